This is an optimization exercise on Yosys and OpenROAD, whose aim is small area, not a production implementation.
At most, simulation tests tie the RTL to the original design; equivalence was not proved.
Runs are listed by start time; runs that overlapped did not see each other's results, and the first one shown may already differ from the original design.
The series may have gaps, and a smaller design here may also do less where the tests do not look.
No functional check of the RTL was part of runs 2, 3 and 6.

$ cat flow/run.sh
#!/bin/bash
# synth_recipe.tcl (not shown) runs the flow's synth.tcl, then flattens the netlist and writes it again
# the make line also repeats each setting of config.mk as NAME=value (left out here)
make -C /OpenROAD-flow-scripts/flow DESIGN_CONFIG=/design/flow/config.mk WORK_HOME=/design/flow/orfs CLKGATE_MAP_FILE= SYNTH_SCRIPT=/design/flow/synth_recipe.tcl finish
$ cat flow/config.mk
export PLATFORM = sky130hd
export DESIGN_NAME = psfc
export DESIGN_NICKNAME = psfc
export VERILOG_FILES = /design/flow/design.v
export SDC_FILE = /design/flow/constraint.sdc
export NUM_CORES = 4
export LEC_CHECK = 0
export CAP_MARGIN = 20
export CORE_MARGIN = 2
export CORE_UTILIZATION = 25
export PLACE_DENSITY = 0.35
export SLEW_MARGIN = 20
$ cat flow/constraint.sdc
create_clock -name core_clock -period 25.0 [get_ports {clk}]
set_input_delay 5.0000 -clock core_clock [delete_from_list [all_inputs] [get_ports {clk}]]
set_output_delay 5.0000 -clock core_clock [all_outputs]
set_load 0.01 [all_outputs]
$ cat flow/design.v
module psfc (
    input  logic        clk,
    input  logic        rst,
    input  logic [7:0]  bus_addr,
    input  logic        bus_wr,
    input  logic        bus_rd,
    input  logic [31:0] bus_wdata,
    output logic [31:0] bus_rdata,
    output logic        irq,
    output logic [7:0]  tx_data,
    output logic        tx_valid,
    input  logic        tx_ready,
    input  logic [7:0]  rx_data,
    input  logic        rx_valid,
    output logic        rx_ready,
    input  logic        lnk_err
);
    localparam logic [31:0] ID_VALUE   = 32'h5053_0001;
    localparam logic [7:0]  SYNC       = 8'hAA;
    localparam logic [7:0]  ACK_SUCCESS = 8'h80;
    localparam logic [1:0] S_IDLE   = 2'd0;
    localparam logic [1:0] S_TX     = 2'd1;
    localparam logic [1:0] S_RX     = 2'd2;
    localparam logic [1:0] S_SETTLE = 2'd3;
    localparam logic [3:0] OP_ENC_RAW  = 4'h1;
    localparam logic [3:0] OP_ENC_NUM  = 4'h2;
    localparam logic [3:0] OP_DECODE   = 4'h3;
    localparam logic [3:0] OP_XFER     = 4'h4;
    localparam logic [3:0] OP_REMOTE   = 4'h5;
    localparam logic [3:0] OP_OUTPUT   = 4'h6;
    localparam logic [3:0] OP_SET_MAXV = 4'h7;
    localparam logic [3:0] OP_SET_IMAX = 4'h8;
    localparam logic [3:0] OP_STATUS   = 4'h9;
    localparam logic [3:0] OP_RAMP     = 4'hA;
    localparam logic [3:0] OP_VALIDATE = 4'hB;
    localparam logic [3:0] OP_UNPACK   = 4'hC;
    localparam logic [2:0] E_NONE     = 3'd0;
    localparam logic [2:0] E_ENCODING = 3'd1;
    localparam logic [2:0] E_FRAME    = 3'd2;
    localparam logic [2:0] E_COMM     = 3'd3;
    localparam logic [2:0] E_NACK     = 3'd4;
    localparam logic [2:0] E_ILLEGAL  = 3'd5;
    localparam logic [2:0] E_ARGUMENT = 3'd6;
    localparam logic [3:0] D_LEN       = 4'd1;
    localparam logic [3:0] D_SYNC      = 4'd2;
    localparam logic [3:0] D_CHK       = 4'd3;
    localparam logic [3:0] D_TIMEOUT   = 4'd4;
    localparam logic [3:0] D_LINK      = 4'd5;
    localparam logic [3:0] D_NACK      = 4'd6;
    localparam logic [3:0] D_PAYLEN    = 4'd7;
    localparam logic [3:0] D_BAD_OP    = 4'd8;
    localparam logic [3:0] D_BAD_SUB   = 4'd9;
    localparam logic [3:0] D_RSVD_BITS = 4'd10;
    localparam logic [3:0] D_BAD_FLAG  = 4'd11;
    localparam logic [3:0] D_ZERO_STEP = 4'd12;
    localparam logic [3:0] D_RANGE     = 4'd13;
    localparam logic [3:0] D_BAD_FIELD = 4'd14;
    localparam logic [5:0] A_ID        = 6'h00;
    localparam logic [5:0] A_CMD       = 6'h01;
    localparam logic [5:0] A_STATUS    = 6'h02;
    localparam logic [5:0] A_CFG       = 6'h03;
    localparam logic [5:0] A_DEV_ADDR  = 6'h04;
    localparam logic [5:0] A_ARG       = 6'h05;
    localparam logic [5:0] A_PAYLEN    = 6'h06;
    localparam logic [5:0] A_RXLEN     = 6'h07;
    localparam logic [5:0] A_RX_TMO    = 6'h08;
    localparam logic [5:0] A_RAMP_FROM = 6'h09;
    localparam logic [5:0] A_RAMP_TO   = 6'h0A;
    localparam logic [5:0] A_RAMP_STEP = 6'h0B;
    localparam logic [5:0] A_RAMP_OFF  = 6'h0C;
    localparam logic [5:0] A_SETTLE    = 6'h0D;
    localparam logic [5:0] A_RAMP_POS  = 6'h0E;
    localparam logic [5:0] A_RAMP_CNT  = 6'h0F;
    localparam logic [5:0] A_ERR_INFO  = 6'h10;
    localparam logic [5:0] A_RESULT    = 6'h11;
    localparam logic [5:0] A_DEC_HDR   = 6'h12;
    localparam logic [5:0] A_DEC_FLAGS = 6'h13;
    localparam logic [5:0] A_CUR_MEAS  = 6'h14;
    localparam logic [5:0] A_VOLT_MEAS = 6'h15;
    localparam logic [5:0] A_IMAX      = 6'h16;
    localparam logic [5:0] A_VMAX      = 6'h17;
    localparam logic [5:0] A_VSET      = 6'h18;
    localparam logic [5:0] A_TXBUF     = 6'h20;    
    localparam logic [5:0] A_RXBUF     = 6'h28;    
    localparam logic [5:0] A_PAYBUF    = 6'h30;    
    function automatic logic [7:0] checksum25(input logic [207:0] f);
        logic [7:0] s;
        s = 8'd0;
        for (int i = 0; i < 25; i++) s = s + f[8*i +: 8];
        checksum25 = s;
    endfunction
    function automatic logic [4:0] nbytes(input logic [31:0] v);
        if (v[31:24] != 8'd0)      nbytes = 5'd4;
        else if (v[23:16] != 8'd0) nbytes = 5'd3;
        else if (v[15:8] != 8'd0)  nbytes = 5'd2;
        else                       nbytes = 5'd1;
    endfunction
    function automatic logic [207:0] build_frame(input logic [7:0] dev,
                                                 input logic [7:0] sub,
                                                 input logic [175:0] pay);
        logic [207:0] f;
        f = {8'd0, pay, sub, dev, SYNC};
        f[207:200] = checksum25(f);
        build_frame = f;
    endfunction
    function automatic logic sub_in_set(input logic [7:0] s);
        sub_in_set = (s == 8'h20) || (s == 8'h21) || (s == 8'h22) ||
               (s == 8'h23) || (s == 8'h24) || (s == 8'h26);
    endfunction
    logic [31:0]  cmd_q;
    logic [1:0]   st;
    logic         done, fv, busy_wr, stray;
    logic [2:0]   err;
    logic [1:0]   cfg;               
    logic [7:0]   dev_addr;
    logic [31:0]  arg;
    logic [4:0]   paylen;
    logic [4:0]   rxlen;
    logic [31:0]  rx_timeout;
    logic [31:0]  ramp_from, ramp_to, ramp_step, ramp_offset, settle;
    logic [31:0]  ramp_pos, ramp_cnt;
    logic [3:0]   ei_detail;
    logic [7:0]   ei_sub;
    logic [3:0]   ei_op;
    logic [31:0]  result;
    logic [31:0]  dec_hdr;
    logic [7:0]   chk_calc, chk_rcv;
    logic         chk_ok, ack_ok, out_on;
    logic [15:0]  cur_meas;
    logic [31:0]  volt_meas;
    logic [15:0]  imax;
    logic [31:0]  vmax, vset;
    logic [207:0] txbuf;             
    logic [207:0] rxbuf;             
    logic [175:0] paybuf;            
    logic [3:0]   opr;
    logic [4:0]   txidx;
    logic         rxw;
    logic [31:0]  tmr;
    logic [31:0]  scnt;
    logic [31:0]  r_t, r_s, r_o, r_d;
    logic         r_up;
    logic [31:0]  r_v, r_c;
    logic         r_final;
    wire [5:0]  wa   = bus_addr[7:2];
    wire        busy = (st != S_IDLE);
    wire addr_is_reg = (wa <= A_VSET) ||
                       (wa >= A_TXBUF  && wa <= A_TXBUF + 6'd6) ||
                       (wa >= A_RXBUF  && wa <= A_RXBUF + 6'd6) ||
                       (wa >= A_PAYBUF && wa <= A_PAYBUF + 6'd5);
    wire        host_wr = bus_wr && !busy && (wa != A_STATUS);
    wire        accept  = host_wr && (wa == A_CMD);
    wire [3:0]  c_op   = bus_wdata[3:0];
    wire        c_buf  = bus_wdata[4];
    wire [7:0]  c_sub  = bus_wdata[15:8];
    wire [4:0]  c_off  = bus_wdata[20:16];
    wire [2:0]  c_wid  = bus_wdata[23:21];
    wire        c_rsvd = (bus_wdata[7:5] != 3'd0) || (bus_wdata[31:24] != 8'd0);
    wire          rx_store = rxw && (rxlen < 5'd26) && rx_valid;
    logic [207:0] rxbuf_nx;
    always_comb begin
        rxbuf_nx = rxbuf;
        if (rx_store) rxbuf_nx[8*rxlen +: 8] = rx_data;
    end
    wire [4:0] rxlen_nx = rxlen + {4'd0, rx_store};
    wire [7:0] dc_calc   = checksum25(rxbuf_nx);
    wire [7:0] dc_rcv    = rxbuf_nx[207:200];
    wire       dc_chk_ok = (dc_calc == dc_rcv);
    wire       dc_sync   = (rxbuf_nx[7:0] == SYNC);
    wire       dc_chkbad = cfg[0] && !dc_chk_ok;
    wire       dc_ack_ok = (rxbuf_nx[31:24] == ACK_SUCCESS);
    wire [7:0] tx_calc = checksum25(txbuf);
    wire [207:0] up_buf = c_buf ? txbuf : rxbuf;
    wire [5:0]   up_end = {1'b0, c_off} + {3'd0, c_wid};
    wire         up_bad = (c_wid == 3'd0) || (c_wid > 3'd4) || (up_end > 6'd26);
    logic [31:0] up_val;
    always_comb begin
        up_val = 32'd0;
        for (int i = 0; i < 4; i++) begin
            if (i < c_wid && ({1'b0, c_off} + 6'(i)) < 6'd26)
                up_val[8*i +: 8] = up_buf[8*(c_off + 5'(i)) +: 8];
        end
    end
    logic       x_end, x_fail, x_to_rx;
    logic [3:0] x_det;
    wire [32:0] tmr_inc = {1'b0, tmr} + 33'd1;
    always_comb begin
        x_end   = 1'b0;
        x_fail  = 1'b0;
        x_det   = 4'd0;
        x_to_rx = 1'b0;
        if (st == S_TX) begin
            if (lnk_err) begin
                x_end = 1'b1; x_fail = 1'b1; x_det = D_LINK;
            end else if (tx_ready && txidx == 5'd25) begin
                if (rxlen_nx == 5'd26) x_end = 1'b1;
                else                   x_to_rx = 1'b1;
            end
        end else if (st == S_RX) begin
            if (lnk_err) begin
                x_end = 1'b1; x_fail = 1'b1; x_det = D_LINK;
            end else if (rxlen_nx == 5'd26) begin
                x_end = 1'b1;
            end else if (rx_timeout != 32'd0 && tmr_inc >= {1'b0, rx_timeout}) begin
                x_end = 1'b1; x_fail = 1'b1; x_det = D_TIMEOUT;
            end
        end
    end
    logic [7:0] ctx_sub;
    always_comb begin
        case (opr)
            OP_XFER:     ctx_sub = txbuf[23:16];
            OP_REMOTE:   ctx_sub = 8'h20;
            OP_OUTPUT:   ctx_sub = 8'h21;
            OP_SET_MAXV: ctx_sub = 8'h22;
            OP_SET_IMAX: ctx_sub = 8'h24;
            OP_STATUS:   ctx_sub = 8'h26;
            default:     ctx_sub = 8'h23;
        endcase
    end
    wire         rs_first = accept;    
    wire [31:0]  rs_v  = rs_first ? ramp_from : (st == S_SETTLE ? r_v : r_c);
    wire [31:0]  rs_t  = rs_first ? ramp_to     : r_t;
    wire [31:0]  rs_s  = rs_first ? ramp_step   : r_s;
    wire [31:0]  rs_o  = rs_first ? ramp_offset : r_o;
    wire         rs_up = rs_first ? (ramp_to > ramp_from) : r_up;
    logic [31:0] rs_c;
    logic        rs_final;
    wire  [32:0] rs_sum  = {1'b0, rs_v} + {1'b0, rs_s};
    wire  [31:0] rs_diff = rs_v - rs_s;
    always_comb begin
        if (rs_up) begin
            if (rs_sum >= {1'b0, rs_t}) begin rs_c = rs_t;          rs_final = 1'b1; end
            else                        begin rs_c = rs_sum[31:0];  rs_final = 1'b0; end
        end else begin
            if (rs_v < rs_s || rs_diff <= rs_t) begin rs_c = rs_t;    rs_final = 1'b1; end
            else                                begin rs_c = rs_diff; rs_final = 1'b0; end
        end
    end
    wire [33:0] rs_w34   = {2'b00, rs_c} + {{2{rs_o[31]}}, rs_o};
    wire        rs_range = rs_w34[33] || rs_w34[32];
    wire [31:0] rs_w     = rs_w34[31:0];
    logic         fin;             
    logic [2:0]   fin_err;
    logic [3:0]   fin_det;
    logic [7:0]   fin_sub;
    logic         do_build;        
    logic [7:0]   bld_sub;
    logic [175:0] bld_pay;
    logic         do_pay;          
    logic [4:0]   bld_len;
    logic         do_start;        
    logic         dec_len_fail;    
    logic         do_dec;          
    logic         dec_good;        
    logic         do_val;          
    logic         do_unpack;       
    logic         ramp_acc;        
    logic         do_rstep;        
    logic         ramp_rec;        
    logic         go_settle;
    always_comb begin
        fin = 1'b0; fin_err = E_NONE; fin_det = 4'd0; fin_sub = 8'd0;
        do_build = 1'b0; bld_sub = 8'd0; bld_pay = 176'd0;
        do_pay = 1'b0; bld_len = 5'd0;
        do_start = 1'b0;
        dec_len_fail = 1'b0; do_dec = 1'b0; dec_good = 1'b0;
        do_val = 1'b0; do_unpack = 1'b0;
        ramp_acc = 1'b0; do_rstep = 1'b0; ramp_rec = 1'b0; go_settle = 1'b0;
        if (accept) begin
            if (c_op == 4'h0 || c_op >= 4'hD) begin
                fin = 1'b1; fin_err = E_ILLEGAL; fin_det = D_BAD_OP;
            end else if (c_rsvd) begin
                fin = 1'b1; fin_err = E_ILLEGAL; fin_det = D_RSVD_BITS;
            end else begin
                case (c_op)
                    OP_ENC_RAW: begin
                        if (!sub_in_set(c_sub)) begin
                            fin = 1'b1; fin_err = E_ILLEGAL; fin_det = D_BAD_SUB; fin_sub = c_sub;
                        end else if (paylen > 5'd22) begin
                            fin = 1'b1; fin_err = E_ENCODING; fin_det = D_PAYLEN; fin_sub = c_sub;
                        end else begin
                            fin = 1'b1;
                            do_build = 1'b1; bld_sub = c_sub;
                            for (int i = 0; i < 22; i++)
                                if (i < paylen) bld_pay[8*i +: 8] = paybuf[8*i +: 8];
                        end
                    end
                    OP_ENC_NUM: begin
                        if (!sub_in_set(c_sub)) begin
                            fin = 1'b1; fin_err = E_ILLEGAL; fin_det = D_BAD_SUB; fin_sub = c_sub;
                        end else begin
                            fin = 1'b1;
                            do_build = 1'b1; bld_sub = c_sub; bld_pay = {144'd0, arg};
                            do_pay = 1'b1; bld_len = nbytes(arg);
                        end
                    end
                    OP_DECODE: begin
                        fin = 1'b1;
                        if (rxlen != 5'd26) begin
                            dec_len_fail = 1'b1; fin_err = E_FRAME; fin_det = D_LEN;
                        end else begin
                            do_dec = 1'b1;
                            if (!dc_sync)       begin fin_err = E_FRAME; fin_det = D_SYNC; end
                            else if (dc_chkbad) begin fin_err = E_FRAME; fin_det = D_CHK;  end
                            else                dec_good = 1'b1;
                        end
                    end
                    OP_XFER: begin
                        do_start = 1'b1;
                    end
                    OP_REMOTE, OP_OUTPUT: begin
                        if (arg > 32'd1) begin
                            fin = 1'b1; fin_err = E_ARGUMENT; fin_det = D_BAD_FLAG;
                            fin_sub = (c_op == OP_REMOTE) ? 8'h20 : 8'h21;
                        end else begin
                            do_build = 1'b1; bld_sub = (c_op == OP_REMOTE) ? 8'h20 : 8'h21;
                            bld_pay = {168'd0, arg[7:0]};
                            do_pay = 1'b1; bld_len = 5'd1;
                            do_start = 1'b1;
                        end
                    end
                    OP_SET_MAXV, OP_SET_IMAX: begin
                        do_build = 1'b1; bld_sub = (c_op == OP_SET_MAXV) ? 8'h22 : 8'h24;
                        bld_pay = {144'd0, arg};
                        do_pay = 1'b1; bld_len = nbytes(arg);
                        do_start = 1'b1;
                    end
                    OP_STATUS: begin
                        do_build = 1'b1; bld_sub = 8'h26; bld_pay = 176'd0;
                        do_pay = 1'b1; bld_len = 5'd0;
                        do_start = 1'b1;
                    end
                    OP_RAMP: begin
                        ramp_acc = 1'b1;
                        if (ramp_from == ramp_to) begin
                            fin = 1'b1;
                        end else if (ramp_step == 32'd0) begin
                            fin = 1'b1; fin_err = E_ARGUMENT; fin_det = D_ZERO_STEP; fin_sub = 8'h23;
                        end else begin
                            do_rstep = 1'b1;
                            if (rs_range) begin
                                fin = 1'b1; fin_err = E_ARGUMENT; fin_det = D_RANGE; fin_sub = 8'h23;
                            end else begin
                                do_build = 1'b1; bld_sub = 8'h23; bld_pay = {144'd0, rs_w};
                                do_pay = 1'b1; bld_len = nbytes(rs_w);
                                do_start = 1'b1;
                            end
                        end
                    end
                    OP_VALIDATE: begin
                        fin = 1'b1; do_val = 1'b1;
                    end
                    OP_UNPACK: begin
                        fin = 1'b1;
                        if (up_bad) begin
                            fin_err = E_ARGUMENT; fin_det = D_BAD_FIELD;
                        end else begin
                            do_unpack = 1'b1;
                        end
                    end
                    default: ;
                endcase
            end
        end else if (x_end) begin
            if (x_fail) begin
                fin = 1'b1; fin_err = E_COMM; fin_det = x_det; fin_sub = ctx_sub;
            end else if (opr == OP_XFER) begin
                fin = 1'b1;
            end else begin
                do_dec = 1'b1;
                if (!dc_sync) begin
                    fin = 1'b1; fin_det = D_SYNC; fin_sub = ctx_sub;
                    fin_err = (opr == OP_RAMP) ? E_COMM : E_FRAME;
                end else if (dc_chkbad) begin
                    fin = 1'b1; fin_det = D_CHK; fin_sub = ctx_sub;
                    fin_err = (opr == OP_RAMP) ? E_COMM : E_FRAME;
                end else begin
                    dec_good = 1'b1;
                    if (opr != OP_STATUS && !dc_ack_ok) begin
                        fin = 1'b1; fin_err = E_NACK; fin_det = D_NACK; fin_sub = ctx_sub;
                    end else if (opr != OP_RAMP) begin
                        fin = 1'b1;
                    end else begin
                        ramp_rec = 1'b1;
                        if (r_d != 32'd0) begin
                            go_settle = 1'b1;
                        end else if (r_final) begin
                            fin = 1'b1;
                        end else begin
                            do_rstep = 1'b1;
                        end
                    end
                end
            end
        end else if (st == S_SETTLE && scnt <= 32'd1) begin
            if (r_final) fin = 1'b1;
            else         do_rstep = 1'b1;
        end
        if (do_rstep && !accept) begin
            if (rs_range) begin
                fin = 1'b1; fin_err = E_ARGUMENT; fin_det = D_RANGE; fin_sub = 8'h23;
            end else begin
                do_build = 1'b1; bld_sub = 8'h23; bld_pay = {144'd0, rs_w};
                do_pay = 1'b1; bld_len = nbytes(rs_w);
                do_start = 1'b1;
            end
        end
    end
    wire [207:0] bld_frame = build_frame(dev_addr, bld_sub, bld_pay);
    wire [3:0]   fin_op    = accept ? c_op : opr;
    always_ff @(posedge clk) begin
        if (rst) begin
            cmd_q <= 32'd0; st <= S_IDLE;
            done <= 1'b0; fv <= 1'b0; busy_wr <= 1'b0; stray <= 1'b0; err <= E_NONE;
            cfg <= 2'd0; dev_addr <= 8'd0; arg <= 32'd0; paylen <= 5'd0; rxlen <= 5'd0;
            rx_timeout <= 32'd0; ramp_from <= 32'd0; ramp_to <= 32'd0;
            ramp_step <= 32'd500; ramp_offset <= 32'd0; settle <= 32'd0;
            ramp_pos <= 32'd0; ramp_cnt <= 32'd0;
            ei_detail <= 4'd0; ei_sub <= 8'd0; ei_op <= 4'd0;
            result <= 32'd0; dec_hdr <= 32'd0;
            chk_calc <= 8'd0; chk_rcv <= 8'd0; chk_ok <= 1'b0; ack_ok <= 1'b0; out_on <= 1'b0;
            cur_meas <= 16'd0; volt_meas <= 32'd0; imax <= 16'd0; vmax <= 32'd0; vset <= 32'd0;
            txbuf <= 208'd0; rxbuf <= 208'd0; paybuf <= 176'd0;
            opr <= 4'd0; txidx <= 5'd0; rxw <= 1'b0; tmr <= 32'd0; scnt <= 32'd0;
            r_t <= 32'd0; r_s <= 32'd0; r_o <= 32'd0; r_d <= 32'd0; r_up <= 1'b0;
            r_v <= 32'd0; r_c <= 32'd0; r_final <= 1'b0;
        end else begin
            if (bus_wr) begin
                if (wa == A_STATUS) begin
                    if (bus_wdata[1])  done    <= 1'b0;
                    if (bus_wdata[16]) busy_wr <= 1'b0;
                    if (bus_wdata[17]) stray   <= 1'b0;
                end else if (busy) begin
                    if (addr_is_reg) busy_wr <= 1'b1;
                end else begin
                    case (wa)
                        A_CFG:       cfg         <= bus_wdata[1:0];
                        A_DEV_ADDR:  dev_addr    <= bus_wdata[7:0];
                        A_ARG:       arg         <= bus_wdata;
                        A_PAYLEN:    paylen      <= bus_wdata[4:0];
                        A_RXLEN:     rxlen       <= bus_wdata[4:0];
                        A_RX_TMO:    rx_timeout  <= bus_wdata;
                        A_RAMP_FROM: ramp_from   <= bus_wdata;
                        A_RAMP_TO:   ramp_to     <= bus_wdata;
                        A_RAMP_STEP: ramp_step   <= bus_wdata;
                        A_RAMP_OFF:  ramp_offset <= bus_wdata;
                        A_SETTLE:    settle      <= bus_wdata;
                        6'h20: txbuf[31:0]    <= bus_wdata;
                        6'h21: txbuf[63:32]   <= bus_wdata;
                        6'h22: txbuf[95:64]   <= bus_wdata;
                        6'h23: txbuf[127:96]  <= bus_wdata;
                        6'h24: txbuf[159:128] <= bus_wdata;
                        6'h25: txbuf[191:160] <= bus_wdata;
                        6'h26: txbuf[207:192] <= bus_wdata[15:0];
                        6'h28: rxbuf[31:0]    <= bus_wdata;
                        6'h29: rxbuf[63:32]   <= bus_wdata;
                        6'h2A: rxbuf[95:64]   <= bus_wdata;
                        6'h2B: rxbuf[127:96]  <= bus_wdata;
                        6'h2C: rxbuf[159:128] <= bus_wdata;
                        6'h2D: rxbuf[191:160] <= bus_wdata;
                        6'h2E: rxbuf[207:192] <= bus_wdata[15:0];
                        6'h30: paybuf[31:0]    <= bus_wdata;
                        6'h31: paybuf[63:32]   <= bus_wdata;
                        6'h32: paybuf[95:64]   <= bus_wdata;
                        6'h33: paybuf[127:96]  <= bus_wdata;
                        6'h34: paybuf[159:128] <= bus_wdata;
                        6'h35: paybuf[175:160] <= bus_wdata[15:0];
                        default: ;
                    endcase
                end
            end
            if (rx_valid) begin
                if (rx_store) begin
                    rxbuf <= rxbuf_nx;
                    rxlen <= rxlen_nx;
                end else begin
                    stray <= 1'b1;
                end
            end
            if (accept) begin
                cmd_q <= bus_wdata;
                opr   <= c_op;
                done  <= 1'b0;
                err   <= E_NONE;
                ei_detail <= 4'd0; ei_sub <= 8'd0; ei_op <= 4'd0;
            end
            if (ramp_acc) begin
                r_t <= ramp_to; r_s <= ramp_step; r_o <= ramp_offset; r_d <= settle;
                r_v <= ramp_from; ramp_pos <= ramp_from; ramp_cnt <= 32'd0;
                r_up <= (ramp_to > ramp_from);
            end
            if (do_build) txbuf <= bld_frame;
            if (do_pay) begin
                paybuf <= bld_pay;
                paylen <= bld_len;
            end
            if (dec_len_fail) fv <= 1'b0;
            if (do_dec) begin
                fv       <= 1'b0;
                chk_calc <= dc_calc;
                chk_rcv  <= dc_rcv;
                chk_ok   <= dc_chk_ok;
            end
            if (dec_good) begin
                fv        <= 1'b1;
                dec_hdr   <= {rxbuf_nx[79:72], rxbuf_nx[31:24], rxbuf_nx[23:16], rxbuf_nx[15:8]};
                ack_ok    <= dc_ack_ok;
                out_on    <= !(rxbuf_nx[79:72] == 8'd0 || rxbuf_nx[79:72] == 8'd128);
                cur_meas  <= rxbuf_nx[39:24];
                volt_meas <= rxbuf_nx[71:40];
                imax      <= rxbuf_nx[95:80];
                vmax      <= rxbuf_nx[127:96];
                vset      <= rxbuf_nx[159:128];
            end
            if (do_val) begin
                if (c_buf) begin
                    chk_calc <= tx_calc;
                    chk_rcv  <= txbuf[207:200];
                    chk_ok   <= (tx_calc == txbuf[207:200]);
                end else begin
                    chk_calc <= dc_calc;
                    chk_rcv  <= dc_rcv;
                    chk_ok   <= dc_chk_ok;
                end
            end
            if (do_unpack) result <= up_val;
            if (st == S_TX && tx_ready && !lnk_err) txidx <= txidx + 5'd1;
            if (x_to_rx) tmr <= 32'd0;
            if (st == S_RX && !x_end) tmr <= tmr + 32'd1;
            if (x_end) rxw <= 1'b0;
            if (ramp_rec) begin
                ramp_cnt <= ramp_cnt + 32'd1;
                ramp_pos <= r_c;
                r_v      <= r_c;
            end
            if (go_settle) scnt <= r_d;
            if (st == S_SETTLE) scnt <= (scnt > 32'd1) ? scnt - 32'd1 : 32'd0;
            if (do_rstep) begin
                r_c     <= rs_c;
                r_final <= rs_final;
            end
            if (do_start) begin
                rxbuf <= 208'd0;
                rxlen <= 5'd0;
                rxw   <= 1'b1;
                txidx <= 5'd0;
                tmr   <= 32'd0;
            end
            if (fin) begin
                done <= 1'b1;
                err  <= fin_err;
                if (fin_err != E_NONE) begin
                    ei_detail <= fin_det;
                    ei_sub    <= fin_sub;
                    ei_op     <= fin_op;
                end
                rxw  <= 1'b0;
                scnt <= 32'd0;
            end
            if (do_start)        st <= S_TX;
            else if (fin)        st <= S_IDLE;
            else if (go_settle)  st <= S_SETTLE;
            else if (x_to_rx)    st <= S_RX;
        end
    end
    assign irq      = done && cfg[1];
    assign tx_valid = (st == S_TX);
    assign tx_data  = (txidx < 5'd26) ? txbuf[8*txidx +: 8] : 8'd0;
    assign rx_ready = 1'b1;
    always_comb begin
        bus_rdata = 32'd0;
        case (wa)
            A_ID:        bus_rdata = ID_VALUE;
            A_CMD:       bus_rdata = cmd_q;
            A_STATUS:    bus_rdata = {14'd0, stray, busy_wr, 5'd0, 1'b0, st,
                                      1'b0, err, 1'b0, fv, done, busy};
            A_CFG:       bus_rdata = {30'd0, cfg};
            A_DEV_ADDR:  bus_rdata = {24'd0, dev_addr};
            A_ARG:       bus_rdata = arg;
            A_PAYLEN:    bus_rdata = {27'd0, paylen};
            A_RXLEN:     bus_rdata = {27'd0, rxlen};
            A_RX_TMO:    bus_rdata = rx_timeout;
            A_RAMP_FROM: bus_rdata = ramp_from;
            A_RAMP_TO:   bus_rdata = ramp_to;
            A_RAMP_STEP: bus_rdata = ramp_step;
            A_RAMP_OFF:  bus_rdata = ramp_offset;
            A_SETTLE:    bus_rdata = settle;
            A_RAMP_POS:  bus_rdata = ramp_pos;
            A_RAMP_CNT:  bus_rdata = ramp_cnt;
            A_ERR_INFO:  bus_rdata = {12'd0, ei_op, ei_sub, 4'd0, ei_detail};
            A_RESULT:    bus_rdata = result;
            A_DEC_HDR:   bus_rdata = dec_hdr;
            A_DEC_FLAGS: bus_rdata = {13'd0, out_on, ack_ok, chk_ok, chk_rcv, chk_calc};
            A_CUR_MEAS:  bus_rdata = {16'd0, cur_meas};
            A_VOLT_MEAS: bus_rdata = volt_meas;
            A_IMAX:      bus_rdata = {16'd0, imax};
            A_VMAX:      bus_rdata = vmax;
            A_VSET:      bus_rdata = vset;
            6'h20: bus_rdata = txbuf[31:0];
            6'h21: bus_rdata = txbuf[63:32];
            6'h22: bus_rdata = txbuf[95:64];
            6'h23: bus_rdata = txbuf[127:96];
            6'h24: bus_rdata = txbuf[159:128];
            6'h25: bus_rdata = txbuf[191:160];
            6'h26: bus_rdata = {16'd0, txbuf[207:192]};
            6'h28: bus_rdata = rxbuf[31:0];
            6'h29: bus_rdata = rxbuf[63:32];
            6'h2A: bus_rdata = rxbuf[95:64];
            6'h2B: bus_rdata = rxbuf[127:96];
            6'h2C: bus_rdata = rxbuf[159:128];
            6'h2D: bus_rdata = rxbuf[191:160];
            6'h2E: bus_rdata = {16'd0, rxbuf[207:192]};
            6'h30: bus_rdata = paybuf[31:0];
            6'h31: bus_rdata = paybuf[63:32];
            6'h32: bus_rdata = paybuf[95:64];
            6'h33: bus_rdata = paybuf[127:96];
            6'h34: bus_rdata = paybuf[159:128];
            6'h35: bus_rdata = {16'd0, paybuf[175:160]};
            default: bus_rdata = 32'd0;
        endcase
    end
    wire unused_rd = bus_rd;
endmodule
==> results of run 1 <==
routing by layer:
layer | GRT usage [%] | routed length [um] | vias to the layer above
met4 | 29.9 | 72300 | 36
met3 | 11.8 | 89000 | 1514
met2 | 57.3 | 339000 | 7455
met1 | 52.6 | 342000 | 56800
li1 | - | - | 43762
met5 | 0.386 | 476 | -
metrics by stage:
| step | setup WS, ns | util, % | cells |
|---|---|---|---|
| after global routing | 0.255 | 29.1 | 17634 |
| after CTS | 1.36 | 29.1 | 17608 |
| after detailed placement | 0.398 | 27.4 | 17258 |
| after global placement | 0.175 | 27.4 | 17251 |
| after floorplan | 3.44 | - | 12346 |
| final | 1.05 | 29.2 | 17707 |
area by class of cell:
class | count | area [um2]
diodes | 95 | 238
inverters | 581 | 2190
clock inverters | 47 | 656
fillers | 42163 | 278000
flip-flops and latches | 1396 | 28000
clock buffers | 303 | 5890
well taps | 5220 | 6530
multi-input cells | 9384 | 65500
repair buffers | 681 | 5510
worst paths after layout:
path / cells after the start / slack [ns] / start / end
setup reg to reg: 60 / 4.74 / rxlen[0] / txbuf[207]
setup / recovery: 70 / 1.05 / bus_addr[5] / txbuf[207]
hold / removal: 2 / 0.45 / r_t[27] / r_t[27]
hold reg to reg: 2 / 0.45 / r_t[27] / r_t[27]
logic make-up after synthesis:
kind of cell	after synthesis	synth area share, %
AOI/OAI and AO/OA	3235	21.6
muxes	560	9.15
DFF	1396	28.3
buffers and inverters	1566	6.09
other	2	0.00761
xor gates and xnor gates	288	2.62
adders and majority gates	723	12.4
and+or+nand+nor	4574	19.8
placed cells by master (no fill, tap or decap), types with 266 or more instances in the layout:
cell type and n:
sky130_fd_sc_hd__inv_1 575, sky130_fd_sc_hd__nand3_1 275, sky130_fd_sc_hd__buf_4 564, sky130_fd_sc_hd__a21oi_1 1198, sky130_fd_sc_hd__mux4_2 266, sky130_fd_sc_hd__a22oi_1 430
sky130_fd_sc_hd__o21ai_0 346, sky130_fd_sc_hd__fa_1 421, sky130_fd_sc_hd__nand2_1 2264, sky130_fd_sc_hd__ha_1 300, sky130_fd_sc_hd__nor2_1 1140, sky130_fd_sc_hd__dfxtp_1 1394
worst max-delay path: cells and delay by family:
family / cells / cell delay, ns
compound gates: 26 / 7.32
xor+xnor: 6 / 1.43
simple gates: 11 / 3.02
fa+ha+maj: 12 / 5.35
buf+inv: 14 / 2.50
mux: 1 / 0.15
Yosys cell counts (all sizes together), types with 43 or more instances:
cell type     n  area (um2)
nand2      2276        8540
dfxtp      1396       27900
a21oi      1209        6070
nor2       1188        4470
clkbuf      833        3130
inv         578        2170
a22oi       430        3230
fa          421        8430
o21ai       358        1800
ha          300        3750
nand3       280        1410
mux4        266        5990
mux2i       221        2210
xnor2       215        1890
a211oi      195        1460
a221oi      188        1650
nor3        181         922
a311oi      166        1450
nand4       154         963
buf         152         696
and3        128         801
a22o        121        1060
a21o         88         661
nor4         83         519
a221o        76         761
mux2         73         822
a31oi        69         438
xor2         69         604
and2         68         430
o22ai        63         394
nand2b       51         319
nor2b        47         294
o21bai       43         323
==> results by group, run 1 <==
Routing
  • DRC errors left: 0
  • Vias per cell: roughly 6.2
  • Drt pass-1 iters: 9
  • Total number of vias: 109567
  • Remaining antenna violation count after routing: 0
  • Starting DRC count in detailed routing: 16605
  • Wirelength, routed: 843 mm
  • Routed wire per std cell: between 40 and 50 um

Floorplan
  • Y dimension of the die: roughly 630 um
  • Core ar.: 393000 um2
  • Die Footprint: between 300000 and 400000 um2
  • Die W: 632 um
  • Top-Level Pins: 98
  • Effective utilization at floorplan: between 20% and 30%
  • Number of rows created at floorplan: 230

Timing
  • Setup TNS after final layout: 0 ns
  • Number of setup violations in the final report: 0
  • Crit share post-route: ~96%
  • Worst slew margin relative to its limit: approximately 5.9%
  • Peak Freq: 41.7 MHz
  • Count of final max-slew check failures: 0
  • Clock skew after layout: 0.0984 ns
  • Worst Hold Margin: 0.454 ns
  • Tightest Pin Transition: 1.41 ns
  • Setup repair after global routing missed its margin: no
  • Hold violation total from the final report: 0
  • Final worst path period need: roughly 24 ns

Global routing
  • Global-route total usage across every layer: 40.7%
  • Wire length of the first global-routing pass: 1070 mm
  • Pin count of the biggest net entering global routing: 175
  • Overflow after GRT: 0
  • Vias in the first global route: around 100000
  • Initial antenna violation count: about 170

Critical path
  • CP arrival: around 25 ns
  • Required time of the critical path: 25.90 ns
  • Cell with the largest stage delay on the worst path: sky130_fd_sc_hd__o31ai_1
  • Worst Setup Start Kind: input port
  • Most prevalent standard cell on the critical path: sky130_fd_sc_hd__fa_1
  • Worst setup EP type: flip-flop
  • Crit Path Category: input port to flip-flop
  • Stage delay of the slowest cell on the critical path: 0.89 ns
  • Maximum net fanout on the critical path: 59

Synth
  • Synth Warn #: 1
  • Post-synthesis cell type count: roughly 110
  • Predominant post-synthesis flop cell: sky130_fd_sc_hd__dfxtp_1
  • Asr flop ratio synth: 0%
  • Synth Register Bits: 1396
  • Part of the Yosys area used for sequential elements: between 20% and 30%
  • Mean instance size in the synthesized netlist: 7.99 um2
  • Number of enable-type register cells in the synthesized netlist: 0
  • Mapped Cells: approximately 12000
  • Summed instance area of the synthesized netlist: 98600 um2

Final layout
  • Final Cell Area: around 110000 um2
  • Final layout net count: 13016
  • Layout cell share with drive strength beyond 1: between 10% and 20%
  • Largest registers ranked by flip-flop count: rxbuf (208), txbuf (208), paybuf (176)
  • Post-synthesis to final-layout area growth: 16.0%

Placed design
  • Port-buffer cells: 93
  • DP Area: 108000 um2
  • Sum of net half-perimeters after detailed placement: 650 mm
  • Final weighted congestion of routability-driven global placement: roughly 1.1

Clock tree
  • Number of hold buffers added after CTS: 0
  • Register clock-pin slew on the reported worst setup and hold paths: 0.06 ns
  • Number of buffers created by CTS: 196
  • TritonCTS clock tree: built
  • Worst-case clock buffer depth: 4
  • Clock tree sinks: 1396
  • Post-CTS resize count: 0
  • H-tree depth reported by CTS: 4
  • Clk Latency, worst-skew pair: 1.01 ns
  • CTS root buffer: sky130_fd_sc_hd__clkbuf_16
  • Post CTS Setup Buffer Count: 0

Hold path
  • Type of the most critical hold path: flip-flop to flip-flop

Run status
  • Outcome: no timing/DRC/antenna violations

Run
  • Number of maximum-capacitance constraint violations: 0
Power of run 1 is not shown: the default activity estimate is doubtful for this run.
==> run 2, diff against run 1 <==
==> flow/design.v (replaced) <==
module psfc (
    input  logic        clk,
    input  logic        rst,
    input  logic [7:0]  bus_addr,
    input  logic        bus_wr,
    input  logic        bus_rd,
    input  logic [31:0] bus_wdata,
    output logic [31:0] bus_rdata,
    output logic        irq,
    output logic [7:0]  tx_data,
    output logic        tx_valid,
    input  logic        tx_ready,
    input  logic [7:0]  rx_data,
    input  logic        rx_valid,
    output logic        rx_ready,
    input  logic        lnk_err
);
    localparam logic [31:0] ID_VALUE = 32'h5053_0001;
    localparam logic [7:0]  SYNC     = 8'hAA;
    localparam logic [1:0] S_IDLE   = 2'd0;
    localparam logic [1:0] S_TX     = 2'd1;
    localparam logic [1:0] S_RX     = 2'd2;
    localparam logic [1:0] S_SETTLE = 2'd3;
    localparam logic [3:0] OP_ENC_RAW  = 4'h1;
    localparam logic [3:0] OP_ENC_NUM  = 4'h2;
    localparam logic [3:0] OP_DECODE   = 4'h3;
    localparam logic [3:0] OP_XFER     = 4'h4;
    localparam logic [3:0] OP_REMOTE   = 4'h5;
    localparam logic [3:0] OP_OUTPUT   = 4'h6;
    localparam logic [3:0] OP_SET_MAXV = 4'h7;
    localparam logic [3:0] OP_SET_IMAX = 4'h8;
    localparam logic [3:0] OP_STATUS   = 4'h9;
    localparam logic [3:0] OP_RAMP     = 4'hA;
    localparam logic [3:0] OP_VALIDATE = 4'hB;
    localparam logic [3:0] OP_UNPACK   = 4'hC;
    localparam logic [2:0] E_NONE     = 3'd0;
    localparam logic [2:0] E_ENCODING = 3'd1;
    localparam logic [2:0] E_FRAME    = 3'd2;
    localparam logic [2:0] E_COMM     = 3'd3;
    localparam logic [2:0] E_NACK     = 3'd4;
    localparam logic [2:0] E_ILLEGAL  = 3'd5;
    localparam logic [2:0] E_ARGUMENT = 3'd6;
    localparam logic [3:0] D_LEN       = 4'd1;
    localparam logic [3:0] D_SYNC      = 4'd2;
    localparam logic [3:0] D_CHK       = 4'd3;
    localparam logic [3:0] D_TIMEOUT   = 4'd4;
    localparam logic [3:0] D_LINK      = 4'd5;
    localparam logic [3:0] D_NACK      = 4'd6;
    localparam logic [3:0] D_PAYLEN    = 4'd7;
    localparam logic [3:0] D_BAD_OP    = 4'd8;
    localparam logic [3:0] D_BAD_SUB   = 4'd9;
    localparam logic [3:0] D_RSVD_BITS = 4'd10;
    localparam logic [3:0] D_BAD_FLAG  = 4'd11;
    localparam logic [3:0] D_ZERO_STEP = 4'd12;
    localparam logic [3:0] D_RANGE     = 4'd13;
    localparam logic [3:0] D_BAD_FIELD = 4'd14;
    localparam logic [5:0] A_ID        = 6'h00;
    localparam logic [5:0] A_CMD       = 6'h01;
    localparam logic [5:0] A_STATUS    = 6'h02;
    localparam logic [5:0] A_CFG       = 6'h03;
    localparam logic [5:0] A_DEV_ADDR  = 6'h04;
    localparam logic [5:0] A_ARG       = 6'h05;
    localparam logic [5:0] A_PAYLEN    = 6'h06;
    localparam logic [5:0] A_RXLEN     = 6'h07;
    localparam logic [5:0] A_RX_TMO    = 6'h08;
    localparam logic [5:0] A_RAMP_FROM = 6'h09;
    localparam logic [5:0] A_RAMP_TO   = 6'h0A;
    localparam logic [5:0] A_RAMP_STEP = 6'h0B;
    localparam logic [5:0] A_RAMP_OFF  = 6'h0C;
    localparam logic [5:0] A_SETTLE    = 6'h0D;
    localparam logic [5:0] A_RAMP_POS  = 6'h0E;
    localparam logic [5:0] A_RAMP_CNT  = 6'h0F;
    localparam logic [5:0] A_ERR_INFO  = 6'h10;
    localparam logic [5:0] A_RESULT    = 6'h11;
    localparam logic [5:0] A_DEC_HDR   = 6'h12;
    localparam logic [5:0] A_DEC_FLAGS = 6'h13;
    localparam logic [5:0] A_CUR_MEAS  = 6'h14;
    localparam logic [5:0] A_VOLT_MEAS = 6'h15;
    localparam logic [5:0] A_IMAX      = 6'h16;
    localparam logic [5:0] A_VMAX      = 6'h17;
    localparam logic [5:0] A_VSET      = 6'h18;
    function automatic logic [4:0] nbytes(input logic [31:0] v);
        if (v[31:24] != 8'd0)      nbytes = 5'd4;
        else if (v[23:16] != 8'd0) nbytes = 5'd3;
        else if (v[15:8] != 8'd0)  nbytes = 5'd2;
        else                       nbytes = 5'd1;
    endfunction
    function automatic logic sub_in_set(input logic [7:0] s);
        sub_in_set = (s == 8'h20) || (s == 8'h21) || (s == 8'h22) ||
               (s == 8'h23) || (s == 8'h24) || (s == 8'h26);
    endfunction
    logic [31:0]  cmd_q;
    logic [1:0]   st;
    logic         done, fv, busy_wr, stray;
    logic [1:0]   cfg;
    logic [7:0]   dev_addr;
    logic [31:0]  arg;
    logic [4:0]   paylen;
    logic [4:0]   rxlen;
    logic [31:0]  rx_timeout;
    logic [31:0]  ramp_from, ramp_to, ramp_step, ramp_offset, settle;
    logic [31:0]  ramp_pos, ramp_cnt;
    logic [3:0]   ei_detail;
    logic [7:0]   ei_sub;
    logic [31:0]  result;
    logic [31:0]  dec_hdr;
    logic [7:0]   chk_calc, chk_rcv;
    logic         chk_ok;
    logic [7:0]   cur_hi;
    logic [31:0]  volt_meas;
    logic [15:0]  imax;
    logic [31:0]  vmax, vset;
    logic [207:0] txbuf;
    logic [207:0] rxbuf;
    logic [175:0] paybuf;
    logic [7:0]   tsum, rsum;        
    logic [4:0]   txidx;
    logic [31:0]  cnt;               
    logic [31:0]  r_c;
    logic         r_final;
    wire [3:0] opr = cmd_q[3:0];
    wire [5:0] wa   = bus_addr[7:2];
    wire       busy = (st != S_IDLE);
    wire       in_x = st[0] ^ st[1];           
    wire addr_is_reg = (wa <= A_VSET) ||
                       (wa >= 6'h20 && wa <= 6'h26) ||
                       (wa >= 6'h28 && wa <= 6'h2E) ||
                       (wa >= 6'h30 && wa <= 6'h35);
    wire host_wr = bus_wr && !busy && (wa != A_STATUS);
    wire accept  = host_wr && (wa == A_CMD);
    wire wr_tx   = host_wr && (wa[5:3] == 3'b100) && (wa[2:0] != 3'd7);
    wire wr_rx   = host_wr && (wa[5:3] == 3'b101) && (wa[2:0] != 3'd7);
    wire [3:0] c_op   = bus_wdata[3:0];
    wire       c_buf  = bus_wdata[4];
    wire [7:0] c_sub  = bus_wdata[15:8];
    wire [4:0] c_off  = bus_wdata[20:16];
    wire [2:0] c_wid  = bus_wdata[23:21];
    wire       c_rsvd = (bus_wdata[7:5] != 3'd0) || (bus_wdata[31:24] != 8'd0);
    wire       c_bad  = (c_op == 4'h0) || (c_op >= 4'hD);
    wire [2:0] err_v;
    logic [31:0] rd;
    always_comb begin
        case (wa)
            A_ID:        rd = ID_VALUE;
            A_CMD:       rd = cmd_q;
            A_STATUS:    rd = {14'd0, stray, busy_wr, 6'd0, st, 1'b0, err_v, 1'b0, fv, done, busy};
            A_CFG:       rd = {30'd0, cfg};
            A_DEV_ADDR:  rd = {24'd0, dev_addr};
            A_ARG:       rd = arg;
            A_PAYLEN:    rd = {27'd0, paylen};
            A_RXLEN:     rd = {27'd0, rxlen};
            A_RX_TMO:    rd = rx_timeout;
            A_RAMP_FROM: rd = ramp_from;
            A_RAMP_TO:   rd = ramp_to;
            A_RAMP_STEP: rd = ramp_step;
            A_RAMP_OFF:  rd = ramp_offset;
            A_SETTLE:    rd = settle;
            A_RAMP_POS:  rd = ramp_pos;
            A_RAMP_CNT:  rd = ramp_cnt;
            A_ERR_INFO:  rd = {12'd0, (ei_detail != 4'd0) ? opr : 4'd0, ei_sub, 4'd0, ei_detail};
            A_RESULT:    rd = result;
            A_DEC_HDR:   rd = dec_hdr;
            A_DEC_FLAGS: rd = {13'd0, (dec_hdr[30:24] != 7'd0), (dec_hdr[23:16] == 8'h80),
                                chk_ok, chk_rcv, chk_calc};
            A_CUR_MEAS:  rd = {16'd0, cur_hi, dec_hdr[23:16]};
            A_VOLT_MEAS: rd = volt_meas;
            A_IMAX:      rd = {16'd0, imax};
            A_VMAX:      rd = vmax;
            A_VSET:      rd = vset;
            6'h20: rd = txbuf[31:0];
            6'h21: rd = txbuf[63:32];
            6'h22: rd = txbuf[95:64];
            6'h23: rd = txbuf[127:96];
            6'h24: rd = txbuf[159:128];
            6'h25: rd = txbuf[191:160];
            6'h26: rd = {16'd0, txbuf[207:192]};
            6'h28: rd = rxbuf[31:0];
            6'h29: rd = rxbuf[63:32];
            6'h2A: rd = rxbuf[95:64];
            6'h2B: rd = rxbuf[127:96];
            6'h2C: rd = rxbuf[159:128];
            6'h2D: rd = rxbuf[191:160];
            6'h2E: rd = {16'd0, rxbuf[207:192]};
            6'h30: rd = paybuf[31:0];
            6'h31: rd = paybuf[63:32];
            6'h32: rd = paybuf[95:64];
            6'h33: rd = paybuf[127:96];
            6'h34: rd = paybuf[159:128];
            6'h35: rd = {16'd0, paybuf[175:160]};
            default: rd = 32'd0;
        endcase
    end
    assign bus_rdata = rd;
    logic [2:0] err_c;
    always_comb begin
        case (ei_detail)
            D_LEN:                           err_c = E_FRAME;
            D_SYNC, D_CHK:                   err_c = (opr == OP_RAMP) ? E_COMM : E_FRAME;
            D_TIMEOUT, D_LINK:               err_c = E_COMM;
            D_NACK:                          err_c = E_NACK;
            D_PAYLEN:                        err_c = E_ENCODING;
            D_BAD_OP, D_BAD_SUB, D_RSVD_BITS: err_c = E_ILLEGAL;
            D_BAD_FLAG, D_ZERO_STEP, D_RANGE, D_BAD_FIELD: err_c = E_ARGUMENT;
            default:                         err_c = E_NONE;
        endcase
    end
    assign err_v = err_c;
    wire       rx_store = in_x && (rxlen < 5'd26) && rx_valid;
    wire [4:0] rxlen_nx = rxlen + {4'd0, rx_store};
    wire       rx_last  = (rxlen_nx == 5'd26);
    wire       w6   = (wa[2:0] == 3'd6);
    wire [7:0] nb1  = w6 ? 8'd0 : bus_wdata[15:8];
    wire [7:0] nb2  = w6 ? 8'd0 : bus_wdata[23:16];
    wire [7:0] nb3  = w6 ? 8'd0 : bus_wdata[31:24];
    wire [7:0] ob1  = w6 ? 8'd0 : rd[15:8];
    wire [7:0] ob2  = rd[23:16];
    wire [7:0] ob3  = rd[31:24];
    wire [7:0] wdelta = bus_wdata[7:0] + nb1 + nb2 + nb3 - rd[7:0] - ob1 - ob2 - ob3;
    wire [7:0] sdelta = rx_store ? ((rxlen < 5'd25) ? rx_data : 8'd0) : wdelta;
    wire [7:0] sbase  = wr_tx ? tsum : rsum;
    wire [7:0] snext  = sbase + sdelta;
    wire [7:0] dc_rcv  = (rx_store && rxlen == 5'd25) ? rx_data : rxbuf[207:200];
    wire       val_tx  = accept && (c_op == OP_VALIDATE) && c_buf;
    wire [7:0] ck_calc = val_tx ? tsum : rsum;
    wire [7:0] ck_rcv  = val_tx ? txbuf[207:200] : dc_rcv;
    wire       ck_eq   = (ck_calc == ck_rcv);
    wire       dc_sync = (rxbuf[7:0] == SYNC);
    wire       dc_chkbad = cfg[0] && !ck_eq;
    wire       dc_ack_ok = (rxbuf[31:24] == 8'h80);
    wire [4:0]   up_off = busy ? txidx : c_off;
    wire         up_tx  = busy || c_buf;
    wire [5:0]   up_end = {1'b0, c_off} + {3'd0, c_wid};
    wire         up_bad = (c_wid == 3'd0) || (c_wid > 3'd4) || (up_end > 6'd26);
    logic [151:0] us16;                                                           
    always_comb begin
        for (int j = 0; j < 19; j++) begin
            if (j < 10 && up_off[4])
                us16[8*j +: 8] = up_tx ? txbuf[8*(j+16) +: 8] : rxbuf[8*(j+16) +: 8];
            else
                us16[8*j +: 8] = up_tx ? txbuf[8*j +: 8] : rxbuf[8*j +: 8];
        end
    end
    wire [87:0]  us8  = up_off[3] ? us16[151:64] : us16[87:0];                     
    wire [55:0]  us4  = up_off[2] ? us8[87:32]   : us8[55:0];                      
    wire [39:0]  us2  = up_off[1] ? us4[55:16]   : us4[39:0];                      
    wire [31:0]  us1  = up_off[0] ? us2[39:8]    : us2[31:0];
    wire [31:0]  up_val = {us1[31:24] & {8{c_wid > 3'd3}},
                           us1[23:16] & {8{c_wid > 3'd2}},
                           us1[15:8]  & {8{c_wid > 3'd1}},
                           us1[7:0]};
    wire cnt_hit = (cnt[31:1] == 31'd0);
    logic x_end, x_fail, x_to_rx;
    logic [3:0] x_det;
    always_comb begin
        x_end = 1'b0; x_fail = 1'b0; x_det = 4'd0; x_to_rx = 1'b0;
        if (in_x) begin
            if (lnk_err) begin
                x_end = 1'b1; x_fail = 1'b1; x_det = D_LINK;
            end else if (st == S_TX) begin
                if (tx_ready && txidx == 5'd25) begin
                    if (rx_last) x_end = 1'b1;
                    else         x_to_rx = 1'b1;
                end
            end else if (rx_last) begin
                x_end = 1'b1;
            end else if (rx_timeout != 32'd0 && cnt_hit) begin
                x_end = 1'b1; x_fail = 1'b1; x_det = D_TIMEOUT;
            end
        end
    end
    wire [31:0] rs_v  = accept ? ramp_from : r_c;
    wire        rs_up = (ramp_to > ramp_from);
    wire [32:0] rs_r33   = {1'b0, rs_v} + {1'b0, ramp_step ^ {32{!rs_up}}} + {32'd0, !rs_up};
    wire [31:0] rs_r     = rs_r33[31:0];
    wire        rs_final = rs_up ? (rs_r33[32] || rs_r >= ramp_to)
                                 : (!rs_r33[32] || rs_r <= ramp_to);
    wire [31:0] rs_c     = rs_final ? ramp_to : rs_r;
    wire [33:0] rs_w34   = {2'b00, rs_c} + {{2{ramp_offset[31]}}, ramp_offset};
    wire        rs_range = rs_w34[33] || rs_w34[32];
    wire [31:0] rs_w     = rs_w34[31:0];
    logic       fin;
    logic [3:0] fin_det;
    logic       do_build, do_start, dec_len_fail, do_dec, dec_good, do_val, do_unpack;
    logic       ramp_acc, do_rstep, ramp_rec, go_settle;
    always_comb begin
        fin = 1'b0; fin_det = 4'd0;
        do_build = 1'b0; do_start = 1'b0;
        dec_len_fail = 1'b0; do_dec = 1'b0; dec_good = 1'b0;
        do_val = 1'b0; do_unpack = 1'b0;
        ramp_acc = 1'b0; do_rstep = 1'b0; ramp_rec = 1'b0; go_settle = 1'b0;
        if (accept) begin
            fin = 1'b1;
            if (c_bad) begin
                fin_det = D_BAD_OP;
            end else if (c_rsvd) begin
                fin_det = D_RSVD_BITS;
            end else begin
                case (c_op)
                    OP_ENC_RAW: begin
                        if (!sub_in_set(c_sub))  fin_det = D_BAD_SUB;
                        else if (paylen > 5'd22) fin_det = D_PAYLEN;
                        else                     do_build = 1'b1;
                    end
                    OP_ENC_NUM: begin
                        if (!sub_in_set(c_sub)) fin_det = D_BAD_SUB;
                        else                    do_build = 1'b1;
                    end
                    OP_DECODE: begin
                        if (rxlen != 5'd26) begin
                            dec_len_fail = 1'b1; fin_det = D_LEN;
                        end else begin
                            do_dec = 1'b1;
                            if (!dc_sync)       fin_det = D_SYNC;
                            else if (dc_chkbad) fin_det = D_CHK;
                            else                dec_good = 1'b1;
                        end
                    end
                    OP_XFER: begin
                        fin = 1'b0; do_start = 1'b1;
                    end
                    OP_REMOTE, OP_OUTPUT: begin
                        if (arg[31:1] != 31'd0) fin_det = D_BAD_FLAG;
                        else begin fin = 1'b0; do_build = 1'b1; do_start = 1'b1; end
                    end
                    OP_SET_MAXV, OP_SET_IMAX, OP_STATUS: begin
                        fin = 1'b0; do_build = 1'b1; do_start = 1'b1;
                    end
                    OP_RAMP: begin
                        ramp_acc = 1'b1;
                        if (ramp_from == ramp_to) ;
                        else if (ramp_step == 32'd0) fin_det = D_ZERO_STEP;
                        else begin
                            do_rstep = 1'b1;
                            if (rs_range) fin_det = D_RANGE;
                            else begin fin = 1'b0; do_build = 1'b1; do_start = 1'b1; end
                        end
                    end
                    OP_VALIDATE: do_val = 1'b1;
                    OP_UNPACK: begin
                        if (up_bad) fin_det = D_BAD_FIELD;
                        else        do_unpack = 1'b1;
                    end
                    default: ;
                endcase
            end
        end else if (x_end) begin
            if (x_fail) begin
                fin = 1'b1; fin_det = x_det;
            end else if (opr == OP_XFER) begin
                fin = 1'b1;
            end else begin
                do_dec = 1'b1;
                if (!dc_sync) begin
                    fin = 1'b1; fin_det = D_SYNC;
                end else if (dc_chkbad) begin
                    fin = 1'b1; fin_det = D_CHK;
                end else begin
                    dec_good = 1'b1;
                    if (opr != OP_STATUS && !dc_ack_ok) begin
                        fin = 1'b1; fin_det = D_NACK;
                    end else if (opr != OP_RAMP) begin
                        fin = 1'b1;
                    end else begin
                        ramp_rec = 1'b1;
                        if (settle != 32'd0) go_settle = 1'b1;
                        else if (r_final)    fin = 1'b1;
                        else                 do_rstep = 1'b1;
                    end
                end
            end
        end else if (st == S_SETTLE && cnt_hit) begin
            if (r_final) fin = 1'b1;
            else         do_rstep = 1'b1;
        end
        if (do_rstep && !accept) begin
            if (rs_range) begin
                fin = 1'b1; fin_det = D_RANGE;
            end else begin
                do_build = 1'b1; do_start = 1'b1;
            end
        end
    end
    wire [3:0] cur_op = accept ? c_op : opr;
    logic [7:0] op_sub;
    always_comb begin
        case (cur_op)
            OP_ENC_RAW, OP_ENC_NUM: op_sub = c_sub;
            OP_XFER:     op_sub = txbuf[23:16];
            OP_REMOTE:   op_sub = 8'h20;
            OP_OUTPUT:   op_sub = 8'h21;
            OP_SET_MAXV: op_sub = 8'h22;
            OP_SET_IMAX: op_sub = 8'h24;
            OP_STATUS:   op_sub = 8'h26;
            OP_RAMP:     op_sub = 8'h23;
            default:     op_sub = 8'h00;
        endcase
    end
    wire [7:0] fin_sub = (accept && (c_bad || c_rsvd)) ? 8'd0 : op_sub;
    wire is_raw = accept && (c_op == OP_ENC_RAW);
    wire [31:0] lo32 = !accept ? rs_w :
                       (c_op == OP_RAMP) ? rs_w :
                       (c_op == OP_STATUS) ? 32'd0 : arg;
    logic [175:0] bld_pay;
    always_comb begin
        for (int i = 0; i < 22; i++) begin
            if (i < 4)
                bld_pay[8*i +: 8] = is_raw ? (paybuf[8*i +: 8] & {8{5'(i) < paylen}}) : lo32[8*i +: 8];
            else
                bld_pay[8*i +: 8] = paybuf[8*i +: 8] & {8{is_raw && (5'(i) < paylen)}};
        end
    end
    wire [4:0] bld_len = (accept && c_op == OP_STATUS) ? 5'd0 : nbytes(lo32);
    logic [7:0] bld_chk;
    always_comb begin
        bld_chk = SYNC + dev_addr + op_sub;
        for (int i = 0; i < 22; i++) bld_chk = bld_chk + bld_pay[8*i +: 8];
    end
    wire        nrst  = !rst;
    wire        clr   = rst || do_start;                
    wire [31:0] wz    = bus_wdata & {32{nrst}};
    wire [31:0] wzc   = bus_wdata & {32{!clr}};
    wire [31:0] wz500 = (bus_wdata & {32{nrst}}) | (32'd500 & {32{rst}});
    wire        build_q = do_build && nrst;
    wire        pay_q   = do_build && !is_raw && nrst;
    wire [31:0] wzp   = bus_wdata & {32{!(rst || pay_q)}};
    wire [31:0] wzb   = bus_wdata & {32{nrst && !do_build}};
    wire        rx_store_q = rx_store && !clr;
    wire [31:0] rx_col = rx_store_q ? {4{rx_data}} : wzc;     
    wire        w1c   = bus_wr && (wa == A_STATUS);
    wire hw_cfg  = host_wr && (wa == A_CFG);
    wire hw_dev  = host_wr && (wa == A_DEV_ADDR);
    wire hw_arg  = host_wr && (wa == A_ARG);
    wire hw_pln  = host_wr && (wa == A_PAYLEN);
    wire hw_rln  = host_wr && (wa == A_RXLEN);
    wire hw_tmo  = host_wr && (wa == A_RX_TMO);
    wire hw_from = host_wr && (wa == A_RAMP_FROM);
    wire hw_to   = host_wr && (wa == A_RAMP_TO);
    wire hw_step = host_wr && (wa == A_RAMP_STEP);
    wire hw_off  = host_wr && (wa == A_RAMP_OFF);
    wire hw_set  = host_wr && (wa == A_SETTLE);
    logic [1:0] st_nx;
    always_comb begin
        st_nx = st;
        if (do_start)       st_nx = S_TX;
        else if (fin)       st_nx = S_IDLE;
        else if (go_settle) st_nx = S_SETTLE;
        else if (x_to_rx)   st_nx = S_RX;
    end
    always_ff @(posedge clk) begin
        st      <= st_nx & {2{nrst}};
        done    <= nrst && (fin || (done && !accept && !(w1c && bus_wdata[1])));
        busy_wr <= nrst && ((bus_wr && busy && !w1c && addr_is_reg) ||
                            (busy_wr && !(w1c && bus_wdata[16])));
        stray   <= nrst && ((rx_valid && !rx_store) || (stray && !(w1c && bus_wdata[17])));
        if (rst || dec_len_fail || do_dec) fv <= dec_good && nrst;
        if (rst || accept)  cmd_q       <= wz;
        if (rst || hw_cfg)  cfg         <= wz[1:0];
        if (rst || hw_dev)  dev_addr    <= wz[7:0];
        if (rst || hw_arg)  arg         <= wz;
        if (rst || hw_tmo)  rx_timeout  <= wz;
        if (rst || hw_from) ramp_from   <= wz;
        if (rst || hw_to)   ramp_to     <= wz;
        if (rst || hw_step) ramp_step   <= wz500;
        if (rst || hw_off)  ramp_offset <= wz;
        if (rst || hw_set)  settle      <= wz;
        if (rst || hw_pln || pay_q) paylen <= pay_q ? bld_len : wz[4:0];
        if (clr || hw_rln || rx_store) rxlen <= (rx_store && !clr) ? rxlen_nx : wzc[4:0];
        if (rst || ramp_acc || ramp_rec)
            ramp_pos <= (ramp_acc ? ramp_from : r_c) & {32{nrst}};
        if (rst || ramp_acc || ramp_rec)
            ramp_cnt <= (ramp_cnt + 32'd1) & {32{!(rst || ramp_acc)}};
        if (rst || accept || fin) begin
            ei_detail <= fin_det & {4{nrst}};
            ei_sub    <= fin_sub & {8{nrst && (fin_det != 4'd0)}};
        end
        if (rst || do_unpack) result <= up_val & {32{nrst}};
        if (rst || dec_good) begin
            dec_hdr   <= {rxbuf[79:72], rxbuf[31:24], rxbuf[23:16], rxbuf[15:8]} & {32{nrst}};
            cur_hi    <= rxbuf[39:32]   & {8{nrst}};
            volt_meas <= rxbuf[71:40]   & {32{nrst}};
            imax      <= rxbuf[95:80]   & {16{nrst}};
            vmax      <= rxbuf[127:96]  & {32{nrst}};
            vset      <= rxbuf[159:128] & {32{nrst}};
        end
        if (rst || do_dec || do_val) begin
            chk_calc <= ck_calc & {8{nrst}};
            chk_rcv  <= ck_rcv  & {8{nrst}};
            chk_ok   <= ck_eq && nrst;
        end
        if (rst || wr_tx || build_q) tsum <= build_q ? bld_chk : (snext & {8{nrst}});
        if (clr || wr_rx || rx_store) rsum <= snext & {8{!clr}};
    end
    wire [207:0] bld_frame = {bld_chk, bld_pay, op_sub, dev_addr, SYNC};
    genvar gk;
    generate
        for (gk = 0; gk < 7; gk++) begin : g_word
            localparam int W = (gk == 6) ? 16 : 32;
            wire tx_we = rst || build_q || (wr_tx && wa[2:0] == 3'(gk));
            always_ff @(posedge clk)
                if (tx_we) txbuf[32*gk +: W] <= (bld_frame[32*gk +: W] & {W{build_q}}) | wzb[W-1:0];
        end
        for (gk = 0; gk < 26; gk++) begin : g_rxbyte
            wire st_i = rx_store && (rxlen == 5'(gk));
            wire rx_we = clr || st_i || (wr_rx && wa[2:0] == 3'(gk / 4));
            always_ff @(posedge clk)
                if (rx_we) rxbuf[8*gk +: 8] <= rx_col[8*(gk % 4) +: 8];
        end
        for (gk = 0; gk < 6; gk++) begin : g_payword
            localparam int W = (gk == 5) ? 16 : 32;
            wire pb_we = rst || pay_q || (host_wr && wa == 6'h30 + 6'(gk));
            if (gk == 0) begin : g_lo
                always_ff @(posedge clk)
                    if (pb_we) paybuf[31:0] <= (lo32 & {32{pay_q}}) | wzp;
            end else begin : g_hi
                always_ff @(posedge clk)
                    if (pb_we) paybuf[32*gk +: W] <= wzp[W-1:0];
            end
        end
    endgenerate
    always_ff @(posedge clk) begin
        if (do_start)                                txidx <= 5'd0;
        else if (st == S_TX && tx_ready && !lnk_err) txidx <= txidx + 5'd1;
        if (go_settle)       cnt <= settle;
        else if (st == S_TX) cnt <= rx_timeout;
        else                 cnt <= cnt - 32'd1;
        if (do_rstep) begin
            r_c     <= rs_c;
            r_final <= rs_final;
        end
    end
    assign irq      = done && cfg[1];
    assign tx_valid = (st == S_TX);
    assign tx_data  = us1[7:0];
    assign rx_ready = 1'b1;
    wire unused_rd = bus_rd;
endmodule
==> results by group, run 2 <==
Critical path
  • Reg2Reg Setup Slack: 3.90 ns (-0.84 ns)
  • Maximum net fanout on the critical path: 7 (-88%)
  • Cell with the largest stage delay on the worst path: sky130_fd_sc_hd__or4_1
  • Required time of the critical path: 25.60 ns (-0.30 ns)
  • Stage delay of the slowest cell on the critical path: 0.87 ns (-0.02 ns)
  • CP arrival: 24.26 ns (-0.59 ns)
  • Worst setup EP type: flip-flop
  • Most prevalent standard cell on the critical path: sky130_fd_sc_hd__fa_1
  • Crit Path Category: input port to flip-flop
  • Worst path depth: 72 (+2.9%)
  • Top delay family on crit path: compound AO/OA/AOI/OAI gates
  • Worst Setup Start Kind: input port
  • Buffers plus inverters on the worst setup path: 12 (-2)
  • Cell count of the worst reg-to-reg path: 73 (+22%)

Run status
  • Outcome: no timing/DRC/antenna violations

Routing
  • DRC errors left: 0 (unchanged)
  • Detailed-route wire length on metal 1: 231 mm (-33%)
  • Routed wire per std cell: 56.1 um (+18%)
  • Vias per cell: 6.28 (+1.5%)
  • Starting DRC count in detailed routing: 12529 (-25%)
  • Wirelength, routed: 611 mm (-28%)
  • Drt pass-1 iters: 9 (unchanged)
  • Total number of vias: 68390 (-38%)
  • Met2 WL: 252 mm (-26%)
  • Uppermost layer routed: met5
  • Remaining antenna violation count after routing: 0 (unchanged)
  • Met3 wire len: 71.1 mm (-20%)

Clock tree
  • H-tree depth reported by CTS: 4 (unchanged)
  • Number of hold buffers added after CTS: 0 (unchanged)
  • Worst-case clock buffer depth: 4 (unchanged)
  • Number of buffers created by CTS: 166 (-15%)
  • Clock tree sinks: 1237 (-11%)
  • Post CTS Setup Buffer Count: 0 (unchanged)
  • Register clock-pin slew on the reported worst setup and hold paths: 0.06 ns (about the same)
  • Post-CTS resize count: 0 (unchanged)
  • Clk Latency, worst-skew pair: 0.93 ns (-0.08 ns)
  • CTS root buffer: sky130_fd_sc_hd__clkbuf_16
  • TritonCTS clock tree: built

Global routing
  • Overflow after GRT: 0 (unchanged)
  • Pin count of the biggest net entering global routing: 87 (-50%)
  • Wire length of the first global-routing pass: 749 mm (-30%)
  • Vias in the first global route: 62055 (-38%)
  • Initial antenna violation count: 136 (-20%)
  • Global-route total usage across every layer: 40.6% (-0.12 points)

Timing
  • Setup repair after global routing missed its margin: no
  • Setup TNS after final layout: 0 ns (unchanged)
  • Clock skew after layout: 0.0772 ns (-0.0212 ns)
  • Crit share post-route: 94.6% (-1.2 points)
  • Tightest Pin Transition: 1.34 ns (-0.0684 ns)
  • Hold violation total from the final report: 0 (unchanged)
  • Final worst path period need: 23.66 ns (-0.296 ns)
  • Number of setup violations in the final report: 0 (unchanged)
  • Setup slack of the critical path after layout: 1.34 ns (+0.296 ns)
  • Worst Hold Margin: 0.531 ns (+0.0773 ns)
  • Count of final max-slew check failures: 0 (unchanged)
  • Peak Freq: 42.3 MHz (+1.3%)
  • Worst slew margin relative to its limit: 10.0% (+4.1 points)

Floorplan
  • Top-Level Pins: 98 (unchanged)
  • Effective utilization at floorplan: 25.1% (-0.027 points)
  • Die W: 541 um (-14%)
  • Die Footprint: 293000 um2 (-27%)
  • Y dimension of the die: 541 um (-14%)
  • Core ar.: 288000 um2 (-27%)
  • Number of rows created at floorplan: 197 (-14%)

Synth
  • Leading cell type by number of instances after synthesis: sky130_fd_sc_hd__edfxtp_1
  • Number of enable-type register cells in the synthesized netlist: 1195 (+1195)
  • Predominant post-synthesis flop cell: sky130_fd_sc_hd__edfxtp_1
  • Area fraction of the dominant cell type after synthesis: 49.7% (+21 points)
  • Synth Warn #: 19 (+18)
  • Mean instance size in the synthesized netlist: 10.9 um2 (+36%)
  • Most area-hungry cell type in the Yosys netlist: sky130_fd_sc_hd__edfxtp_1
  • Leading cell types by count after synthesis: sky130_fd_sc_hd__edfxtp_1, sky130_fd_sc_hd__nand2_1, sky130_fd_sc_hd__a21oi_1
  • Summed instance area of the synthesized netlist: 72200 um2 (-27%)
  • Asr flop ratio synth: 0% (unchanged)
  • Part of the Yosys area used for sequential elements: 50.9% (+23 points)
  • Top cells by area in the synthesized netlist: sky130_fd_sc_hd__edfxtp_1, sky130_fd_sc_hd__fa_1, sky130_fd_sc_hd__nand2_1
  • Synth Register Bits: 1237 (-11%)
  • Mapped Cells: 6643 (-46%)
  • Post-synthesis cell type count: 87 (-18%)

Hold path
  • Worst hold path cell count: 2 (unchanged)
  • Type of the most critical hold path: flip-flop to flip-flop

Run
  • Number of maximum-capacitance constraint violations: 0 (unchanged)

Final layout
  • Filler Cell Count: 29760 (-29%)
  • Post-synthesis to final-layout area growth: 19.2%
  • Most frequent standard cell in the layout excluding fill and tap cells: sky130_fd_sc_hd__edfxtp_1
  • Layout cell share with drive strength beyond 1: 13.8% (+2.0 points)
  • Most frequent cells in the layout: sky130_fd_sc_hd__edfxtp_1, sky130_fd_sc_hd__nand2_1, sky130_fd_sc_hd__a21oi_1
  • Largest registers ranked by flip-flop count: rxbuf (208), txbuf (208), paybuf (176)
  • Final layout net count: 7302 (-44%)

Placed design
  • Worst setup slack before clock tree synthesis: 0.759 ns (+0.360 ns)
  • Final weighted congestion of routability-driven global placement: 1.08 (+1.3%)
  • Port-buffer cells: 93 (unchanged)
  • Sum of net half-perimeters after detailed placement: 472 mm (-27%)
run 2: cell types whose count changed in the layout (fill, tap and decap cells not counted), moves of 156 or more:
cell	change
sky130_fd_sc_hd__nor2b_1	+156
sky130_fd_sc_hd__nor2_1	-835
sky130_fd_sc_hd__mux4_2	-186
sky130_fd_sc_hd__a21oi_1	-644
sky130_fd_sc_hd__dfxtp_1	-1352
sky130_fd_sc_hd__inv_1	-291
sky130_fd_sc_hd__nand2_1	-1416
sky130_fd_sc_hd__a311oi_1	-161
sky130_fd_sc_hd__buf_4	-168
sky130_fd_sc_hd__edfxtp_1	+1195
sky130_fd_sc_hd__fa_1	-241
run 2: metal layers:
| layer | GRT usage [%] | vias to the layer above |
|---|---|---|
| met5 | 0 | - |
| met2 | 57.9 | 5703 |
| met4 | 31.6 | 32 |
| met3 | 14.6 | 1426 |
| li1 | - | 25391 |
| met1 | 49.5 | 35838 |
run 2: area by class of cell:
type                    count  area, um2  share of cell area (%)
clock inverters           101       1210                    1.40
diodes                     95        238                   0.276
flip-flops and latches   1237      36700                    42.7
repair buffers            498       4070                    4.73
clock buffers             194       4300                    5.00
inverters                 287       1080                    1.25
multi-input cells        4701      33700                    39.2
well taps                3781       4730                    5.50
run 2: worst paths after layout:
kind	startpoint	end
min	settle[19]	cnt[19]
max	bus_addr[5]	txbuf[207]
max reg2reg	ramp_from[29]	txbuf[207]
min reg2reg	settle[19]	cnt[19]
run 2: cell families after synthesis:
kind of cell,Yosys count,synth area share (%)
buf+inv,705,3.70
other cells,1,0.00519
xor+xnor,225,2.82
simple gates,2199,14.8
flops,1237,50.9
compound gates,1704,15.3
fa+ha+maj,356,8.04
mux,216,4.46
run 2: worst register-to-register path, delay by kind of cell (launching register included):
family | cells | cell delay [ns]
compound gates | 23 | 6.26
xor+xnor | 10 | 1.94
fa+ha+maj | 14 | 6.06
buf+inv | 12 | 2.05
flops | 1 | 0.65
mux | 1 | 0.20
simple gates | 13 | 3.62
run 2: through the flow:
stage | utilization (%) | instances | cell area (um2)
floorplan | - | 6643 | 72200
CTS | 29.8 | 10791 | 85700
finish | 29.9 | 10894 | 86000
global route | 29.9 | 10824 | 85900
global placement | 27.8 | 10494 | 80100
detailed placement | 27.9 | 10496 | 80200
Power of run 2 is not shown: the default activity estimate is doubtful for this run.
==> run 3, diff against run 2 <==
--- a/flow/config.mk
+++ b/flow/config.mk
@@ -7,6 +7,8 @@
 export LEC_CHECK = 0
 export CAP_MARGIN = 20
 export CORE_MARGIN = 2
-export CORE_UTILIZATION = 25
-export PLACE_DENSITY = 0.35
+export CORE_UTILIZATION = 60
+export CTS_BUF_LIST = sky130_fd_sc_hd__clkbuf_4 sky130_fd_sc_hd__clkbuf_8
+export GPL_TIMING_DRIVEN = 0
+export PLACE_DENSITY = 0.7
 export SLEW_MARGIN = 20
==> results by group, run 3 <==
Global routing
  • Pin count of the biggest net entering global routing: 51
  • Vias in the first global route: just over 80000
  • Overflow after GRT: 3245
  • Global-route total usage across every layer: 91.7%
  • Wire length of the first global-routing pass: roughly 770 mm

Floorplan
  • Top-Level Pins: 98 (unchanged)
  • Die W: 351 um (-35%)
  • Number of rows created at floorplan: 127 (-36%)
  • Y dimension of the die: 351 um (-35%)
  • Effective utilization at floorplan: 60.3% (+35 points)

Placed design
  • Final weighted congestion of routability-driven global placement: 1.56 (+45%)
  • Sum of net half-perimeters after detailed placement: 402 mm (-15%)
  • Placed Cells incl. Taps: 8425 (-20%)
  • Worst setup slack before clock tree synthesis: -0.961 ns (-1.72 ns)
  • Port-buffer cells: 85 (-8.6%)

Clock tree
  • Number of hold buffers added after CTS: 0 (unchanged)
  • Number of buffers created by CTS: 206 (+24%)
  • CTS root buffer: sky130_fd_sc_hd__clkbuf_8
  • H-tree depth reported by CTS: 4 (unchanged)
  • Clock tree sinks: 1237 (unchanged)
  • Worst-case clock buffer depth: 3 (-1)

Synth
  • Part of the Yosys area used for sequential elements: 50.9% (unchanged)
  • Summed instance area of the synthesized netlist: 72200 um2 (unchanged)
  • Area fraction of the dominant cell type after synthesis: 49.7% (unchanged)
  • Asr flop ratio synth: 0% (unchanged)
  • Top cells by area in the synthesized netlist: sky130_fd_sc_hd__edfxtp_1, sky130_fd_sc_hd__fa_1, sky130_fd_sc_hd__nand2_1
  • Mapped Cells: 6643 (unchanged)
  • Synth Warn #: 19 (unchanged)
  • Most area-hungry cell type in the Yosys netlist: sky130_fd_sc_hd__edfxtp_1
  • Predominant post-synthesis flop cell: sky130_fd_sc_hd__edfxtp_1
  • Number of enable-type register cells in the synthesized netlist: 1195 (unchanged)
  • Synth Register Bits: 1237 (unchanged)
  • Leading cell type by number of instances after synthesis: sky130_fd_sc_hd__edfxtp_1
  • Mean instance size in the synthesized netlist: 10.9 um2 (unchanged)
  • Post-synthesis cell type count: 87 (unchanged)
  • Leading cell types by count after synthesis: sky130_fd_sc_hd__edfxtp_1, sky130_fd_sc_hd__nand2_1, sky130_fd_sc_hd__a21oi_1

Run status
  • Outcome: stopped before the end
  • Last stage reached: 5_1_grt
  • Err: [ERROR GRT-0116] Global routing finished with congestion. Check the congestion regions in the DRC Viewer.
## run 3: what timing repair did
action / 4_1_cts
gates resized for setup: 1
cloned: 0
endpoints found under the setup margin: 2
setup buffers: 0
## run 3: logic make-up after synthesis
logic type	count (synthesis)	synth area share, %
compound gates	1704	15.3
xor+xnor	225	2.82
fa+ha+maj	356	8.04
buf+inv	705	3.70
flops	1237	50.9
mux	216	4.46
other cells	1	0.00519
simple gates	2199	14.8
## run 3: metrics by stage
step / utilization [%] / cell area [um2] / hold WS, ns / setup TNS (ns)
3_3_place_gp: 62.7 / 75100 / 0.502 / -3.31
2_1_floorplan: - / 72200 / 0.466 / 0
4_1_cts: 67.7 / 81000 / 0.517 / 0
3_5_place_dp: 64.2 / 76800 / 0.508 / -1.92
## run 3: metal layers
layer | GRT overflow | GRT usage [%]
met1 | 304 | 90.5
met2 | 1682 | 101
met3 | 364 | 85.1
met4 | 864 | 89.9
met5 | 31 | 74.1
## run 3: how the worst max path moves through the flow
stage	cells after the start	slack, ns	endpoint
2_1_floorplan	68	4.92	txbuf[207]
3_3_place_gp	68	-1.66	txbuf[207]
3_5_place_dp	67	-0.96	txbuf[207]
4_1_cts	68	0.08	txbuf[207]
==> run 4, diff against run 3 <==
--- a/flow/design.v
+++ b/flow/design.v
@@ -114,6 +114,10 @@
     logic [207:0] rxbuf;
     logic [175:0] paybuf;
     logic [7:0]   tsum, rsum;        
+    logic         pv;                
+    logic         rv;                
+    logic         dv;                
+    logic         cv;                
     logic [4:0]   txidx;
     logic [31:0]  cnt;               
     logic [31:0]  r_c;
@@ -138,57 +142,48 @@
     wire       c_rsvd = (bus_wdata[7:5] != 3'd0) || (bus_wdata[31:24] != 8'd0);
     wire       c_bad  = (c_op == 4'h0) || (c_op >= 4'hD);
     wire [2:0] err_v;
+    logic [31:0] rw [0:63];
+    logic        rok [0:63];
     logic [31:0] rd;
     always_comb begin
-        case (wa)
-            A_ID:        rd = ID_VALUE;
-            A_CMD:       rd = cmd_q;
-            A_STATUS:    rd = {14'd0, stray, busy_wr, 6'd0, st, 1'b0, err_v, 1'b0, fv, done, busy};
-            A_CFG:       rd = {30'd0, cfg};
-            A_DEV_ADDR:  rd = {24'd0, dev_addr};
-            A_ARG:       rd = arg;
-            A_PAYLEN:    rd = {27'd0, paylen};
-            A_RXLEN:     rd = {27'd0, rxlen};
-            A_RX_TMO:    rd = rx_timeout;
-            A_RAMP_FROM: rd = ramp_from;
-            A_RAMP_TO:   rd = ramp_to;
-            A_RAMP_STEP: rd = ramp_step;
-            A_RAMP_OFF:  rd = ramp_offset;
-            A_SETTLE:    rd = settle;
-            A_RAMP_POS:  rd = ramp_pos;
-            A_RAMP_CNT:  rd = ramp_cnt;
-            A_ERR_INFO:  rd = {12'd0, (ei_detail != 4'd0) ? opr : 4'd0, ei_sub, 4'd0, ei_detail};
-            A_RESULT:    rd = result;
-            A_DEC_HDR:   rd = dec_hdr;
-            A_DEC_FLAGS: rd = {13'd0, (dec_hdr[30:24] != 7'd0), (dec_hdr[23:16] == 8'h80),
-                                chk_ok, chk_rcv, chk_calc};
-            A_CUR_MEAS:  rd = {16'd0, cur_hi, dec_hdr[23:16]};
-            A_VOLT_MEAS: rd = volt_meas;
-            A_IMAX:      rd = {16'd0, imax};
-            A_VMAX:      rd = vmax;
-            A_VSET:      rd = vset;
-            6'h20: rd = txbuf[31:0];
-            6'h21: rd = txbuf[63:32];
-            6'h22: rd = txbuf[95:64];
-            6'h23: rd = txbuf[127:96];
-            6'h24: rd = txbuf[159:128];
-            6'h25: rd = txbuf[191:160];
-            6'h26: rd = {16'd0, txbuf[207:192]};
-            6'h28: rd = rxbuf[31:0];
-            6'h29: rd = rxbuf[63:32];
-            6'h2A: rd = rxbuf[95:64];
-            6'h2B: rd = rxbuf[127:96];
-            6'h2C: rd = rxbuf[159:128];
-            6'h2D: rd = rxbuf[191:160];
-            6'h2E: rd = {16'd0, rxbuf[207:192]};
-            6'h30: rd = paybuf[31:0];
-            6'h31: rd = paybuf[63:32];
-            6'h32: rd = paybuf[95:64];
-            6'h33: rd = paybuf[127:96];
-            6'h34: rd = paybuf[159:128];
-            6'h35: rd = {16'd0, paybuf[175:160]};
-            default: rd = 32'd0;
-        endcase
+        for (int i = 0; i < 64; i++) begin rw[i] = 32'd0; rok[i] = 1'b1; end
+        rw[A_ID]        = ID_VALUE;
+        rw[A_CMD]       = cmd_q;
+        rw[A_STATUS]    = {14'd0, stray, busy_wr, 6'd0, st, 1'b0, err_v, 1'b0, fv, done, busy};
+        rw[A_CFG]       = {30'd0, cfg};
+        rw[A_DEV_ADDR]  = {24'd0, dev_addr};
+        rw[A_ARG]       = arg;
+        rw[A_PAYLEN]    = {27'd0, paylen};
+        rw[A_RXLEN]     = {27'd0, rxlen};
+        rw[A_RX_TMO]    = rx_timeout;
+        rw[A_RAMP_FROM] = ramp_from;
+        rw[A_RAMP_TO]   = ramp_to;
+        rw[A_RAMP_STEP] = ramp_step;
+        rw[A_RAMP_OFF]  = ramp_offset;
+        rw[A_SETTLE]    = settle;
+        rw[A_RAMP_POS]  = ramp_pos;                    rok[A_RAMP_POS]  = pv;
+        rw[A_RAMP_CNT]  = ramp_cnt;
+        rw[A_ERR_INFO]  = {12'd0, (ei_detail != 4'd0) ? opr : 4'd0, ei_sub, 4'd0, ei_detail};
+        rw[A_RESULT]    = result;                      rok[A_RESULT]    = rv;
+        rw[A_DEC_HDR]   = dec_hdr;                     rok[A_DEC_HDR]   = dv;
+        rw[A_DEC_FLAGS] = {13'd0, dv && (dec_hdr[30:24] != 7'd0), dv && (dec_hdr[23:16] == 8'h80),
+                           {chk_ok, chk_rcv, chk_calc} & {17{cv}}};
+        rw[A_CUR_MEAS]  = {16'd0, cur_hi, dec_hdr[23:16]}; rok[A_CUR_MEAS] = dv;
+        rw[A_VOLT_MEAS] = volt_meas;                   rok[A_VOLT_MEAS] = dv;
+        rw[A_IMAX]      = {16'd0, imax};               rok[A_IMAX]      = dv;
+        rw[A_VMAX]      = vmax;                        rok[A_VMAX]      = dv;
+        rw[A_VSET]      = vset;                        rok[A_VSET]      = dv;
+        for (int k = 0; k < 6; k++) begin
+            rw[6'h20 + k] = txbuf[32*k +: 32];
+            rw[6'h28 + k] = rxbuf[32*k +: 32];
+        end
+        rw[6'h26] = {16'd0, txbuf[207:192]};
+        rw[6'h2E] = {16'd0, rxbuf[207:192]};
+        for (int k = 0; k < 5; k++) rw[6'h30 + k] = paybuf[32*k +: 32];
+        rw[6'h35] = {16'd0, paybuf[175:160]};
+        rd = 32'd0;
+        for (int i = 0; i < 64; i++)
+            rd = rd | (rw[i] & {32{(wa == 6'(i)) && rok[i]}});
     end
     assign bus_rdata = rd;
     logic [2:0] err_c;
@@ -208,17 +203,19 @@
     wire       rx_store = in_x && (rxlen < 5'd26) && rx_valid;
     wire [4:0] rxlen_nx = rxlen + {4'd0, rx_store};
     wire       rx_last  = (rxlen_nx == 5'd26);
-    wire       w6   = (wa[2:0] == 3'd6);
-    wire [7:0] nb1  = w6 ? 8'd0 : bus_wdata[15:8];
-    wire [7:0] nb2  = w6 ? 8'd0 : bus_wdata[23:16];
-    wire [7:0] nb3  = w6 ? 8'd0 : bus_wdata[31:24];
-    wire [7:0] ob1  = w6 ? 8'd0 : rd[15:8];
-    wire [7:0] ob2  = rd[23:16];
-    wire [7:0] ob3  = rd[31:24];
-    wire [7:0] wdelta = bus_wdata[7:0] + nb1 + nb2 + nb3 - rd[7:0] - ob1 - ob2 - ob3;
-    wire [7:0] sdelta = rx_store ? ((rxlen < 5'd25) ? rx_data : 8'd0) : wdelta;
+    wire       hwb  = wr_tx || wr_rx;
+    wire       hw4  = hwb && (wa[2:0] != 3'd6);
+    wire [7:0] nb0  = bus_wdata[7:0]   & {8{hwb}};
+    wire [7:0] nb1  = bus_wdata[15:8]  & {8{hw4}};
+    wire [7:0] nb2  = bus_wdata[23:16] & {8{hw4}};
+    wire [7:0] nb3  = bus_wdata[31:24] & {8{hw4}};
+    wire [7:0] ob0  = ~rd[7:0]   & {8{hwb}};
+    wire [7:0] ob1  = ~rd[15:8]  & {8{hw4}};
+    wire [7:0] ob2  = ~rd[23:16] & {8{hw4}};
+    wire [7:0] ob3  = ~rd[31:24] & {8{hw4}};
+    wire [7:0] ocor = {5'd0, hw4, 1'b0, hwb && !hw4};    
+    wire [7:0] rx_add = (rx_store && rxlen < 5'd25) ? rx_data : 8'd0;
     wire [7:0] sbase  = wr_tx ? tsum : rsum;
-    wire [7:0] snext  = sbase + sdelta;
     wire [7:0] dc_rcv  = (rx_store && rxlen == 5'd25) ? rx_data : rxbuf[207:200];
     wire       val_tx  = accept && (c_op == OP_VALIDATE) && c_buf;
     wire [7:0] ck_calc = val_tx ? tsum : rsum;
@@ -268,7 +265,7 @@
             end
         end
     end
-    wire [31:0] rs_v  = accept ? ramp_from : r_c;
+    wire [31:0] rs_v  = busy ? r_c : ramp_from;    
     wire        rs_up = (ramp_to > ramp_from);
     wire [32:0] rs_r33   = {1'b0, rs_v} + {1'b0, ramp_step ^ {32{!rs_up}}} + {32'd0, !rs_up};
     wire [31:0] rs_r     = rs_r33[31:0];
@@ -380,7 +377,7 @@
             end
         end
     end
-    wire [3:0] cur_op = accept ? c_op : opr;
+    wire [3:0] cur_op = busy ? opr : c_op;
     logic [7:0] op_sub;
     always_comb begin
         case (cur_op)
@@ -397,7 +394,7 @@
     end
     wire [7:0] fin_sub = (accept && (c_bad || c_rsvd)) ? 8'd0 : op_sub;
     wire is_raw = accept && (c_op == OP_ENC_RAW);
-    wire [31:0] lo32 = !accept ? rs_w :
+    wire [31:0] lo32 = busy ? rs_w :
                        (c_op == OP_RAMP) ? rs_w :
                        (c_op == OP_STATUS) ? 32'd0 : arg;
     logic [175:0] bld_pay;
@@ -409,12 +406,24 @@
                 bld_pay[8*i +: 8] = paybuf[8*i +: 8] & {8{is_raw && (5'(i) < paylen)}};
         end
     end
-    wire [4:0] bld_len = (accept && c_op == OP_STATUS) ? 5'd0 : nbytes(lo32);
-    logic [7:0] bld_chk;
+    wire [4:0] bld_len = (!busy && c_op == OP_STATUS) ? 5'd0 : nbytes(lo32);
+    wire        t_bld = do_build;
+    logic [7:0] tsumo;
     always_comb begin
-        bld_chk = SYNC + dev_addr + op_sub;
-        for (int i = 0; i < 22; i++) bld_chk = bld_chk + bld_pay[8*i +: 8];
+        tsumo = (t_bld ? SYNC : sbase)
+              + (t_bld ? dev_addr : (nb0 | rx_add))
+              + (t_bld ? op_sub : nb1)
+              + (t_bld ? bld_pay[7:0]   : nb2)
+              + (t_bld ? bld_pay[15:8]  : nb3)
+              + (t_bld ? bld_pay[23:16] : ob0)
+              + (t_bld ? bld_pay[31:24] : ob1)
+              + (bld_pay[39:32] | (ob2  & {8{!t_bld}}))
+              + (bld_pay[47:40] | (ob3  & {8{!t_bld}}))
+              + (bld_pay[55:48] | (ocor & {8{!t_bld}}));
+        for (int i = 7; i < 22; i++) tsumo = tsumo + bld_pay[8*i +: 8];
     end
+    wire [7:0] bld_chk = tsumo;
+    wire [7:0] snext   = tsumo;
     wire        nrst  = !rst;
     wire        clr   = rst || do_start;                
     wire [31:0] wz    = bus_wdata & {32{nrst}};
@@ -465,29 +474,31 @@
         if (rst || hw_set)  settle      <= wz;
         if (rst || hw_pln || pay_q) paylen <= pay_q ? bld_len : wz[4:0];
         if (clr || hw_rln || rx_store) rxlen <= (rx_store && !clr) ? rxlen_nx : wzc[4:0];
-        if (rst || ramp_acc || ramp_rec)
-            ramp_pos <= (ramp_acc ? ramp_from : r_c) & {32{nrst}};
-        if (rst || ramp_acc || ramp_rec)
-            ramp_cnt <= (ramp_cnt + 32'd1) & {32{!(rst || ramp_acc)}};
+        pv <= nrst && (pv || ramp_acc);
+        rv <= nrst && (rv || do_unpack);
+        dv <= nrst && (dv || dec_good);
+        cv <= nrst && (cv || do_dec || do_val);
+        if (ramp_acc || ramp_rec) ramp_pos <= rs_v;
+        ramp_cnt <= (ramp_cnt + {31'd0, ramp_rec}) & {32{!(rst || ramp_acc)}};
         if (rst || accept || fin) begin
             ei_detail <= fin_det & {4{nrst}};
             ei_sub    <= fin_sub & {8{nrst && (fin_det != 4'd0)}};
         end
-        if (rst || do_unpack) result <= up_val & {32{nrst}};
-        if (rst || dec_good) begin
-            dec_hdr   <= {rxbuf[79:72], rxbuf[31:24], rxbuf[23:16], rxbuf[15:8]} & {32{nrst}};
-            cur_hi    <= rxbuf[39:32]   & {8{nrst}};
-            volt_meas <= rxbuf[71:40]   & {32{nrst}};
-            imax      <= rxbuf[95:80]   & {16{nrst}};
-            vmax      <= rxbuf[127:96]  & {32{nrst}};
-            vset      <= rxbuf[159:128] & {32{nrst}};
+        if (do_unpack) result <= up_val;
+        if (dec_good) begin
+            dec_hdr   <= {rxbuf[79:72], rxbuf[31:24], rxbuf[23:16], rxbuf[15:8]};
+            cur_hi    <= rxbuf[39:32];
+            volt_meas <= rxbuf[71:40];
+            imax      <= rxbuf[95:80];
+            vmax      <= rxbuf[127:96];
+            vset      <= rxbuf[159:128];
         end
-        if (rst || do_dec || do_val) begin
-            chk_calc <= ck_calc & {8{nrst}};
-            chk_rcv  <= ck_rcv  & {8{nrst}};
-            chk_ok   <= ck_eq && nrst;
+        if (do_dec || do_val) begin
+            chk_calc <= ck_calc;
+            chk_rcv  <= ck_rcv;
+            chk_ok   <= ck_eq;
         end
-        if (rst || wr_tx || build_q) tsum <= build_q ? bld_chk : (snext & {8{nrst}});
+        if (rst || wr_tx || build_q) tsum <= tsumo & {8{nrst}};
         if (clr || wr_rx || rx_store) rsum <= snext & {8{!clr}};
     end
     wire [207:0] bld_frame = {bld_chk, bld_pay, op_sub, dev_addr, SYNC};
==> flow/config.mk (replaced) <==
export PLATFORM = sky130hd
export DESIGN_NAME = psfc
export DESIGN_NICKNAME = psfc
export VERILOG_FILES = /design/flow/design.v
export SDC_FILE = /design/flow/constraint.sdc
export NUM_CORES = 4
export LEC_CHECK = 0
export CAP_MARGIN = 20
export CORE_MARGIN = 2
export CORE_UTILIZATION = 33
export CTS_CLUSTER_DIAMETER = 60
export CTS_CLUSTER_SIZE = 25
export PLACE_DENSITY = 0.45
export SLEW_MARGIN = 20
==> results by group, run 4 <==
Global routing
  • Initial antenna violation count: 84
  • Vias in the first global route: 59294
  • Pin count of the biggest net entering global routing: roughly 110
  • Overflow after GRT: 0
  • Wire length of the first global-routing pass: 657 mm
  • Global-route total usage across every layer: 47.3%

Synth
  • Most area-hungry cell type in the Yosys netlist: sky130_fd_sc_hd__edfxtp_1
  • Summed instance area of the synthesized netlist: 70400 um2 (-2.5%)
  • Number of enable-type register cells in the synthesized netlist: 1163 (-2.7%)
  • Mapped Cells: 6242 (-6.0%)
  • Top cells by area in the synthesized netlist: sky130_fd_sc_hd__edfxtp_1, sky130_fd_sc_hd__fa_1, sky130_fd_sc_hd__nand2_1
  • Synth Register Bits: 1241 (+0.32%)
  • Synth Warn #: 21 (+2)
  • Leading cell type by number of instances after synthesis: sky130_fd_sc_hd__edfxtp_1
  • Asr flop ratio synth: 0% (unchanged)
  • Leading cell types by count after synthesis: sky130_fd_sc_hd__edfxtp_1, sky130_fd_sc_hd__nand2_1, sky130_fd_sc_hd__a21oi_1
  • Part of the Yosys area used for sequential elements: 51.8% (+0.96 points)
  • Post-synthesis cell type count: 116 (+33%)
  • Predominant post-synthesis flop cell: sky130_fd_sc_hd__edfxtp_1
  • Area fraction of the dominant cell type after synthesis: 49.6% (-0.093 points)
  • Mean instance size in the synthesized netlist: 11.3 um2 (+3.8%)

Floorplan
  • Number of rows created at floorplan: 169 (+33%)
  • Core ar.: roughly 210000 um2
  • Die Footprint: 217000 um2
  • Effective utilization at floorplan: 33.2% (-27 points)
  • Y dimension of the die: 466 um (+33%)
  • Top-Level Pins: 98 (unchanged)
  • Die W: 466 um (+33%)

Routing
  • Routed wire per std cell: ~56 um
  • Starting DRC count in detailed routing: 13724
  • Total number of vias: a little under 70000
  • Remaining antenna violation count after routing: 0
  • Vias per cell: 7.18
  • Drt pass-1 iters: 7
  • DRC errors left: 0
  • Wirelength, routed: between 500 and 600 mm

Critical path
  • Required time of the critical path: 25.61 ns
  • Stage delay of the slowest cell on the critical path: 1.08 ns
  • Worst Setup Start Kind: flip-flop
  • Worst setup EP type: flip-flop
  • Maximum net fanout on the critical path: 26
  • Cell with the largest stage delay on the worst path: sky130_fd_sc_hd__o31ai_2
  • Crit Path Category: flip-flop to flip-flop
  • Reg2Reg Setup Slack: 3.27 ns
  • CP arrival: 22.34 ns

Timing
  • Worst slew margin relative to its limit: 8.71%
  • Crit share post-route: ~87%
  • Peak Freq: 46.0 MHz
  • Count of final max-slew check failures: 0
  • Setup repair after global routing missed its margin: no
  • Tightest Pin Transition: roughly 1.4 ns
  • Setup TNS after final layout: 0 ns
  • Hold violation total from the final report: 0
  • Clock skew after layout: 0.0445 ns
  • Number of setup violations in the final report: 0
  • Final worst path period need: 21.73 ns

Clock tree
  • Register clock-pin slew on the reported worst setup and hold paths: 0.07 ns
  • Worst-case clock buffer depth: 3 (unchanged)
  • TritonCTS clock tree: built
  • Clk Latency, worst-skew pair: roughly 0.86 ns
  • CTS root buffer: sky130_fd_sc_hd__clkbuf_16
  • H-tree depth reported by CTS: 4 (unchanged)
  • Clock tree sinks: 1241 (+0.32%)
  • Post CTS Setup Buffer Count: 0 (unchanged)
  • Number of hold buffers added after CTS: 0 (unchanged)
  • Number of buffers created by CTS: 153 (-26%)
  • Post-CTS resize count: 0 (-1)

Final layout
  • Final Cell Area: 81700 um2
  • Most frequent cells in the layout: sky130_fd_sc_hd__edfxtp_1, sky130_fd_sc_hd__nand2_1, sky130_fd_sc_hd__a21oi_1
  • Most frequent standard cell in the layout excluding fill and tap cells: sky130_fd_sc_hd__edfxtp_1
  • Filler Cell Count: roughly 21000
  • Post-synthesis to final-layout area growth: 16.1%
  • Core utilization of the finished layout: 38.5%
  • Layout cell share with drive strength beyond 1: 14.5%
  • Final layout net count: 6760
  • Largest registers ranked by flip-flop count: rxbuf (208), txbuf (208), paybuf (176)

Placed design
  • Sum of net half-perimeters after detailed placement: 399 mm (-0.76%)
  • DP Area: 76300 um2 (-0.59%)
  • Port-buffer cells: 93 (+9.4%)
  • Final weighted congestion of routability-driven global placement: 1.14 (-27%)

Run status
  • Outcome: no timing/DRC/antenna violations

Hold path
  • Type of the most critical hold path: flip-flop to flip-flop

Run
  • Number of maximum-capacitance constraint violations: 0
[run 4: changes by cell type after synthesis, sizes merged, moves of 35 or more]
cell / delta
a21o: +42
a21oi: -112
buf: +57
clkbuf: -75
dfxtp: +36
fa: -36
mux2: +52
mux2i: -35
nand2: -203
nor2b: -163
o21ai: -52
[run 4: path summary, 6_finish.rpt]
path / from / end / cells past startpoint
hold / removal: rv / rv / 2
hold reg to reg: rv / rv / 2
setup / recovery: ramp_from[25] / txbuf[207] / 63
setup reg to reg: ramp_from[25] / txbuf[207] / 63
[run 4: stage by stage]
stage	setup slack, ns	cells	hold slack (ns)
floorplan	9.44	6242	0.432
global placement	3.00	9062	0.448
detailed placement	3.26	9064	0.463
CTS	3.22	9346	0.480
global route	2.71	9359	0.494
finish	3.27	9431	0.485
[run 4: per-layer routing]
metal	routed length, um	track usage (%)	vias to the layer above
met5	656	0.549	-
met4	45000	33.3	48
li1	-	-	24271
met1	191000	56.6	34685
met2	205000	62.4	6958
met3	88300	27.8	1715
[run 4: cells by family (layout without fill, tap and decap cells)]
family / after synthesis / count (layout) / share of synthesized area [%]
AO/OA/AOI/OAI: 1705 / 1705 / 16.6
buffers and inverters: 679 / 966 / 3.85
multiplexers: 233 / 233 / 4.91
flip-flops: 1241 / 1241 / 51.8
XOR/XNOR: 197 / 197 / 2.48
other: 1 / 82 / 0.00533
AND/OR/NAND/NOR: 1882 / 1882 / 13.4
adder cells (fa/ha/maj): 304 / 304 / 6.94
[run 4: cell type report]
cell class	count	area, um2	share of cell area [%]
flip-flops and latches	1241	36500	44.6
multi-input cells	4322	32000	39.1
clock buffers	171	3980	4.87
well taps	2821	3530	4.32
repair buffers	405	3340	4.09
clock inverters	111	1160	1.42
inverters	279	1050	1.28
diodes	81	203	0.248
[run 4: critical path, delay by kind of cell (launching register included)]
| family | cells | cell delay [ns] |
|---|---|---|
| XOR/XNOR | 7 | 1.48 |
| AO/OA/AOI/OAI | 23 | 8.32 |
| adder cells (fa/ha/maj) | 12 | 5.49 |
| AND/OR/NAND/NOR | 13 | 3.56 |
| flip-flops | 1 | 0.58 |
| multiplexers | 2 | 0.99 |
| buffers and inverters | 6 | 0.96 |
Power of run 4 is not shown: the default activity estimate is doubtful for this run.
==> run 5, diff against run 4 <==
--- a/flow/config.mk
+++ b/flow/config.mk
@@ -7,8 +7,6 @@
 export LEC_CHECK = 0
 export CAP_MARGIN = 20
 export CORE_MARGIN = 2
-export CORE_UTILIZATION = 33
-export CTS_CLUSTER_DIAMETER = 60
-export CTS_CLUSTER_SIZE = 25
-export PLACE_DENSITY = 0.45
+export CORE_UTILIZATION = 25
+export PLACE_DENSITY = 0.35
 export SLEW_MARGIN = 20
==> results by group, run 5 <==
Final layout
  • Total area of multi-input combinational cells: 31900 um2 (-0.13%)
  • Layout cell share with drive strength beyond 1: 14.3% (-0.20 points)
  • Largest registers ranked by flip-flop count: rxbuf (208), txbuf (208), paybuf (176)
  • Most frequent standard cell in the layout excluding fill and tap cells: sky130_fd_sc_hd__edfxtp_1
  • Final layout net count: 6785 (+0.37%)
  • Post-synthesis to final-layout area growth: 18.0%
  • Filler Cell Count: 28721 (+39%)
  • Most frequent cells in the layout: sky130_fd_sc_hd__edfxtp_1, sky130_fd_sc_hd__nand2_1, sky130_fd_sc_hd__a21oi_1
  • FF/Latch Area: 36500 um2 (unchanged)

Critical path
  • CP arrival: 22.31 ns (-0.03 ns)
  • Worst path depth: 60 (-4.8%)
  • Cell with the largest stage delay on the worst path: sky130_fd_sc_hd__o21ai_4
  • Reg2Reg Setup Slack: 3.30 ns (+0.03 ns)
  • Most prevalent standard cell on the critical path: sky130_fd_sc_hd__fa_1
  • Top delay family on crit path: compound AO/OA/AOI/OAI gates
  • Worst Setup Start Kind: flip-flop
  • Cell count of the worst reg-to-reg path: 60 (-4.8%)
  • R2R Path Start: ramp_from[24]
  • Required time of the critical path: 25.61 ns (about the same)
  • Worst setup EP type: flip-flop
  • Buffers plus inverters on the worst setup path: 6 (unchanged)
  • Worst reg2reg endpoint: txbuf[207]
  • Crit Path Category: flip-flop to flip-flop
  • Launch point of the critical path: ramp_from[24]
  • Stage delay of the slowest cell on the critical path: 1.05 ns (-0.03 ns)
  • Destination of the critical timing path: txbuf[207]
  • Maximum net fanout on the critical path: 33 (+27%)

Synth
  • Area fraction of the dominant cell type after synthesis: 49.6% (unchanged)
  • Leading cell type by number of instances after synthesis: sky130_fd_sc_hd__edfxtp_1
  • Synth Warn #: 21 (unchanged)
  • Leading cell types by count after synthesis: sky130_fd_sc_hd__edfxtp_1, sky130_fd_sc_hd__nand2_1, sky130_fd_sc_hd__a21oi_1
  • Predominant post-synthesis flop cell: sky130_fd_sc_hd__edfxtp_1
  • Number of enable-type register cells in the synthesized netlist: 1163 (unchanged)
  • Mean instance size in the synthesized netlist: 11.3 um2 (unchanged)
  • Asr flop ratio synth: 0% (unchanged)
  • Post-synthesis cell type count: 116 (unchanged)
  • Top cells by area in the synthesized netlist: sky130_fd_sc_hd__edfxtp_1, sky130_fd_sc_hd__fa_1, sky130_fd_sc_hd__nand2_1
  • Summed instance area of the synthesized netlist: 70400 um2 (unchanged)
  • Mapped Cells: 6242 (unchanged)
  • Part of the Yosys area used for sequential elements: 51.8% (unchanged)
  • Most area-hungry cell type in the Yosys netlist: sky130_fd_sc_hd__edfxtp_1
  • Synth Register Bits: 1241 (unchanged)

Timing
  • Peak Freq: 46.1 MHz (+0.13%)
  • Crit share post-route: 86.8% (-0.11 points)
  • Hold violation total from the final report: 0 (unchanged)
  • Setup TNS after final layout: 0 ns (unchanged)
  • Worst slew margin relative to its limit: 7.42% (-1.3 points)
  • Count of final max-slew check failures: 0 (unchanged)
  • Tightest Pin Transition: 1.39 ns (+0.0255 ns)
  • Clock skew after layout: 0.115 ns (+0.0708 ns)
  • Final worst path period need: 21.70 ns (-0.0272 ns)
  • Number of setup violations in the final report: 0 (unchanged)
  • Setup repair after global routing missed its margin: no

Placed design
  • Sum of net half-perimeters after detailed placement: 434 mm (+8.7%)
  • Final weighted congestion of routability-driven global placement: 1.09 (-4.6%)
  • Port-buffer cells: 93 (unchanged)

Global routing
  • Overflow after GRT: 0 (unchanged)
  • Vias in the first global route: 60003 (+1.2%)
  • Busiest metal layer after global routing: met2
  • Met3 capacity usage during global routing: 17.7% (-10 points)
  • Initial antenna violation count: 97 (+15%)
  • Wire length of the first global-routing pass: 701 mm (+6.6%)
  • Pin count of the biggest net entering global routing: 105 (-5.4%)
  • Grt met2 use: 53.6% (-8.8 points)
  • Global-route total usage across every layer: 38.5% (-8.9 points)
  • Met1 demand-to-capacity share in global routing: 47.3% (-9.3 points)

Clock tree
  • CTS root buffer: sky130_fd_sc_hd__clkbuf_16
  • Number of hold buffers added after CTS: 0 (unchanged)
  • TritonCTS clock tree: built
  • Post CTS Setup Buffer Count: 0 (unchanged)
  • Register clock-pin slew on the reported worst setup and hold paths: 0.06 ns (about the same)
  • Clock tree sinks: 1241 (unchanged)
  • Clk Latency, worst-skew pair: 0.91 ns (+0.05 ns)
  • H-tree depth reported by CTS: 4 (unchanged)
  • Number of buffers created by CTS: 168 (+9.8%)
  • Worst-case clock buffer depth: 4 (+1)
  • Post-CTS resize count: 0 (unchanged)

Routing
  • Vias per cell: 6.38 (-11%)
  • Wirelength, routed: 566 mm (+6.9%)
  • Total number of vias: 65926 (-2.6%)
  • DRC errors left: 0 (unchanged)
  • Routed wire per std cell: 54.8 um (-2.5%)
  • Starting DRC count in detailed routing: 12253 (-11%)
  • Drt pass-1 iters: 9 (+2)
  • Remaining antenna violation count after routing: 0 (unchanged)

Floorplan
  • Top-Level Pins: 98 (unchanged)
  • Die W: 535 um (+15%)
  • Number of rows created at floorplan: 194 (+15%)
  • Die Footprint: 286000 um2 (+32%)
  • Effective utilization at floorplan: 25.2% (-8.0 points)
  • Core ar.: 280000 um2 (+32%)
  • Y dimension of the die: 535 um (+15%)

Run
  • Number of maximum-capacitance constraint violations: 0 (unchanged)

Hold path
  • Type of the most critical hold path: flip-flop to flip-flop

Run status
  • Outcome: no timing/DRC/antenna violations
==> run 5: cell counts after synthesis <==
Identical to the previous run, type by type.
==> run 5: cells by family after synthesis <==
| kind of cell | count (synthesis) | share of synthesized area [%] |
|---|---|---|
| muxes | 233 | 4.91 |
| DFF | 1241 | 51.8 |
| xor gates and xnor gates | 197 | 2.48 |
| buffers and inverters | 679 | 3.85 |
| other | 1 | 0.00533 |
| and+or+nand+nor | 1882 | 13.4 |
| AOI/OAI and AO/OA | 1705 | 16.6 |
| adders and majority gates | 304 | 6.94 |
==> run 5: how the worst min path moves through the flow <==
stage	start	endpoint	slack (ns)	depth (start not counted)
2_1_floorplan	rv	rv	0.43	2
3_5_place_dp	dv	dv	0.47	2
3_3_place_gp	dv	dv	0.45	2
5_1_grt	rxbuf[131]	vset[3]	0.50	0
6_report	rxbuf[114]	vmax[18]	0.49	0
4_1_cts	dv	dv	0.48	2
==> run 5: layer usage <==
| metal | wire (um) | part of all wire (%) |
|---|---|---|
| met5 | 793 | 0.14 |
| met4 | 43000 | 7.6 |
| met1 | 216000 | 38 |
| met2 | 228000 | 40 |
| met3 | 78100 | 14 |
==> run 5: final cells by class <==
| class | count | area share (%) |
|---|---|---|
| Clock buffer | 216 | 5.38 |
| Multi-Input combinational cell | 4322 | 38.5 |
| Timing Repair Buffer | 415 | 4.06 |
| Antenna cell | 62 | 0.187 |
| Inverter | 279 | 1.26 |
| Clock inverter | 77 | 1.10 |
| Sequential cell | 1241 | 43.9 |
| Tap cell | 3724 | 5.61 |
==> run 5: metrics by stage <==
step	instances	cell area [um2]	utilization [%]	setup slack (ns)	hold slack [ns]
after global placement	9978	77500	27.7	3.34	0.446
after global routing	10282	82900	29.6	2.50	0.501
after detailed placement	9981	77500	27.7	3.28	0.466
after CTS	10274	82900	29.6	3.16	0.478
after floorplan	6242	70400	-	9.44	0.432
final	10336	83000	29.7	3.30	0.489
Power of run 5 is not shown: the default activity estimate is doubtful for this run.
==> run 6, diff against run 5 <==
--- a/flow/design.v
+++ b/flow/design.v
@@ -403,7 +403,7 @@
             if (i < 4)
                 bld_pay[8*i +: 8] = is_raw ? (paybuf[8*i +: 8] & {8{5'(i) < paylen}}) : lo32[8*i +: 8];
             else
-                bld_pay[8*i +: 8] = paybuf[8*i +: 8] & {8{is_raw && (5'(i) < paylen)}};
+                bld_pay[8*i +: 8] = paybuf[8*i +: 8] & {8{is_raw && !rst && (5'(i) < paylen)}};
         end
     end
     wire [4:0] bld_len = (!busy && c_op == OP_STATUS) ? 5'd0 : nbytes(lo32);
@@ -502,13 +502,14 @@
         if (clr || wr_rx || rx_store) rsum <= snext & {8{!clr}};
     end
     wire [207:0] bld_frame = {bld_chk, bld_pay, op_sub, dev_addr, SYNC};
+    wire [207:0] bq_mask = {{8{build_q}}, 144'h0, {56{build_q}}} | {8'h0, {144{1'b1}}, 56'h0};
     genvar gk;
     generate
         for (gk = 0; gk < 7; gk++) begin : g_word
             localparam int W = (gk == 6) ? 16 : 32;
             wire tx_we = rst || build_q || (wr_tx && wa[2:0] == 3'(gk));
             always_ff @(posedge clk)
-                if (tx_we) txbuf[32*gk +: W] <= (bld_frame[32*gk +: W] & {W{build_q}}) | wzb[W-1:0];
+                if (tx_we) txbuf[32*gk +: W] <= (bld_frame[32*gk +: W] & bq_mask[32*gk +: W]) | wzb[W-1:0];
         end
         for (gk = 0; gk < 26; gk++) begin : g_rxbyte
             wire st_i = rx_store && (rxlen == 5'(gk));
--- a/flow/config.mk
+++ b/flow/config.mk
@@ -7,6 +7,8 @@
 export LEC_CHECK = 0
 export CAP_MARGIN = 20
 export CORE_MARGIN = 2
-export CORE_UTILIZATION = 25
-export PLACE_DENSITY = 0.35
+export CORE_UTILIZATION = 33
+export CTS_CLUSTER_DIAMETER = 80
+export CTS_CLUSTER_SIZE = 15
+export PLACE_DENSITY = 0.45
 export SLEW_MARGIN = 20
==> results by group, run 6 <==
Routing
  • Wirelength, routed: 512 mm (-9.6%)
  • Remaining antenna violation count after routing: 0 (unchanged)
  • Routed wire per std cell: 55.7 um (+1.7%)
  • Drt pass-1 iters: 9 (unchanged)
  • Starting DRC count in detailed routing: 13666 (+12%)
  • DRC errors left: 0 (unchanged)
  • Total number of vias: 65210 (-1.1%)
  • Vias per cell: 7.10 (+11%)

Final layout
  • Most frequent standard cell in the layout excluding fill and tap cells: sky130_fd_sc_hd__edfxtp_1
  • Most frequent cells in the layout: sky130_fd_sc_hd__edfxtp_1, sky130_fd_sc_hd__nand2_1, sky130_fd_sc_hd__a22oi_1
  • Layout cell share with drive strength beyond 1: 13.1% (-1.2 points)
  • Post-synthesis to final-layout area growth: 14.7%
  • Largest registers ranked by flip-flop count: rxbuf (208), txbuf (208), paybuf (176)
  • Final layout net count: 6593 (-2.8%)
  • Filler Cell Count: 20261 (-29%)

Global routing
  • Wire length of the first global-routing pass: 636 mm (-9.2%)
  • Global-route total usage across every layer: 47.2% (+8.8 points)
  • Overflow after GRT: 0 (unchanged)
  • Initial antenna violation count: 102 (+5.2%)
  • Vias in the first global route: 57910 (-3.5%)
  • Pin count of the biggest net entering global routing: 94 (-10%)

Synth
  • Synth Warn #: 21 (unchanged)
  • Predominant post-synthesis flop cell: sky130_fd_sc_hd__edfxtp_1
  • Area fraction of the dominant cell type after synthesis: 50.8% (+1.2 points)
  • Most area-hungry cell type in the Yosys netlist: sky130_fd_sc_hd__edfxtp_1
  • Post-synthesis cell type count: 104 (-10%)
  • Asr flop ratio synth: 0% (unchanged)
  • Mapped Cells: 6090 (-2.4%)
  • Summed instance area of the synthesized netlist: 68700 um2 (-2.3%)
  • Synth Register Bits: 1241 (unchanged)
  • Part of the Yosys area used for sequential elements: 53.1% (+1.2 points)
  • Top cells by area in the synthesized netlist: sky130_fd_sc_hd__edfxtp_1, sky130_fd_sc_hd__fa_1, sky130_fd_sc_hd__nand2_1
  • Mean instance size in the synthesized netlist: 11.3 um2 (about the same)
  • Leading cell type by number of instances after synthesis: sky130_fd_sc_hd__edfxtp_1
  • Number of enable-type register cells in the synthesized netlist: 1163 (unchanged)
  • Leading cell types by count after synthesis: sky130_fd_sc_hd__edfxtp_1, sky130_fd_sc_hd__nand2_1, sky130_fd_sc_hd__a22oi_1

Clock tree
  • Register clock-pin slew on the reported worst setup and hold paths: 0.08 ns (+0.02 ns)
  • Clk Latency, worst-skew pair: 0.82 ns (-0.09 ns)
  • Clock tree sinks: 1241 (unchanged)
  • CTS root buffer: sky130_fd_sc_hd__clkbuf_16
  • Number of buffers created by CTS: 112 (-33%)
  • Worst-case clock buffer depth: 3 (-1)
  • TritonCTS clock tree: built
  • H-tree depth reported by CTS: 3 (-1)
  • Post CTS Setup Buffer Count: 0 (unchanged)
  • Number of hold buffers added after CTS: 0 (unchanged)
  • Post-CTS resize count: 0 (unchanged)

Hold path
  • Sink of the worst hold path: cv
  • Start point of the worst hold path: cv
  • Type of the most critical hold path: flip-flop to flip-flop
  • Worst hold path cell count: 1 (+1)

Timing
  • Tightest Pin Transition: 1.38 ns (-0.00950 ns)
  • Setup repair after global routing missed its margin: no
  • Clock skew after layout: 0.0338 ns (-0.0814 ns)
  • Crit share post-route: 92.8% (+6.0 points)
  • Worst slew margin relative to its limit: 7.70% (+0.28 points)
  • Setup slack of the critical path after layout: 1.80 ns (-1.50 ns)
  • Setup TNS after final layout: 0 ns (unchanged)
  • Peak Freq: 43.1 MHz (-6.5%)
  • Worst Hold Margin: 0.468 ns (-0.0205 ns)
  • Number of setup violations in the final report: 0 (unchanged)
  • Hold violation total from the final report: 0 (unchanged)
  • Count of final max-slew check failures: 0 (unchanged)
  • Final worst path period need: 23.20 ns (+1.50 ns)

Run status
  • Outcome: no timing/DRC/antenna violations

Critical path
  • Worst reg2reg endpoint: rsum[7]
  • Worst setup EP type: flip-flop
  • CP arrival: 23.86 ns (+1.55 ns)
  • Worst Setup Start Kind: flip-flop
  • Cell with the largest stage delay on the worst path: sky130_fd_sc_hd__nand4_1
  • Stage delay of the slowest cell on the critical path: 0.89 ns (-0.16 ns)
  • Maximum net fanout on the critical path: 28 (-15%)
  • Most prevalent standard cell on the critical path: sky130_fd_sc_hd__xnor2_1
  • Launch point of the critical path: ramp_from[27]
  • R2R Path Start: ramp_from[27]
  • Crit Path Category: flip-flop to flip-flop
  • Required time of the critical path: 25.65 ns (+0.04 ns)
  • Cell count of the worst reg-to-reg path: 66 (+10%)
  • Reg2Reg Setup Slack: 1.80 ns (-1.50 ns)

Floorplan
  • Core ar.: 207000 um2 (-26%)
  • Top-Level Pins: 98 (unchanged)
  • Effective utilization at floorplan: 33.2% (+8.0 points)
  • Die Footprint: 212000 um2 (-26%)
  • Number of rows created at floorplan: 167 (-14%)
  • Die W: 460 um (-14%)
  • Y dimension of the die: 460 um (-14%)

Placed design
  • Worst setup slack before clock tree synthesis: 2.69 ns (-0.591 ns)
  • Sum of net half-perimeters after detailed placement: 375 mm (-13%)
  • Final weighted congestion of routability-driven global placement: 1.11 (+2.6%)
  • Port-buffer cells: 93 (unchanged)

Run
  • Number of maximum-capacitance constraint violations: 0 (unchanged)
-- run 6: critical path: cells and delay by family, from the launching register on --
| kind | cells | cell delay [ns] |
|---|---|---|
| mux | 2 | 0.70 |
| xor+xnor | 10 | 3.09 |
| buf+inv | 5 | 1.19 |
| fa+ha+maj | 11 | 5.21 |
| compound gates | 19 | 5.44 |
| simple gates | 19 | 6.49 |
| flops | 1 | 0.82 |
-- run 6: cell families after synthesis --
logic type,count (synthesis),synth area share [%]
AND/OR/NAND/NOR,1895,13.2
AO/OA/AOI/OAI,1559,15.6
flip-flops,1241,53.1
buffers and inverters,690,3.91
adder cells (fa/ha/maj),303,7.09
XOR/XNOR,203,2.59
multiplexers,198,4.47
other,1,0.00545
-- run 6: cell type report --
type	count	area [um2]	share of cell area, %
flip-flops and latches	1241	36500	46.3
multi-input cells	4159	30400	38.6
well taps	2788	3490	4.42
repair buffers	388	3280	4.17
clock buffers	140	3010	3.82
inverters	333	1260	1.60
clock inverters	53	661	0.838
diodes	81	203	0.257
-- run 6: routing by layer --
layer,GRT usage (%),vias up,wire [um]
met2,62.4,6753,196000
met5,3.79,-,1270
met4,39.0,38,52300
li1,-,23379,-
met3,28.1,1785,86200
met1,53.6,33255,176000
-- run 6: worst max path at each step --
stage	endpoint	slack, ns
after floorplan	rsum[7]	8.49
after global placement	rsum[7]	2.56
after detailed placement	rsum[7]	2.69
after CTS	rsum[7]	2.58
after global routing	rsum[7]	1.78
final	rsum[7]	1.80
-- run 6: stage by stage --
| step | cell area [um2] | utilization [%] | std cells |
|---|---|---|---|
| floorplan | 68700 | - | 6090 |
| global placement | 74700 | 36.1 | 8893 |
| detailed placement | 74800 | 36.1 | 8896 |
| CTS | 78500 | 37.9 | 9089 |
| global route | 78700 | 38.0 | 9126 |
| finish | 78800 | 38.1 | 9183 |
Power of run 6 is not shown: the default activity estimate is doubtful for this run.
==> run 7, diff against run 6 <==
--- a/flow/design.v
+++ b/flow/design.v
@@ -401,11 +401,12 @@
     always_comb begin
         for (int i = 0; i < 22; i++) begin
             if (i < 4)
-                bld_pay[8*i +: 8] = is_raw ? (paybuf[8*i +: 8] & {8{5'(i) < paylen}}) : lo32[8*i +: 8];
+                bld_pay[8*i +: 8] = (paybuf[8*i +: 8] & {8{is_raw && !rst && (5'(i) < paylen)}}) | lo32g[8*i +: 8];
             else
                 bld_pay[8*i +: 8] = paybuf[8*i +: 8] & {8{is_raw && !rst && (5'(i) < paylen)}};
         end
     end
+    wire [31:0] lo32g = lo32 & {32{do_build && !is_raw && !rst}};
     wire [4:0] bld_len = (!busy && c_op == OP_STATUS) ? 5'd0 : nbytes(lo32);
     wire        t_bld = do_build;
     logic [7:0] tsumo;
@@ -413,10 +414,10 @@
         tsumo = (t_bld ? SYNC : sbase)
               + (t_bld ? dev_addr : (nb0 | rx_add))
               + (t_bld ? op_sub : nb1)
-              + (t_bld ? bld_pay[7:0]   : nb2)
-              + (t_bld ? bld_pay[15:8]  : nb3)
-              + (t_bld ? bld_pay[23:16] : ob0)
-              + (t_bld ? bld_pay[31:24] : ob1)
+              + (bld_pay[7:0]   | (nb2 & {8{!t_bld}}))
+              + (bld_pay[15:8]  | (nb3 & {8{!t_bld}}))
+              + (bld_pay[23:16] | (ob0 & {8{!t_bld}}))
+              + (bld_pay[31:24] | (ob1 & {8{!t_bld}}))
               + (bld_pay[39:32] | (ob2  & {8{!t_bld}}))
               + (bld_pay[47:40] | (ob3  & {8{!t_bld}}))
               + (bld_pay[55:48] | (ocor & {8{!t_bld}}));
@@ -502,7 +503,7 @@
         if (clr || wr_rx || rx_store) rsum <= snext & {8{!clr}};
     end
     wire [207:0] bld_frame = {bld_chk, bld_pay, op_sub, dev_addr, SYNC};
-    wire [207:0] bq_mask = {{8{build_q}}, 144'h0, {56{build_q}}} | {8'h0, {144{1'b1}}, 56'h0};
+    wire [207:0] bq_mask = {{8{build_q}}, 176'h0, {24{build_q}}} | {8'h0, {176{1'b1}}, 24'h0};
     genvar gk;
     generate
         for (gk = 0; gk < 7; gk++) begin : g_word
@@ -522,7 +523,7 @@
             wire pb_we = rst || pay_q || (host_wr && wa == 6'h30 + 6'(gk));
             if (gk == 0) begin : g_lo
                 always_ff @(posedge clk)
-                    if (pb_we) paybuf[31:0] <= (lo32 & {32{pay_q}}) | wzp;
+                    if (pb_we) paybuf[31:0] <= lo32g | wzp;
             end else begin : g_hi
                 always_ff @(posedge clk)
                     if (pb_we) paybuf[32*gk +: W] <= wzp[W-1:0];
==> results by group, run 7 <==
Run status
  • Outcome: complete, but fails checks
  • Layout Check Fail Reasons: slew limit

Floorplan
  • Die Footprint: 211000 um2 (-0.26%)
  • Y dimension of the die: 460 um (-0.13%)
  • Top-Level Pins: 98 (unchanged)
  • Effective utilization at floorplan: 33.1% (-0.055 points)
  • Core ar.: 207000 um2 (-0.10%)
  • Die W: 460 um (-0.13%)
  • Number of rows created at floorplan: 167 (unchanged)

Final layout
  • Most frequent cells in the layout: sky130_fd_sc_hd__edfxtp_1, sky130_fd_sc_hd__nand2_1, sky130_fd_sc_hd__a22oi_1
  • Layout cell share with drive strength beyond 1: 14.2% (+1.0 points)
  • Largest registers ranked by flip-flop count: rxbuf (208), txbuf (208), paybuf (176)
  • Most frequent standard cell in the layout excluding fill and tap cells: sky130_fd_sc_hd__edfxtp_1
  • Final layout net count: 6538 (-0.83%)
  • Post-synthesis to final-layout area growth: 14.9%

Global routing
  • Pin count of the biggest net entering global routing: 106 (+13%)
  • Initial antenna violation count: 102 (unchanged)
  • Grt met2 use: 65.0% (+2.6 points)
  • Met1 demand-to-capacity share in global routing: 59.0% (+5.3 points)
  • Overflow after GRT: 0 (unchanged)
  • Wire length of the first global-routing pass: 653 mm (+2.7%)
  • Vias in the first global route: 57292 (-1.1%)
  • Global-route total usage across every layer: 48.8% (+1.6 points)
  • Busiest metal layer after global routing: met2
  • Met3 capacity usage during global routing: 28.0% (-0.060 points)

Timing
  • Setup repair after global routing missed its margin: no
  • Hold violation total from the final report: 0 (unchanged)
  • Final worst path period need: 23.00 ns (-0.206 ns)
  • Count of final max-slew check failures: 1 (+1)
  • Peak Freq: 43.5 MHz (+0.90%)
  • Worst slew margin relative to its limit: -3.20% (-11 points)
  • Clock skew after layout: 0.0605 ns (+0.0267 ns)
  • Tightest Pin Transition: 1.55 ns (+0.169 ns)
  • Crit share post-route: 92.0% (-0.82 points)
  • Number of setup violations in the final report: 0 (unchanged)
  • Setup TNS after final layout: 0 ns (unchanged)

Hold path
  • Start point of the worst hold path: rv
  • Worst hold path cell count: 1 (unchanged)
  • Type of the most critical hold path: flip-flop to flip-flop
  • Sink of the worst hold path: rv

Critical path
  • Cell with the largest stage delay on the worst path: sky130_fd_sc_hd__o311ai_0
  • Required time of the critical path: 25.56 ns (-0.09 ns)
  • Crit Path Category: flip-flop to flip-flop
  • Worst reg2reg endpoint: tsum[7]
  • Worst setup EP type: flip-flop
  • Worst Setup Start Kind: flip-flop
  • Maximum net fanout on the critical path: 32 (+14%)
  • Reg2Reg Setup Slack: 2.00 ns (+0.21 ns)
  • Buffers plus inverters on the worst setup path: 12 (+7)
  • Cell count of the worst reg-to-reg path: 74 (+12%)
  • R2R Path Start: ramp_from[21]
  • Most prevalent standard cell on the critical path: sky130_fd_sc_hd__fa_1
  • CP arrival: 23.56 ns (-0.30 ns)
  • Top delay family on crit path: compound AO/OA/AOI/OAI gates
  • Stage delay of the slowest cell on the critical path: 0.95 ns (+0.06 ns)

Routing
  • Routed wire per std cell: 58.5 um (+5.0%)
  • Wirelength, routed: 528 mm (+3.3%)
  • Vias per cell: 7.18 (+1.1%)
  • Drt pass-1 iters: 19 (+10)
  • Starting DRC count in detailed routing: 13220 (-3.3%)
  • Total number of vias: 64829 (-0.58%)
  • DRC errors left: 0 (unchanged)
  • Remaining antenna violation count after routing: 0 (unchanged)

Synth
  • Summed instance area of the synthesized netlist: 68600 um2 (-0.27%)
  • Mapped Cells: 5996 (-1.5%)
  • Predominant post-synthesis flop cell: sky130_fd_sc_hd__edfxtp_1
  • Post-synthesis cell type count: 91 (-13%)
  • Leading cell type by number of instances after synthesis: sky130_fd_sc_hd__edfxtp_1
  • Asr flop ratio synth: 0% (unchanged)
  • Leading cell types by count after synthesis: sky130_fd_sc_hd__edfxtp_1, sky130_fd_sc_hd__nand2_1, sky130_fd_sc_hd__a22oi_1
  • Part of the Yosys area used for sequential elements: 53.2% (+0.14 points)
  • Number of enable-type register cells in the synthesized netlist: 1163 (unchanged)
  • Most area-hungry cell type in the Yosys netlist: sky130_fd_sc_hd__edfxtp_1
  • Synth Warn #: 21 (unchanged)
  • Mean instance size in the synthesized netlist: 11.4 um2 (+1.3%)
  • Synth Register Bits: 1241 (unchanged)
  • Area fraction of the dominant cell type after synthesis: 50.9% (+0.14 points)
  • Top cells by area in the synthesized netlist: sky130_fd_sc_hd__edfxtp_1, sky130_fd_sc_hd__fa_1, sky130_fd_sc_hd__a22oi_1

Clock tree
  • Number of buffers created by CTS: 116 (+3.6%)
  • CTS root buffer: sky130_fd_sc_hd__clkbuf_16
  • Clock tree sinks: 1241 (unchanged)
  • H-tree depth reported by CTS: 3 (unchanged)
  • Clk Latency, worst-skew pair: 0.85 ns (+0.03 ns)
  • Post CTS Setup Buffer Count: 0 (unchanged)
  • Register clock-pin slew on the reported worst setup and hold paths: 0.07 ns (about the same)
  • Worst-case clock buffer depth: 3 (unchanged)
  • Post-CTS resize count: 0 (unchanged)
  • Number of hold buffers added after CTS: 0 (unchanged)
  • TritonCTS clock tree: built

Placed design
  • Final weighted congestion of routability-driven global placement: 1.10 (-1.1%)
  • Sum of net half-perimeters after detailed placement: 401 mm (+6.8%)
  • Port-buffer cells: 93 (unchanged)

Run
  • Number of maximum-capacitance constraint violations: 0 (unchanged)
-- run 7: changes by cell type after synthesis, moves of 20 or more --
cell                      previous run  this run
sky130_fd_sc_hd__nand2_1           746       630
sky130_fd_sc_hd__and2_1             85       152
sky130_fd_sc_hd__o21ai_0           228       250
sky130_fd_sc_hd__xor2_1             90        70
sky130_fd_sc_hd__buf_2              23         3
sky130_fd_sc_hd__nor2_1            344       288
sky130_fd_sc_hd__o21a_1             25        47
sky130_fd_sc_hd__or2_2              34        88
sky130_fd_sc_hd__nand4_1            94       130
sky130_fd_sc_hd__inv_1             332       286
-- run 7: layout make-up --
cell class | count | area, um2
flip-flops and latches | 1241 | 36500
multi-input cells | 4130 | 30500
diodes | 59 | 148
clock buffers | 145 | 3070
inverters | 286 | 1070
fillers | 20225 | 128000
repair buffers | 404 | 3440
well taps | 2704 | 3380
clock inverters | 65 | 721
-- run 7: kinds of logic (layout without fill, tap and decap cells) --
family                     count (synthesis)  count (layout)  synth area share, %
DFF                                     1241            1241                 53.2
xor gates and xnor gates                 200             200                 2.64
muxes                                    205             205                 4.59
and+or+nand+nor                         1911            1911                 14.0
adders and majority gates                304             304                 7.12
buffers and inverters                    625             900                 3.49
AOI/OAI and AO/OA                       1509            1509                 14.9
other                                      1              60              0.00547
-- run 7: through the flow --
step           hold WS (ns)  setup WS, ns  cell area [um2]  utilization, %  cells
2_1_floorplan         0.432          7.73            68600               -   5996
3_3_place_gp          0.445          2.63            74700            36.1   8755
3_5_place_dp          0.449          2.67            74700            36.1   8758
4_1_cts               0.465          2.53            78500            38.0   8968
5_1_grt               0.487          1.43            78700            38.0   8981
6_report              0.465          2.00            78800            38.1   9034
-- run 7: routing by layer --
metal  vias to the layer above  part of all wire [%]
met5                         -                 0.080
met4                        42                   8.4
met3                      1596                    17
met2                      6599                    39
met1                     33433                    36
li1                      23159                     -
-- run 7: worst max-delay path by stage --
stage / startpoint / end / slack [ns] / depth (start not counted)
6_report: ramp_from[21] / tsum[7] / 2.00 / 74
5_1_grt: ramp_from[25] / tsum[7] / 1.43 / 75
4_1_cts: ramp_from[16] / tsum[7] / 2.53 / 74
3_5_place_dp: ramp_from[16] / tsum[7] / 2.67 / 74
3_3_place_gp: ramp_from[16] / tsum[7] / 2.63 / 74
2_1_floorplan: ramp_to[21] / txbuf[207] / 7.73 / 72
-- run 7: worst register-to-register path, delay by kind of cell, from the launching register on --
family / cells / cell delay (ns)
AOI/OAI and AO/OA: 31 / 9.44
buffers and inverters: 12 / 1.90
muxes: 1 / 0.38
and+or+nand+nor: 8 / 1.74
xor gates and xnor gates: 9 / 2.63
DFF: 1 / 0.69
adders and majority gates: 13 / 5.95
Power of run 7 is not shown: the default activity estimate is doubtful for this run.
==> run 8, diff against run 7 <==
==> flow/config.mk (replaced) <==
export PLATFORM = sky130hd
export DESIGN_NAME = psfc
export DESIGN_NICKNAME = psfc
export VERILOG_FILES = /design/flow/design.v
export SDC_FILE = /design/flow/constraint.sdc
export NUM_CORES = 4
export LEC_CHECK = 0
export CAP_MARGIN = 30
export CORE_MARGIN = 2
export CORE_UTILIZATION = 33
export CTS_CLUSTER_DIAMETER = 100
export CTS_CLUSTER_SIZE = 20
export PLACE_DENSITY = 0.45
export SLEW_MARGIN = 20
==> results by group, run 8 <==
Run status
  • Outcome: no timing/DRC/antenna violations

Synth
  • Mean instance size in the synthesized netlist: 11.4 um2 (unchanged)
  • Post-synthesis cell type count: 91 (unchanged)
  • Asr flop ratio synth: 0% (unchanged)
  • Top cells by area in the synthesized netlist: sky130_fd_sc_hd__edfxtp_1, sky130_fd_sc_hd__fa_1, sky130_fd_sc_hd__a22oi_1
  • Mapped Cells: 5996 (unchanged)
  • Leading cell type by number of instances after synthesis: sky130_fd_sc_hd__edfxtp_1
  • Area fraction of the dominant cell type after synthesis: 50.9% (unchanged)
  • Synth Warn #: 21 (unchanged)
  • Leading cell types by count after synthesis: sky130_fd_sc_hd__edfxtp_1, sky130_fd_sc_hd__nand2_1, sky130_fd_sc_hd__a22oi_1
  • Predominant post-synthesis flop cell: sky130_fd_sc_hd__edfxtp_1
  • Number of enable-type register cells in the synthesized netlist: 1163 (unchanged)
  • Part of the Yosys area used for sequential elements: 53.2% (unchanged)
  • Most area-hungry cell type in the Yosys netlist: sky130_fd_sc_hd__edfxtp_1
  • Synth Register Bits: 1241 (unchanged)
  • Summed instance area of the synthesized netlist: 68600 um2 (unchanged)

Placed design
  • Port-buffer cells: 93 (unchanged)
  • Sum of net half-perimeters after detailed placement: 403 mm (+0.53%)
  • Final weighted congestion of routability-driven global placement: 1.10 (unchanged)

Critical path
  • Required time of the critical path: 25.50 ns (-0.06 ns)
  • Maximum net fanout on the critical path: 32 (unchanged)
  • Worst setup EP type: flip-flop
  • Cell with the largest stage delay on the worst path: sky130_fd_sc_hd__a221oi_1
  • CP arrival: 23.01 ns (-0.55 ns)
  • Most prevalent standard cell on the critical path: sky130_fd_sc_hd__fa_1
  • Worst Setup Start Kind: flip-flop
  • Stage delay of the slowest cell on the critical path: 0.94 ns (about the same)
  • Crit Path Category: flip-flop to flip-flop

Timing
  • Number of setup violations in the final report: 0 (unchanged)
  • Final worst path period need: 22.51 ns (-0.490 ns)
  • Count of final max-slew check failures: 0 (-1)
  • Setup TNS after final layout: 0 ns (unchanged)
  • Tightest Pin Transition: 1.39 ns (-0.160 ns)
  • Setup repair after global routing missed its margin: no
  • Hold violation total from the final report: 0 (unchanged)
  • Crit share post-route: 90.0% (-2.0 points)
  • Worst slew margin relative to its limit: 7.45% (+11 points)
  • Clock skew after layout: 0.0692 ns (+0.00867 ns)
  • Peak Freq: 44.4 MHz (+2.2%)

Clock tree
  • Post CTS Setup Buffer Count: 0 (unchanged)
  • CTS root buffer: sky130_fd_sc_hd__clkbuf_16
  • TritonCTS clock tree: built
  • Worst-case clock buffer depth: 3 (unchanged)
  • Clk Latency, worst-skew pair: 0.81 ns (-0.04 ns)
  • Number of buffers created by CTS: 82 (-29%)
  • Number of hold buffers added after CTS: 0 (unchanged)
  • H-tree depth reported by CTS: 3 (unchanged)
  • Clock tree sinks: 1241 (unchanged)
  • Post-CTS resize count: 0 (unchanged)
  • Register clock-pin slew on the reported worst setup and hold paths: 0.09 ns (+0.02 ns)

Global routing
  • Initial antenna violation count: 98 (-3.9%)
  • Wire length of the first global-routing pass: 653 mm (about the same)
  • Global-route total usage across every layer: 48.8% (-0.070 points)
  • Pin count of the biggest net entering global routing: 106 (unchanged)
  • Overflow after GRT: 0 (unchanged)
  • Vias in the first global route: 57012 (-0.49%)

Floorplan
  • Number of rows created at floorplan: 167 (unchanged)
  • Die W: 460 um (unchanged)
  • Y dimension of the die: 460 um (unchanged)
  • Effective utilization at floorplan: 33.1% (unchanged)
  • Top-Level Pins: 98 (unchanged)
  • Die Footprint: 211000 um2 (unchanged)
  • Core ar.: 207000 um2 (unchanged)

Routing
  • Total number of vias: 64820 (-0.014%)
  • Starting DRC count in detailed routing: 13507 (+2.2%)
  • Vias per cell: 7.20 (+0.31%)
  • Wirelength, routed: 528 mm (about the same)
  • Drt pass-1 iters: 9 (-10)
  • Routed wire per std cell: 58.7 um (+0.31%)
  • DRC errors left: 0 (unchanged)
  • Remaining antenna violation count after routing: 0 (unchanged)

Final layout
  • Most frequent standard cell in the layout excluding fill and tap cells: sky130_fd_sc_hd__edfxtp_1
  • Largest registers ranked by flip-flop count: rxbuf (208), txbuf (208), paybuf (176)
  • Post-synthesis to final-layout area growth: 13.9%
  • Final layout net count: 6540 (+0.031%)
  • Most frequent cells in the layout: sky130_fd_sc_hd__edfxtp_1, sky130_fd_sc_hd__nand2_1, sky130_fd_sc_hd__a22oi_1
  • Layout cell share with drive strength beyond 1: 13.9% (-0.28 points)

Hold path
  • Type of the most critical hold path: flip-flop to flip-flop

Run
  • Number of maximum-capacitance constraint violations: 0 (unchanged)
-- run 8: cell counts after synthesis --
Identical to the previous run, type by type.
-- run 8: cell type report --
| cell class | count | area (um2) |
|---|---|---|
| well taps | 2704 | 3380 |
| diodes | 67 | 168 |
| clock buffers | 110 | 2370 |
| inverters | 286 | 1070 |
| fillers | 20307 | 129000 |
| multi-input cells | 4130 | 30500 |
| flip-flops and latches | 1241 | 36500 |
| repair buffers | 440 | 3830 |
| clock inverters | 27 | 343 |
-- run 8: per-stage QoR --
| step | hold slack (ns) | std cells | setup WS, ns | area (um2) | util [%] |
|---|---|---|---|---|---|
| finish | 0.468 | 9005 | 2.49 | 78100 | 37.8 |
| global route | 0.493 | 8943 | 1.96 | 78000 | 37.7 |
| CTS | 0.471 | 8916 | 2.57 | 77700 | 37.6 |
| detailed placement | 0.449 | 8779 | 2.68 | 75000 | 36.3 |
| global placement | 0.445 | 8755 | 2.63 | 74700 | 36.1 |
| floorplan | 0.432 | 5996 | 7.73 | 68600 | - |
-- run 8: metal layers --
layer	vias to the layer above	routed length (um)	track usage (%)
met5	-	442	0.230
met4	42	45500	33.7
met3	1520	86000	27.3
met2	6635	203000	64.6
met1	33510	193000	59.2
li1	23113	-	-
-- run 8: logic make-up (layout without fill, tap and decap cells) --
family	count (synthesis)	in the layout	synth area share [%]
compound gates	1509	1509	14.9
simple gates	1911	1911	14.0
buf+inv	625	863	3.49
flops	1241	1241	53.2
xor+xnor	200	200	2.64
fa+ha+maj	304	304	7.12
other cells	1	68	0.00547
mux	205	205	4.59
-- run 8: worst paths after layout --
kind / start / endpoint / slack (ns) / cells past startpoint
worst max-delay path: ramp_from[16] / tsum[7] / 2.49 / 73
worst min-delay path: rv / rv / 0.47 / 1
worst max register to register: ramp_from[16] / tsum[7] / 2.49 / 73
worst min register to register: rv / rv / 0.47 / 1
-- run 8: critical path, delay by kind of cell (launching register included) --
family | cells | cell delay, ns
compound gates | 25 | 7.72
xor+xnor | 9 | 2.62
fa+ha+maj | 12 | 5.23
buf+inv | 12 | 2.17
flops | 1 | 0.70
mux | 1 | 0.40
simple gates | 14 | 3.32
Power of run 8 is not shown: the default activity estimate is doubtful for this run.
==> run 9, diff against run 8 <==
--- a/flow/config.mk
+++ b/flow/config.mk
@@ -7,8 +7,8 @@
 export LEC_CHECK = 0
 export CAP_MARGIN = 30
 export CORE_MARGIN = 2
-export CORE_UTILIZATION = 33
+export CORE_UTILIZATION = 36
 export CTS_CLUSTER_DIAMETER = 100
 export CTS_CLUSTER_SIZE = 20
-export PLACE_DENSITY = 0.45
-export SLEW_MARGIN = 20
+export PLACE_DENSITY = 0.5
+export SLEW_MARGIN = 25
==> results by group, run 9 <==
Run
  • Number of maximum-capacitance constraint violations: 0 (unchanged)

Critical path
  • Destination of the critical timing path: rsum[7]
  • Buffers plus inverters on the worst setup path: 12 (unchanged)
  • Top delay family on crit path: compound AO/OA/AOI/OAI gates
  • R2R Path Start: ramp_from[25]
  • Crit Path Category: flip-flop to flip-flop
  • Cell count of the worst reg-to-reg path: 73 (unchanged)
  • Cell with the largest stage delay on the worst path: sky130_fd_sc_hd__o21ai_0
  • Worst Setup Start Kind: flip-flop
  • Reg2Reg Setup Slack: 2.05 ns (-0.44 ns)
  • Stage delay of the slowest cell on the critical path: 0.97 ns (+0.03 ns)
  • Worst reg2reg endpoint: rsum[7]
  • CP arrival: 23.47 ns (+0.46 ns)
  • Launch point of the critical path: ramp_from[25]
  • Worst setup EP type: flip-flop
  • Maximum net fanout on the critical path: 32 (unchanged)
  • Worst path depth: 73 (unchanged)
  • Required time of the critical path: 25.52 ns (+0.02 ns)

Final layout
  • Filler Cell Count: 18291 (-9.9%)
  • Layout cell share with drive strength beyond 1: 13.3% (-0.61 points)
  • Core utilization of the finished layout: 40.7% (+2.9 points)
  • FF/Latch Area: 36500 um2 (unchanged)
  • Most frequent cells in the layout: sky130_fd_sc_hd__edfxtp_1, sky130_fd_sc_hd__nand2_1, sky130_fd_sc_hd__a22oi_1
  • Post-synthesis to final-layout area growth: 12.6%
  • Total area of multi-input combinational cells: 30400 um2 (-0.17%)
  • Final layout net count: 6504 (-0.55%)
  • Largest registers ranked by flip-flop count: rxbuf (208), txbuf (208), paybuf (176)
  • Most frequent standard cell in the layout excluding fill and tap cells: sky130_fd_sc_hd__edfxtp_1

Hold path
  • Type of the most critical hold path: flip-flop to flip-flop

Synth
  • Multiplexer share of the synthesized area: 4.59% (unchanged)
  • Area fraction of the dominant cell type after synthesis: 50.9% (unchanged)
  • Summed instance area of the synthesized netlist: 68600 um2 (unchanged)
  • Post-synthesis share of cell area spent on full adders, half adders and majority gates: 7.12% (unchanged)
  • Asr flop ratio synth: 0% (unchanged)
  • Predominant post-synthesis flop cell: sky130_fd_sc_hd__edfxtp_1
  • Xor-xnor portion of the synthesized cell area: 2.64% (unchanged)
  • Mapped Cells: 5996 (unchanged)
  • Post-synthesis cell type count: 91 (unchanged)
  • Mean instance size in the synthesized netlist: 11.4 um2 (unchanged)
  • Most area-hungry cell type in the Yosys netlist: sky130_fd_sc_hd__edfxtp_1
  • Leading cell type by number of instances after synthesis: sky130_fd_sc_hd__edfxtp_1
  • Part of the Yosys area used for sequential elements: 53.2% (unchanged)
  • Synth Warn #: 21 (unchanged)
  • Number of enable-type register cells in the synthesized netlist: 1163 (unchanged)
  • Leading cell types by count after synthesis: sky130_fd_sc_hd__edfxtp_1, sky130_fd_sc_hd__nand2_1, sky130_fd_sc_hd__a22oi_1
  • Fraction of the mapped netlist area in compound gates: 14.9% (unchanged)
  • Area fraction in and, or, nand and nor cells after synthesis: 14.0% (unchanged)
  • Top cells by area in the synthesized netlist: sky130_fd_sc_hd__edfxtp_1, sky130_fd_sc_hd__fa_1, sky130_fd_sc_hd__a22oi_1
  • Synth Register Bits: 1241 (unchanged)
  • Largest family of logic cells by synthesized area: compound AO/OA/AOI/OAI gates

Clock tree
  • Post-CTS resize count: 0 (unchanged)
  • Clk Latency, worst-skew pair: 0.81 ns (about the same)
  • H-tree depth reported by CTS: 3 (unchanged)
  • Number of buffers created by CTS: 79 (-3.7%)
  • Post CTS Setup Buffer Count: 0 (unchanged)
  • Clock tree sinks: 1241 (unchanged)
  • CTS root buffer: sky130_fd_sc_hd__clkbuf_16
  • Number of hold buffers added after CTS: 0 (unchanged)
  • Worst-case clock buffer depth: 3 (unchanged)
  • TritonCTS clock tree: built
  • Register clock-pin slew on the reported worst setup and hold paths: 0.09 ns (about the same)

Floorplan
  • Number of rows created at floorplan: 160 (-4.2%)
  • Top-Level Pins: 98 (unchanged)
  • Die Footprint: 194000 um2 (-8.3%)
  • Effective utilization at floorplan: 36.1% (+3.0 points)
  • Y dimension of the die: 440 um (-4.2%)
  • Core ar.: 190000 um2 (-8.3%)
  • Die W: 440 um (-4.2%)

Global routing
  • Grt met2 use: 63.7% (-0.84 points)
  • Met1 demand-to-capacity share in global routing: 57.3% (-2.0 points)
  • Pin count of the biggest net entering global routing: 108 (+1.9%)
  • Global-route total usage across every layer: 49.2% (+0.38 points)
  • Busiest metal layer after global routing: met2
  • Vias in the first global route: 56732 (-0.49%)
  • Overflow after GRT: 0 (unchanged)
  • Met3 capacity usage during global routing: 32.4% (+5.1 points)
  • Wire length of the first global-routing pass: 609 mm (-6.6%)
  • Initial antenna violation count: 70 (-29%)

Routing
  • Remaining antenna violation count after routing: 0 (unchanged)
  • Total number of vias: 64766 (-0.083%)
  • Vias per cell: 7.38 (+2.6%)
  • Routed wire per std cell: 55.7 um (-5.1%)
  • Drt pass-1 iters: 9 (unchanged)
  • DRC errors left: 0 (unchanged)
  • Starting DRC count in detailed routing: 14103 (+4.4%)
  • Wirelength, routed: 488 mm (-7.6%)

Timing
  • Crit share post-route: 91.8% (+1.8 points)
  • Final worst path period need: 22.95 ns (+0.445 ns)
  • Number of setup violations in the final report: 0 (unchanged)
  • Tightest Pin Transition: 1.26 ns (-0.131 ns)
  • Setup repair after global routing missed its margin: no
  • Setup TNS after final layout: 0 ns (unchanged)
  • Clock skew after layout: 0.0485 ns (-0.0207 ns)
  • Hold violation total from the final report: 0 (unchanged)
  • Count of final max-slew check failures: 0 (unchanged)
  • Peak Freq: 43.6 MHz (-1.9%)
  • Worst slew margin relative to its limit: 16.0% (+8.6 points)

Run status
  • Outcome: no timing/DRC/antenna violations

Placed design
  • Final weighted congestion of routability-driven global placement: 1.14 (+3.8%)
  • Sum of net half-perimeters after detailed placement: 369 mm (-8.5%)
  • Port-buffer cells: 93 (unchanged)
-- run 9: cell counts after synthesis --
No cell type changed its count.
-- run 9: tightest hold or removal path, stage by stage, from the launching register on --
cell and delay (ns):
sky130_fd_sc_hd__dfxtp_1 0.33, sky130_fd_sc_hd__nor2_1 0.05, sky130_fd_sc_hd__nor2_1 0.07
-- run 9: metrics by stage --
stage	cells	setup WS [ns]	instance area, um2	hold WS [ns]
2_1_floorplan	5996	7.73	68600	0.432
3_3_place_gp	8550	1.98	74200	0.448
3_5_place_dp	8564	2.43	74400	0.458
4_1_cts	8698	2.31	76900	0.479
5_1_grt	8718	1.53	77000	0.487
6_report	8772	2.05	77200	0.477
-- run 9: layout make-up --
type / instances / share of cell area [%]
flip-flops and latches: 1241 / 47.3
clock buffers: 106 / 2.84
diodes: 63 / 0.204
clock inverters: 28 / 0.400
inverters: 286 / 1.39
multi-input cells: 4130 / 39.4
repair buffers: 407 / 4.41
well taps: 2511 / 4.07
-- run 9: per-layer routing --
| metal | up-vias | share of wire (%) |
|---|---|---|
| met5 | - | 0.27 |
| met4 | 58 | 9.1 |
| met3 | 1761 | 18 |
| met2 | 7130 | 38 |
| li1 | 23035 | - |
| met1 | 32782 | 35 |
-- run 9: kinds of logic after synthesis --
family	count (synthesis)
simple gates	1911
xor+xnor	200
buf+inv	625
compound gates	1509
mux	205
other cells	1
flops	1241
fa+ha+maj	304
-- run 9: worst min path at each step --
stage                     depth (start not counted)  startpoint  endpoint
final                                             2          cv        cv
after global routing                              1          rv        rv
after CTS                                         1          rv        rv
after detailed placement                          1          rv        rv
after global placement                            2          cv        cv
after floorplan                                   2          cv        cv
Power of run 9 is not shown: the default activity estimate is doubtful for this run.
==> run 10, diff against run 9 <==
--- a/flow/config.mk
+++ b/flow/config.mk
@@ -7,8 +7,8 @@
 export LEC_CHECK = 0
 export CAP_MARGIN = 30
 export CORE_MARGIN = 2
-export CORE_UTILIZATION = 36
+export CORE_UTILIZATION = 38
 export CTS_CLUSTER_DIAMETER = 100
 export CTS_CLUSTER_SIZE = 20
-export PLACE_DENSITY = 0.5
+export PLACE_DENSITY = 0.55
 export SLEW_MARGIN = 25
==> results by group, run 10 <==
Run status
  • Outcome: no timing/DRC/antenna violations

Timing
  • Final worst path period need: 22.51 ns (-0.443 ns)
  • Worst slew margin relative to its limit: 9.01% (-7.0 points)
  • Clock skew after layout: 0.0484 ns (-0.000127 ns)
  • Hold violation total from the final report: 0 (unchanged)
  • Crit share post-route: 90.0% (-1.8 points)
  • Setup slack of the critical path after layout: 2.49 ns (+0.443 ns)
  • Count of final max-slew check failures: 0 (unchanged)
  • Setup repair after global routing missed its margin: no
  • Number of setup violations in the final report: 0 (unchanged)
  • Tightest Pin Transition: 1.36 ns (+0.108 ns)
  • Setup TNS after final layout: 0 ns (unchanged)
  • Peak Freq: 44.4 MHz (+2.0%)

Synth
  • Top cells by area in the synthesized netlist: sky130_fd_sc_hd__edfxtp_1, sky130_fd_sc_hd__fa_1, sky130_fd_sc_hd__a22oi_1
  • Mapped Cells: 5996 (unchanged)
  • Predominant post-synthesis flop cell: sky130_fd_sc_hd__edfxtp_1
  • Fraction of the mapped netlist area in compound gates: 14.9% (unchanged)
  • Synth Warn #: 21 (unchanged)
  • Number of enable-type register cells in the synthesized netlist: 1163 (unchanged)
  • Summed instance area of the synthesized netlist: 68600 um2 (unchanged)
  • Post-synthesis cell type count: 91 (unchanged)
  • Mean instance size in the synthesized netlist: 11.4 um2 (unchanged)
  • Area fraction of the dominant cell type after synthesis: 50.9% (unchanged)
  • Area fraction in and, or, nand and nor cells after synthesis: 14.0% (unchanged)
  • Part of the Yosys area used for sequential elements: 53.2% (unchanged)
  • Leading cell type by number of instances after synthesis: sky130_fd_sc_hd__edfxtp_1
  • Largest family of logic cells by synthesized area: compound AO/OA/AOI/OAI gates
  • Asr flop ratio synth: 0% (unchanged)
  • Multiplexer share of the synthesized area: 4.59% (unchanged)
  • Leading cell types by count after synthesis: sky130_fd_sc_hd__edfxtp_1, sky130_fd_sc_hd__nand2_1, sky130_fd_sc_hd__a22oi_1
  • Synth Register Bits: 1241 (unchanged)
  • Xor-xnor portion of the synthesized cell area: 2.64% (unchanged)
  • Post-synthesis share of cell area spent on full adders, half adders and majority gates: 7.12% (unchanged)
  • Most area-hungry cell type in the Yosys netlist: sky130_fd_sc_hd__edfxtp_1

Placed design
  • Final weighted congestion of routability-driven global placement: 1.14 (-0.14%)
  • Worst setup slack before clock tree synthesis: 2.93 ns (+0.497 ns)
  • Sum of net half-perimeters after detailed placement: 389 mm (+5.4%)
  • Port-buffer cells: 93 (unchanged)

Floorplan
  • Y dimension of the die: 429 um (-2.6%)
  • Die Footprint: 184000 um2 (-5.2%)
  • Core ar.: 179000 um2 (-5.8%)
  • Top-Level Pins: 98 (unchanged)
  • Effective utilization at floorplan: 38.3% (+2.2 points)
  • Die W: 429 um (-2.6%)
  • Number of rows created at floorplan: 155 (-3.1%)

Critical path
  • Required time of the critical path: 25.50 ns (-0.02 ns)
  • Launch point of the critical path: ramp_from[25]
  • Crit Path Category: flip-flop to flip-flop
  • Maximum net fanout on the critical path: 32 (unchanged)
  • Top delay family on crit path: compound AO/OA/AOI/OAI gates
  • CP arrival: 23.01 ns (-0.46 ns)
  • Buffers plus inverters on the worst setup path: 13 (+1)
  • Cell with the largest stage delay on the worst path: sky130_fd_sc_hd__o21ai_2
  • Worst setup EP type: flip-flop
  • Worst Setup Start Kind: flip-flop
  • R2R Path Start: ramp_from[25]
  • Stage delay of the slowest cell on the critical path: 0.88 ns (-0.09 ns)

Routing
  • Drt pass-1 iters: 10 (+1)
  • Starting DRC count in detailed routing: 14255 (+1.1%)
  • Wirelength, routed: 519 mm (+6.4%)
  • Vias per cell: 7.74 (+4.9%)
  • Routed wire per std cell: 59.9 um (+7.7%)
  • DRC errors left: 0 (unchanged)
  • Total number of vias: 67093 (+3.6%)
  • Remaining antenna violation count after routing: 0 (unchanged)

Clock tree
  • Clock tree sinks: 1241 (unchanged)
  • Post-CTS resize count: 0 (unchanged)
  • Worst-case clock buffer depth: 3 (unchanged)
  • Register clock-pin slew on the reported worst setup and hold paths: 0.10 ns (about the same)
  • Post CTS Setup Buffer Count: 0 (unchanged)
  • CTS root buffer: sky130_fd_sc_hd__clkbuf_16
  • TritonCTS clock tree: built
  • Number of hold buffers added after CTS: 0 (unchanged)
  • Number of buffers created by CTS: 75 (-5.1%)
  • Clk Latency, worst-skew pair: 0.79 ns (-0.02 ns)
  • H-tree depth reported by CTS: 3 (unchanged)

Global routing
  • Global-route total usage across every layer: 54.7% (+5.5 points)
  • Overflow after GRT: 0 (unchanged)
  • Initial antenna violation count: 87 (+24%)
  • Wire length of the first global-routing pass: 641 mm (+5.2%)
  • Pin count of the biggest net entering global routing: 67 (-38%)
  • Vias in the first global route: 57347 (+1.1%)

Final layout
  • Post-synthesis to final-layout area growth: 13.0%
  • Layout cell share with drive strength beyond 1: 13.7% (+0.42 points)
  • Most frequent standard cell in the layout excluding fill and tap cells: sky130_fd_sc_hd__edfxtp_1
  • Final layout net count: 6531 (+0.42%)
  • Largest registers ranked by flip-flop count: rxbuf (208), txbuf (208), paybuf (176)
  • Most frequent cells in the layout: sky130_fd_sc_hd__edfxtp_1, sky130_fd_sc_hd__nand2_1, sky130_fd_sc_hd__a22oi_1

Run
  • Number of maximum-capacitance constraint violations: 0 (unchanged)

Hold path
  • Type of the most critical hold path: flip-flop to flip-flop
  • Start point of the worst hold path: rv
run 10: cell counts after synthesis:
Identical to the previous run, type by type.
run 10: cells by family after synthesis:
| kind of cell | after synthesis |
|---|---|
| adders and majority gates | 304 |
| muxes | 205 |
| other | 1 |
| and+or+nand+nor | 1911 |
| xor gates and xnor gates | 200 |
| DFF | 1241 |
| AOI/OAI and AO/OA | 1509 |
| buffers and inverters | 625 |
run 10: routing by layer:
layer | track usage, % | vias to the layer above | share of wire [%]
li1 | - | 23144 | -
met1 | 63.7 | 34113 | 35
met2 | 69.0 | 7809 | 37
met4 | 39.6 | 56 | 9.3
met5 | 7.65 | - | 0.42
met3 | 37.4 | 1971 | 19
run 10: final cells by class:
| class | instances | area (um2) |
|---|---|---|
| Sequential cell | 1241 | 36500 |
| Clock buffer | 103 | 2100 |
| Clock inverter | 15 | 160 |
| Tap cell | 2355 | 2950 |
| Multi-Input combinational cell | 4130 | 30600 |
| Fill cell | 16976 | 101000 |
| Inverter | 286 | 1070 |
| Timing Repair Buffer | 438 | 3850 |
| Antenna cell | 97 | 243 |
run 10: final timing paths:
check                                to  slack (ns)  cells after the start
worst min-delay path                 rv        0.47                      1
worst max-delay path            tsum[7]        2.49                     76
worst min register to register       rv        0.47                      1
worst max register to register  tsum[7]        2.49                     76
run 10: metrics by stage:
stage | std cells | utilization (%) | hold slack (ns) | cell area [um2]
floorplan | 5996 | - | 0.432 | 68600
global placement | 8412 | 41.6 | 0.443 | 74400
detailed placement | 8432 | 41.8 | 0.450 | 74700
CTS | 8550 | 43.0 | 0.472 | 77000
global route | 8584 | 43.2 | 0.489 | 77300
finish | 8665 | 43.3 | 0.472 | 77500
Power of run 10 is not shown: the default activity estimate is doubtful for this run.
==> run 11, diff against run 10 <==
--- a/flow/config.mk
+++ b/flow/config.mk
@@ -7,8 +7,8 @@
 export LEC_CHECK = 0
 export CAP_MARGIN = 30
 export CORE_MARGIN = 2
-export CORE_UTILIZATION = 38
-export CTS_CLUSTER_DIAMETER = 100
+export CORE_UTILIZATION = 36
+export CTS_CLUSTER_DIAMETER = 120
 export CTS_CLUSTER_SIZE = 20
-export PLACE_DENSITY = 0.55
+export PLACE_DENSITY = 0.5
 export SLEW_MARGIN = 25
==> results by group, run 11 <==
Run status
  • Outcome: no timing/DRC/antenna violations

Routing
  • Wirelength, routed: 488 mm (-6.1%)
  • Total number of vias: 64736 (-3.5%)
  • Met2 WL: 184 mm (-3.7%)
  • Starting DRC count in detailed routing: 13602 (-4.6%)
  • Vias per cell: 7.40 (-4.5%)
  • Drt pass-1 iters: 10 (unchanged)
  • DRC errors left: 0 (unchanged)
  • Routed wire per std cell: 55.7 um (-7.0%)
  • Remaining antenna violation count after routing: 0 (unchanged)
  • Uppermost layer routed: met5
  • Met3 wire len: 87.9 mm (-10%)
  • Detailed-route wire length on metal 1: 170 mm (-5.5%)

Synth
  • Post-synthesis cell type count: 91 (unchanged)
  • Number of enable-type register cells in the synthesized netlist: 1163 (unchanged)
  • Leading cell type by number of instances after synthesis: sky130_fd_sc_hd__edfxtp_1
  • Summed instance area of the synthesized netlist: 68600 um2 (unchanged)
  • Asr flop ratio synth: 0% (unchanged)
  • Leading cell types by count after synthesis: sky130_fd_sc_hd__edfxtp_1, sky130_fd_sc_hd__nand2_1, sky130_fd_sc_hd__a22oi_1
  • Most area-hungry cell type in the Yosys netlist: sky130_fd_sc_hd__edfxtp_1
  • Synth Warn #: 21 (unchanged)
  • Mapped Cells: 5996 (unchanged)
  • Mean instance size in the synthesized netlist: 11.4 um2 (unchanged)
  • Synth Register Bits: 1241 (unchanged)
  • Area fraction of the dominant cell type after synthesis: 50.9% (unchanged)
  • Predominant post-synthesis flop cell: sky130_fd_sc_hd__edfxtp_1
  • Top cells by area in the synthesized netlist: sky130_fd_sc_hd__edfxtp_1, sky130_fd_sc_hd__fa_1, sky130_fd_sc_hd__a22oi_1
  • Part of the Yosys area used for sequential elements: 53.2% (unchanged)

Global routing
  • Overflow after GRT: 0 (unchanged)
  • Initial antenna violation count: 67 (-23%)
  • Pin count of the biggest net entering global routing: 108 (+61%)
  • Global-route total usage across every layer: 49.1% (-5.6 points)
  • Wire length of the first global-routing pass: 610 mm (-4.9%)
  • Vias in the first global route: 56633 (-1.2%)

Clock tree
  • Register clock-pin slew on the reported worst setup and hold paths: 0.09 ns (about the same)
  • Post CTS Setup Buffer Count: 0 (unchanged)
  • CTS root buffer: sky130_fd_sc_hd__clkbuf_16
  • Number of buffers created by CTS: 72 (-4.0%)
  • Number of hold buffers added after CTS: 0 (unchanged)
  • Post-CTS resize count: 0 (unchanged)
  • Clk Latency, worst-skew pair: 0.78 ns (about the same)
  • Worst-case clock buffer depth: 3 (unchanged)
  • Clock tree sinks: 1241 (unchanged)
  • TritonCTS clock tree: built
  • H-tree depth reported by CTS: 3 (unchanged)

Floorplan
  • Top-Level Pins: 98 (unchanged)
  • Core ar.: 190000 um2 (+6.1%)
  • Effective utilization at floorplan: 36.1% (-2.2 points)
  • Y dimension of the die: 440 um (+2.7%)
  • Die W: 440 um (+2.7%)
  • Die Footprint: 194000 um2 (+5.5%)
  • Number of rows created at floorplan: 160 (+3.2%)

Timing
  • Tightest Pin Transition: 1.25 ns (-0.117 ns)
  • Setup repair after global routing missed its margin: no
  • Final worst path period need: 22.84 ns (+0.329 ns)
  • Setup TNS after final layout: 0 ns (unchanged)
  • Clock skew after layout: 0.0429 ns (-0.00544 ns)
  • Peak Freq: 43.8 MHz (-1.4%)
  • Count of final max-slew check failures: 0 (unchanged)
  • Worst slew margin relative to its limit: 16.8% (+7.8 points)
  • Worst Hold Margin: 0.484 ns (+0.0121 ns)
  • Setup slack of the critical path after layout: 2.16 ns (-0.329 ns)
  • Hold violation total from the final report: 0 (unchanged)
  • Crit share post-route: 91.4% (+1.3 points)
  • Number of setup violations in the final report: 0 (unchanged)

Critical path
  • Stage delay of the slowest cell on the critical path: 0.83 ns (-0.05 ns)
  • Cell with the largest stage delay on the worst path: sky130_fd_sc_hd__a221oi_1
  • Required time of the critical path: 25.53 ns (+0.03 ns)
  • Worst Setup Start Kind: flip-flop
  • Worst setup EP type: flip-flop
  • Launch point of the critical path: ramp_from[25]
  • Crit Path Category: flip-flop to flip-flop
  • Most prevalent standard cell on the critical path: sky130_fd_sc_hd__a21oi_1
  • CP arrival: 23.37 ns (+0.36 ns)
  • R2R Path Start: ramp_from[25]
  • Maximum net fanout on the critical path: 32 (unchanged)

Final layout
  • Largest registers ranked by flip-flop count: rxbuf (208), txbuf (208), paybuf (176)
  • Total area of multi-input combinational cells: 30400 um2 (-0.65%)
  • FF/Latch Area: 36500 um2 (unchanged)
  • Most frequent standard cell in the layout excluding fill and tap cells: sky130_fd_sc_hd__edfxtp_1
  • Final layout net count: 6497 (-0.52%)
  • Most frequent cells in the layout: sky130_fd_sc_hd__edfxtp_1, sky130_fd_sc_hd__nand2_1, sky130_fd_sc_hd__a22oi_1
  • Post-synthesis to final-layout area growth: 12.0%
  • Filler Cell Count: 18280 (+7.7%)
  • Layout cell share with drive strength beyond 1: 12.9% (-0.77 points)

Placed design
  • Final weighted congestion of routability-driven global placement: 1.14 (+0.14%)
  • Port-buffer cells: 93 (unchanged)
  • Worst setup slack before clock tree synthesis: 2.43 ns (-0.497 ns)
  • Sum of net half-perimeters after detailed placement: 369 mm (-5.2%)

Hold path
  • Start point of the worst hold path: rv
  • Type of the most critical hold path: flip-flop to flip-flop

Run
  • Number of maximum-capacitance constraint violations: 0 (unchanged)
run 11: cell counts after synthesis:
No cell type changed its count.
run 11: layout make-up:
| class | count | area share (%) |
|---|---|---|
| diodes | 67 | 0.218 |
| repair buffers | 407 | 4.43 |
| multi-input cells | 4130 | 39.6 |
| well taps | 2511 | 4.09 |
| clock buffers | 104 | 2.67 |
| clock inverters | 5 | 0.0880 |
| flip-flops and latches | 1241 | 47.5 |
| inverters | 286 | 1.40 |
run 11: per-stage QoR:
step | util (%) | cells | instance area [um2]
2_1_floorplan | - | 5996 | 68600
3_3_place_gp | 39.1 | 8550 | 74200
3_5_place_dp | 39.2 | 8564 | 74400
4_1_cts | 40.3 | 8673 | 76500
5_1_grt | 40.4 | 8693 | 76700
6_report | 40.5 | 8751 | 76800
run 11: per-layer routing:
layer,track usage (%),up-vias
met4,33.8,70
met1,57.6,32785
met5,6.13,-
met2,63.8,7120
met3,31.9,1772
li1,-,22989
run 11: logic make-up (layout without fill, tap and decap cells):
logic type	Yosys count	count (layout)	synth area share (%)
AND/OR/NAND/NOR	1911	1911	14.0
AO/OA/AOI/OAI	1509	1509	14.9
flip-flops	1241	1241	53.2
buffers and inverters	625	802	3.49
adder cells (fa/ha/maj)	304	304	7.12
multiplexers	205	205	4.59
XOR/XNOR	200	200	2.64
other	1	68	0.00547
run 11: critical path: cells and delay by family (launching register included):
family | cells | cell delay (ns)
AO/OA/AOI/OAI | 32 | 9.27
AND/OR/NAND/NOR | 8 | 1.91
multiplexers | 1 | 0.46
XOR/XNOR | 9 | 2.70
flip-flops | 1 | 0.62
buffers and inverters | 11 | 1.87
adder cells (fa/ha/maj) | 12 | 5.67
run 11: worst paths after layout:
check	to	cells after the start	slack [ns]
hold reg to reg	rv	1	0.48
setup / recovery	txbuf[207]	73	2.16
setup reg to reg	txbuf[207]	73	2.16
hold / removal	rv	1	0.48
Power of run 11 is not shown: the default activity estimate is doubtful for this run.
==> run 12, diff against run 11 <==
--- a/flow/design.v
+++ b/flow/design.v
@@ -428,14 +428,12 @@
     wire        nrst  = !rst;
     wire        clr   = rst || do_start;                
     wire [31:0] wz    = bus_wdata & {32{nrst}};
-    wire [31:0] wzc   = bus_wdata & {32{!clr}};
+    wire [31:0] wzx   = bus_wdata & {32{nrst && !do_build && !do_start}};
     wire [31:0] wz500 = (bus_wdata & {32{nrst}}) | (32'd500 & {32{rst}});
     wire        build_q = do_build && nrst;
     wire        pay_q   = do_build && !is_raw && nrst;
-    wire [31:0] wzp   = bus_wdata & {32{!(rst || pay_q)}};
-    wire [31:0] wzb   = bus_wdata & {32{nrst && !do_build}};
     wire        rx_store_q = rx_store && !clr;
-    wire [31:0] rx_col = rx_store_q ? {4{rx_data}} : wzc;     
+    wire [31:0] rx_col = rx_store_q ? {4{rx_data}} : wzx;     
     wire        w1c   = bus_wr && (wa == A_STATUS);
     wire hw_cfg  = host_wr && (wa == A_CFG);
     wire hw_dev  = host_wr && (wa == A_DEV_ADDR);
@@ -474,7 +472,7 @@
         if (rst || hw_off)  ramp_offset <= wz;
         if (rst || hw_set)  settle      <= wz;
         if (rst || hw_pln || pay_q) paylen <= pay_q ? bld_len : wz[4:0];
-        if (clr || hw_rln || rx_store) rxlen <= (rx_store && !clr) ? rxlen_nx : wzc[4:0];
+        if (clr || hw_rln || rx_store) rxlen <= (rx_store && !clr) ? rxlen_nx : wzx[4:0];
         pv <= nrst && (pv || ramp_acc);
         rv <= nrst && (rv || do_unpack);
         dv <= nrst && (dv || dec_good);
@@ -510,7 +508,7 @@
             localparam int W = (gk == 6) ? 16 : 32;
             wire tx_we = rst || build_q || (wr_tx && wa[2:0] == 3'(gk));
             always_ff @(posedge clk)
-                if (tx_we) txbuf[32*gk +: W] <= (bld_frame[32*gk +: W] & bq_mask[32*gk +: W]) | wzb[W-1:0];
+                if (tx_we) txbuf[32*gk +: W] <= (bld_frame[32*gk +: W] & bq_mask[32*gk +: W]) | wzx[W-1:0];
         end
         for (gk = 0; gk < 26; gk++) begin : g_rxbyte
             wire st_i = rx_store && (rxlen == 5'(gk));
@@ -523,10 +521,10 @@
             wire pb_we = rst || pay_q || (host_wr && wa == 6'h30 + 6'(gk));
             if (gk == 0) begin : g_lo
                 always_ff @(posedge clk)
-                    if (pb_we) paybuf[31:0] <= lo32g | wzp;
+                    if (pb_we) paybuf[31:0] <= lo32g | wzx;
             end else begin : g_hi
                 always_ff @(posedge clk)
-                    if (pb_we) paybuf[32*gk +: W] <= wzp[W-1:0];
+                    if (pb_we) paybuf[32*gk +: W] <= wzx[W-1:0];
             end
         end
     endgenerate
--- a/flow/config.mk
+++ b/flow/config.mk
@@ -8,7 +8,7 @@
 export CAP_MARGIN = 30
 export CORE_MARGIN = 2
 export CORE_UTILIZATION = 36
-export CTS_CLUSTER_DIAMETER = 120
+export CTS_CLUSTER_DIAMETER = 100
 export CTS_CLUSTER_SIZE = 20
 export PLACE_DENSITY = 0.5
 export SLEW_MARGIN = 25
==> results by group, run 12 <==
Clock tree
  • CTS root buffer: sky130_fd_sc_hd__clkbuf_16
  • Number of buffers created by CTS: 78 (+8.3%)
  • Worst-case clock buffer depth: 3 (unchanged)
  • Post-CTS resize count: 0 (unchanged)
  • TritonCTS clock tree: built
  • Register clock-pin slew on the reported worst setup and hold paths: 0.10 ns (about the same)
  • Clock tree sinks: 1241 (unchanged)
  • Clk Latency, worst-skew pair: 0.81 ns (+0.03 ns)
  • Number of hold buffers added after CTS: 0 (unchanged)
  • H-tree depth reported by CTS: 3 (unchanged)
  • Post CTS Setup Buffer Count: 0 (unchanged)

Critical path
  • Crit Path Category: flip-flop to flip-flop
  • Worst setup EP type: flip-flop
  • Cell with the largest stage delay on the worst path: sky130_fd_sc_hd__edfxtp_1
  • Worst Setup Start Kind: flip-flop
  • Buffers plus inverters on the worst setup path: 9 (-2)
  • Maximum net fanout on the critical path: 33 (+3.1%)
  • Top delay family on crit path: compound AO/OA/AOI/OAI gates
  • Most prevalent standard cell on the critical path: sky130_fd_sc_hd__a21oi_1
  • CP arrival: 24.29 ns (+0.92 ns)
  • Stage delay of the slowest cell on the critical path: 0.79 ns (-0.04 ns)
  • Required time of the critical path: 25.62 ns (+0.09 ns)

Synth
  • Most area-hungry cell type in the Yosys netlist: sky130_fd_sc_hd__edfxtp_1
  • Largest family of logic cells by synthesized area: compound AO/OA/AOI/OAI gates
  • Multiplexer share of the synthesized area: 5.11% (+0.52 points)
  • Post-synthesis share of cell area spent on full adders, half adders and majority gates: 7.20% (+0.073 points)
  • Area fraction of the dominant cell type after synthesis: 51.3% (+0.42 points)
  • Predominant post-synthesis flop cell: sky130_fd_sc_hd__edfxtp_1
  • Top cells by area in the synthesized netlist: sky130_fd_sc_hd__edfxtp_1, sky130_fd_sc_hd__fa_1, sky130_fd_sc_hd__nand2_1
  • Number of enable-type register cells in the synthesized netlist: 1163 (unchanged)
  • Fraction of the mapped netlist area in compound gates: 14.8% (-0.15 points)
  • Mapped Cells: 5858 (-2.3%)
  • Mean instance size in the synthesized netlist: 11.6 um2 (+1.5%)
  • Leading cell types by count after synthesis: sky130_fd_sc_hd__edfxtp_1, sky130_fd_sc_hd__nand2_1, sky130_fd_sc_hd__nor2_1
  • Area fraction in and, or, nand and nor cells after synthesis: 13.2% (-0.81 points)
  • Asr flop ratio synth: 0% (unchanged)
  • Summed instance area of the synthesized netlist: 68000 um2 (-0.81%)
  • Part of the Yosys area used for sequential elements: 53.6% (+0.43 points)
  • Post-synthesis cell type count: 87 (-4.4%)
  • Xor-xnor portion of the synthesized cell area: 2.72% (+0.090 points)
  • Synth Warn #: 21 (unchanged)
  • Leading cell type by number of instances after synthesis: sky130_fd_sc_hd__edfxtp_1
  • Synth Register Bits: 1241 (unchanged)

Floorplan
  • Top-Level Pins: 98 (unchanged)
  • Die Footprint: 192000 um2 (-0.80%)
  • Core ar.: 188000 um2 (-1.0%)
  • Die W: 439 um (-0.40%)
  • Y dimension of the die: 439 um (-0.40%)
  • Effective utilization at floorplan: 36.2% (+0.086 points)
  • Number of rows created at floorplan: 159 (-0.63%)

Timing
  • Setup repair after global routing missed its margin: no
  • Number of setup violations in the final report: 0 (unchanged)
  • Peak Freq: 42.2 MHz (-3.5%)
  • Hold violation total from the final report: 0 (unchanged)
  • Clock skew after layout: 0.0565 ns (+0.0136 ns)
  • Crit share post-route: 94.7% (+3.4 points)
  • Worst slew margin relative to its limit: 16.4% (-0.40 points)
  • Tightest Pin Transition: 1.25 ns (+0.00593 ns)
  • Count of final max-slew check failures: 0 (unchanged)
  • Setup TNS after final layout: 0 ns (unchanged)
  • Final worst path period need: 23.68 ns (+0.839 ns)

Routing
  • Remaining antenna violation count after routing: 0 (unchanged)
  • Drt pass-1 iters: 10 (unchanged)
  • Vias per cell: 7.33 (-0.87%)
  • Total number of vias: 63285 (-2.2%)
  • Wirelength, routed: 512 mm (+5.1%)
  • Starting DRC count in detailed routing: 13789 (+1.4%)
  • DRC errors left: 0 (unchanged)
  • Routed wire per std cell: 59.4 um (+6.5%)

Final layout
  • Post-synthesis to final-layout area growth: 13.1%
  • Final layout net count: 6384 (-1.7%)
  • Most frequent cells in the layout: sky130_fd_sc_hd__edfxtp_1, sky130_fd_sc_hd__nand2_1, sky130_fd_sc_hd__inv_1
  • Layout cell share with drive strength beyond 1: 14.3% (+1.4 points)
  • Most frequent standard cell in the layout excluding fill and tap cells: sky130_fd_sc_hd__edfxtp_1
  • Largest registers ranked by flip-flop count: rxbuf (208), txbuf (208), paybuf (176)
  • Post-route non-filler standard cell count: 8630 (-1.4%)

Global routing
  • Initial antenna violation count: 107 (+60%)
  • Pin count of the biggest net entering global routing: 81 (-25%)
  • Overflow after GRT: 0 (unchanged)
  • Vias in the first global route: 55454 (-2.1%)
  • Wire length of the first global-routing pass: 631 mm (+3.5%)
  • Global-route total usage across every layer: 52.0% (+2.9 points)

Placed design
  • Placed Cells incl. Taps: 8422 (-1.7%)
  • Port-buffer cells: 93 (unchanged)
  • Sum of net half-perimeters after detailed placement: 389 mm (+5.5%)
  • Final weighted congestion of routability-driven global placement: 1.09 (-4.2%)

Run
  • Number of maximum-capacitance constraint violations: 0 (unchanged)

Hold path
  • Type of the most critical hold path: flip-flop to flip-flop

Run status
  • Outcome: no timing/DRC/antenna violations
run 12: changes by cell type in the layout (fill, tap and decap cells not counted), moves of 34 or more:
cell and change:
sky130_fd_sc_hd__a21oi_1 -79, sky130_fd_sc_hd__a22o_1 +57, sky130_fd_sc_hd__a22oi_1 -57, sky130_fd_sc_hd__nand2b_1 -34, sky130_fd_sc_hd__and3_1 -37, sky130_fd_sc_hd__nand2_1 +42
sky130_fd_sc_hd__a221oi_1 +41
run 12: worst register-to-register path, delay by kind of cell, from the launching register on:
kind	cells	cell delay (ns)
compound gates	35	10.97
xor+xnor	9	2.44
fa+ha+maj	12	5.43
buf+inv	9	1.52
flops	1	0.79
mux	2	0.94
simple gates	8	1.41
run 12: layout make-up:
type | count | area (um2)
timing repair buffer | 392 | 3520
antenna | 66 | 165
tap | 2495 | 3120
multi-input combinational | 4028 | 30200
fill | 18066 | 111000
clock buffer | 99 | 2090
sequential | 1241 | 36500
clock inverter | 25 | 260
inverter | 284 | 1070
run 12: worst paths after layout:
check	startpoint	endpoint	slack [ns]	cells past startpoint
setup / recovery	ramp_from[21]	txbuf[207]	1.32	75
hold reg to reg	cv	cv	0.47	2
hold / removal	cv	cv	0.47	2
setup reg to reg	ramp_from[21]	txbuf[207]	1.32	75
run 12: per-layer routing:
metal	GRT usage (%)	up-vias	share of wire, %
li1	-	22554	-
met1	62.2	32648	35
met2	69.3	6570	39
met3	27.8	1483	17
met4	39.7	30	9.4
met5	3.13	-	0.21
run 12: metrics by stage:
step                cell area (um2)  hold slack [ns]  setup slack, ns  util, %
finish                        76900            0.474             1.32     41.0
global route                  76800            0.491            0.848     40.9
CTS                           76500            0.472             1.80     40.7
detailed placement            74100            0.452             1.90     39.5
global placement              73800            0.449             1.80     39.3
floorplan                     68000            0.432             8.09        -
run 12: cells by family after synthesis:
kind of cell	count (synthesis)
AND/OR/NAND/NOR	1846
AO/OA/AOI/OAI	1435
flip-flops	1241
buffers and inverters	589
adder cells (fa/ha/maj)	305
multiplexers	231
XOR/XNOR	210
other	1
Power of run 12 is not shown: the default activity estimate is doubtful for this run.
==> run 13, diff against run 12 <==
--- a/flow/design.v
+++ b/flow/design.v
@@ -412,15 +412,15 @@
     logic [7:0] tsumo;
     always_comb begin
         tsumo = (t_bld ? SYNC : sbase)
-              + (t_bld ? dev_addr : (nb0 | rx_add))
-              + (t_bld ? op_sub : nb1)
-              + (bld_pay[7:0]   | (nb2 & {8{!t_bld}}))
-              + (bld_pay[15:8]  | (nb3 & {8{!t_bld}}))
-              + (bld_pay[23:16] | (ob0 & {8{!t_bld}}))
-              + (bld_pay[31:24] | (ob1 & {8{!t_bld}}))
-              + (bld_pay[39:32] | (ob2  & {8{!t_bld}}))
-              + (bld_pay[47:40] | (ob3  & {8{!t_bld}}))
-              + (bld_pay[55:48] | (ocor & {8{!t_bld}}));
+              + ((dev_addr & {8{t_bld}}) | nb0 | rx_add)
+              + ((op_sub & {8{t_bld}}) | nb1)
+              + (bld_pay[7:0]   | nb2)
+              + (bld_pay[15:8]  | nb3)
+              + (bld_pay[23:16] | ob0)
+              + (bld_pay[31:24] | ob1)
+              + (bld_pay[39:32] | ob2)
+              + (bld_pay[47:40] | ob3)
+              + (bld_pay[55:48] | ocor);
         for (int i = 7; i < 22; i++) tsumo = tsumo + bld_pay[8*i +: 8];
     end
     wire [7:0] bld_chk = tsumo;
@@ -428,12 +428,12 @@
     wire        nrst  = !rst;
     wire        clr   = rst || do_start;                
     wire [31:0] wz    = bus_wdata & {32{nrst}};
-    wire [31:0] wzx   = bus_wdata & {32{nrst && !do_build && !do_start}};
+    wire [31:0] wzx   = bus_wdata & {32{nrst && host_wr && !accept}};
     wire [31:0] wz500 = (bus_wdata & {32{nrst}}) | (32'd500 & {32{rst}});
     wire        build_q = do_build && nrst;
     wire        pay_q   = do_build && !is_raw && nrst;
     wire        rx_store_q = rx_store && !clr;
-    wire [31:0] rx_col = rx_store_q ? {4{rx_data}} : wzx;     
+    wire [31:0] rx_col = ({4{rx_data}} & {32{rx_store_q}}) | wzx;     
     wire        w1c   = bus_wr && (wa == A_STATUS);
     wire hw_cfg  = host_wr && (wa == A_CFG);
     wire hw_dev  = host_wr && (wa == A_DEV_ADDR);
==> results by group, run 13 <==
Run status
  • Outcome: no timing/DRC/antenna violations

Synth
  • Leading cell types by count after synthesis: sky130_fd_sc_hd__edfxtp_1, sky130_fd_sc_hd__nand2_1, sky130_fd_sc_hd__a22oi_1
  • Most area-hungry cell type in the Yosys netlist: sky130_fd_sc_hd__edfxtp_1
  • Post-synthesis cell type count: 102 (+17%)
  • Largest family of logic cells by synthesized area: compound AO/OA/AOI/OAI gates
  • Area fraction of the dominant cell type after synthesis: 51.5% (+0.13 points)
  • Leading cell type by number of instances after synthesis: sky130_fd_sc_hd__edfxtp_1
  • Area fraction in and, or, nand and nor cells after synthesis: 13.4% (+0.21 points)
  • Post-synthesis share of cell area spent on full adders, half adders and majority gates: 7.22% (+0.019 points)
  • Synth Register Bits: 1241 (unchanged)
  • Number of enable-type register cells in the synthesized netlist: 1163 (unchanged)
  • Multiplexer share of the synthesized area: 4.49% (-0.63 points)
  • Fraction of the mapped netlist area in compound gates: 15.0% (+0.22 points)
  • Mapped Cells: 5873 (+0.26%)
  • Top cells by area in the synthesized netlist: sky130_fd_sc_hd__edfxtp_1, sky130_fd_sc_hd__fa_1, sky130_fd_sc_hd__nand2_1
  • Part of the Yosys area used for sequential elements: 53.8% (+0.14 points)
  • Xor-xnor portion of the synthesized cell area: 2.76% (+0.040 points)
  • Summed instance area of the synthesized netlist: 67800 um2 (-0.26%)
  • Mean instance size in the synthesized netlist: 11.6 um2 (-0.51%)
  • Synth Warn #: 21 (unchanged)
  • Predominant post-synthesis flop cell: sky130_fd_sc_hd__edfxtp_1
  • Asr flop ratio synth: 0% (unchanged)

Routing
  • Total number of vias: 62948 (-0.53%)
  • Starting DRC count in detailed routing: 13323 (-3.4%)
  • DRC errors left: 0 (unchanged)
  • Vias per cell: 7.26 (-0.98%)
  • Wirelength, routed: 507 mm (-0.99%)
  • Remaining antenna violation count after routing: 0 (unchanged)
  • Routed wire per std cell: 58.5 um (-1.4%)
  • Drt pass-1 iters: 9 (-1)

Global routing
  • Initial antenna violation count: 94 (-12%)
  • Wire length of the first global-routing pass: 628 mm (-0.55%)
  • Overflow after GRT: 0 (unchanged)
  • Pin count of the biggest net entering global routing: 100 (+23%)
  • Vias in the first global route: 55551 (+0.17%)
  • Global-route total usage across every layer: 51.7% (-0.37 points)

Critical path
  • Most prevalent standard cell on the critical path: sky130_fd_sc_hd__a21oi_1
  • Maximum net fanout on the critical path: 33 (unchanged)
  • Worst setup EP type: flip-flop
  • Cell with the largest stage delay on the worst path: sky130_fd_sc_hd__nand2_1
  • Stage delay of the slowest cell on the critical path: 0.83 ns (+0.04 ns)
  • Top delay family on crit path: compound AO/OA/AOI/OAI gates
  • Buffers plus inverters on the worst setup path: 9 (unchanged)
  • Worst Setup Start Kind: flip-flop
  • Required time of the critical path: 25.47 ns (-0.15 ns)
  • CP arrival: 22.96 ns (-1.33 ns)
  • Crit Path Category: flip-flop to flip-flop

Final layout
  • Largest registers ranked by flip-flop count: rxbuf (208), txbuf (208), paybuf (176)
  • Core utilization of the finished layout: 40.8% (-0.15 points)
  • Most frequent cells in the layout: sky130_fd_sc_hd__edfxtp_1, sky130_fd_sc_hd__nand2_1, sky130_fd_sc_hd__a22oi_1
  • Post-synthesis to final-layout area growth: 12.8%
  • Total area of multi-input combinational cells: 30000 um2 (-0.70%)
  • Layout cell share with drive strength beyond 1: 13.7% (-0.63 points)
  • Filler Cell Count: 18124 (+0.32%)
  • Most frequent standard cell in the layout excluding fill and tap cells: sky130_fd_sc_hd__edfxtp_1
  • Final layout net count: 6403 (+0.30%)
  • FF/Latch Area: 36500 um2 (unchanged)
  • Final Cell Area: 76500 um2 (-0.48%)

Run
  • Number of maximum-capacitance constraint violations: 0 (unchanged)

Floorplan
  • Core ar.: 188000 um2 (-0.11%)
  • Number of rows created at floorplan: 159 (unchanged)
  • Die W: 438 um (-0.13%)
  • Top-Level Pins: 98 (unchanged)
  • Effective utilization at floorplan: 36.2% (-0.055 points)
  • Die Footprint: 192000 um2 (-0.26%)
  • Y dimension of the die: 438 um (-0.13%)

Clock tree
  • TritonCTS clock tree: built
  • Clock tree sinks: 1241 (unchanged)
  • Register clock-pin slew on the reported worst setup and hold paths: 0.10 ns (about the same)
  • Number of buffers created by CTS: 77 (-1.3%)
  • CTS root buffer: sky130_fd_sc_hd__clkbuf_16
  • Post CTS Setup Buffer Count: 0 (unchanged)
  • Post-CTS resize count: 0 (unchanged)
  • Worst-case clock buffer depth: 3 (unchanged)
  • H-tree depth reported by CTS: 3 (unchanged)
  • Number of hold buffers added after CTS: 0 (unchanged)
  • Clk Latency, worst-skew pair: 0.79 ns (-0.02 ns)

Placed design
  • Final weighted congestion of routability-driven global placement: 1.08 (-1.3%)
  • Sum of net half-perimeters after detailed placement: 383 mm (-1.5%)
  • Port-buffer cells: 93 (unchanged)
  • DP Area: 73900 um2 (-0.28%)

Timing
  • Count of final max-slew check failures: 0 (unchanged)
  • Final worst path period need: 22.48 ns (-1.19 ns)
  • Clock skew after layout: 0.0532 ns (-0.00325 ns)
  • Number of setup violations in the final report: 0 (unchanged)
  • Tightest Pin Transition: 1.27 ns (+0.0195 ns)
  • Setup TNS after final layout: 0 ns (unchanged)
  • Worst slew margin relative to its limit: 15.1% (-1.3 points)
  • Hold violation total from the final report: 0 (unchanged)
  • Setup repair after global routing missed its margin: no
  • Peak Freq: 44.5 MHz (+5.3%)
  • Crit share post-route: 89.9% (-4.8 points)

Hold path
  • Type of the most critical hold path: flip-flop to flip-flop
-- run 13: changes by cell type in the layout (fill, tap and decap cells not counted), sizes merged, moves of 15 or more --
cell and delta:
a22o -46, nand2 +57, a221oi -30, a21oi +25, a22oi +82, o21a +15
nand4 -29, mux2 -30
-- run 13: kinds of logic (layout without fill, tap and decap cells) --
family	Yosys count	after routing
simple gates	1869	1869
compound gates	1466	1466
flops	1241	1241
buf+inv	585	806
fa+ha+maj	305	305
xor+xnor	211	211
mux	195	195
other cells	1	81
-- run 13: path summary, 6_finish.rpt --
kind	startpoint	to	slack, ns	cells after the start
max	ramp_to[25]	txbuf[207]	2.52	75
min	rxbuf[120]	vmax[24]	0.47	0
max reg2reg	ramp_to[25]	txbuf[207]	2.52	75
min reg2reg	rxbuf[120]	vmax[24]	0.47	0
-- run 13: metal layers --
metal / wire length (um) / GRT usage (%) / up-vias
li1: - / - / 22596
met1: 182000 / 62.6 / 32532
met2: 202000 / 70.1 / 6291
met3: 79800 / 26.6 / 1489
met4: 43400 / 36.4 / 40
met5: 731 / 1.04 / -
-- run 13: layout make-up --
type / count / area share, %
antenna: 80 / 0.262
clock buffer: 108 / 2.75
multi-input combinational: 4047 / 39.2
timing repair buffer: 392 / 4.38
tap: 2495 / 4.08
inverter: 285 / 1.40
sequential: 1241 / 47.7
clock inverter: 21 / 0.289
-- run 13: worst reg2reg max path, delay by kind of cell, from the launching register on --
family                   cells  cell delay [ns]
AO/OA/AOI/OAI               33             8.17
adder cells (fa/ha/maj)     12             5.79
XOR/XNOR                     9             3.07
AND/OR/NAND/NOR             11             2.74
buffers and inverters        9             1.25
flip-flops                   1             0.81
multiplexers                 1             0.39
-- run 13: stage by stage --
step                std cells  worst slack, ns  hold WS, ns
floorplan                5873             6.43        0.432
global placement         8434             3.30        0.457
detailed placement       8451             3.22        0.462
CTS                      8580             3.10        0.471
global route             8594             2.23        0.479
finish                   8669             2.52        0.471
Power of run 13 is not shown: the default activity estimate is doubtful for this run.
==> run 14, diff against run 13 <==
--- a/flow/config.mk
+++ b/flow/config.mk
@@ -8,7 +8,7 @@
 export CAP_MARGIN = 30
 export CORE_MARGIN = 2
 export CORE_UTILIZATION = 36
-export CTS_CLUSTER_DIAMETER = 100
+export CTS_CLUSTER_DIAMETER = 120
 export CTS_CLUSTER_SIZE = 20
 export PLACE_DENSITY = 0.5
 export SLEW_MARGIN = 25
==> results by group, run 14 <==
Clock tree
  • Post-CTS resize count: 0 (unchanged)
  • Clk Latency, worst-skew pair: 0.80 ns (about the same)
  • Worst-case clock buffer depth: 3 (unchanged)
  • TritonCTS clock tree: built
  • Number of buffers created by CTS: 72 (-6.5%)
  • CTS root buffer: sky130_fd_sc_hd__clkbuf_16
  • Clock tree sinks: 1241 (unchanged)
  • H-tree depth reported by CTS: 3 (unchanged)
  • Number of hold buffers added after CTS: 0 (unchanged)
  • Post CTS Setup Buffer Count: 0 (unchanged)
  • Register clock-pin slew on the reported worst setup and hold paths: 0.10 ns (about the same)

Critical path
  • Worst setup EP type: flip-flop
  • CP arrival: 22.97 ns (about the same)
  • Maximum net fanout on the critical path: 33 (unchanged)
  • Stage delay of the slowest cell on the critical path: 0.89 ns (+0.06 ns)
  • Required time of the critical path: 25.48 ns (about the same)
  • Cell with the largest stage delay on the worst path: sky130_fd_sc_hd__fa_1
  • Crit Path Category: flip-flop to flip-flop
  • Most prevalent standard cell on the critical path: sky130_fd_sc_hd__a21oi_1
  • Worst Setup Start Kind: flip-flop

Floorplan
  • Number of rows created at floorplan: 159 (unchanged)
  • Y dimension of the die: 438 um (unchanged)
  • Core ar.: 188000 um2 (unchanged)
  • Effective utilization at floorplan: 36.2% (unchanged)
  • Die W: 438 um (unchanged)
  • Die Footprint: 192000 um2 (unchanged)
  • Top-Level Pins: 98 (unchanged)

Timing
  • Worst slew margin relative to its limit: 6.86% (-8.2 points)
  • Crit share post-route: 90.0% (about the same)
  • Setup slack of the critical path after layout: 2.51 ns (-0.00547 ns)
  • Count of final max-slew check failures: 0 (unchanged)
  • Setup TNS after final layout: 0 ns (unchanged)
  • Setup repair after global routing missed its margin: no
  • Clock skew after layout: 0.0718 ns (+0.0185 ns)
  • Tightest Pin Transition: 1.38 ns (+0.109 ns)
  • Final worst path period need: 22.49 ns (+0.00547 ns)
  • Hold violation total from the final report: 0 (unchanged)
  • Number of setup violations in the final report: 0 (unchanged)
  • Peak Freq: 44.5 MHz (about the same)

Synth
  • Asr flop ratio synth: 0% (unchanged)
  • Leading cell type by number of instances after synthesis: sky130_fd_sc_hd__edfxtp_1
  • Summed instance area of the synthesized netlist: 67800 um2 (unchanged)
  • Synth Warn #: 21 (unchanged)
  • Leading cell types by count after synthesis: sky130_fd_sc_hd__edfxtp_1, sky130_fd_sc_hd__nand2_1, sky130_fd_sc_hd__a22oi_1
  • Synth Register Bits: 1241 (unchanged)
  • Most area-hungry cell type in the Yosys netlist: sky130_fd_sc_hd__edfxtp_1
  • Predominant post-synthesis flop cell: sky130_fd_sc_hd__edfxtp_1
  • Part of the Yosys area used for sequential elements: 53.8% (unchanged)
  • Mean instance size in the synthesized netlist: 11.6 um2 (unchanged)
  • Top cells by area in the synthesized netlist: sky130_fd_sc_hd__edfxtp_1, sky130_fd_sc_hd__fa_1, sky130_fd_sc_hd__nand2_1
  • Area fraction of the dominant cell type after synthesis: 51.5% (unchanged)
  • Post-synthesis cell type count: 102 (unchanged)
  • Number of enable-type register cells in the synthesized netlist: 1163 (unchanged)
  • Mapped Cells: 5873 (unchanged)

Routing
  • Remaining antenna violation count after routing: 0 (unchanged)
  • Wirelength, routed: 507 mm (-0.12%)
  • Total number of vias: 62865 (-0.13%)
  • DRC errors left: 0 (unchanged)
  • Drt pass-1 iters: 11 (+2)
  • Starting DRC count in detailed routing: 13225 (-0.74%)
  • Routed wire per std cell: 58.6 um (+0.13%)
  • Vias per cell: 7.27 (+0.12%)

Global routing
  • Global-route total usage across every layer: 51.6% (about the same)
  • Wire length of the first global-routing pass: 628 mm (about the same)
  • Overflow after GRT: 0 (unchanged)
  • Pin count of the biggest net entering global routing: 100 (unchanged)
  • Vias in the first global route: 55516 (-0.063%)
  • Initial antenna violation count: 94 (unchanged)

Final layout
  • Most frequent standard cell in the layout excluding fill and tap cells: sky130_fd_sc_hd__edfxtp_1
  • Largest registers ranked by flip-flop count: rxbuf (208), txbuf (208), paybuf (176)
  • Most frequent cells in the layout: sky130_fd_sc_hd__edfxtp_1, sky130_fd_sc_hd__nand2_1, sky130_fd_sc_hd__a22oi_1
  • Layout cell share with drive strength beyond 1: 13.3% (-0.36 points)
  • Filler Cell Count: 18138 (+0.077%)
  • Final layout net count: 6396 (-0.11%)
  • Post-synthesis to final-layout area growth: 12.4%

Run status
  • Outcome: no timing/DRC/antenna violations

Hold path
  • Type of the most critical hold path: flip-flop to flip-flop

Placed design
  • Worst setup slack before clock tree synthesis: 3.22 ns (unchanged)
  • Sum of net half-perimeters after detailed placement: 383 mm (unchanged)
  • Port-buffer cells: 93 (unchanged)
  • Final weighted congestion of routability-driven global placement: 1.08 (unchanged)

Run
  • Number of maximum-capacitance constraint violations: 0 (unchanged)
-- run 14: cell counts after synthesis --
No cell type changed its count.
-- run 14: layer usage --
layer  track usage (%)  wire (um)  vias up  part of all wire, %
met5             0.993        614        -                 0.12
met4              36.1      43800       46                  8.7
met3              26.7      79500     1507                   16
met2              70.2     201000     6200                   40
met1              62.5     182000    32563                   36
li1                  -          -    22549                    -
-- run 14: kinds of logic after synthesis --
group / after synthesis / share of synthesized area [%]
other: 1 / 0.00553
buffers and inverters: 585 / 3.33
AND/OR/NAND/NOR: 1869 / 13.4
multiplexers: 195 / 4.49
AO/OA/AOI/OAI: 1466 / 15.0
adder cells (fa/ha/maj): 305 / 7.22
flip-flops: 1241 / 53.8
XOR/XNOR: 211 / 2.76
-- run 14: critical path: cells and delay by family, from the launching register on --
family	cells	cell delay, ns
compound gates	31	7.83
fa+ha+maj	11	5.18
xor+xnor	13	4.49
simple gates	11	2.69
flops	1	0.83
buf+inv	3	0.67
mux	1	0.39
-- run 14: through the flow --
step	std cells	instance area (um2)	util [%]	hold slack, ns
floorplan	5873	67800	-	0.432
global placement	8434	73600	39.3	0.457
detailed placement	8451	73900	39.4	0.462
CTS	8566	76000	40.5	0.486
global route	8581	76100	40.6	0.500
finish	8647	76200	40.6	0.492
-- run 14: path summary, 6_finish.rpt --
| kind | from | endpoint | slack [ns] | cells past startpoint |
|---|---|---|---|---|
| hold reg to reg | rxbuf[104] | vmax[8] | 0.49 | 0 |
| setup / recovery | ramp_to[25] | txbuf[207] | 2.51 | 70 |
| hold / removal | rxbuf[104] | vmax[8] | 0.49 | 0 |
| setup reg to reg | ramp_to[25] | txbuf[207] | 2.51 | 70 |
-- run 14: final cells by class --
cell class	instances	area [um2]	share of cell area, %
well taps	2495	3120	4.09
flip-flops and latches	1241	36500	47.9
repair buffers	390	3340	4.38
diodes	74	185	0.243
multi-input cells	4047	30000	39.3
clock inverters	6	88.8	0.117
inverters	285	1070	1.40
clock buffers	109	1960	2.57
Power of run 14 is not shown: the default activity estimate is doubtful for this run.
==> run 15, diff against run 14 <==
--- a/flow/config.mk
+++ b/flow/config.mk
@@ -8,7 +8,7 @@
 export CAP_MARGIN = 30
 export CORE_MARGIN = 2
 export CORE_UTILIZATION = 36
-export CTS_CLUSTER_DIAMETER = 120
+export CTS_CLUSTER_DIAMETER = 150
 export CTS_CLUSTER_SIZE = 20
 export PLACE_DENSITY = 0.5
 export SLEW_MARGIN = 25
==> results by group, run 15 <==
Synth
  • Xor-xnor portion of the synthesized cell area: 2.76% (unchanged)
  • Part of the Yosys area used for sequential elements: 53.8% (unchanged)
  • Leading cell types by count after synthesis: sky130_fd_sc_hd__edfxtp_1, sky130_fd_sc_hd__nand2_1, sky130_fd_sc_hd__a22oi_1
  • Mean instance size in the synthesized netlist: 11.6 um2 (unchanged)
  • Leading cell type by number of instances after synthesis: sky130_fd_sc_hd__edfxtp_1
  • Largest family of logic cells by synthesized area: compound AO/OA/AOI/OAI gates
  • Synth Register Bits: 1241 (unchanged)
  • Area fraction in and, or, nand and nor cells after synthesis: 13.4% (unchanged)
  • Area fraction of the dominant cell type after synthesis: 51.5% (unchanged)
  • Post-synthesis cell type count: 102 (unchanged)
  • Number of enable-type register cells in the synthesized netlist: 1163 (unchanged)
  • Post-synthesis share of cell area spent on full adders, half adders and majority gates: 7.22% (unchanged)
  • Predominant post-synthesis flop cell: sky130_fd_sc_hd__edfxtp_1
  • Asr flop ratio synth: 0% (unchanged)
  • Summed instance area of the synthesized netlist: 67800 um2 (unchanged)
  • Mapped Cells: 5873 (unchanged)
  • Fraction of the mapped netlist area in compound gates: 15.0% (unchanged)
  • Multiplexer share of the synthesized area: 4.49% (unchanged)
  • Most area-hungry cell type in the Yosys netlist: sky130_fd_sc_hd__edfxtp_1
  • Top cells by area in the synthesized netlist: sky130_fd_sc_hd__edfxtp_1, sky130_fd_sc_hd__fa_1, sky130_fd_sc_hd__nand2_1
  • Synth Warn #: 21 (unchanged)

Timing
  • Tightest Pin Transition: 1.33 ns (-0.0537 ns)
  • Setup TNS after final layout: 0 ns (unchanged)
  • Hold violation total from the final report: 0 (unchanged)
  • Clock skew after layout: 0.0570 ns (-0.0148 ns)
  • Worst slew margin relative to its limit: 11.4% (+4.6 points)
  • Peak Freq: 44.3 MHz (-0.31%)
  • Final worst path period need: 22.56 ns (+0.0703 ns)
  • Count of final max-slew check failures: 0 (unchanged)
  • Crit share post-route: 90.2% (+0.28 points)
  • Number of setup violations in the final report: 0 (unchanged)
  • Worst Hold Margin: 0.471 ns (-0.0217 ns)
  • Setup repair after global routing missed its margin: no

Critical path
  • Cell with the largest stage delay on the worst path: sky130_fd_sc_hd__fa_1
  • Buffers plus inverters on the worst setup path: 3 (unchanged)
  • Stage delay of the slowest cell on the critical path: 0.88 ns (about the same)
  • Maximum net fanout on the critical path: 33 (unchanged)
  • Worst Setup Start Kind: flip-flop
  • Cell count of the worst reg-to-reg path: 70 (unchanged)
  • Top delay family on crit path: compound AO/OA/AOI/OAI gates
  • Worst setup EP type: flip-flop
  • CP arrival: 23.05 ns (+0.08 ns)
  • Worst path depth: 70 (unchanged)
  • Most prevalent standard cell on the critical path: sky130_fd_sc_hd__a21oi_1
  • R2R Path Start: ramp_to[25]
  • Crit Path Category: flip-flop to flip-flop
  • Required time of the critical path: 25.49 ns (about the same)
  • Launch point of the critical path: ramp_to[25]

Placed design
  • Sum of net half-perimeters after detailed placement: 383 mm (unchanged)
  • Final weighted congestion of routability-driven global placement: 1.08 (unchanged)
  • Port-buffer cells: 93 (unchanged)

Run
  • Number of maximum-capacitance constraint violations: 0 (unchanged)

Global routing
  • Wire length of the first global-routing pass: 628 mm (about the same)
  • Global-route total usage across every layer: 51.6% (about the same)
  • Initial antenna violation count: 95 (+1.1%)
  • Vias in the first global route: 55550 (+0.061%)
  • Pin count of the biggest net entering global routing: 100 (unchanged)
  • Overflow after GRT: 0 (unchanged)

Final layout
  • Most frequent cells in the layout: sky130_fd_sc_hd__edfxtp_1, sky130_fd_sc_hd__nand2_1, sky130_fd_sc_hd__a22oi_1
  • Largest registers ranked by flip-flop count: rxbuf (208), txbuf (208), paybuf (176)
  • Post-synthesis to final-layout area growth: 12.5% (about the same)
  • Layout cell share with drive strength beyond 1: 13.3% (about the same)
  • Final layout net count: 6396 (unchanged)
  • Most frequent standard cell in the layout excluding fill and tap cells: sky130_fd_sc_hd__edfxtp_1

Floorplan
  • Die Footprint: 192000 um2 (unchanged)
  • Number of rows created at floorplan: 159 (unchanged)
  • Effective utilization at floorplan: 36.2% (unchanged)
  • Top-Level Pins: 98 (unchanged)
  • Core ar.: 188000 um2 (unchanged)
  • Die W: 438 um (unchanged)
  • Y dimension of the die: 438 um (unchanged)

Clock tree
  • H-tree depth reported by CTS: 3 (unchanged)
  • Register clock-pin slew on the reported worst setup and hold paths: 0.11 ns (about the same)
  • CTS root buffer: sky130_fd_sc_hd__clkbuf_16
  • Worst-case clock buffer depth: 3 (unchanged)
  • Post CTS Setup Buffer Count: 0 (unchanged)
  • Number of hold buffers added after CTS: 0 (unchanged)
  • Clock tree sinks: 1241 (unchanged)
  • Clk Latency, worst-skew pair: 0.79 ns (about the same)
  • Post-CTS resize count: 0 (unchanged)
  • TritonCTS clock tree: built
  • Number of buffers created by CTS: 72 (unchanged)

Hold path
  • Start point of the worst hold path: rxbuf[104]
  • Worst hold path cell count: 0 (unchanged)
  • Type of the most critical hold path: flip-flop to flip-flop

Routing
  • Wirelength, routed: 507 mm (about the same)
  • DRC errors left: 0 (unchanged)
  • Drt pass-1 iters: 7 (-4)
  • Routed wire per std cell: 58.6 um (about the same)
  • Vias per cell: 7.23 (-0.58%)
  • Starting DRC count in detailed routing: 12902 (-2.4%)
  • Total number of vias: 62574 (-0.46%)
  • Remaining antenna violation count after routing: 0 (unchanged)

Run status
  • Outcome: no timing/DRC/antenna violations
run 15: cell types whose count changed in the layout (fill, tap and decap cells not counted):
cell                        change
sky130_fd_sc_hd__clkinv_4       -2
sky130_fd_sc_hd__clkbuf_1       +2
sky130_fd_sc_hd__clkbuf_16      +1
sky130_fd_sc_hd__diode_2        +7
sky130_fd_sc_hd__clkbuf_4       -1
sky130_fd_sc_hd__inv_6          +3
sky130_fd_sc_hd__buf_6          +1
sky130_fd_sc_hd__clkinv_8       -1
run 15: worst paths after layout:
path | end | slack, ns
setup reg to reg | txbuf[207] | 2.44
setup / recovery | txbuf[207] | 2.44
hold reg to reg | vmax[8] | 0.47
hold / removal | vmax[8] | 0.47
run 15: metrics by stage:
stage | setup WS, ns | util (%) | cells | cell area, um2
3_5_place_dp | 3.22 | 39.4 | 8451 | 73900
6_report | 2.44 | 40.7 | 8657 | 76300
3_3_place_gp | 3.30 | 39.3 | 8434 | 73600
2_1_floorplan | 6.43 | - | 5873 | 67800
5_1_grt | 2.22 | 40.6 | 8584 | 76100
4_1_cts | 3.13 | 40.5 | 8569 | 76000
run 15: cell families (layout without fill, tap and decap cells):
kind of cell,after synthesis,in the layout
other,1,82
and+or+nand+nor,1869,1869
AOI/OAI and AO/OA,1466,1466
adders and majority gates,305,305
xor gates and xnor gates,211,211
muxes,195,195
buffers and inverters,585,793
DFF,1241,1241
run 15: worst reg2reg max path: cells and delay by family (launching register included):
kind            cells  cell delay, ns
fa+ha+maj          11            5.20
mux                 1            0.40
buf+inv             3            0.69
flops               1            0.77
xor+xnor           13            4.58
simple gates       11            2.69
compound gates     31            7.96
run 15: layout make-up:
class / count / area [um2]
fill: 18106 / 111000
sequential: 1241 / 36500
multi-input combinational: 4047 / 30000
timing repair buffer: 390 / 3340
tap: 2495 / 3120
clock buffer: 112 / 1990
inverter: 285 / 1070
antenna: 81 / 203
clock inverter: 6 / 81.3
run 15: routing by layer:
layer	track usage, %	vias to the layer above	wire [um]
li1	-	22571	-
met1	62.1	32308	182000
met2	70.3	6202	201000
met3	27.0	1444	79500
met4	36.0	49	43700
met5	1.54	-	671
Power of run 15 is not shown: the default activity estimate is doubtful for this run.

afterwards: timing with drivers on the ports:
Ports are ideal in the flow. The routed layouts listed here were re-timed in OpenROAD.
Step 1: set_driving_cell puts a clkbuf_16 on clk and a buf_2 on each other input, an assumption about the parent block.
Step 2 moves the port delays by t, midway between the first and last clock arrival at a register: inputs arrive t later, outputs are due t later. That takes back most of the time a late clock gives input paths.
Three values: no drivers, after step 1, after step 2; two values: the first two.
| run | shift t [ns] | setup WS [ns] | latest minus earliest clock arrival (ns) | worst slew at a driven data input, ns | cell pins on the clock port's net |
|---|---|---|---|---|---|
| run 1 | 1.087 | 1.046 / 1.142 / 0.055 | 0.100 / 0.100 | 0.13 | 1 |
| run 2 | 1.008 | 1.342 / 1.435 / 0.427 | 0.077 / 0.078 | 0.15 | 1 |
| run 4 | 0.924 | 3.271 / 3.271 / 3.271 | 0.045 / 0.044 | 0.06 | 1 |
| run 5 | 0.966 | 3.299 / 3.299 / 3.299 | 0.115 / 0.115 | 0.17 | 1 |
| run 6 | 0.906 | 1.796 / 1.796 / 1.796 | 0.033 / 0.034 | 0.06 | 1 |
| run 7 | 0.910 | 2.002 / 2.002 / 2.002 | 0.062 / 0.062 | 0.10 | 1 |
| run 8 | 0.865 | 2.493 / 2.493 / 2.493 | 0.069 / 0.069 | 0.11 | 1 |
| run 9 | 0.881 | 2.048 / 2.048 / 2.048 | 0.049 / 0.049 | 0.09 | 1 |
| run 10 | 0.851 | 2.491 / 2.491 / 2.491 | 0.048 / 0.048 | 0.05 | 1 |
| run 11 | 0.865 | 2.162 / 2.162 / 2.162 | 0.043 / 0.043 | 0.09 | 1 |
| run 12 | 0.875 | 1.323 / 1.323 / 1.323 | 0.057 / 0.057 | 0.10 | 1 |
| run 13 | 0.863 | 2.516 / 2.516 / 2.516 | 0.055 / 0.055 | 0.19 | 1 |
| run 14 | 0.855 | 2.511 / 2.511 / 2.511 | 0.072 / 0.072 | 0.18 | 1 |
| run 15 | 0.849 | 2.440 / 2.440 / 2.440 | 0.060 / 0.060 | 0.19 | 1 |
For run 1, which loses most, drivers alone change the setup slack by +0.096 ns; drivers and shift together by -0.991 ns.
